This design comes from an exercise in tuning for small area, a short achievable clock period and few clock cycles on the open sky130 flow, not from production work. Only simulation tests tie the RTL to the original design; equivalence was not proved. Runs are listed by start time; runs that overlapped did not see each other's results, and the first one shown may already differ from the original design. Not every run is shown, and edits may drop behaviour that the tests do not exercise. Power is estimated from default activity; no workload was simulated.

### design.v
module sbl_scanner #(
    parameter N_CELLS        = 36,
    parameter FLASH1_PERIOD  = 3,
    parameter FLASH2_PERIOD  = 1,
    parameter HOLD_THRESHOLD = 10,
    parameter SPI_MODE       = 0,
    parameter NB             = (N_CELLS + 7) / 8
) (
    input  wire            clk,
    input  wire            rst,
    input  wire            cmd_valid,
    output wire            cmd_ready,
    input  wire [63:0]     cmd_data,
    output reg             rsp_valid,
    input  wire            rsp_ready,
    output reg  [63:0]     rsp_data,
    output wire            xfer_req,
    output wire [NB*8-1:0] xfer_out,
    input  wire            xfer_ack,
    input  wire            xfer_ok,
    input  wire [NB*8-1:0] xfer_in,
    input  wire [7:0]      xfer_reason
);
    localparam PW = (N_CELLS > 1) ? $clog2(N_CELLS) : 1;
    localparam CFG_FAULT = (SPI_MODE < 0) || (SPI_MODE > 3) ||
                           (N_CELLS < 1) || (N_CELLS > 32767) ||
                           (FLASH1_PERIOD < 1) || (FLASH2_PERIOD < 1) ||
                           (HOLD_THRESHOLD < 0) || (HOLD_THRESHOLD > 65534);
    localparam [3:0] K_DONE = 4'h0, K_SNAP = 4'h1, K_EIDX = 4'h8,
                     K_EXFR = 4'h9, K_ECFG = 4'hA, K_EILL = 4'hB;
    localparam [2:0] S_IDLE = 3'd0, S_RESP = 3'd1, S_XFER = 3'd2,
                     S_DEC  = 3'd3, S_DONE = 3'd4;
    reg [2*N_CELLS-1:0]  st;      
    reg [N_CELLS-1:0]    lamp;    
    reg [N_CELLS-1:0]    tgl;     
    reg [N_CELLS-1:0]    nch;     
    reg [N_CELLS-1:0]    nho;     
    reg [N_CELLS-1:0]    hep;     
    reg [N_CELLS-1:0]    lsp;     
    reg [16*N_CELLS-1:0] cnt;     
    reg        cfg_fault;
    reg [31:0] sc;                
    reg [2:0]  state;
    reg [63:0] rsp_reg;           
    reg [N_CELLS-1:0] rx;         
    reg [PW-1:0] p;               
    reg          chg_sent;        
    reg [15:0]   k;               
    wire [NB*8-1:0] tx = {{(NB*8-N_CELLS){1'b0}}, lamp};
    genvar gj, gk;
    generate
        for (gj = 0; gj < NB; gj = gj + 1) begin : g_rev
            for (gk = 0; gk < 8; gk = gk + 1) begin : g_bit
                assign xfer_out[8*gj + 7 - gk] = tx[8*gj + gk];
            end
        end
    endgenerate
    wire [NB*8-1:0] rx_bytes;
    generate
        for (gj = 0; gj < NB; gj = gj + 1) begin : g_unrev
            for (gk = 0; gk < 8; gk = gk + 1) begin : g_bit
                assign rx_bytes[8*gj + gk] = xfer_in[8*gj + 7 - gk];
            end
        end
    endgenerate
    assign xfer_req  = (state == S_XFER);
    assign cmd_ready = (state == S_IDLE);
    wire [3:0]  opc    = cmd_data[3:0];
    wire [7:0]  c_cb   = cmd_data[15:8];
    wire [15:0] c_pos  = cmd_data[31:16];
    wire [15:0] c_cnt  = cmd_data[47:32];
    wire        rsv_bad = (cmd_data[7:4] != 4'd0) || (cmd_data[63:48] != 16'd0);
    wire is_set = !rsv_bad && (opc == 4'h1);
    wire is_get = !rsv_bad && (opc == 4'h2) && (c_cb == 8'd0) && (c_cnt == 16'd0);
    wire is_run = !rsv_bad && (opc == 4'h3) && (cmd_data[47:8] == 40'd0);
    wire pos_ok = (c_pos < N_CELLS);
    reg [7:0]  g_cb;
    reg [15:0] g_cnt;
    integer i;
    always @(*) begin
        g_cb  = 8'd0;
        g_cnt = 16'd0;
        for (i = 0; i < N_CELLS; i = i + 1) begin
            if (c_pos == i) begin
                g_cb  = {lsp[i], hep[i], nho[i], nch[i], tgl[i], lamp[i], st[2*i +: 2]};
                g_cnt = cnt[16*i +: 16];
            end
        end
    end
    wire flash1_tog = ((sc % FLASH1_PERIOD) == 0);
    wire flash2_tog = ((sc % FLASH2_PERIOD) == 0);
    reg [1:0]  d_st;
    reg        d_lamp, d_tgl, d_nch, d_nho, d_hep, d_lsp, d_sample;
    reg [15:0] d_cnt;
    always @(*) begin
        d_st = 2'd0; d_lamp = 1'b0; d_tgl = 1'b0; d_nch = 1'b0; d_nho = 1'b0;
        d_hep = 1'b0; d_lsp = 1'b0; d_cnt = 16'd0; d_sample = 1'b1;
        for (i = 0; i < N_CELLS; i = i + 1) begin
            if (p == i) begin
                d_st     = st[2*i +: 2];
                d_lamp   = lamp[i];
                d_tgl    = tgl[i];
                d_nch    = nch[i];
                d_nho    = nho[i];
                d_hep    = hep[i];
                d_lsp    = lsp[i];
                d_cnt    = cnt[16*i +: 16];
                d_sample = rx[i];
            end
        end
    end
    wire        pressed  = ~d_sample;
    wire        is_down  = pressed & ~d_lsp;
    wire        is_up    = ~pressed & d_lsp;
    wire [15:0] new_cnt  = !pressed ? 16'd0 :
                           (d_cnt == 16'hFFFF) ? 16'hFFFF : d_cnt + 16'd1;
    wire        is_hold  = (new_cnt > HOLD_THRESHOLD);
    wire        chg_ev   = d_nch & (is_down | is_up);
    wire        hold_ev  = d_nho & is_hold;
    wire [1:0]  new_st   = (d_tgl & is_down) ? ((d_st == 2'd0) ? 2'd1 : 2'd0) : d_st;
    wire        new_hep  = hold_ev ? 1'b1 : (chg_ev ? 1'b0 : d_hep);
    wire [15:0] p16 = p;
    wire [63:0] snap_chg  = {16'd0, new_cnt, p16,
                             d_lsp, 1'b0, d_nho, d_nch, d_tgl, d_lamp, d_st, 4'd0, K_SNAP};
    wire [63:0] snap_hold = {16'd0, new_cnt, p16,
                             d_lsp, 1'b1, d_nho, d_nch, d_tgl, d_lamp, d_st, 4'd0, K_SNAP};
    wire dec_send_chg  = chg_ev & ~chg_sent;
    wire dec_send_hold = ~dec_send_chg & hold_ev;
    wire dec_commit    = dec_send_chg ? 1'b0 : (dec_send_hold ? rsp_ready : 1'b1);
    always @(*) begin
        rsp_valid = 1'b0;
        rsp_data  = 64'd0;
        case (state)
            S_RESP: begin
                rsp_valid = 1'b1;
                rsp_data  = rsp_reg;
            end
            S_DEC: begin
                if (dec_send_chg) begin
                    rsp_valid = 1'b1;
                    rsp_data  = snap_chg;
                end else if (dec_send_hold) begin
                    rsp_valid = 1'b1;
                    rsp_data  = snap_hold;
                end
            end
            S_DONE: begin
                rsp_valid = 1'b1;
                rsp_data  = {sc, k, 8'd0, 4'd0, K_DONE};
            end
            default: ;
        endcase
    end
    always @(posedge clk) begin
        if (rst) begin
            st        <= {2*N_CELLS{1'b0}};
            lamp      <= {N_CELLS{1'b0}};
            tgl       <= {N_CELLS{1'b0}};
            nch       <= {N_CELLS{1'b0}};
            nho       <= {N_CELLS{1'b0}};
            hep       <= {N_CELLS{1'b0}};
            lsp       <= {N_CELLS{1'b0}};
            cnt       <= {16*N_CELLS{1'b0}};
            cfg_fault <= CFG_FAULT;
            sc        <= 32'd0;
            state     <= S_IDLE;
            rsp_reg   <= 64'd0;
            rx        <= {N_CELLS{1'b0}};
            p         <= {PW{1'b0}};
            chg_sent  <= 1'b0;
            k         <= 16'd0;
        end else begin
            case (state)
                S_IDLE: begin
                    if (cmd_valid) begin
                        state <= S_RESP;
                        if (cfg_fault) begin
                            rsp_reg <= {60'd0, K_ECFG};
                        end else if (is_set) begin
                            if (!pos_ok) begin
                                rsp_reg <= {32'd0, c_pos, 12'd0, K_EIDX};
                            end else begin
                                for (i = 0; i < N_CELLS; i = i + 1) begin
                                    if (c_pos == i) begin
                                        st[2*i +: 2]   <= c_cb[1:0];
                                        tgl[i]         <= c_cb[3];
                                        nch[i]         <= c_cb[4];
                                        nho[i]         <= c_cb[5];
                                        hep[i]         <= c_cb[6];
                                        lsp[i]         <= c_cb[7];
                                        cnt[16*i +: 16] <= c_cnt;
                                    end
                                end
                                rsp_reg <= {60'd0, K_DONE};
                            end
                        end else if (is_get) begin
                            if (!pos_ok)
                                rsp_reg <= {32'd0, c_pos, 12'd0, K_EIDX};
                            else
                                rsp_reg <= {16'd0, g_cnt, c_pos, g_cb, 4'd0, K_SNAP};
                        end else if (is_run) begin
                            for (i = 0; i < N_CELLS; i = i + 1) begin
                                case (st[2*i +: 2])
                                    2'd0: lamp[i] <= 1'b0;
                                    2'd1: lamp[i] <= 1'b1;
                                    2'd2: lamp[i] <= lamp[i] ^ flash1_tog;
                                    2'd3: lamp[i] <= lamp[i] ^ flash2_tog;
                                endcase
                            end
                            state <= S_XFER;
                        end else begin
                            rsp_reg <= {60'd0, K_EILL};
                        end
                    end
                end
                S_RESP: begin
                    if (rsp_ready)
                        state <= S_IDLE;
                end
                S_XFER: begin
                    if (xfer_ack) begin
                        if (xfer_ok) begin
                            rx       <= rx_bytes[N_CELLS-1:0];
                            p        <= {PW{1'b0}};
                            chg_sent <= 1'b0;
                            k        <= 16'd0;
                            state    <= S_DEC;
                        end else begin
                            rsp_reg <= {48'd0, xfer_reason, 4'd0, K_EXFR};
                            state   <= S_RESP;
                        end
                    end
                end
                S_DEC: begin
                    if (dec_send_chg && rsp_ready) begin
                        chg_sent <= 1'b1;
                        k        <= k + 16'd1;
                    end
                    if (dec_send_hold && rsp_ready)
                        k <= k + 16'd1;
                    if (dec_commit) begin
                        for (i = 0; i < N_CELLS; i = i + 1) begin
                            if (p == i) begin
                                cnt[16*i +: 16] <= new_cnt;
                                hep[i]          <= new_hep;
                                st[2*i +: 2]    <= new_st;
                                lsp[i]          <= pressed;
                            end
                        end
                        chg_sent <= 1'b0;
                        if (p == N_CELLS - 1)
                            state <= S_DONE;
                        else
                            p <= p + 1'b1;
                    end
                end
                S_DONE: begin
                    if (rsp_ready) begin
                        sc    <= sc + 32'd1;
                        state <= S_IDLE;
                    end
                end
                default: state <= S_IDLE;
            endcase
        end
    end
endmodule
### run.sh
#!/bin/bash
# synth_recipe.tcl (not shown) runs the flow's synth.tcl, then flattens the netlist and writes it again
# the make line also repeats each setting of config.mk as NAME=value (left out here)
make -C /OpenROAD-flow-scripts/flow DESIGN_CONFIG=/design/flow/config.mk WORK_HOME=/design/flow/orfs CLKGATE_MAP_FILE= SYNTH_SCRIPT=/design/flow/synth_recipe.tcl finish
### config.mk
export PLATFORM = sky130hd
export DESIGN_NAME = sbl_scanner
export DESIGN_NICKNAME = sbl_scanner
export VERILOG_FILES = /design/flow/design.v
export SDC_FILE = /design/flow/constraint.sdc
export NUM_CORES = 4
export LEC_CHECK = 0
export CAP_MARGIN = 20
export CORE_MARGIN = 2
export CORE_UTILIZATION = 30
export PLACE_DENSITY = 0.45
export SLEW_MARGIN = 20
### constraint.sdc
create_clock -name core_clock -period 12.0 [get_ports {clk}]
set_input_delay 2.4000 -clock core_clock [delete_from_list [all_inputs] [get_ports {clk}]]
set_output_delay 2.4000 -clock core_clock [all_outputs]
set_load 0.01 [all_outputs]
==> impl_metrics.ini, run 1 <==
[route]
drc = 0
ant_nets = 0
wl_mm = 289
wire_per_inst_um = 30.8
drt-initial-drc-count = 7596
via_per_inst = 6.25
firstDrtPassIters = 12
num_vias = 58800

[clocking]
cts.clk_slew.worst_paths_ns = 0.06
clockBufferDepth = 3
cts_tree = done
clkLatencyLatePin_ns = 0.80
cts_root_buf = clkbuf_16
ctsHoldBuffers = 0
htreeDepth = 3
numCtsBuffers = 121
clkSinkCount = 1001

[synth]
synth_area_per_cell_um2 = 7.83
synth_seq_area_share_pct = 36.6
synth_edf_count = 0
synth_ff_type = dfxtp_1
synthCells = 6992
netlist_area_um2 = 54700
postSynth.asyncResetShare_pct = 0
yosysWarnings = 1
synth_cell_types = 122
synth-seq-cells = 1001

[grt]
grt_max_degree = 183
grt_remaining_overflow = 0
grt_pass1_wl_mm = 408
antenna_found_initial = 10
grt_usage_pct = 29.8
grt_pass1_vias = 54400

[layout]
largest_reg_flops = 576
areaGrowthSynthToFinish_pct = 17.6
nets = 7055
fin_cells = 9404
drive_gt1_share_pct = 10.8
final_util_pct = 35.6
num-fill-cells = 19100
design_area_um2 = 64400

[placement]
io_buffers = 211
dp_hpwl_mm = 208
place_ws_ns = 0.569
placed_cells = 9170
gp_congestion = 0.975
placed_cell_area_um2 = 60100

[critical_path]
startpoint_type = flop
cp_max_fo = 11
crit_required_ns = 9.60
r2r_start = sc[27]$_SDFFE_PP0P_
critPathSlowestCell = o41ai_1
arrival_ns = 9.27
rr_worst_depth = 31
r2r_end = lamp[4]$_SDFFE_PP0P_
r2r_slack_ns = 2.63
startpoint = p[1]$_SDFFE_PP0P_
crit_type = flop to output pin
cp-end-kind = output pin
max_stage_delay_ns = 0.72
critPathCapture = rsp_data[47]

[pwr]
ir_worst_vdd_mv = 0.132
power.density_nw_per_um2 = 117
total_leakage_power_uw = 0.0210

[timing]
fin_worst_skew_ns = 0.0684
period_minus_slack_ns = 11.67
setup_viol = 0
drv_slew = 0
fin_ws_ns = 0.332
max_freq_mhz = 85.7
tightest_slew_ns = 1.22
slew_headroom_pct = 17.9
period_share_pct = 97.2
hold_viol = 0

[floorplanning]
start_util_pct = 30.3
fp.coreArea_um2 = 181000
pin_count = 225
die_y_um = 431
die_area_um2 = 186000
rows = 156
die_w_um = 431

[outcome]
status = finished clean

[run]
maxCapViolCount = 0

[hold_path]
hp-class = flop to flop
-- area by class of cell --
type                            count  area, um^2  share of cell area (%)
Inverter                           57         214                   0.332
Clock inverter                     49         601                   0.933
Clock buffer                      177        3490                    5.42
Multi-Input combinational cell   5231       32600                    50.6
Sequential cell                  1001       20000                    31.1
Timing Repair Buffer              513        4470                    6.94
Antenna cell                        6        15.0                  0.0233
Tap cell                         2370        2970                    4.61
-- critical path: cells and delay by family (launching register included) --
family	cells	cell delay, ns
buf+inv	6	1.35
simple gates	6	1.61
compound gates	17	4.50
flops	1	0.64
fa+ha+maj	1	0.31
-- repair_timing --
action	CTS	global route
setup buffers	0	1
endpoints found under the setup margin	20	30
resized for setup	4	11
pin swaps	0	2
-- where the power goes --
part	total [uW]	internal, uW	leakage [uW]	switching [uW]
clock network	3830	2190	0.00200	1640
logic	350	97.0	0.0109	253
registers	3360	3340	0.00807	18.1
-- cell families after synthesis --
group / count (synthesis) / synth area share, %
DFF: 1001 / 36.6
buffers and inverters: 768 / 5.56
muxes: 160 / 3.08
AOI/OAI and AO/OA: 2352 / 31.4
other: 1 / 0.00685
adders and majority gates: 12 / 0.274
and+or+nand+nor: 2646 / 22.2
xor gates and xnor gates: 52 / 0.832
-- how the worst min path moves through the flow --
stage	from	to	slack, ns	depth (start not counted)
2_1_floorplan	rsp_reg[22]$_SDFFE_PP0P_	rsp_reg[22]$_SDFFE_PP0P_	0.43	2
3_3_place_gp	rsp_reg[22]$_SDFFE_PP0P_	rsp_reg[22]$_SDFFE_PP0P_	0.44	2
3_5_place_dp	rsp_reg[22]$_SDFFE_PP0P_	rsp_reg[22]$_SDFFE_PP0P_	0.45	2
4_1_cts	rsp_reg[22]$_SDFFE_PP0P_	rsp_reg[22]$_SDFFE_PP0P_	0.46	2
5_1_grt	rsp_reg[22]$_SDFFE_PP0P_	rsp_reg[22]$_SDFFE_PP0P_	0.47	2
6_report	rsp_reg[22]$_SDFFE_PP0P_	rsp_reg[22]$_SDFFE_PP0P_	0.45	2
-- cells in the mapped netlist (all sizes together) (46+ instances only) --
cell type | n | area share, %
clkbuf | 559 | 3.8
a21oi | 362 | 3.3
mux2i | 134 | 2.5
nand3 | 250 | 2.3
a221o | 50 | 0.91
o22ai | 89 | 1.0
a31oi | 55 | 0.66
nor2b | 58 | 0.66
nand3b | 46 | 0.63
and2 | 63 | 0.72
o211ai | 151 | 2.4
inv | 56 | 0.38
dfxtp | 1001 | 37
o21ai | 205 | 1.9
nand2 | 630 | 4.3
nor4b | 76 | 1.2
a222oi | 61 | 1.1
nor3 | 82 | 0.77
a22oi | 242 | 3.3
buf | 152 | 1.3
a221oi | 165 | 2.7
a211oi | 671 | 9.2
nand4 | 59 | 0.67
nor2 | 1161 | 8.0
a22o | 59 | 0.94
-- layer usage --
layer / share of wire, % / wire length [um] / global-route usage [%]
met1: 43 / 123000 / 40.7
met2: 43 / 125000 / 45.2
met3: 8.2 / 23800 / 4.67
met4: 5.8 / 16700 / 15.3
met5: 0 / 0 / 0
-- through the flow --
| step | total power [uW] | hold slack, ns | setup TNS, ns |
|---|---|---|---|
| after floorplan | 3610 | 0.432 | 0 |
| after global routing | 7720 | 0.473 | -0.00575 |
| final | 7550 | 0.454 | 0 |
| after global placement | 3780 | 0.441 | 0 |
| after detailed placement | 3780 | 0.448 | 0 |
| after CTS | 7580 | 0.455 | 0 |
-- placed cells by master (no fill, tap or decap), types with 55 or more instances in the layout --
master,synthesis,final
nor2_1,1159,1098
dfxtp_1,1001,1000
a211oi_1,670,669
nand2_1,629,628
a21oi_1,360,353
buf_4,12,295
nand3_1,249,248
a22oi_1,240,235
clkdlybuf4s50_1,0,205
o21ai_0,200,196
a221oi_1,163,148
mux2i_1,133,133
clkbuf_16,0,121
o211ai_1,120,120
o22ai_1,88,88
nor4b_1,75,75
nor3_1,80,67
a222oi_1,61,61
a22o_1,59,59
nand4_1,59,59
nor2b_1,58,56
and2_1,57,56
inv_1,56,55
Testbench counts, summed over its fixed seeds: cycles 82,859.
==> run 2, diff against run 1 <==
==> design.v (replaced) <==
module sbl_scanner #(
    parameter N_CELLS        = 36,
    parameter FLASH1_PERIOD  = 3,
    parameter FLASH2_PERIOD  = 1,
    parameter HOLD_THRESHOLD = 10,
    parameter SPI_MODE       = 0,
    parameter NB             = (N_CELLS + 7) / 8
) (
    input  wire            clk,
    input  wire            rst,
    input  wire            cmd_valid,
    output wire            cmd_ready,
    input  wire [63:0]     cmd_data,
    output wire            rsp_valid,
    input  wire            rsp_ready,
    output wire [63:0]     rsp_data,
    output wire            xfer_req,
    output wire [NB*8-1:0] xfer_out,
    input  wire            xfer_ack,
    input  wire            xfer_ok,
    input  wire [NB*8-1:0] xfer_in,
    input  wire [7:0]      xfer_reason
);
    localparam N = N_CELLS;
    localparam [3:0] K_DONE = 4'h0, K_SNAP = 4'h1, K_EIDX = 4'h8,
                     K_EXFR = 4'h9, K_EILL = 4'hB;
    reg [2*N-1:0]  st;      
    reg [N-1:0]    lamp;    
    reg [N-1:0]    tgl;     
    reg [N-1:0]    nch;     
    reg [N-1:0]    nho;     
    reg [N-1:0]    hep;     
    reg [N-1:0]    lsp;     
    reg [16*N-1:0] cnt;     
    reg [31:0]     sc;      
    reg [1:0]      sc_m3;   
    reg        rdy_q;       
    reg        vld_q;       
    reg        last_q;      
    reg        req_q;       
    reg        dec_q;       
    reg        get_q;       
    reg        set_q;       
    reg        com_q;       
    reg [63:0] rsp_q;
    reg [7:0]  cb_q;
    reg [15:0] cn_q;
    reg [N-1:0] chp;        
    reg [N-1:0] hop;        
    reg [N-1:0] prs;        
    reg        ok_q;
    reg [7:0]  rsn_q;
    reg [6:0]  k_q;
    assign cmd_ready = rdy_q;
    assign rsp_valid = vld_q;
    assign rsp_data  = rsp_q;
    assign xfer_req  = req_q;
    wire [NB*8-1:0] tx = {{(NB*8-N){1'b0}}, lamp};
    wire [NB*8-1:0] rx_bytes;
    genvar gj, gk;
    generate
        for (gj = 0; gj < NB; gj = gj + 1) begin : g_rev
            for (gk = 0; gk < 8; gk = gk + 1) begin : g_bit
                assign xfer_out[8*gj + 7 - gk] = tx[8*gj + gk];
                assign rx_bytes[8*gj + gk]     = xfer_in[8*gj + 7 - gk];
            end
        end
    endgenerate
    wire [N-1:0] prs_in = ~rx_bytes[N-1:0];
    wire [3:0]  opc     = cmd_data[3:0];
    wire [15:0] c_pos   = cmd_data[31:16];
    wire        rsv_bad = (cmd_data[7:4] != 4'd0) || (cmd_data[63:48] != 16'd0);
    wire        c_set   = !rsv_bad && (opc == 4'h1);
    wire        c_get   = !rsv_bad && (opc == 4'h2) && (cmd_data[15:8] == 8'd0) &&
                          (cmd_data[47:32] == 16'd0);
    wire        c_run   = (cmd_data == 64'h3);
    wire        pos_ok  = (c_pos < N);
    wire        c_sg    = c_set | c_get;
    wire [63:0] simple_w = {32'd0, (c_sg && !pos_ok) ? c_pos : 16'd0, 12'd0,
                            c_sg ? (pos_ok ? K_DONE : K_EIDX) : K_EILL};
    wire [N-1:0] pos_oh;
    genvar gi;
    generate
        for (gi = 0; gi < N; gi = gi + 1) begin : g_pos
            assign pos_oh[gi] = (c_pos == gi);
        end
    endgenerate
    wire f1tog = (sc_m3 == 2'd0);
    wire [N-1:0]    enc;         
    wire [N-1:0]    ge10;        
    wire [N-1:0]    e_chg_in, e_hold_in;
    wire [N-1:0]    chg_ev, hold_ev, is_down;
    wire [16*N-1:0] new_cnt;     
    generate
        for (gi = 0; gi < N; gi = gi + 1) begin : g_cell
            wire [1:0]  s = st[2*gi +: 2];
            wire [15:0] c = cnt[16*gi +: 16];
            assign enc[gi] = (s == 2'd0) ? 1'b0 :
                             (s == 2'd1) ? 1'b1 :
                             (s == 2'd2) ? (lamp[gi] ^ f1tog) : ~lamp[gi];
            assign ge10[gi] = (c >= HOLD_THRESHOLD);
            assign e_chg_in[gi]  = nch[gi] & (prs_in[gi] ^ lsp[gi]);
            assign e_hold_in[gi] = nho[gi] & prs_in[gi] & ge10[gi];
            assign chg_ev[gi]    = nch[gi] & (prs[gi] ^ lsp[gi]);
            assign hold_ev[gi]   = nho[gi] & prs[gi] & ge10[gi];
            assign is_down[gi]   = prs[gi] & ~lsp[gi];
            wire        pv  = get_q | prs[gi];
            wire [16:0] sum = {1'b0, c} + {16'd0, ~get_q};
            assign new_cnt[16*gi +: 16] = !pv ? 16'd0 : (sum[16] ? 16'hFFFF : sum[15:0]);
        end
    endgenerate
    wire [N-1:0] pend = chp | hop;
    reg  [N-1:0] below;
    integer i, b;
    always @(*) begin
        below[0] = 1'b0;
        for (i = 1; i < N; i = i + 1)
            below[i] = below[i-1] | pend[i-1];
    end
    wire [N-1:0] oh = pend & ~below;
    wire         any = |pend;
    reg [15:0] s_cnt;
    reg [1:0]  s_st;
    reg        s_lamp, s_tgl, s_nch, s_nho, s_hep, s_lsp, s_chg;
    reg [5:0]  s_pos;
    always @(*) begin
        s_cnt = 16'd0; s_st = 2'd0; s_lamp = 1'b0; s_tgl = 1'b0; s_nch = 1'b0;
        s_nho = 1'b0; s_hep = 1'b0; s_lsp = 1'b0; s_chg = 1'b0; s_pos = 6'd0;
        for (i = 0; i < N; i = i + 1) begin
            s_cnt  = s_cnt  | ({16{oh[i]}} & new_cnt[16*i +: 16]);
            s_st   = s_st   | ({2{oh[i]}} & st[2*i +: 2]);
            s_lamp = s_lamp | (oh[i] & lamp[i]);
            s_tgl  = s_tgl  | (oh[i] & tgl[i]);
            s_nch  = s_nch  | (oh[i] & nch[i]);
            s_nho  = s_nho  | (oh[i] & nho[i]);
            s_hep  = s_hep  | (oh[i] & hep[i]);
            s_lsp  = s_lsp  | (oh[i] & lsp[i]);
            s_chg  = s_chg  | (oh[i] & chp[i]);
            s_pos  = s_pos  | ({6{oh[i]}} & i[5:0]);
        end
    end
    wire        w_hep  = get_q ? s_hep : ~s_chg;
    wire [63:0] snap_w = {16'd0, s_cnt, 10'd0, s_pos,
                          s_lsp, w_hep, s_nho, s_nch, s_tgl, s_lamp, s_st, 4'd0, K_SNAP};
    wire [63:0] done_w = {sc, 9'd0, k_q, 12'd0, K_DONE};
    wire [63:0] exfr_w = {48'd0, rsn_q, 4'd0, K_EXFR};
    wire [63:0] dec_w  = (dec_q && !ok_q) ? exfr_w : (any ? snap_w : done_w);
    wire        dec_last = get_q | !ok_q | !any;
    wire ld     = !vld_q | rsp_ready;
    wire dec_ld = (dec_q & ld) | get_q;
    wire take   = vld_q & rsp_ready;
    wire accept = rdy_q & cmd_valid;
    always @(posedge clk) begin
        if (rdy_q) begin
            rsp_q <= simple_w;
            cb_q  <= cmd_data[15:8];
            cn_q  <= cmd_data[47:32];
            chp   <= pos_oh;
            hop   <= {N{1'b0}};
        end else if (req_q) begin
            prs   <= prs_in;
            ok_q  <= xfer_ok;
            rsn_q <= xfer_reason;
            chp   <= e_chg_in;
            hop   <= e_hold_in;
            k_q   <= 7'd0;
        end else if (dec_ld) begin
            rsp_q <= dec_w;
            if (dec_q && ok_q && any) begin
                chp <= chp & ~oh;
                hop <= hop & (~oh | chp);
                k_q <= k_q + 7'd1;
            end
        end
        if (rst) begin
            st    <= {2*N{1'b0}};
            lamp  <= {N{1'b0}};
            tgl   <= {N{1'b0}};
            nch   <= {N{1'b0}};
            nho   <= {N{1'b0}};
            hep   <= {N{1'b0}};
            lsp   <= {N{1'b0}};
            cnt   <= {16*N{1'b0}};
            sc    <= 32'd0;
            sc_m3 <= 2'd0;
            rdy_q <= 1'b1;
            vld_q <= 1'b0;
            last_q <= 1'b0;
            req_q <= 1'b0;
            dec_q <= 1'b0;
            get_q <= 1'b0;
            set_q <= 1'b0;
            com_q <= 1'b0;
        end else begin
            for (i = 0; i < N; i = i + 1) begin
                if (accept && c_run)
                    lamp[i] <= enc[i];
                if (set_q && chp[i]) begin
                    st[2*i +: 2]    <= cb_q[1:0];
                    tgl[i]          <= cb_q[3];
                    nch[i]          <= cb_q[4];
                    nho[i]          <= cb_q[5];
                    hep[i]          <= cb_q[6];
                    lsp[i]          <= cb_q[7];
                    cnt[16*i +: 16] <= cn_q;
                end
                if (com_q) begin
                    cnt[16*i +: 16] <= new_cnt[16*i +: 16];
                    hep[i] <= hold_ev[i] ? 1'b1 : (chg_ev[i] ? 1'b0 : hep[i]);
                    if (tgl[i] && is_down[i])
                        st[2*i +: 2] <= (st[2*i +: 2] == 2'd0) ? 2'd1 : 2'd0;
                    lsp[i] <= prs[i];
                end
            end
            if (com_q) begin
                sc    <= sc + 32'd1;
                sc_m3 <= (&sc || sc_m3 == 2'd2) ? 2'd0 : sc_m3 + 2'd1;
            end
            set_q <= 1'b0;
            get_q <= 1'b0;
            com_q <= 1'b0;
            if (take) begin
                vld_q <= 1'b0;
                if (last_q) begin
                    last_q <= 1'b0;
                    rdy_q  <= 1'b1;
                end
            end
            if (accept) begin
                rdy_q <= 1'b0;
                if (c_run) begin
                    req_q <= 1'b1;
                end else if (c_get && pos_ok) begin
                    get_q <= 1'b1;
                end else begin
                    vld_q  <= 1'b1;
                    last_q <= 1'b1;
                    set_q  <= c_set && pos_ok;
                end
            end
            if (req_q && xfer_ack) begin
                req_q <= 1'b0;
                dec_q <= 1'b1;
            end
            if (dec_ld) begin
                vld_q  <= 1'b1;
                last_q <= dec_last;
                if (dec_q && dec_last) begin
                    dec_q <= 1'b0;
                    com_q <= ok_q;
                end
            end
        end
    end
endmodule
==> run 2 against run 1 <==
  * Synthesized area increased by 33%
  * Global-route usage increased by 4.5 points
  * First-iteration DRC count increased by 53%
  * Still clean on timing, DRC and antenna
  * Non-clock buffer count decreased by 57
  * Clock skew decreased by 0.0081 ns
  * Synthesized cell count increased by 40%
  * Setup slack improved by 5.8 ns
  * Clock power increased by 27%
  * Sequential cell count increased by 111
  * Power increased by 23%
  * Utilization decreased by 1.1 points
  * Cell area increased by 29%
==> impl_metrics.ini, run 2 <==
[run]
maxCapViolCount = 0

[timing]
tightest_slew_ns = 1.34
period_share_pct = 49.1
max_freq_mhz = 170
drv_slew = 0
slew_headroom_pct = 10.2
fin_ws_ns = 6.11
setup_viol = 0
period_minus_slack_ns = 5.89
fin_setup_tns_ns = 0
rsz0062_at_grt = false
hold_viol = 0
fin_worst_skew_ns = 0.0603

[clocking]
cts.clk_slew.worst_paths_ns = 0.06
cts_root_buf = clkbuf_16
htreeDepth = 4
clkSinkCount = 1112
cts_resized = 0
cts_tree = done
numCtsBuffers = 147
clockBufferDepth = 3
ctsHoldBuffers = 0
post-cts-setup-buffer-count = 0
clkLatencyLatePin_ns = 0.86

[synth]
synth_comb_area_leader = simple AND/OR/NAND/NOR gates
netlist_area_um2 = 72800
synth_area_leaders = dfxtp_1, nand2_1, a21oi_1
muxShareOfSynthArea_pct = 3.43
synth_edf_count = 130
yosysWarnings = 1
synthSimpleGateAreaFrac_pct = 28.4
synth_seq_area_share_pct = 32.3
synth.most_common_cell = nand2_1
synth-seq-cells = 1112
postSynth.asyncResetShare_pct = 0
synth-xor-area-share_pct = 3.78
synth_compound_area_share_pct = 24.5
synth_ff_type = dfxtp_1
synthAdderAreaFrac_pct = 1.92
synth_commonest_cells = nand2_1, dfxtp_1, nor2_1
synthCells = 9787
yosysTopAreaCell = dfxtp_1
synth_area_per_cell_um2 = 7.44
synth_cell_types = 99
yosysTopAreaCellShare_pct = 27.0

[critical_path]
crit_path_cell_trace = inv_2, buf_4, buf_4, ha_1, ha_1, nand3_1, nor3_1, and3_1, o21ai_0, o21ai_0, nor4_1, o221ai_1, o31a_1
critPathSlowestCell = nor4_1
max_stage_delay_ns = 0.78
startpoint_type = flop
cp-end-kind = flop
crit_type = flop to flop
crit_required_ns = 12.73
cp_max_fo = 32
r2r_slack_ns = 6.11
arrival_ns = 6.63

[layout]
areaGrowthSynthToFinish_pct = 14.0
largest_reg_flops = 576
drive_gt1_share_pct = 7.38
design_area_um2 = 83100
nets = 9754
top_register = cnt
final_cell_mix = nand2_1, dfxtp_1, nor2_1
fin_cells = 12900
final_common_cell = nand2_1
num-fill-cells = 25500

[grt]
grt_max_degree = 179
grt_usage_pct = 34.3
antenna_found_initial = 56
grt_pass1_vias = 74300
grt_pass1_wl_mm = 605
grt_remaining_overflow = 0

[placement]
dp_hpwl_mm = 319
io_buffers = 211
gp_congestion = 1.01
placed_cell_area_um2 = 77800
place_ws_ns = 5.68
placed_cells = 12600

[route]
drc = 0
drt-initial-drc-count = 11700
via_per_inst = 6.42
wl_mm = 442
num_vias = 82600
firstDrtPassIters = 6
wire_per_inst_um = 34.4
ant_nets = 0

[pwr]
combPwrFrac_pct = 6.7
power_frac_clock_pct = 52.3
internal_power_uw = 6730
power.total_uw = 9310
pwr-share-seq_pct = 41.0
total_leakage_power_uw = 0.0266
switching_power_uw = 2580
ir_worst_vdd_mv = 0.109
swShare_pct = 27.7
power.density_nw_per_um2 = 112

[floorplanning]
start_util_pct = 30.2
rows = 180
die_y_um = 497
pin_count = 225
fp.coreArea_um2 = 241000
die_area_um2 = 247000
die_w_um = 497

[outcome]
status = finished clean

[hold_path]
hp-class = flop to flop
run 2: cell types whose count changed after synthesis, sizes merged, moves of 131 or more:
cell    before   now
nor4        41   259
xnor2       36   187
nand3      250   617
a221oi     165    34
a211oi     671   406
o21ai      205   399
and3        21   353
a22oi      242    75
nand4       59   228
clkbuf     559   791
nor2      1161   889
a21oi      362   806
nand2      630  1310
run 2: final cells by class:
class / instances / area [um^2] / share of cell area, %
repair buffers: 456 / 4120 / 4.96
multi-input cells: 7627 / 45500 / 54.7
flip-flops and latches: 1112 / 23600 / 28.4
clock buffers: 211 / 4220 / 5.08
inverters: 180 / 686 / 0.825
clock inverters: 59 / 947 / 1.14
well taps: 3185 / 3990 / 4.80
diodes: 25 / 62.6 / 0.0753
run 2: routing by layer:
metal  wire length [um]  track usage, %
met5                162               0
met4              31700            20.8
met3              45500            8.92
met2             186000            50.8
met1             179000            44.5
run 2: final timing paths:
path,from,to,depth (start not counted)
setup / recovery,get_q$_SDFF_PP0_,rsp_q[35]$_SDFFE_PP0P_,13
hold / removal,nho[5]$_SDFFE_PP0P_,nho[5]$_SDFFE_PP0P_,2
hold reg to reg,nho[5]$_SDFFE_PP0P_,nho[5]$_SDFFE_PP0P_,2
setup reg to reg,get_q$_SDFF_PP0_,rsp_q[35]$_SDFFE_PP0P_,13
run 2: per-stage QoR:
step	hold slack, ns	utilization [%]
3_3_place_gp	0.442	32.2
3_5_place_dp	0.448	32.3
6_report	0.455	34.5
4_1_cts	0.457	34.4
5_1_grt	0.477	34.4
2_1_floorplan	0.436	-
run 2: kinds of logic (layout without fill, tap and decap cells):
| logic type | after synthesis | after routing |
|---|---|---|
| XOR/XNOR | 314 | 314 |
| AO/OA/AOI/OAI | 2700 | 2700 |
| AND/OR/NAND/NOR | 4250 | 4250 |
| flip-flops | 1112 | 1112 |
| adder cells (fa/ha/maj) | 112 | 112 |
| buffers and inverters | 1056 | 906 |
| other | 1 | 34 |
| multiplexers | 242 | 242 |
run 2: critical path: cells and delay by family, from the launching register on:
kind	cells	cell delay, ns
AO/OA/AOI/OAI	4	2.11
AND/OR/NAND/NOR	4	1.47
buffers and inverters	3	0.81
flip-flops	1	0.69
adder cells (fa/ha/maj)	2	0.56
run 2: power groups by stage:
stage               clock [uW]  sequential, uW  combinational [uW]
floorplan                    0            3880                 248
global route              5040            3810                 620
CTS                       4910            3810                 596
global placement             0            3900                 590
finish                    4870            3810                 627
detailed placement           0            3890                 595
Testbench counts for the RTL of run 2, summed over its fixed seeds: cycles 23,175.
==> run 3, diff against run 2 <==
--- a/design.v
+++ b/design.v
@@ -50,5 +50,4 @@
     reg [N-1:0] prs;        
     reg        ok_q;
-    reg [7:0]  rsn_q;
     reg [6:0]  k_q;
     assign cmd_ready = rdy_q;
@@ -144,6 +143,5 @@
                           s_lsp, w_hep, s_nho, s_nch, s_tgl, s_lamp, s_st, 4'd0, K_SNAP};
     wire [63:0] done_w = {sc, 9'd0, k_q, 12'd0, K_DONE};
-    wire [63:0] exfr_w = {48'd0, rsn_q, 4'd0, K_EXFR};
-    wire [63:0] dec_w  = (dec_q && !ok_q) ? exfr_w : (any ? snap_w : done_w);
+    wire [63:0] dec_w  = any ? snap_w : done_w;
     wire        dec_last = get_q | !ok_q | !any;
     wire ld     = !vld_q | rsp_ready;
@@ -151,4 +149,25 @@
     wire take   = vld_q & rsp_ready;
     wire accept = rdy_q & cmd_valid;
+    wire [7:0]  wcb = rst ? 8'd0  : cb_q;
+    wire [15:0] wcn = rst ? 16'd0 : cn_q;
+    always @(posedge clk) begin
+        for (i = 0; i < N; i = i + 1) begin
+            if (rst || (set_q && chp[i])) begin
+                st[2*i +: 2]    <= wcb[1:0];
+                tgl[i]          <= wcb[3];
+                nch[i]          <= wcb[4];
+                nho[i]          <= wcb[5];
+                hep[i]          <= wcb[6];
+                lsp[i]          <= wcb[7];
+                cnt[16*i +: 16] <= wcn;
+            end else if (com_q) begin
+                cnt[16*i +: 16] <= new_cnt[16*i +: 16];
+                hep[i] <= hold_ev[i] ? 1'b1 : (chg_ev[i] ? 1'b0 : hep[i]);
+                if (tgl[i] && is_down[i])
+                    st[2*i +: 2] <= (st[2*i +: 2] == 2'd0) ? 2'd1 : 2'd0;
+                lsp[i] <= prs[i];
+            end
+        end
+    end
     always @(posedge clk) begin
         if (rdy_q) begin
@@ -161,10 +180,11 @@
             prs   <= prs_in;
             ok_q  <= xfer_ok;
-            rsn_q <= xfer_reason;
+            rsp_q <= {48'd0, xfer_reason, 4'd0, K_EXFR};
             chp   <= e_chg_in;
             hop   <= e_hold_in;
             k_q   <= 7'd0;
         end else if (dec_ld) begin
-            rsp_q <= dec_w;
+            if (!dec_q || ok_q)
+                rsp_q <= dec_w;
             if (dec_q && ok_q && any) begin
                 chp <= chp & ~oh;
@@ -174,12 +194,5 @@
         end
         if (rst) begin
-            st    <= {2*N{1'b0}};
             lamp  <= {N{1'b0}};
-            tgl   <= {N{1'b0}};
-            nch   <= {N{1'b0}};
-            nho   <= {N{1'b0}};
-            hep   <= {N{1'b0}};
-            lsp   <= {N{1'b0}};
-            cnt   <= {16*N{1'b0}};
             sc    <= 32'd0;
             sc_m3 <= 2'd0;
@@ -193,24 +206,7 @@
             com_q <= 1'b0;
         end else begin
-            for (i = 0; i < N; i = i + 1) begin
+            for (i = 0; i < N; i = i + 1)
                 if (accept && c_run)
                     lamp[i] <= enc[i];
-                if (set_q && chp[i]) begin
-                    st[2*i +: 2]    <= cb_q[1:0];
-                    tgl[i]          <= cb_q[3];
-                    nch[i]          <= cb_q[4];
-                    nho[i]          <= cb_q[5];
-                    hep[i]          <= cb_q[6];
-                    lsp[i]          <= cb_q[7];
-                    cnt[16*i +: 16] <= cn_q;
-                end
-                if (com_q) begin
-                    cnt[16*i +: 16] <= new_cnt[16*i +: 16];
-                    hep[i] <= hold_ev[i] ? 1'b1 : (chg_ev[i] ? 1'b0 : hep[i]);
-                    if (tgl[i] && is_down[i])
-                        st[2*i +: 2] <= (st[2*i +: 2] == 2'd0) ? 2'd1 : 2'd0;
-                    lsp[i] <= prs[i];
-                end
-            end
             if (com_q) begin
                 sc    <= sc + 32'd1;
==> flow/run.sh (new file) <==
#!/bin/bash
# Standard ORFS layout, with repair_timing asked to leave a setup margin so
# that the optimiser keeps working on timing below the 12 ns clock.
set -euo pipefail
bash standard.sh SETUP_SLACK_MARGIN=8.5 finish > standard_flow.log 2>&1
==> standard.sh (new file) <==
#!/bin/bash
# synth_recipe.tcl (not shown) runs the flow's synth.tcl, then flattens the netlist and writes it again
# the make line also repeats each setting of config.mk as NAME=value (left out here)
make -C /OpenROAD-flow-scripts/flow DESIGN_CONFIG=/design/flow/config.mk WORK_HOME=/design/flow/orfs CLKGATE_MAP_FILE= SYNTH_SCRIPT=/design/flow/synth_recipe.tcl "${@:-finish}"
--- a/config.mk
+++ b/config.mk
@@ -8,5 +8,5 @@
 export CAP_MARGIN = 20
 export CORE_MARGIN = 2
-export CORE_UTILIZATION = 30
-export PLACE_DENSITY = 0.45
+export CORE_UTILIZATION = 50
+export PLACE_DENSITY = 0.6
 export SLEW_MARGIN = 20
removed: run.sh
==> run 3 against run 2 <==
  * Still clean
  * Hold slack better by 0.027 ns
  * Die area fell by 40%
  * Clock power down 11%
  * Register-to-register slack better by 1.7 ns
  * Cell area up 8.8%
  * Power up 11%
  * Fmax is 40% higher
  * Clock skew fell by 0.016 ns
  * Routed wire length fell by 8.0%
  * Utilization is 28 points higher
  * Sequential share of layout area is 6.9 points higher
  * Critical path type unchanged
  * Highest routed layer unchanged
==> impl_metrics.ini, run 3 <==
[timing]
rsz0062_at_grt = true
period_minus_slack_ns = 4.22
period_share_pct = 35.2
hold_viol = 0
fin_setup_tns_ns = 0
fin_ws_ns = 7.78
fin_worst_skew_ns = 0.0439
drv_slew = 0
slew_headroom_pct = 6.76
max_freq_mhz = 237
setup_viol = 0
tightest_slew_ns = 1.39

[critical_path]
cp-end-kind = flop
arrival_ns = 4.91
startpoint_type = flop
rr_worst_depth = 15
cp_max_fo = 8
r2r_slack_ns = 7.78
r2r_end = rsp_q[42]$_SDFFE_PN0P_
r2r_start = get_q$_SDFF_PP0_
crit_type = flop to flop
crit_required_ns = 12.68

[synth]
synth_area_per_cell_um2 = 8.59
yosysWarnings = 1
synth-seq-cells = 1104
synth_area_leaders = edfxtp_1, nand2_1, a21oi_1
synth.most_common_cell = nand2_1
synth_cell_types = 102
synth_commonest_cells = nand2_1, edfxtp_1, nor2_1
synth_seq_area_share_pct = 43.4
yosysTopAreaCellShare_pct = 39.2
synth_edf_count = 950
synthCells = 8478
postSynth.asyncResetShare_pct = 0
synth_ff_type = edfxtp_1
yosysTopAreaCell = edfxtp_1
netlist_area_um2 = 72900

[floorplanning]
die_y_um = 386
rows = 140
pin_count = 225
fp.coreArea_um2 = 145000
die_w_um = 386
start_util_pct = 50.2
die_area_um2 = 149000

[route]
wl_mm = 407
num_vias = 81400
wire_per_inst_um = 37.3
drc = 0
ant_nets = 0
firstDrtPassIters = 13
drt-initial-drc-count = 16100
via_per_inst = 7.47

[clocking]
cts.clk_slew.worst_paths_ns = 0.06
clkLatencyLatePin_ns = 0.83
cts_tree = done
cts_root_buf = clkbuf_16
numCtsBuffers = 136
clkSinkCount = 1104
htreeDepth = 4
clockBufferDepth = 3

[layout]
largest_reg_flops = 576
final_cell_mix = nand2_1, edfxtp_1, nor2_1, a21oi_1, buf_4
final_util_pct = 62.2
num-fill-cells = 12400
final_common_cell = nand2_1
drive_gt1_share_pct = 20.1
areaGrowthSynthToFinish_pct = 24.0
nets = 9063
top_register = cnt

[placement]
place_ws_ns = 6.08
dp_hpwl_mm = 274
io_buffers = 211
gp_congestion = 1.09

[run]
maxCapViolCount = 0

[hold_path]
whs_path_depth = 1
min_to = rsp_q[57]$_SDFFE_PN0P_
hold_start = rsp_q[57]$_SDFFE_PN0P_
hp-class = flop to flop

[pwr]
ir_worst_vdd_mv = 0.125
power.density_nw_per_um2 = 114
total_leakage_power_uw = 0.0316

[grt]
grt_remaining_overflow = 0
grt_max_degree = 160
grt_pass1_wl_mm = 548
grt_usage_pct = 52.3
antenna_found_initial = 39
grt_pass1_vias = 70900

[outcome]
status = finished clean
## run 3: changes by cell type in the layout (fill, tap and decap cells not counted), sizes merged, moves of 145 or more
cell,delta
dfxtp,-828
nand2,-145
and3,-202
edfxtp,+820
a211oi,-299
clkdlybuf4s50,-165
nand3,-246
buf,+448
## run 3: cell families (layout without fill, tap and decap cells)
family / Yosys count / in the layout / share of synthesized area (%)
xor gates and xnor gates: 324 / 324 / 3.89
DFF: 1104 / 1104 / 43.4
buffers and inverters: 819 / 1276 / 4.39
muxes: 98 / 98 / 1.39
adders and majority gates: 112 / 112 / 1.92
and+or+nand+nor: 3788 / 3790 / 25.2
AOI/OAI and AO/OA: 2232 / 2232 / 19.8
other: 1 / 33 / 0.00515
## run 3: how the worst max path moves through the flow
stage | from | to | slack [ns] | cells after the start
after global routing | cmd_data[3] | lamp[26]$_SDFFE_PP0P_ | 7.90 | 11
after global placement | rsp_ready | rsp_q[42]$_SDFFE_PN0P_ | 6.14 | 10
after detailed placement | rsp_ready | rsp_q[42]$_SDFFE_PN0P_ | 6.08 | 10
after CTS | get_q$_SDFF_PP0_ | rsp_q[42]$_SDFFE_PN0P_ | 8.03 | 13
final | get_q$_SDFF_PP0_ | rsp_q[42]$_SDFFE_PN0P_ | 7.78 | 15
after floorplan | cmd_data[37] | lamp[25]$_SDFFE_PP0P_ | 7.89 | 9
## run 3: through the flow
step | std cells | total power, uW | area (um^2) | hold WS (ns)
floorplan | 8486 | 5170 | 74000 | 0.461
global placement | 10200 | 5740 | 77500 | 0.464
detailed placement | 10200 | 5750 | 77600 | 0.466
CTS | 10800 | 10100 | 88100 | 0.485
global route | 10900 | 10400 | 90300 | 0.498
finish | 10900 | 10300 | 90400 | 0.482
## run 3: critical path: stages, from the launching register on
cell        delay, ns
dfxtp_4          0.38
clkinvlp_4       0.12
buf_12           0.19
buf_16           0.18
buf_6            0.12
buf_8            0.13
ha_4             0.15
nand4_1          0.19
buf_4            0.22
o31a_1           0.29
o21ai_1          0.47
o211ai_1         0.18
a2111o_1         0.41
nor4_4           0.46
nand4_1          0.32
o21a_1           0.25
## run 3: where the power goes
group	internal [uW]	switching (uW)	leakage (uW)
sequential	4340	232	0.0110
combinational	391	984	0.0183
clock	2490	1860	0.00222
## run 3: layout make-up
class | count | area [um^2] | area share (%)
Timing Repair Buffer | 782 | 7510 | 8.31
Tap cell | 1917 | 2400 | 2.65
Inverter | 244 | 931 | 1.03
Antenna cell | 24 | 60.1 | 0.0665
Clock buffer | 189 | 3930 | 4.35
Multi-Input combinational cell | 6565 | 43100 | 47.7
Sequential cell | 1104 | 31900 | 35.3
Clock inverter | 61 | 592 | 0.655
## run 3: what timing repair did
action | CTS | global route
resized for setup | 1468 | 277
setup endpoints to repair | 1193 | 407
hold buffers | 0 | 0
setup buffers | 261 | 107
pin swaps | 209 | 123
cloned | 16 | 3
## run 3: routing by layer
layer	routed length [um]	vias to the layer above	share of wire (%)	GRT usage (%)
li1	-	32800	-	-
met1	139000	39000	34	66.1
met2	153000	7793	38	68.2
met3	76300	1757	19	26.1
met4	37700	32	9.3	37.2
met5	809	-	0.20	0.162
Testbench counts for the RTL of run 3, summed over its fixed seeds: cycles 23,175.
==> run 4, diff against run 3 <==
--- a/design.v
+++ b/design.v
@@ -27,4 +27,5 @@
     reg [2*N-1:0]  st;      
     reg [N-1:0]    lamp;    
+    reg [N-1:0]    tx_q;    
     reg [N-1:0]    tgl;     
     reg [N-1:0]    nch;     
@@ -53,7 +54,7 @@
     assign cmd_ready = rdy_q;
     assign rsp_valid = vld_q;
-    assign rsp_data  = rsp_q;
+    assign rsp_data  = {rsp_q[63:8], 4'd0, rsp_q[3:0]};
     assign xfer_req  = req_q;
-    wire [NB*8-1:0] tx = {{(NB*8-N){1'b0}}, lamp};
+    wire [NB*8-1:0] tx = {{(NB*8-N){1'b0}}, tx_q};
     wire [NB*8-1:0] rx_bytes;
     genvar gj, gk;
@@ -90,5 +91,6 @@
     wire [N-1:0]    e_chg_in, e_hold_in;
     wire [N-1:0]    chg_ev, hold_ev, is_down;
-    wire [16*N-1:0] new_cnt;     
+    wire [16*N-1:0] sum;         
+    wire [N-1:0]    sat;         
     generate
         for (gi = 0; gi < N; gi = gi + 1) begin : g_cell
@@ -104,7 +106,26 @@
             assign hold_ev[gi]   = nho[gi] & prs[gi] & ge10[gi];
             assign is_down[gi]   = prs[gi] & ~lsp[gi];
-            wire        pv  = get_q | prs[gi];
-            wire [16:0] sum = {1'b0, c} + {16'd0, ~get_q};
-            assign new_cnt[16*gi +: 16] = !pv ? 16'd0 : (sum[16] ? 16'hFFFF : sum[15:0]);
+            wire       cin = ~get_q;
+            wire [3:0] a;
+            wire [3:0] k;
+            wire [15:0] cy;
+            genvar gg, gb;
+            for (gg = 0; gg < 4; gg = gg + 1) begin : g_grp
+                assign a[gg] = &c[4*gg +: 4];
+                if (gg == 0) begin : g_k0
+                    assign k[gg] = cin;
+                end else begin : g_kn
+                    assign k[gg] = k[gg-1] & a[gg-1];
+                end
+                for (gb = 0; gb < 4; gb = gb + 1) begin : g_b
+                    if (gb == 0) begin : g_c0
+                        assign cy[4*gg] = k[gg];
+                    end else begin : g_cn
+                        assign cy[4*gg+gb] = cy[4*gg+gb-1] & c[4*gg+gb-1];
+                    end
+                end
+            end
+            assign sum[16*gi +: 16] = c ^ cy;
+            assign sat[gi] = k[3] & a[3];
         end
     endgenerate
@@ -121,11 +142,13 @@
     reg [15:0] s_cnt;
     reg [1:0]  s_st;
-    reg        s_lamp, s_tgl, s_nch, s_nho, s_hep, s_lsp, s_chg;
+    reg        s_prs, s_sat, s_lamp, s_tgl, s_nch, s_nho, s_hep, s_lsp, s_chg;
     reg [5:0]  s_pos;
     always @(*) begin
-        s_cnt = 16'd0; s_st = 2'd0; s_lamp = 1'b0; s_tgl = 1'b0; s_nch = 1'b0;
+        s_cnt = 16'd0; s_prs = 1'b0; s_sat = 1'b0; s_st = 2'd0; s_lamp = 1'b0; s_tgl = 1'b0; s_nch = 1'b0;
         s_nho = 1'b0; s_hep = 1'b0; s_lsp = 1'b0; s_chg = 1'b0; s_pos = 6'd0;
         for (i = 0; i < N; i = i + 1) begin
-            s_cnt  = s_cnt  | ({16{oh[i]}} & new_cnt[16*i +: 16]);
+            s_cnt  = s_cnt  | ({16{oh[i]}} & sum[16*i +: 16]);
+            s_prs  = s_prs  | (oh[i] & prs[i]);
+            s_sat  = s_sat  | (oh[i] & sat[i]);
             s_st   = s_st   | ({2{oh[i]}} & st[2*i +: 2]);
             s_lamp = s_lamp | (oh[i] & lamp[i]);
@@ -140,5 +163,6 @@
     end
     wire        w_hep  = get_q ? s_hep : ~s_chg;
-    wire [63:0] snap_w = {16'd0, s_cnt, 10'd0, s_pos,
+    wire [15:0] w_cnt  = (s_cnt | {16{s_sat}}) & {16{s_prs | get_q}};
+    wire [63:0] snap_w = {16'd0, w_cnt, 10'd0, s_pos,
                           s_lsp, w_hep, s_nho, s_nch, s_tgl, s_lamp, s_st, 4'd0, K_SNAP};
     wire [63:0] done_w = {sc, 9'd0, k_q, 12'd0, K_DONE};
@@ -162,5 +186,6 @@
                 cnt[16*i +: 16] <= wcn;
             end else if (com_q) begin
-                cnt[16*i +: 16] <= new_cnt[16*i +: 16];
+                if (!(prs[i] && sat[i]))
+                    cnt[16*i +: 16] <= sum[16*i +: 16] & {16{prs[i]}};
                 hep[i] <= hold_ev[i] ? 1'b1 : (chg_ev[i] ? 1'b0 : hep[i]);
                 if (tgl[i] && is_down[i])
@@ -172,4 +197,5 @@
     always @(posedge clk) begin
         if (rdy_q) begin
+            tx_q  <= enc;
             rsp_q <= simple_w;
             cb_q  <= cmd_data[15:8];
@@ -206,7 +232,6 @@
             com_q <= 1'b0;
         end else begin
-            for (i = 0; i < N; i = i + 1)
-                if (accept && c_run)
-                    lamp[i] <= enc[i];
+            if (req_q)
+                lamp <= tx_q;
             if (com_q) begin
                 sc    <= sc + 32'd1;
--- a/config.mk
+++ b/config.mk
@@ -8,5 +8,5 @@
 export CAP_MARGIN = 20
 export CORE_MARGIN = 2
-export CORE_UTILIZATION = 50
-export PLACE_DENSITY = 0.6
+export CORE_UTILIZATION = 45
+export PLACE_DENSITY = 0.55
 export SLEW_MARGIN = 20
==> run 4 against run 3 <==
  * Largest power group unchanged
  * Clock power decreased by 3%
  * Die area increased by 0.68%
  * Critical path type is now input port to flop
  * Count of clock-buffer cells in the layout increased by 10
  * Critical endpoint is now rsp_q[9]$_SDFFE_PP0P_
  * Cell area decreased by 7.3%
==> impl_metrics.ini, run 4 <==
[timing]
rsz0062_at_grt = true
period_minus_slack_ns = 4.48
fin_setup_tns_ns = 0
period_share_pct = 37.3
fin_ws_ns = 7.52
setup_viol = 0
drv_slew = 0
fin_worst_skew_ns = 0.0256
max_freq_mhz = 223
slew_headroom_pct = 12.9
tightest_slew_ns = 1.31
hold_viol = 0

[pwr]
power_frac_clock_pct = 39.7
total_leakage_power_uw = 0.0314
swShare_pct = 30.2
ir_worst_vdd_mv = 0.121
switching_power_uw = 3200
power.density_nw_per_um2 = 126
internal_power_uw = 7390
combPwrFrac_pct = 16.0
pwr-share-seq_pct = 44.3
power.total_uw = 10600

[route]
drc = 0
drt-initial-drc-count = 11400
ant_nets = 0
top_layer = met5
drt-met1-wl_mm = 132
met3_length_mm = 59.2
via_per_inst = 7.42
met2_length_mm = 143
firstDrtPassIters = 7
wl_mm = 363
wire_per_inst_um = 41.9
num_vias = 64400

[synth]
synth_ff_type = edfxtp_1
yosysWarnings = 1
synth_area_leaders = edfxtp_1, ha_1, a22o_1
synth-seq-cells = 1140
netlist_area_um2 = 66000
synth_area_per_cell_um2 = 10.7
synth_cell_types = 84
yosysTopAreaCellShare_pct = 44.8
synth.most_common_cell = edfxtp_1
synth_commonest_cells = edfxtp_1, a22o_1, nand2_1
synthCells = 6194
yosysTopAreaCell = edfxtp_1
synth_edf_count = 986
synth_seq_area_share_pct = 49.5
postSynth.asyncResetShare_pct = 0

[floorplanning]
fp.coreArea_um2 = 146000
die_y_um = 387
start_util_pct = 45.3
die_area_um2 = 150000
pin_count = 225
die_w_um = 387
rows = 140

[critical_path]
r2r_end = rsp_q[42]$_SDFFE_PN0P_
startpoint_type = input port
r2r_slack_ns = 7.66
crit_type = input port to flop
startpoint = rsp_ready
rr_worst_depth = 16
crit_required_ns = 12.63
cp_max_fo = 2
cp-end-kind = flop
arrival_ns = 5.10
r2r_start = get_q$_SDFF_PP0_

[clocking]
htreeDepth = 4
cts_tree = done
ctsHoldBuffers = 0
cts_root_buf = clkbuf_16
clkSinkCount = 1140
clockBufferDepth = 3
clkLatencyLatePin_ns = 0.80
numCtsBuffers = 139
cts.clk_slew.worst_paths_ns = 0.06

[layout]
areaGrowthSynthToFinish_pct = 27.0
final_cell_mix = edfxtp_1, a22o_1, nand2_1
drive_gt1_share_pct = 25.0
nets = 7222
largest_reg_flops = 576
final_util_pct = 57.5
top_register = cnt
final_common_cell = edfxtp_1

[placement]
gp_congestion = 1.09
place_ws_ns = 6.09
io_buffers = 211
dp_hpwl_mm = 251

[grt]
grt_pass1_wl_mm = 487
grt_remaining_overflow = 0
grt_pass1_vias = 59100
grt_usage_pct = 46.7
antenna_found_initial = 28
grt_max_degree = 56

[outcome]
status = finished clean

[run]
maxCapViolCount = 0

[hold_path]
whs_path_depth = 2
min_to = rsp_q[56]$_SDFFE_PN0P_
hp-class = flop to flop
hold_start = rsp_q[56]$_SDFFE_PN0P_
## run 4: changes by cell type after synthesis, sizes merged, moves of 92 or more
| cell | before | now |
|---|---|---|
| and3 | 150 | 58 |
| nor2 | 881 | 399 |
| nand2 | 1165 | 484 |
| nand3 | 371 | 161 |
| xor2 | 142 | 49 |
| o22ai | 108 | 259 |
| clkbuf | 496 | 349 |
| a21oi | 847 | 146 |
| a22o | 34 | 485 |
| ha | 112 | 472 |
## run 4: power by group through the flow
stage	sequential (uW)	clock (uW)	combinational [uW]
after floorplan	4690	0	642
after global routing	4700	4330	1670
after CTS	4670	4180	1520
after detailed placement	4760	0	1300
after global placement	4760	0	1300
final	4690	4210	1690
## run 4: worst max-delay path by stage
stage	slack (ns)	end	cells after the start
final	7.52	rsp_q[9]$_SDFFE_PP0P_	10
after global routing	7.56	rsp_q[9]$_SDFFE_PP0P_	10
after CTS	7.73	rsp_q[9]$_SDFFE_PP0P_	10
after detailed placement	6.09	rsp_q[9]$_SDFFE_PP0P_	10
after global placement	6.11	rsp_q[9]$_SDFFE_PP0P_	10
after floorplan	7.97	rsp_q[26]$_SDFFCE_PN0P_	6
## run 4: worst max-delay path: stages
cell	delay [ns]
buf_8	0.09
nand2b_4	0.12
a21o_4	0.13
a21oi_4	0.05
a222oi_1	0.22
nand4_1	0.53
a21oi_2	0.27
nand4_1	0.40
nor4_4	0.72
a221oi_2	0.15
## run 4: what timing repair did
item,4_1_cts,5_1_grt
setup buffers,265,71
pin swaps,241,161
endpoints found under the setup margin,1419,366
gates cloned,17,3
gates resized for setup,1339,301
## run 4: final cells by class
class                   instances  area, um^2
flip-flops and latches       1140       32800
clock inverters                52         329
inverters                     198         779
well taps                    1917        2400
fillers                     12500       61900
multi-input cells            4455       36700
clock buffers                 199        4010
repair buffers                698        6790
diodes                         12        30.0
## run 4: through the flow
stage	hold WS [ns]	cells	cell area (um^2)
2_1_floorplan	0.466	6202	68300
3_3_place_gp	0.440	8050	71400
3_5_place_dp	0.448	8051	71400
4_1_cts	0.464	8584	81900
5_1_grt	0.482	8659	83800
6_report	0.460	8671	83800
## run 4: routing by layer
layer | vias to the layer above | track usage [%]
met3 | 1348 | 18.5
met4 | 20 | 30.7
met2 | 5732 | 63.4
met1 | 31800 | 61.2
li1 | 25500 | -
met5 | - | 0
## run 4: logic make-up after synthesis
family | Yosys count | share of synthesized area (%)
other | 1 | 0.00568
xor gates and xnor gates | 210 | 2.79
adders and majority gates | 472 | 8.94
muxes | 38 | 0.576
and+or+nand+nor | 1968 | 15.1
AOI/OAI and AO/OA | 1751 | 19.4
buffers and inverters | 614 | 3.65
DFF | 1140 | 49.5
Testbench counts for the RTL of run 4, summed over its fixed seeds: cycles 23,175.
==> run 5, diff against run 4 <==
--- a/design.v
+++ b/design.v
@@ -49,4 +49,6 @@
     reg [N-1:0] chp;        
     reg [N-1:0] hop;        
+    reg [N-1:0] oh;         
+    reg         any;        
     reg [N-1:0] prs;        
     reg        ok_q;
@@ -106,5 +108,5 @@
             assign hold_ev[gi]   = nho[gi] & prs[gi] & ge10[gi];
             assign is_down[gi]   = prs[gi] & ~lsp[gi];
-            wire       cin = ~get_q;
+            wire       cin = prs[gi];
             wire [3:0] a;
             wire [3:0] k;
@@ -130,5 +132,7 @@
         end
     endgenerate
-    wire [N-1:0] pend = chp | hop;
+    wire [N-1:0] chp_n = chp & ~oh;
+    wire [N-1:0] hop_n = hop & ~(oh & ~chp);
+    wire [N-1:0] pend  = req_q ? (e_chg_in | e_hold_in) : (chp_n | hop_n);
     reg  [N-1:0] below;
     integer i, b;
@@ -138,6 +142,6 @@
             below[i] = below[i-1] | pend[i-1];
     end
-    wire [N-1:0] oh = pend & ~below;
-    wire         any = |pend;
+    wire [N-1:0] oh_n  = pend & ~below;
+    wire         any_n = |pend;
     reg [15:0] s_cnt;
     reg [1:0]  s_st;
@@ -167,5 +171,5 @@
                           s_lsp, w_hep, s_nho, s_nch, s_tgl, s_lamp, s_st, 4'd0, K_SNAP};
     wire [63:0] done_w = {sc, 9'd0, k_q, 12'd0, K_DONE};
-    wire [63:0] dec_w  = any ? snap_w : done_w;
+    wire [63:0] dec_w  = (any | get_q) ? snap_w : done_w;
     wire        dec_last = get_q | !ok_q | !any;
     wire ld     = !vld_q | rsp_ready;
@@ -177,5 +181,5 @@
     always @(posedge clk) begin
         for (i = 0; i < N; i = i + 1) begin
-            if (rst || (set_q && chp[i])) begin
+            if (rst || (set_q && oh[i])) begin
                 st[2*i +: 2]    <= wcb[1:0];
                 tgl[i]          <= wcb[3];
@@ -198,9 +202,9 @@
         if (rdy_q) begin
             tx_q  <= enc;
+            prs   <= {N{1'b0}};
             rsp_q <= simple_w;
             cb_q  <= cmd_data[15:8];
             cn_q  <= cmd_data[47:32];
-            chp   <= pos_oh;
-            hop   <= {N{1'b0}};
+            oh    <= pos_oh;
         end else if (req_q) begin
             prs   <= prs_in;
@@ -209,4 +213,6 @@
             chp   <= e_chg_in;
             hop   <= e_hold_in;
+            oh    <= oh_n;
+            any   <= any_n;
             k_q   <= 7'd0;
         end else if (dec_ld) begin
@@ -214,6 +220,8 @@
                 rsp_q <= dec_w;
             if (dec_q && ok_q && any) begin
-                chp <= chp & ~oh;
-                hop <= hop & (~oh | chp);
+                chp <= chp_n;
+                hop <= hop_n;
+                oh  <= oh_n;
+                any <= any_n;
                 k_q <= k_q + 7'd1;
             end
==> flow/run.sh (replaced) <==
#!/bin/bash
# Standard ORFS layout, with repair_timing asked to leave a setup margin so
# that the optimiser keeps working on timing below the 12 ns clock.
set -euo pipefail
bash standard.sh SETUP_SLACK_MARGIN=8.2 finish > standard_flow.log 2>&1
--- a/config.mk
+++ b/config.mk
@@ -8,5 +8,5 @@
 export CAP_MARGIN = 20
 export CORE_MARGIN = 2
-export CORE_UTILIZATION = 45
-export PLACE_DENSITY = 0.55
+export CORE_UTILIZATION = 40
+export PLACE_DENSITY = 0.5
 export SLEW_MARGIN = 20
==> run 5 against run 4 <==
  * First-iteration DRC count is 4.1% lower
  * Setup slack better by 0.35 ns
  * Count of clock-buffer cells in the layout is 6 lower
  * Critical endpoint is now rsp_q[44]$_SDFFE_PN0P_
  * Largest power group unchanged
==> impl_metrics.ini, run 5 <==
[outcome]
status = finished clean

[layout]
drive_gt1_share_pct = 16.0
areaGrowthSynthToFinish_pct = 19.5
final_cell_mix = edfxtp_1, ha_1, a22o_1
multi_input_area_um2 = 33200
regArea_um2 = 33900
nets = 6966
fin_cells = 8662
design_area_um2 = 79800
final_common_cell = edfxtp_1
num-fill-cells = 15200
largest_reg_flops = 576
top_register = cnt
final_util_pct = 48.2

[grt]
grt_pass1_vias = 56100
grt_usage_pct = 47.3
grt_pass1_wl_mm = 530
grt_max_degree = 97
grt_remaining_overflow = 0
antenna_found_initial = 38

[hold_path]
hp-class = flop to flop
hold_start = rsp_q[48]$_SDFFE_PN0P_

[synth]
synth.most_common_cell = edfxtp_1
synthCells = 6097
netlist_area_um2 = 66700
synth_ff_type = edfxtp_1
yosysTopAreaCell = edfxtp_1
yosysWarnings = 1
synth_edf_count = 1023
postSynth.asyncResetShare_pct = 0
synth_commonest_cells = edfxtp_1, ha_1, a22o_1
synth-seq-cells = 1177
synth_cell_types = 77
synth_seq_area_share_pct = 50.6
synth_area_per_cell_um2 = 10.9
synth_area_leaders = edfxtp_1, ha_1, a22o_1
yosysTopAreaCellShare_pct = 46.0

[critical_path]
r2r_start = prs[8]$_SDFFE_PP0P_
arrival_ns = 4.85
crit_path_cell_trace = buf_4, nand3_1, nor4_4, ha_1, a22o_1, a221oi_4, nand3_2, nor4_4, nand4_1, o21a_1
startpoint_type = flop
cp-end-kind = flop
crit_top_cell = nor4_4
max_stage_delay_ns = 0.62
critPathSlowestCell = nand4_1
crit_type = flop to flop
cp_max_fo = 9
crit_required_ns = 12.72
startpoint = prs[8]$_SDFFE_PP0P_

[timing]
period_share_pct = 34.4
setup_viol = 0
max_freq_mhz = 242
drv_slew = 0
tightest_slew_ns = 1.36
slew_headroom_pct = 9.08
fin_ws_ns = 7.87
hold_viol = 0
fin_worst_skew_ns = 0.0400
fin_setup_tns_ns = 0
rsz0062_at_grt = true
period_minus_slack_ns = 4.13

[route]
via_per_inst = 7.18
ant_nets = 0
firstDrtPassIters = 8
drt-initial-drc-count = 10900
num_vias = 62200
wire_per_inst_um = 47.7
wl_mm = 413
drc = 0

[floorplanning]
die_w_um = 412
die_area_um2 = 170000
rows = 149
fp.coreArea_um2 = 165000
start_util_pct = 40.4
die_y_um = 412
pin_count = 225

[placement]
placed_cell_area_um2 = 72000
dp_hpwl_mm = 307
place_ws_ns = 6.10
placed_cells = 8256
gp_congestion = 1.13
io_buffers = 211

[clocking]
cts_tree = done
cts_root_buf = clkbuf_16
clockBufferDepth = 3
cts.clk_slew.worst_paths_ns = 0.07
ctsHoldBuffers = 0
clkSinkCount = 1177
numCtsBuffers = 146
htreeDepth = 4
clkLatencyLatePin_ns = 0.85

[run]
maxCapViolCount = 0

[pwr]
total_leakage_power_uw = 0.0297
power.density_nw_per_um2 = 132
ir_worst_vdd_mv = 0.156
==> run 5: changes by cell type in the layout (fill, tap and decap cells not counted), sizes merged, moves of 36 or more <==
| cell | previous run | this run |
|---|---|---|
| nor4 | 219 | 183 |
| edfxtp | 986 | 1023 |
| nor2b | 22 | 59 |
| ha | 472 | 508 |
| a22oi | 141 | 262 |
| nand4 | 228 | 183 |
| a31oi | 52 | 1 |
| o21ai | 239 | 167 |
| buf | 600 | 402 |
| nor3 | 176 | 94 |
==> run 5: final cells by class <==
class / instances / area share (%)
flip-flops and latches: 1177 / 42.4
multi-input cells: 4303 / 41.6
repair buffers: 508 / 5.77
clock buffers: 193 / 5.01
well taps: 2189 / 3.43
inverters: 204 / 0.983
clock inverters: 69 / 0.665
diodes: 19 / 0.0596
==> run 5: path summary, 6_finish.rpt <==
| check | to | slack [ns] | depth (start not counted) |
|---|---|---|---|
| max | rsp_q[44]$_SDFFE_PN0P_ | 7.87 | 10 |
| max reg2reg | rsp_q[44]$_SDFFE_PN0P_ | 7.87 | 10 |
| min reg2reg | rsp_q[48]$_SDFFE_PN0P_ | 0.45 | 2 |
| min | rsp_q[48]$_SDFFE_PN0P_ | 0.45 | 2 |
==> run 5: repair_timing <==
| item | in CTS | in global routing |
|---|---|---|
| gates resized for setup | 758 | 215 |
| setup buffers | 85 | 34 |
| gates cloned | 3 | 3 |
| endpoints found under the setup margin | 1255 | 338 |
| pin swaps | 66 | 85 |
==> run 5: routing by layer <==
metal / GRT usage (%) / vias to the layer above / wire (um)
met2: 64.4 / 4945 / 162000
met3: 18.8 / 1125 / 59400
met5: 0 / - / 309
met4: 35.0 / 20 / 38400
li1: - / 24400 / -
met1: 59.9 / 31700 / 153000
==> run 5: worst max-delay path, delay by kind of cell, from the launching register on <==
kind	cells	cell delay, ns
AOI/OAI and AO/OA	3	1.11
buffers and inverters	1	0.25
and+or+nand+nor	5	1.93
DFF	1	0.31
adders and majority gates	1	0.39
==> run 5: logic make-up after synthesis <==
kind of cell	share of synthesized area, %
and+or+nand+nor	13.8
AOI/OAI and AO/OA	19.0
DFF	50.6
buffers and inverters	3.70
adders and majority gates	9.52
xor gates and xnor gates	2.74
muxes	0.570
other	0.00562
==> run 5: stage by stage <==
stage               hold slack, ns  total power (uW)
floorplan                    0.446              5220
global route                 0.467             10600
finish                       0.450             10500
global placement             0.442              6000
detailed placement           0.446              6000
CTS                          0.451             10400
==> run 5: power by group <==
part           total (uW)  switching (uW)  internal [uW]
clock                4400            1950           2450
combinational        1300             983            317
sequential           4790             197           4600
Testbench counts for the RTL of run 5, summed over its fixed seeds: cycles 23,175.
==> run 6, diff against run 5 <==
--- a/design.v
+++ b/design.v
@@ -27,5 +27,4 @@
     reg [2*N-1:0]  st;      
     reg [N-1:0]    lamp;    
-    reg [N-1:0]    tx_q;    
     reg [N-1:0]    tgl;     
     reg [N-1:0]    nch;     
@@ -47,6 +46,6 @@
     reg [7:0]  cb_q;
     reg [15:0] cn_q;
-    reg [N-1:0] chp;        
-    reg [N-1:0] hop;        
+    reg [N-1:0] msk;        
+    reg         cdn;        
     reg [N-1:0] oh;         
     reg         any;        
@@ -58,5 +57,5 @@
     assign rsp_data  = {rsp_q[63:8], 4'd0, rsp_q[3:0]};
     assign xfer_req  = req_q;
-    wire [NB*8-1:0] tx = {{(NB*8-N){1'b0}}, tx_q};
+    wire [NB*8-1:0] tx = {{(NB*8-N){1'b0}}, lamp};
     wire [NB*8-1:0] rx_bytes;
     genvar gj, gk;
@@ -91,5 +90,5 @@
     wire [N-1:0]    enc;         
     wire [N-1:0]    ge10;        
-    wire [N-1:0]    e_chg_in, e_hold_in;
+    wire [N-1:0]    ev_in;       
     wire [N-1:0]    chg_ev, hold_ev, is_down;
     wire [16*N-1:0] sum;         
@@ -103,6 +102,6 @@
                              (s == 2'd2) ? (lamp[gi] ^ f1tog) : ~lamp[gi];
             assign ge10[gi] = (c >= HOLD_THRESHOLD);
-            assign e_chg_in[gi]  = nch[gi] & (prs_in[gi] ^ lsp[gi]);
-            assign e_hold_in[gi] = nho[gi] & prs_in[gi] & ge10[gi];
+            assign ev_in[gi]     = (nch[gi] & (prs_in[gi] ^ lsp[gi])) |
+                                   (nho[gi] & prs_in[gi] & ge10[gi]);
             assign chg_ev[gi]    = nch[gi] & (prs[gi] ^ lsp[gi]);
             assign hold_ev[gi]   = nho[gi] & prs[gi] & ge10[gi];
@@ -132,7 +131,7 @@
         end
     endgenerate
-    wire [N-1:0] chp_n = chp & ~oh;
-    wire [N-1:0] hop_n = hop & ~(oh & ~chp);
-    wire [N-1:0] pend  = req_q ? (e_chg_in | e_hold_in) : (chp_n | hop_n);
+    wire [N-1:0] both = oh & chg_ev & hold_ev;
+    wire         stay = (|both) & ~cdn;
+    wire [N-1:0] pend = req_q ? ev_in : ((chg_ev | hold_ev) & ~msk & ~oh);
     reg  [N-1:0] below;
     integer i, b;
@@ -162,9 +161,9 @@
             s_hep  = s_hep  | (oh[i] & hep[i]);
             s_lsp  = s_lsp  | (oh[i] & lsp[i]);
-            s_chg  = s_chg  | (oh[i] & chp[i]);
+            s_chg  = s_chg  | (oh[i] & chg_ev[i]);
             s_pos  = s_pos  | ({6{oh[i]}} & i[5:0]);
         end
     end
-    wire        w_hep  = get_q ? s_hep : ~s_chg;
+    wire        w_hep  = get_q ? s_hep : ~(s_chg & ~cdn);
     wire [15:0] w_cnt  = (s_cnt | {16{s_sat}}) & {16{s_prs | get_q}};
     wire [63:0] snap_w = {16'd0, w_cnt, 10'd0, s_pos,
@@ -201,5 +200,4 @@
     always @(posedge clk) begin
         if (rdy_q) begin
-            tx_q  <= enc;
             prs   <= {N{1'b0}};
             rsp_q <= simple_w;
@@ -211,6 +209,6 @@
             ok_q  <= xfer_ok;
             rsp_q <= {48'd0, xfer_reason, 4'd0, K_EXFR};
-            chp   <= e_chg_in;
-            hop   <= e_hold_in;
+            msk   <= {N{1'b0}};
+            cdn   <= 1'b0;
             oh    <= oh_n;
             any   <= any_n;
@@ -220,8 +218,12 @@
                 rsp_q <= dec_w;
             if (dec_q && ok_q && any) begin
-                chp <= chp_n;
-                hop <= hop_n;
-                oh  <= oh_n;
-                any <= any_n;
+                if (stay) begin
+                    cdn <= 1'b1;
+                end else begin
+                    cdn <= 1'b0;
+                    msk <= msk | oh;
+                    oh  <= oh_n;
+                    any <= any_n;
+                end
                 k_q <= k_q + 7'd1;
             end
@@ -240,6 +242,6 @@
             com_q <= 1'b0;
         end else begin
-            if (req_q)
-                lamp <= tx_q;
+            if (accept && c_run)
+                lamp <= enc;
             if (com_q) begin
                 sc    <= sc + 32'd1;
==> run 6 against run 5 <==
  * Still clean
  * Sequential share of layout area decreased by 2.1 points
  * Global-route usage up 1.8 points
  * Fmax down 0.62%
  * Routed wire length increased by 0.61%
  * Power is 4.7% lower
  * Non-clock buffer count is 84 higher
  * Via count rose by 0.58%
  * Final cell count decreased by 0.18%
  * First-iteration DRC count rose by 1.8%
  * Sequential power fell by 6.9%
  * Critical path type is now input port to flop
==> impl_metrics.ini, run 6 <==
[outcome]
status = finished clean

[placement]
gp_congestion = 1.12
io_buffers = 211
placed_cells = 8138
dp_hpwl_mm = 308

[route]
firstDrtPassIters = 7
wire_per_inst_um = 48.1
drc = 0
wl_mm = 416
via_per_inst = 7.23
drt-initial-drc-count = 11100
ant_nets = 0
num_vias = 62500

[critical_path]
crit_required_ns = 12.67
crit_type = input port to flop
arrival_ns = 4.83
cp-end-kind = flop
cp_max_fo = 5
critPathSlowestCell = or4_4
rr_worst_depth = 9
r2r_slack_ns = 8.00
startpoint_type = input port
max_stage_delay_ns = 0.56
crit_path_cell_trace = buf_6, or4_4, nor4_4, buf_4, nor4b_4, buf_4, nand3_4, nor2_4, buf_6, buf_8, buf_12, buf_12, buf_16, a311oi_1

[synth]
synth_cell_types = 86
synth.most_common_cell = edfxtp_1
synth_area_per_cell_um2 = 10.7
synth_area_leaders = edfxtp_1, ha_1, a22o_1
postSynth.asyncResetShare_pct = 0
synthCells = 6028
yosysTopAreaCell = edfxtp_1
synth_edf_count = 952
synth_commonest_cells = edfxtp_1, a22o_1, ha_1
synth_ff_type = edfxtp_1
synth-seq-cells = 1106
synth_seq_area_share_pct = 49.1
netlist_area_um2 = 64600
yosysTopAreaCellShare_pct = 44.3
yosysWarnings = 1

[clocking]
clkLatencyLatePin_ns = 0.82
cts.clk_slew.worst_paths_ns = 0.06
clkSinkCount = 1106
cts_root_buf = clkbuf_16
numCtsBuffers = 138
ctsHoldBuffers = 0
cts_tree = done
clockBufferDepth = 3
htreeDepth = 4

[grt]
grt_usage_pct = 49.0
grt_pass1_wl_mm = 531
grt_remaining_overflow = 0
grt_pass1_vias = 55400
antenna_found_initial = 55
grt_max_degree = 151

[layout]
final_cell_mix = edfxtp_1, a22o_1, ha_1
areaGrowthSynthToFinish_pct = 22.3
final_common_cell = edfxtp_1
num-fill-cells = 14800
drive_gt1_share_pct = 18.2
fin_cells = 8646
largest_reg_flops = 576
top_register = cnt
nets = 6970

[timing]
fin_setup_tns_ns = 0
max_freq_mhz = 241
setup_viol = 0
slew_headroom_pct = 16.1
tightest_slew_ns = 1.26
drv_slew = 0
fin_worst_skew_ns = 0.0452
hold_viol = 0
rsz0062_at_grt = true
period_share_pct = 34.6
period_minus_slack_ns = 4.15

[floorplanning]
start_util_pct = 40.2
rows = 147
pin_count = 225
die_area_um2 = 165000
fp.coreArea_um2 = 160000
die_y_um = 406
die_w_um = 406

[hold_path]
hp-class = flop to flop
whs_path_depth = 2

[run]
maxCapViolCount = 0

[pwr]
ir_worst_vdd_mv = 0.157
power.total_uw = 10000
total_leakage_power_uw = 0.0296
power.density_nw_per_um2 = 127
run 6: critical path: cells and delay by family:
family                 cells  cell delay (ns)
AND/OR/NAND/NOR            5             1.28
buffers and inverters      8             1.03
AO/OA/AOI/OAI              1             0.09
run 6: layout make-up:
type	instances	area [um^2]	area share, %
multi-input cells	4306	33600	42.6
flip-flops and latches	1106	31900	40.4
repair buffers	592	5540	7.02
clock buffers	204	3930	4.97
well taps	2160	2700	3.42
inverters	200	759	0.962
clock inverters	50	450	0.571
diodes	28	70.1	0.0888
run 6: path summary, 6_finish.rpt:
kind	startpoint	to
worst max register to register	prs[6]$_SDFFE_PP0P_	rsp_q[45]$_SDFFE_PN0P_
worst max-delay path	cmd_data[31]	lamp[8]$_SDFFE_PP0P_
worst min register to register	rsp_q[53]$_SDFFE_PN0P_	rsp_q[53]$_SDFFE_PN0P_
worst min-delay path	rsp_q[53]$_SDFFE_PN0P_	rsp_q[53]$_SDFFE_PN0P_
run 6: stage by stage:
stage	setup WS (ns)	util (%)	area, um^2	hold WS, ns
floorplan	7.59	-	66400	0.441
finish	7.85	49.2	78900	0.452
detailed placement	5.85	43.9	70400	0.446
CTS	7.97	48.4	77700	0.454
global placement	5.86	43.9	70300	0.441
global route	7.81	49.2	78900	0.469
run 6: logic make-up after synthesis:
family / Yosys count / share of synthesized area [%]
and+or+nand+nor: 1833 / 14.3
AOI/OAI and AO/OA: 1700 / 19.5
DFF: 1106 / 49.1
buffers and inverters: 626 / 3.73
adders and majority gates: 508 / 9.85
xor gates and xnor gates: 213 / 2.89
muxes: 41 / 0.640
other: 1 / 0.00581
run 6: repair_timing:
item	CTS	global route
cloned	11	6
setup buffers	161	47
pin swaps	104	109
setup endpoints to repair	1589	415
resized for setup	761	200
run 6: layer usage:
metal | wire length (um) | global-route usage [%] | up-vias
met2 | 162000 | 65.7 | 5422
met3 | 59400 | 20.0 | 1356
li1 | - | - | 24500
met5 | 343 | 0 | -
met4 | 45000 | 41.9 | 36
met1 | 149000 | 60.5 | 31200
run 6: power by group:
group | internal (uW) | switching (uW)
logic | 324 | 991
clock network | 2360 | 1860
registers | 4300 | 158
total | 6990 | 3010
Testbench counts for the RTL of run 6, summed over its fixed seeds: cycles 23,175.
==> run 7, diff against run 6 <==
--- a/config.mk
+++ b/config.mk
@@ -9,4 +9,6 @@
 export CORE_MARGIN = 2
 export CORE_UTILIZATION = 40
+export CTS_CLUSTER_DIAMETER = 60
+export CTS_CLUSTER_SIZE = 20
 export PLACE_DENSITY = 0.5
 export SLEW_MARGIN = 20
==> run 7 against run 6 <==
  * Routed wire length up 0.32%
  * Synthesized area is the same
  * Via count up 0.30%
  * Largest power group unchanged
==> impl_metrics.ini, run 7 <==
[route]
wl_mm = 417
drc = 0
num_vias = 62700
met2_length_mm = 162
ant_nets = 0
drt-initial-drc-count = 11100
via_per_inst = 7.27
top_layer = met5
drt-met1-wl_mm = 149
firstDrtPassIters = 6
met3_length_mm = 60.6
wire_per_inst_um = 48.3

[pwr]
ir_worst_vdd_mv = 0.154
total_leakage_power_uw = 0.0296
power.density_nw_per_um2 = 129

[clocking]
cts_tree = done
cts.clk_slew.worst_paths_ns = 0.07
clockBufferDepth = 3
clkSinkCount = 1106
ctsHoldBuffers = 0
numCtsBuffers = 134
htreeDepth = 4
clkLatencyLatePin_ns = 0.80
cts_root_buf = clkbuf_16

[timing]
setup_viol = 0
hold_viol = 0
drv_slew = 0
period_share_pct = 35.2
period_minus_slack_ns = 4.22
fin_setup_tns_ns = 0
fin_ws_ns = 7.78
rsz0062_at_grt = true
fin_worst_skew_ns = 0.0454
tightest_slew_ns = 1.26
max_freq_mhz = 237
slew_headroom_pct = 16.1
holdWs_ns = 0.453

[synth]
synth_area_leaders = edfxtp_1, ha_1, a22o_1
yosysTopAreaCellShare_pct = 44.3
yosysWarnings = 1
synth_seq_area_share_pct = 49.1
netlist_area_um2 = 64600
postSynth.asyncResetShare_pct = 0
synth_ff_type = edfxtp_1
synth_cell_types = 86
synthCells = 6028
synth.most_common_cell = edfxtp_1
yosysTopAreaCell = edfxtp_1
synth_commonest_cells = edfxtp_1, a22o_1, ha_1
synth_area_per_cell_um2 = 10.7
synth_edf_count = 952
synth-seq-cells = 1106

[grt]
grt_max_degree = 151
antenna_found_initial = 51
grt_remaining_overflow = 0
grt_pass1_vias = 55600
grt_pass1_wl_mm = 533
grt_usage_pct = 49.2

[critical_path]
crit_required_ns = 12.69
crit_type = input port to flop
cp-end-kind = flop
arrival_ns = 4.90
startpoint_type = input port
cp_max_fo = 5

[run]
maxCapViolCount = 0

[outcome]
status = finished clean

[floorplanning]
pin_count = 225
start_util_pct = 40.2
die_w_um = 406
fp.coreArea_um2 = 160000
die_area_um2 = 165000
rows = 147
die_y_um = 406

[placement]
place_ws_ns = 5.85
placed_cells = 8138
dp_hpwl_mm = 308
gp_congestion = 1.12
placed_cell_area_um2 = 70400
io_buffers = 211

[layout]
fin_cells = 8628
final_cell_mix = edfxtp_1, a22o_1, ha_1
top_register = cnt
design_area_um2 = 79100
final_common_cell = edfxtp_1
nets = 6963
drive_gt1_share_pct = 19.0
largest_reg_flops = 576
areaGrowthSynthToFinish_pct = 22.6

[hold_path]
hp-class = flop to flop
==> run 7: cell types whose count changed in the layout (fill, tap and decap cells not counted), moves of 11 or more <==
cell,before,now
clkbuf_1,47,4
clkbuf_8,17,3
clkinvlp_4,0,13
dlygate4sd2_1,13,26
inv_6,5,21
nor2_1,404,386
nor2_2,5,16
==> run 7: what timing repair did <==
action	CTS	global route
resized for setup	808	169
setup endpoints to repair	1592	378
pin swaps	134	85
hold endpoints to repair	0	0
setup buffers	171	31
cloned	15	4
==> run 7: cell type report <==
| type | instances | area [um^2] |
|---|---|---|
| fillers | 14800 | 81300 |
| multi-input cells | 4306 | 33600 |
| flip-flops and latches | 1106 | 31800 |
| repair buffers | 589 | 5540 |
| clock buffers | 147 | 3560 |
| well taps | 2160 | 2700 |
| clock inverters | 99 | 1080 |
| inverters | 200 | 759 |
| diodes | 21 | 52.6 |
==> run 7: cells by family (layout without fill, tap and decap cells) <==
| group | after synthesis | count (layout) | share of synthesized area (%) |
|---|---|---|---|
| muxes | 41 | 41 | 0.640 |
| and+or+nand+nor | 1833 | 1835 | 14.3 |
| other | 1 | 30 | 0.00581 |
| buffers and inverters | 626 | 1035 | 3.73 |
| adders and majority gates | 508 | 508 | 9.85 |
| xor gates and xnor gates | 213 | 213 | 2.89 |
| AOI/OAI and AO/OA | 1700 | 1700 | 19.5 |
| DFF | 1106 | 1106 | 49.1 |
==> run 7: where the power goes <==
group / internal (uW) / total (uW) / leakage, uW / switching (uW)
clock network: 2480 / 4440 / 0.00224 / 1960
registers: 4300 / 4460 / 0.0111 / 158
logic: 323 / 1320 / 0.0163 / 996
total: 7100 / 10200 / 0.0296 / 3110
==> run 7: final timing paths <==
check,startpoint,depth (start not counted),slack (ns),endpoint
min reg2reg,rsp_q[53]$_SDFFE_PN0P_,2,0.45,rsp_q[53]$_SDFFE_PN0P_
min,rsp_q[53]$_SDFFE_PN0P_,2,0.45,rsp_q[53]$_SDFFE_PN0P_
max,cmd_data[24],14,7.78,lamp[34]$_SDFFE_PP0P_
max reg2reg,prs[18]$_SDFFE_PP0P_,10,7.82,rsp_q[37]$_SDFFE_PN0P_
==> run 7: per-stage QoR <==
stage	utilization, %	power [uW]
after floorplan	-	4950
after global placement	43.9	5680
after detailed placement	43.9	5680
after CTS	48.8	10100
after global routing	49.3	10300
final	49.3	10200
==> run 7: metal layers <==
metal,global-route usage [%],up-vias
met1,60.3,31400
met4,42.1,24
met2,65.9,5350
met5,0.773,-
met3,20.7,1371
li1,-,24500
==> run 7: critical path, cell delays in order <==
cell      delay [ns]
buf_6           0.09
or4_4           0.54
nor4_4          0.29
buf_6           0.16
nor4b_4         0.21
buf_4           0.17
buf_6           0.10
nand4_4         0.09
buf_12          0.21
buf_8           0.13
buf_16          0.14
nor2_4          0.10
nor2_2          0.05
a311oi_1        0.22
==> run 8, diff against run 7 <==
--- a/design.v
+++ b/design.v
@@ -27,4 +27,5 @@
     reg [2*N-1:0]  st;      
     reg [N-1:0]    lamp;    
+    reg [N-1:0]    tx_q;    
     reg [N-1:0]    tgl;     
     reg [N-1:0]    nch;     
@@ -57,5 +58,5 @@
     assign rsp_data  = {rsp_q[63:8], 4'd0, rsp_q[3:0]};
     assign xfer_req  = req_q;
-    wire [NB*8-1:0] tx = {{(NB*8-N){1'b0}}, lamp};
+    wire [NB*8-1:0] tx = {{(NB*8-N){1'b0}}, tx_q};
     wire [NB*8-1:0] rx_bytes;
     genvar gj, gk;
@@ -107,5 +108,5 @@
             assign hold_ev[gi]   = nho[gi] & prs[gi] & ge10[gi];
             assign is_down[gi]   = prs[gi] & ~lsp[gi];
-            wire       cin = prs[gi];
+            wire       cin = 1'b1;
             wire [3:0] a;
             wire [3:0] k;
@@ -145,13 +146,12 @@
     reg [15:0] s_cnt;
     reg [1:0]  s_st;
-    reg        s_prs, s_sat, s_lamp, s_tgl, s_nch, s_nho, s_hep, s_lsp, s_chg;
+    reg        s_prs, s_lamp, s_tgl, s_nch, s_nho, s_hep, s_lsp, s_chg;
     reg [5:0]  s_pos;
     always @(*) begin
-        s_cnt = 16'd0; s_prs = 1'b0; s_sat = 1'b0; s_st = 2'd0; s_lamp = 1'b0; s_tgl = 1'b0; s_nch = 1'b0;
+        s_cnt = 16'd0; s_prs = 1'b0; s_st = 2'd0; s_lamp = 1'b0; s_tgl = 1'b0; s_nch = 1'b0;
         s_nho = 1'b0; s_hep = 1'b0; s_lsp = 1'b0; s_chg = 1'b0; s_pos = 6'd0;
         for (i = 0; i < N; i = i + 1) begin
-            s_cnt  = s_cnt  | ({16{oh[i]}} & sum[16*i +: 16]);
+            s_cnt  = s_cnt  | ({16{oh[i]}} & cnt[16*i +: 16]);
             s_prs  = s_prs  | (oh[i] & prs[i]);
-            s_sat  = s_sat  | (oh[i] & sat[i]);
             s_st   = s_st   | ({2{oh[i]}} & st[2*i +: 2]);
             s_lamp = s_lamp | (oh[i] & lamp[i]);
@@ -166,5 +166,6 @@
     end
     wire        w_hep  = get_q ? s_hep : ~(s_chg & ~cdn);
-    wire [15:0] w_cnt  = (s_cnt | {16{s_sat}}) & {16{s_prs | get_q}};
+    wire [15:0] s_inc  = (&s_cnt) ? s_cnt : s_cnt + 16'd1;
+    wire [15:0] w_cnt  = get_q ? s_cnt : (s_inc & {16{s_prs}});
     wire [63:0] snap_w = {16'd0, w_cnt, 10'd0, s_pos,
                           s_lsp, w_hep, s_nho, s_nch, s_tgl, s_lamp, s_st, 4'd0, K_SNAP};
@@ -200,5 +201,5 @@
     always @(posedge clk) begin
         if (rdy_q) begin
-            prs   <= {N{1'b0}};
+            tx_q  <= enc;
             rsp_q <= simple_w;
             cb_q  <= cmd_data[15:8];
@@ -230,4 +231,6 @@
         end
         if (rst) begin
+            rsp_q <= 64'd0;
+            tx_q  <= {N{1'b0}};
             lamp  <= {N{1'b0}};
             sc    <= 32'd0;
@@ -242,6 +245,6 @@
             com_q <= 1'b0;
         end else begin
-            if (accept && c_run)
-                lamp <= enc;
+            if (req_q)
+                lamp <= tx_q;
             if (com_q) begin
                 sc    <= sc + 32'd1;
--- a/config.mk
+++ b/config.mk
@@ -9,6 +9,4 @@
 export CORE_MARGIN = 2
 export CORE_UTILIZATION = 40
-export CTS_CLUSTER_DIAMETER = 60
-export CTS_CLUSTER_SIZE = 20
 export PLACE_DENSITY = 0.5
 export SLEW_MARGIN = 20
==> run 8 against run 7 <==
  * Power increased by 1.9%
  * Largest power group unchanged
  * Hold slack worse by 0.0052 ns
  * Largest cell class is now flip-flops and latches
  * Cell area down 2.8%
  * Fmax rose by 6.1%
  * Sequential cell count is 36 higher
==> impl_metrics.ini, run 8 <==
[outcome]
status = finished clean

[route]
ant_nets = 0
num_vias = 59600
wire_per_inst_um = 44.0
drt-initial-drc-count = 10100
firstDrtPassIters = 17
wl_mm = 370
via_per_inst = 7.09
drc = 0

[clocking]
cts_root_buf = clkbuf_16
clockBufferDepth = 3
numCtsBuffers = 141
clkLatencyLatePin_ns = 0.82
cts.clk_slew.worst_paths_ns = 0.06
htreeDepth = 4
clkSinkCount = 1142
ctsHoldBuffers = 0
cts_tree = done

[hold_path]
hold_start = rsp_q[53]$_SDFFE_PP0P_
whs_path_depth = 2
min_to = rsp_q[53]$_SDFFE_PP0P_
hp-class = flop to flop

[critical_path]
r2r_slack_ns = 8.02
r2r_start = cnt[68]$_DFFE_PP_
r2r_end = msk[17]$_SDFFCE_PP0P_
rr_worst_depth = 13
crit_type = flop to flop
critPathBufInv = 4
max_stage_delay_ns = 0.63
crit_path_cell_trace = nor4_1, a41oi_1, buf_4, nand4_1, o41ai_4, nor4_4, and4_4, a31oi_4, and2_4, nor2b_4, buf_12, buf_8, buf_16
critPathSlowestCell = nand4_1
arrival_ns = 4.49
cp-end-kind = flop
cp_max_fo = 5
path_delay_family = simple AND/OR/NAND/NOR gates
crit_required_ns = 12.52
startpoint_type = flop

[pwr]
internal_power_uw = 7260
ir_worst_vdd_mv = 0.157
combPwrFrac_pct = 12.8
power.density_nw_per_um2 = 135
swShare_pct = 30.2
pwr-share-seq_pct = 46.3
total_leakage_power_uw = 0.0290
switching_power_uw = 3140
power.total_uw = 10400
power_frac_clock_pct = 40.9

[synth]
synthCells = 5873
synth_commonest_cells = edfxtp_1, a22o_1, ha_1
postSynth.asyncResetShare_pct = 0
synth_ff_type = edfxtp_1
synth-seq-cells = 1142
yosysWarnings = 1
synth.most_common_cell = edfxtp_1
synth_area_per_cell_um2 = 11.0
synth_area_leaders = edfxtp_1, ha_1, a22o_1
yosysTopAreaCell = edfxtp_1
synth_cell_types = 91
netlist_area_um2 = 64300
synth_seq_area_share_pct = 50.6
yosysTopAreaCellShare_pct = 45.2
synth_edf_count = 969

[timing]
fin_worst_skew_ns = 0.0290
period_share_pct = 33.1
fin_setup_tns_ns = 0
period_minus_slack_ns = 3.98
hold_viol = 0
drv_slew = 0
tightest_slew_ns = 1.22
max_freq_mhz = 252
rsz0062_at_grt = true
slew_headroom_pct = 18.6
setup_viol = 0

[layout]
num-fill-cells = 14900
drive_gt1_share_pct = 16.4
fin_cells = 8407
design_area_um2 = 76900
final_common_cell = edfxtp_1
nets = 6679
areaGrowthSynthToFinish_pct = 19.5
top_register = cnt
largest_reg_flops = 576
final_cell_mix = edfxtp_1, a22o_1, ha_1

[floorplanning]
die_y_um = 405
pin_count = 225
die_w_um = 405
start_util_pct = 40.2
die_area_um2 = 164000
fp.coreArea_um2 = 160000
rows = 147

[grt]
grt_pass1_wl_mm = 485
grt_pass1_vias = 54700
grt_remaining_overflow = 0
antenna_found_initial = 42
grt_max_degree = 89
grt_usage_pct = 44.0

[placement]
placed_cell_area_um2 = 69800
dp_hpwl_mm = 270
placed_cells = 7962
io_buffers = 211
gp_congestion = 1.08

[run]
maxCapViolCount = 0
==> run 8: cell count changes after synthesis, moves of 40 or more <==
cell	previous run	this run
clkbuf_1	350	262
ha_1	508	437
nor2_1	454	381
and2_1	96	56
o211ai_1	6	71
buf_2	15	83
a21oi_1	204	145
a22oi_1	125	246
==> run 8: cells by family after synthesis <==
family	count (synthesis)	synth area share, %
compound gates	1716	19.9
fa+ha+maj	437	8.50
flops	1142	50.6
buf+inv	630	3.99
other cells	1	0.00583
mux	41	0.640
xor+xnor	219	2.98
simple gates	1687	13.4
==> run 8: worst max-delay path by stage <==
stage                     depth (start not counted)         startpoint  slack, ns               endpoint
after floorplan                                   6          rsp_ready       7.77          any$_DFFE_PP_
after global placement                           10         xfer_in[2]       6.31       oh[29]$_DFFE_PP_
after detailed placement                         10         xfer_in[2]       6.28       oh[29]$_DFFE_PP_
after CTS                                        13  cnt[77]$_DFFE_PP_       8.13  msk[18]$_SDFFCE_PP0P_
after global routing                             13  cnt[77]$_DFFE_PP_       8.11  msk[24]$_SDFFCE_PP0P_
final                                            13  cnt[68]$_DFFE_PP_       8.02  msk[17]$_SDFFCE_PP0P_
==> run 8: worst min-delay path, stage by stage, from the launching register on <==
cell and delay, ns:
dfxtp_1 0.30, nand2_1 0.05, a21oi_1 0.05
==> run 8: final cells by class <==
| cell class | count | area (um^2) | area share (%) |
|---|---|---|---|
| clock buffer | 192 | 3910 | 5.08 |
| tap | 2160 | 2700 | 3.52 |
| inverter | 209 | 790 | 1.03 |
| timing repair buffer | 521 | 4730 | 6.15 |
| sequential | 1142 | 32700 | 42.5 |
| multi-input combinational | 4109 | 31600 | 41.1 |
| clock inverter | 62 | 502 | 0.653 |
| antenna | 12 | 30.0 | 0.0391 |
==> run 8: metal layers <==
| layer | wire length (um) | vias up | track usage [%] |
|---|---|---|---|
| met5 | 435 | - | 0.565 |
| met4 | 25100 | 36 | 24.0 |
| met3 | 54100 | 999 | 19.0 |
| met2 | 149000 | 4473 | 60.8 |
| met1 | 141000 | 30300 | 57.3 |
| li1 | - | 23800 | - |
==> run 8: what timing repair did <==
| action | CTS | global route |
|---|---|---|
| pin swaps | 84 | 78 |
| gates resized for setup | 649 | 146 |
| setup endpoints to repair | 808 | 258 |
| setup buffers | 131 | 38 |
| gates cloned | 7 | 3 |
==> run 8: through the flow <==
step                hold slack, ns  setup slack (ns)  utilization, %
finish                       0.448              8.02            48.0
global route                 0.467              8.11            48.0
CTS                          0.452              8.13            47.6
detailed placement           0.444              6.28            43.6
global placement             0.440              6.31            43.6
floorplan                    0.433              7.77               -
==> run 8: power groups by stage <==
stage / logic, uW / clock network [uW] / registers [uW]
floorplan: 619 / 0 / 4690
global route: 1340 / 4410 / 4810
detailed placement: 1180 / 0 / 4880
CTS: 1230 / 4260 / 4790
global placement: 1180 / 0 / 4870
finish: 1330 / 4260 / 4820
Testbench counts for the RTL of run 8, summed over its fixed seeds: cycles 23,175.
==> run 9, diff against run 8 <==
--- a/config.mk
+++ b/config.mk
@@ -9,4 +9,5 @@
 export CORE_MARGIN = 2
 export CORE_UTILIZATION = 40
+export CTS_BUF_LIST = sky130_fd_sc_hd__clkbuf_8
 export PLACE_DENSITY = 0.5
 export SLEW_MARGIN = 20
==> run 9 against run 8 <==
  * Count of clock-buffer cells in the layout rose by 37
  * Largest power group unchanged
  * First-iteration DRC count fell by 0.14%
  * Routed wire length barely moved
  * Fmax fell by 1.3%
  * Synthesized cell count did not move
  * Still clean
  * Die area did not move
  * Clock power fell by 13%
  * Hold slack improved by 0.0054 ns
  * Cell area fell by 0.57%
  * Sequential cell count did not move
==> impl_metrics.ini, run 9 <==
[route]
via_per_inst = 7.05
drc = 0
num_vias = 60100
ant_nets = 0
firstDrtPassIters = 6
wire_per_inst_um = 43.4
drt-initial-drc-count = 10000
wl_mm = 370

[layout]
num-fill-cells = 15000
final_common_cell = edfxtp_1
multi_input_area_um2 = 31400
regArea_um2 = 32700
nets = 6723
drive_gt1_share_pct = 17.2
top_register = cnt
final_util_pct = 47.7
areaGrowthSynthToFinish_pct = 18.8
final_cell_mix = edfxtp_1, a22o_1, ha_1
fin_cells = 8519
largest_reg_flops = 576

[pwr]
internal_power_uw = 6730
pwr-share-seq_pct = 48.9
ir_worst_vdd_mv = 0.123
combPwrFrac_pct = 13.6
total_leakage_power_uw = 0.0290
power_frac_clock_pct = 37.5
swShare_pct = 31.8
switching_power_uw = 3130
power.density_nw_per_um2 = 129

[synth]
synth_comb_area_leader = compound AO/OA/AOI/OAI gates
synthCells = 5873
netlist_area_um2 = 64300
synth_edf_count = 969
synthSimpleGateAreaFrac_pct = 13.4
muxShareOfSynthArea_pct = 0.640
synth_seq_area_share_pct = 50.6
synth_compound_area_share_pct = 19.9
synth-xor-area-share_pct = 2.98
yosysWarnings = 1
yosysTopAreaCell = edfxtp_1
synth-seq-cells = 1142
synth_cell_types = 91
postSynth.asyncResetShare_pct = 0
synth_area_per_cell_um2 = 11.0
yosysTopAreaCellShare_pct = 45.2
synth_area_leaders = edfxtp_1, ha_1, a22o_1
synth_commonest_cells = edfxtp_1, a22o_1, ha_1
synth.most_common_cell = edfxtp_1
synthAdderAreaFrac_pct = 8.50
synth_ff_type = edfxtp_1

[outcome]
status = finished clean

[timing]
hold_viol = 0
tightest_slew_ns = 1.17
period_share_pct = 33.6
fin_worst_skew_ns = 0.0490
rsz0062_at_grt = true
setup_viol = 0
period_minus_slack_ns = 4.03
slew_headroom_pct = 21.7
holdWs_ns = 0.454
max_freq_mhz = 248
drv_slew = 0
fin_setup_tns_ns = 0

[critical_path]
crit_type = flop to flop
crit_path_cell_trace = buf_6, a22o_1, a221oi_1, nand4_1, or3_4, nand4_1, nor3_4, buf_4, a21oi_1, mux2i_1, o22ai_1
path_delay_family = compound AO/OA/AOI/OAI gates
critPathSlowestCell = a221oi_1
arrival_ns = 4.90
cp_max_fo = 29
crit_top_cell = nand4_1
startpoint_type = flop
max_stage_delay_ns = 0.79
critPathBufInv = 2
cp-end-kind = flop
crit_required_ns = 12.87

[clocking]
cts_tree = done
numCtsBuffers = 209
cts_root_buf = clkbuf_8
clkSinkCount = 1142
ctsHoldBuffers = 0
htreeDepth = 4
clockBufferDepth = 3
clkLatencyLatePin_ns = 1.01
cts.clk_slew.worst_paths_ns = 0.06

[placement]
dp_hpwl_mm = 270
placed_cells = 7962
io_buffers = 211
gp_congestion = 1.08

[grt]
grt_max_degree = 89
grt_usage_pct = 43.9
grt_remaining_overflow = 0
antenna_found_initial = 31
grt_pass1_vias = 55100
grt_pass1_wl_mm = 484

[floorplanning]
die_area_um2 = 164000
fp.coreArea_um2 = 160000
start_util_pct = 40.2
pin_count = 225
die_w_um = 405
die_y_um = 405
rows = 147

[hold_path]
hp-class = flop to flop

[run]
maxCapViolCount = 0
run 9: cell counts after synthesis:
No cell type changed its count.
run 9: worst paths after layout:
| check | from | end | slack (ns) | depth (start not counted) |
|---|---|---|---|---|
| hold reg to reg | rsp_q[53]$_SDFFE_PP0P_ | rsp_q[53]$_SDFFE_PP0P_ | 0.45 | 2 |
| hold / removal | rsp_q[53]$_SDFFE_PP0P_ | rsp_q[53]$_SDFFE_PP0P_ | 0.45 | 2 |
| setup / recovery | oh[12]$_DFFE_PP_ | rsp_q[33]$_SDFFE_PP0P_ | 7.97 | 11 |
| setup reg to reg | oh[12]$_DFFE_PP_ | rsp_q[33]$_SDFFE_PP0P_ | 7.97 | 11 |
run 9: through the flow:
step	worst slack, ns	instance area, um^2	power (uW)
5_1_grt	7.97	76400	10000
4_1_cts	8.01	75500	9740
3_3_place_gp	6.31	69800	6050
6_report	7.97	76400	9860
3_5_place_dp	6.28	69800	6050
2_1_floorplan	7.77	66000	5310
run 9: power groups by stage:
stage	registers (uW)	logic, uW	clock network (uW)
6_report	4820	1340	3700
5_1_grt	4810	1350	3880
4_1_cts	4790	1240	3720
3_5_place_dp	4880	1180	0
3_3_place_gp	4870	1180	0
2_1_floorplan	4690	619	0
run 9: repair_timing:
item                                    4_1_cts  5_1_grt
pin swaps                                    38       58
setup buffers                               111       35
resized for setup                           739      119
gates cloned                                  2        7
endpoints found under the setup margin      620      344
run 9: cells by family (layout without fill, tap and decap cells):
group                      Yosys count  in the layout
AOI/OAI and AO/OA                 1716           1716
and+or+nand+nor                   1687           1687
DFF                               1142           1142
buffers and inverters              630           1092
adders and majority gates          437            437
xor gates and xnor gates           219            219
muxes                               41             41
other                                1             25
run 9: worst register-to-register path, stage by stage (launching register included):
cell and delay, ns:
edfxtp_1 0.55, buf_6 0.29, a22o_1 0.39, a221oi_1 0.79, nand4_1 0.25, or3_4 0.55
nand4_1 0.24, nor3_4 0.11, buf_4 0.16, a21oi_1 0.17, mux2i_1 0.29, o22ai_1 0.12
run 9: metal layers:
layer	share of wire, %	track usage [%]	vias to the layer above
li1	-	-	23900
met1	38	56.6	30500
met2	40	60.5	4624
met3	15	19.7	972
met4	6.8	24.9	12
met5	0.027	0	-
run 9: area by class of cell:
type,instances,share of cell area (%)
clock buffers,229,4.12
diodes,16,0.0524
flip-flops and latches,1142,42.8
well taps,2160,3.54
clock inverters,157,1.02
repair buffers,497,6.31
inverters,209,1.03
multi-input cells,4109,41.1
==> run 10, diff against run 9 <==
--- a/design.v
+++ b/design.v
@@ -44,4 +44,5 @@
     reg        set_q;       
     reg        com_q;       
+    reg        rst_q;       
     reg [63:0] rsp_q;
     reg [7:0]  cb_q;
@@ -177,9 +178,9 @@
     wire take   = vld_q & rsp_ready;
     wire accept = rdy_q & cmd_valid;
-    wire [7:0]  wcb = rst ? 8'd0  : cb_q;
-    wire [15:0] wcn = rst ? 16'd0 : cn_q;
+    wire [7:0]  wcb = rst_q ? 8'd0  : cb_q;
+    wire [15:0] wcn = rst_q ? 16'd0 : cn_q;
     always @(posedge clk) begin
         for (i = 0; i < N; i = i + 1) begin
-            if (rst || (set_q && oh[i])) begin
+            if (rst_q || (set_q && oh[i])) begin
                 st[2*i +: 2]    <= wcb[1:0];
                 tgl[i]          <= wcb[3];
@@ -230,5 +231,6 @@
             end
         end
-        if (rst) begin
+        rst_q <= rst;
+        if (rst_q) begin
             rsp_q <= 64'd0;
             tx_q  <= {N{1'b0}};
@@ -236,5 +238,14 @@
             sc    <= 32'd0;
             sc_m3 <= 2'd0;
-            rdy_q <= 1'b1;
+        end else begin
+            if (req_q)
+                lamp <= tx_q;
+            if (com_q) begin
+                sc    <= sc + 32'd1;
+                sc_m3 <= (&sc || sc_m3 == 2'd2) ? 2'd0 : sc_m3 + 2'd1;
+            end
+        end
+        if (rst) begin
+            rdy_q <= 1'b0;
             vld_q <= 1'b0;
             last_q <= 1'b0;
@@ -244,11 +255,7 @@
             set_q <= 1'b0;
             com_q <= 1'b0;
+        end else if (rst_q) begin
+            rdy_q <= 1'b1;
         end else begin
-            if (req_q)
-                lamp <= tx_q;
-            if (com_q) begin
-                sc    <= sc + 32'd1;
-                sc_m3 <= (&sc || sc_m3 == 2'd2) ? 2'd0 : sc_m3 + 2'd1;
-            end
             set_q <= 1'b0;
             get_q <= 1'b0;
--- a/config.mk
+++ b/config.mk
@@ -9,5 +9,4 @@
 export CORE_MARGIN = 2
 export CORE_UTILIZATION = 40
-export CTS_BUF_LIST = sky130_fd_sc_hd__clkbuf_8
 export PLACE_DENSITY = 0.5
 export SLEW_MARGIN = 20
==> run 10 against run 9 <==
  * Cell area fell by 1.1%
  * Non-clock buffer count up 43
  * Routed wire length down 2.6%
  * Largest cell class unchanged
  * Largest power group unchanged
==> impl_metrics.ini, run 10 <==
[floorplanning]
die_y_um = 404
die_w_um = 404
die_area_um2 = 163000
fp.coreArea_um2 = 159000
pin_count = 225
rows = 146
start_util_pct = 40.4

[pwr]
ir_worst_vdd_mv = 0.155
power.density_nw_per_um2 = 133
swShare_pct = 28.5
power_frac_clock_pct = 42.1
total_leakage_power_uw = 0.0287
internal_power_uw = 7160
switching_power_uw = 2860
pwr-share-seq_pct = 47.9
combPwrFrac_pct = 10.0

[clocking]
clkLatencyLatePin_ns = 0.81
ctsHoldBuffers = 0
cts_tree = done
cts_root_buf = clkbuf_16
clockBufferDepth = 3
numCtsBuffers = 140
cts.clk_slew.worst_paths_ns = 0.06
clkSinkCount = 1143
htreeDepth = 4

[placement]
placed_cell_area_um2 = 68900
placed_cells = 7917
gp_congestion = 1.11
dp_hpwl_mm = 266
io_buffers = 211

[route]
wire_per_inst_um = 43.2
via_per_inst = 7.20
ant_nets = 0
drt-initial-drc-count = 10500
drc = 0
firstDrtPassIters = 8
wl_mm = 360
num_vias = 60100

[timing]
period_minus_slack_ns = 3.98
drv_slew = 0
fin_setup_tns_ns = 0
setup_viol = 0
fin_worst_skew_ns = 0.0277
rsz0062_at_grt = true
holdWs_ns = 0.448
hold_viol = 0
max_freq_mhz = 251
tightest_slew_ns = 1.16
slew_headroom_pct = 22.4
period_share_pct = 33.1

[layout]
areaGrowthSynthToFinish_pct = 18.1
fin_cells = 8338
design_area_um2 = 75600
nets = 6695
drive_gt1_share_pct = 14.6
final_cell_mix = edfxtp_1, a22o_1, ha_1
num-fill-cells = 14900
top_register = cnt
final_common_cell = edfxtp_1
largest_reg_flops = 576

[critical_path]
arrival_ns = 4.62
cp-end-kind = flop
crit_type = input port to flop
cp_max_fo = 2
startpoint_type = input port
crit_required_ns = 12.65

[synth]
synth.most_common_cell = edfxtp_1
yosysWarnings = 1
postSynth.asyncResetShare_pct = 0
synthCells = 5867
synth_edf_count = 969
synth_cell_types = 79
synth-seq-cells = 1143
synth_commonest_cells = edfxtp_1, a22o_1, ha_1
synth_area_leaders = edfxtp_1, ha_1, a22o_1
yosysTopAreaCellShare_pct = 45.5
netlist_area_um2 = 64000
yosysTopAreaCell = edfxtp_1
synth_seq_area_share_pct = 50.9
synth_ff_type = edfxtp_1
synth_area_per_cell_um2 = 10.9

[grt]
antenna_found_initial = 42
grt_usage_pct = 42.7
grt_pass1_wl_mm = 473
grt_max_degree = 82
grt_remaining_overflow = 0
grt_pass1_vias = 54400

[hold_path]
hp-class = flop to flop

[outcome]
status = finished clean

[run]
maxCapViolCount = 0
[run 10: cell count changes in the layout (fill, tap and decap cells not counted), moves of 35 or more]
| cell | delta |
|---|---|
| clkbuf_8 | -219 |
| clkbuf_16 | +140 |
| inv_1 | -79 |
| buf_6 | -77 |
| dfxtp_1 | +62 |
| nor2_1 | +54 |
| dfxtp_2 | -51 |
| buf_2 | +44 |
| buf_4 | +42 |
| clkdlybuf4s50_1 | -42 |
| a32oi_4 | -38 |
| a22oi_1 | +35 |
| nor2_4 | -35 |
[run 10: timing repair]
action,4_1_cts,5_1_grt
setup endpoints to repair,306,222
setup buffers,96,53
resized for setup,646,164
pin swaps,71,62
cloned,3,1
[run 10: logic make-up (layout without fill, tap and decap cells)]
| kind of cell | count (synthesis) | after routing | synth area share (%) |
|---|---|---|---|
| other | 1 | 28 | 0.00586 |
| XOR/XNOR | 219 | 219 | 3.00 |
| adder cells (fa/ha/maj) | 437 | 437 | 8.54 |
| AO/OA/AOI/OAI | 1730 | 1731 | 20.0 |
| buffers and inverters | 611 | 982 | 3.66 |
| flip-flops | 1143 | 1143 | 50.9 |
| multiplexers | 44 | 44 | 0.692 |
| AND/OR/NAND/NOR | 1682 | 1682 | 13.2 |
[run 10: critical path, cell delays in order]
cell and delay [ns]:
buf_12 0.12, xnor2_2 0.12, a32o_2 0.28, a21oi_4 0.18, nand3_2 0.14, nor4_4 0.33, nand2_1 0.10, or3_4 0.40
or4b_1 0.46, o21ai_1 0.08
[run 10: stage by stage]
stage	setup slack [ns]	total power (uW)	util, %
2_1_floorplan	7.61	5130	-
3_3_place_gp	6.38	5740	43.5
3_5_place_dp	6.38	5750	43.5
4_1_cts	8.11	9940	47.2
5_1_grt	7.97	10200	47.7
6_report	8.02	10000	47.7
[run 10: area by class of cell]
class                      count  area, um^2  area share [%]
timing repair buffer         540        4640            6.13
antenna                       19        47.5          0.0629
sequential                  1143       32700            43.2
inverter                     193         732           0.968
clock buffer                 187        3860            5.11
tap                         2072        2590            3.43
clock inverter                62         519           0.687
multi-input combinational   4122       30600            40.4
[run 10: final timing paths]
kind / to / slack, ns / cells after the start / from
setup / recovery: oh[33]$_DFFE_PP_ / 8.02 / 10 / xfer_in[16]
hold / removal: rsp_q[60]$_SDFFE_PP0P_ / 0.45 / 2 / rsp_q[60]$_SDFFE_PP0P_
setup reg to reg: rsp_q[36]$_SDFFE_PP0P_ / 8.03 / 13 / oh[28]$_DFFE_PP_
hold reg to reg: rsp_q[60]$_SDFFE_PP0P_ / 0.45 / 2 / rsp_q[60]$_SDFFE_PP0P_
[run 10: power by group through the flow]
stage	clock [uW]	sequential, uW	combinational [uW]
2_1_floorplan	0	4680	454
3_3_place_gp	0	4860	882
3_5_place_dp	0	4860	886
4_1_cts	4240	4770	924
5_1_grt	4380	4790	1010
6_report	4220	4800	998
[run 10: layer usage]
layer / part of all wire [%] / vias up / global-route usage, % / routed length (um)
met2: 40 / 4875 / 59.2 / 144000
met3: 15 / 1048 / 18.7 / 54500
met4: 6.8 / 42 / 23.0 / 24400
met5: 0.099 / - / 0 / 355
met1: 38 / 30300 / 55.6 / 137000
li1: - / 23800 / - / -
Testbench counts for the RTL of run 10, summed over its fixed seeds: cycles 23,183.
==> run 11, diff against run 10 <==
--- a/config.mk
+++ b/config.mk
@@ -8,5 +8,5 @@
 export CAP_MARGIN = 20
 export CORE_MARGIN = 2
-export CORE_UTILIZATION = 40
-export PLACE_DENSITY = 0.5
+export CORE_UTILIZATION = 50
+export PLACE_DENSITY = 0.62
 export SLEW_MARGIN = 20
==> run 11 against run 10 <==
  * Global-route usage is 8.9 points higher
  * Hold slack lost 0.0056 ns
  * Fmax is 1.5% lower
  * Count of clock-buffer cells in the layout shrank 10
  * Clock power shrank 4%
  * Sequential share of layout area rose by 0.17 points
  * Routed wire length shrank 3.2%
  * Final cell count decreased by 4.7%
  * Sequential cell count unchanged
==> impl_metrics.ini, run 11 <==
[synth]
synth_cell_types = 79
synthCells = 5867
synth-seq-cells = 1143
synth_area_per_cell_um2 = 10.9
synth_seq_area_share_pct = 50.9
yosysWarnings = 1
synth_ff_type = edfxtp_1
synth_edf_count = 969
synth.most_common_cell = edfxtp_1
synth_commonest_cells = edfxtp_1, a22o_1, ha_1
netlist_area_um2 = 64000
yosysTopAreaCellShare_pct = 45.5
postSynth.asyncResetShare_pct = 0
synth_area_leaders = edfxtp_1, ha_1, a22o_1
yosysTopAreaCell = edfxtp_1

[critical_path]
critPathBufInv = 1
cp-end-kind = flop
path_depth = 9
path_delay_family = simple AND/OR/NAND/NOR gates
crit_path_cell_trace = buf_6, a221oi_1, nand4_1, or3_1, nand4_1, o41a_1, nand4_1, xor2_1, o22ai_1
crit_required_ns = 12.65
max_stage_delay_ns = 0.87
crit_top_cell = nand4_1
cp_max_fo = 28
arrival_ns = 4.69
rr_worst_depth = 9
crit_type = flop to flop
startpoint_type = flop
critPathSlowestCell = a221oi_1
r2r_slack_ns = 7.96

[placement]
dp_hpwl_mm = 258
io_buffers = 211
gp_congestion = 1.11
placed_cell_area_um2 = 68400

[pwr]
ir_worst_vdd_mv = 0.154
total_leakage_power_uw = 0.0286
power.density_nw_per_um2 = 131

[clocking]
clkLatencyLatePin_ns = 0.81
cts_tree = done
cts_root_buf = clkbuf_16
htreeDepth = 4
clkSinkCount = 1143
numCtsBuffers = 135
clockBufferDepth = 3
cts.clk_slew.worst_paths_ns = 0.06
ctsHoldBuffers = 0

[floorplanning]
rows = 131
die_area_um2 = 131000
start_util_pct = 50.3
die_y_um = 362
fp.coreArea_um2 = 127000
pin_count = 225
die_w_um = 362

[grt]
grt_remaining_overflow = 0
grt_pass1_wl_mm = 461
antenna_found_initial = 35
grt_max_degree = 79
grt_usage_pct = 51.7
grt_pass1_vias = 55500

[hold_path]
whs_path_depth = 2
hp-class = flop to flop

[route]
drc = 0
wire_per_inst_um = 43.9
num_vias = 61200
ant_nets = 0
via_per_inst = 7.70
firstDrtPassIters = 9
drt-initial-drc-count = 11600
wl_mm = 349

[outcome]
status = finished clean

[timing]
period_share_pct = 33.7
setup_viol = 0
tightest_slew_ns = 1.26
max_freq_mhz = 248
hold_viol = 0
fin_worst_skew_ns = 0.0303
slew_headroom_pct = 15.9
drv_slew = 0
rsz0062_at_grt = true
period_minus_slack_ns = 4.04
fin_setup_tns_ns = 0

[run]
maxCapViolCount = 0

[layout]
nets = 6707
design_area_um2 = 75300
multi_input_area_um2 = 30700
largest_reg_flops = 576
areaGrowthSynthToFinish_pct = 17.6
regArea_um2 = 32600
final_cell_mix = edfxtp_1, a22o_1, ha_1
top_register = cnt
final_common_cell = edfxtp_1
num-fill-cells = 10600
drive_gt1_share_pct = 14.3
==> run 11: cell counts after synthesis <==
No cell type changed its count.
==> run 11: kinds of logic (layout without fill, tap and decap cells) <==
logic type	Yosys count	count (layout)	share of synthesized area, %
fa+ha+maj	437	437	8.54
simple gates	1682	1682	13.2
flops	1143	1143	50.9
xor+xnor	219	219	3.00
mux	44	44	0.692
compound gates	1730	1731	20.0
other cells	1	35	0.00586
buf+inv	611	993	3.66
==> run 11: cell type report <==
type                       instances  share of cell area, %
clock inverter                    66                  0.726
tap                             1662                   2.76
clock buffer                     177                   4.81
multi-input combinational       4122                   40.8
sequential                      1143                   43.3
inverter                         193                  0.979
antenna                           26                 0.0864
timing repair buffer             557                   6.47
==> run 11: worst paths after layout <==
path	endpoint	from
worst min register to register	rsp_q[57]$_SDFFE_PP0P_	rsp_q[57]$_SDFFE_PP0P_
worst min-delay path	rsp_q[57]$_SDFFE_PP0P_	rsp_q[57]$_SDFFE_PP0P_
worst max register to register	rsp_q[43]$_SDFFE_PP0P_	oh[7]$_DFFE_PP_
worst max-delay path	rsp_q[43]$_SDFFE_PP0P_	oh[7]$_DFFE_PP_
==> run 11: tightest hold or removal path, delay by kind of cell (launching register included) <==
kind / cells / cell delay, ns
flops: 1 / 0.30
compound gates: 1 / 0.05
simple gates: 1 / 0.05
==> run 11: metal layers <==
metal  GRT usage (%)  vias up  routed length [um]
met3            27.5     1231               62600
met2            69.5     5870              136000
met5          0.0370        -                 293
li1                -    23900                   -
met1            64.0    30200              122000
met4            33.3       14               28700
==> run 11: stage by stage <==
stage               power, uW  hold slack, ns  setup slack, ns  cells  util (%)
finish                   9850           0.443             7.96   7946      59.1
global route             9950           0.462             7.97   7923      59.1
CTS                      9690           0.447             8.08   7860      58.2
detailed placement       5730           0.443             6.44   7502      53.7
global placement         5710           0.439             6.44   7501      53.7
floorplan                5130           0.462             7.61   5875         -
==> run 11: what timing repair did <==
item                                    CTS  global route
endpoints found under the setup margin  310           266
pin swaps                                78            81
setup buffers                           113            60
gates cloned                              2             0
hold endpoints to repair                  0             0
resized for setup                       552           189
==> run 11: report_power, final <==
| part | switching, uW | internal [uW] | leakage [uW] |
|---|---|---|---|
| logic | 701 | 307 | 0.0155 |
| clock network | 1810 | 2230 | 0.00204 |
| registers | 315 | 4480 | 0.0111 |
| total | 2830 | 7020 | 0.0286 |
==> run 12, diff against run 11 <==
--- a/design.v
+++ b/design.v
@@ -235,4 +235,9 @@
             rsp_q <= 64'd0;
             tx_q  <= {N{1'b0}};
+            oh    <= {N{1'b0}};
+            msk   <= {N{1'b0}};
+            prs   <= {N{1'b0}};
+            any   <= 1'b0;
+            cdn   <= 1'b0;
             lamp  <= {N{1'b0}};
             sc    <= 32'd0;
--- a/config.mk
+++ b/config.mk
@@ -8,5 +8,5 @@
 export CAP_MARGIN = 20
 export CORE_MARGIN = 2
-export CORE_UTILIZATION = 50
-export PLACE_DENSITY = 0.62
+export CORE_UTILIZATION = 40
+export PLACE_DENSITY = 0.5
 export SLEW_MARGIN = 20
==> run 12 against run 11 <==
  * Utilization decreased by 12 points
  * Non-clock buffer count is 31 lower
  * Routed wire length increased by 7.0%
  * Critical endpoint is now oh[24]$_SDFFE_PP0P_
==> impl_metrics.ini, run 12 <==
[hold_path]
hold_start = rsp_q[56]$_SDFFE_PP0P_
hp-class = flop to flop

[layout]
num-fill-cells = 15200
areaGrowthSynthToFinish_pct = 17.4
drive_gt1_share_pct = 15.4
multi_input_area_um2 = 31900
regArea_um2 = 31600
final_common_cell = edfxtp_1
final_cell_mix = edfxtp_1, a22o_1, ha_1
final_util_pct = 47.2
design_area_um2 = 75700
nets = 6853
largest_reg_flops = 576
top_register = cnt

[critical_path]
arrival_ns = 4.73
crit_path_cell_trace = buf_12, a21boi_4, o22ai_2, a32oi_4, buf_12, nand4_1, nor4_4, buf_4, nand4_4, nor4_4, buf_4, buf_12, nand4b_1, a311oi_1
max_stage_delay_ns = 0.28
crit_type = input port to flop
critPathSlowestCell = a32oi_4
startpoint = xfer_in[6]
r2r_start = oh[27]$_SDFFE_PP0P_
startpoint_type = input port
cp-end-kind = flop
crit_top_cell = buf_12
cp_max_fo = 5
crit_required_ns = 12.73

[timing]
fin_worst_skew_ns = 0.0315
period_share_pct = 33.3
hold_viol = 0
setup_viol = 0
rsz0062_at_grt = true
fin_setup_tns_ns = 0
max_freq_mhz = 250
slew_headroom_pct = 8.53
drv_slew = 0
period_minus_slack_ns = 4.00
tightest_slew_ns = 1.37

[floorplanning]
fp.coreArea_um2 = 160000
die_area_um2 = 164000
pin_count = 225
die_y_um = 406
start_util_pct = 40.2
die_w_um = 406
rows = 147

[route]
via_per_inst = 7.14
wire_per_inst_um = 43.5
firstDrtPassIters = 6
wl_mm = 373
drc = 0
drt-initial-drc-count = 10400
ant_nets = 0
num_vias = 61300

[synth]
synth-seq-cells = 1143
synth_seq_area_share_pct = 48.8
synthCells = 6074
yosysTopAreaCell = edfxtp_1
synth_cell_types = 93
postSynth.asyncResetShare_pct = 0
synth_edf_count = 859
synth_commonest_cells = edfxtp_1, a22o_1, ha_1, nor2_1, nand2_1
synth_area_per_cell_um2 = 10.6
synth_ff_type = edfxtp_1
synth.most_common_cell = edfxtp_1
netlist_area_um2 = 64500
synth_area_leaders = edfxtp_1, dfxtp_1, ha_1
yosysTopAreaCellShare_pct = 40.0
yosysWarnings = 1

[clocking]
clkLatencyLatePin_ns = 0.84
cts_tree = done
clockBufferDepth = 3
htreeDepth = 4
cts_root_buf = clkbuf_16
numCtsBuffers = 144
cts.clk_slew.worst_paths_ns = 0.06
ctsHoldBuffers = 0
clkSinkCount = 1143

[outcome]
status = finished clean

[placement]
io_buffers = 211
dp_hpwl_mm = 271
placed_cell_area_um2 = 69200
gp_congestion = 1.11

[grt]
grt_pass1_vias = 55000
grt_pass1_wl_mm = 492
grt_remaining_overflow = 0
antenna_found_initial = 39
grt_max_degree = 118
grt_usage_pct = 44.2

[pwr]
ir_worst_vdd_mv = 0.154
power.total_uw = 10100
total_leakage_power_uw = 0.0285
power.density_nw_per_um2 = 134

[run]
maxCapViolCount = 0
[run 12: cell types whose count changed after synthesis, moves of 19 or more]
cell / previous run / this run
a22oi_1: 284 / 344
inv_1: 192 / 158
nor2_1: 396 / 437
a211oi_1: 7 / 56
clkbuf_1: 348 / 290
buf_2: 10 / 78
o21ai_1: 1 / 20
a221oi_1: 106 / 81
dfxtp_1: 174 / 284
edfxtp_1: 969 / 859
a22o_1: 495 / 466
nand2_1: 396 / 374
[run 12: per-stage QoR]
step | instances | hold slack [ns] | worst slack, ns
after global routing | 8574 | 0.470 | 7.95
after CTS | 8539 | 0.454 | 7.85
after global placement | 8183 | 0.441 | 5.75
after floorplan | 6082 | 0.441 | 7.73
final | 8586 | 0.449 | 8.00
after detailed placement | 8186 | 0.449 | 5.64
[run 12: path summary, 6_finish.rpt]
| check | slack [ns] | endpoint | cells after the start |
|---|---|---|---|
| setup / recovery | 8.00 | oh[24]$_SDFFE_PP0P_ | 14 |
| hold / removal | 0.45 | rsp_q[56]$_SDFFE_PP0P_ | 2 |
| setup reg to reg | 8.00 | rsp_q[32]$_SDFFE_PP0P_ | 11 |
| hold reg to reg | 0.45 | rsp_q[56]$_SDFFE_PP0P_ | 2 |
[run 12: repair_timing]
item,CTS,global route
endpoints found under the setup margin,365,161
pin swaps,72,62
resized for setup,659,164
setup buffers,89,28
gates cloned,3,2
[run 12: kinds of logic after synthesis]
logic type,Yosys count,share of synthesized area (%)
compound gates,1842,21.0
xor+xnor,222,3.01
fa+ha+maj,437,8.48
buf+inv,616,3.94
flops,1143,48.8
mux,44,0.685
other cells,1,0.00581
simple gates,1769,14.1
[run 12: area by class of cell]
type / instances / share of cell area [%]
multi-input cells: 4323 / 42.1
diodes: 13 / 0.0430
repair buffers: 526 / 5.78
clock buffers: 191 / 5.28
inverters: 160 / 0.800
clock inverters: 70 / 0.733
flip-flops and latches: 1143 / 41.7
well taps: 2160 / 3.57
[run 12: power breakdown]
group          leakage (uW)  internal, uW  switching, uW
combinational        0.0151           320            815
clock               0.00223          2470           1880
sequential           0.0111          4390            259
[run 12: layer usage]
metal  global-route usage [%]  vias up  wire (um)  share of wire [%]
met5                        0        -         72              0.019
met4                     36.2       14      37600                 10
met3                     12.5     1113      46300                 12
met2                     62.5     4852     152000                 41
met1                     56.0    30800     138000                 37
li1                         -    24500          -                  -
[run 12: critical path: cells and delay by family]
kind	cells	cell delay, ns
and+or+nand+nor	5	0.70
AOI/OAI and AO/OA	4	0.83
buffers and inverters	5	0.77
Testbench counts for the RTL of run 12, summed over its fixed seeds: cycles 23,183.
==> run 13, diff against run 12 <==
--- a/design.v
+++ b/design.v
@@ -48,5 +48,5 @@
     reg [7:0]  cb_q;
     reg [15:0] cn_q;
-    reg [N-1:0] msk;        
+    reg [N-1:0] evp;        
     reg         cdn;        
     reg [N-1:0] oh;         
@@ -135,11 +135,14 @@
     wire [N-1:0] both = oh & chg_ev & hold_ev;
     wire         stay = (|both) & ~cdn;
-    wire [N-1:0] pend = req_q ? ev_in : ((chg_ev | hold_ev) & ~msk & ~oh);
+    wire [N-1:0] pend = req_q ? ev_in : (evp & ~oh);
+    reg  [N-1:0] pfx [0:6];
     reg  [N-1:0] below;
     integer i, b;
     always @(*) begin
-        below[0] = 1'b0;
-        for (i = 1; i < N; i = i + 1)
-            below[i] = below[i-1] | pend[i-1];
+        pfx[0] = pend;
+        for (b = 0; b < 6; b = b + 1)
+            for (i = 0; i < N; i = i + 1)
+                pfx[b+1][i] = (i >= (1 << b)) ? (pfx[b][i] | pfx[b][i - (1 << b)]) : pfx[b][i];
+        below = {pfx[6][N-2:0], 1'b0};
     end
     wire [N-1:0] oh_n  = pend & ~below;
@@ -211,5 +214,5 @@
             ok_q  <= xfer_ok;
             rsp_q <= {48'd0, xfer_reason, 4'd0, K_EXFR};
-            msk   <= {N{1'b0}};
+            evp   <= ev_in;
             cdn   <= 1'b0;
             oh    <= oh_n;
@@ -224,5 +227,5 @@
                 end else begin
                     cdn <= 1'b0;
-                    msk <= msk | oh;
+                    evp <= evp & ~oh;
                     oh  <= oh_n;
                     any <= any_n;
@@ -236,5 +239,5 @@
             tx_q  <= {N{1'b0}};
             oh    <= {N{1'b0}};
-            msk   <= {N{1'b0}};
+            evp   <= {N{1'b0}};
             prs   <= {N{1'b0}};
             any   <= 1'b0;
==> run 13 against run 12 <==
  * Still clean on timing, DRC and antenna
  * Via count shrank 0.11%
  * Clock power is essentially flat
  * Highest routed layer unchanged
  * Fmax shrank 10%
  * Global-route usage grew 0.75 points
==> impl_metrics.ini, run 13 <==
[outcome]
status = finished clean

[synth]
synth-xor-area-share_pct = 2.96
synth_compound_area_share_pct = 20.5
synthCells = 6088
synth_cell_types = 79
synthSimpleGateAreaFrac_pct = 13.5
synth_comb_area_leader = compound AO/OA/AOI/OAI gates
synth_area_leaders = edfxtp_1, dfxtp_1, ha_1
postSynth.asyncResetShare_pct = 0
synth_seq_area_share_pct = 49.2
synth_ff_type = edfxtp_1
yosysTopAreaCellShare_pct = 40.3
synth_commonest_cells = edfxtp_1, a22o_1, nor2_1
synth.most_common_cell = edfxtp_1
netlist_area_um2 = 64000
muxShareOfSynthArea_pct = 1.15
synth_edf_count = 859
yosysWarnings = 2
yosysTopAreaCell = edfxtp_1
synthAdderAreaFrac_pct = 8.55
synth-seq-cells = 1143
synth_area_per_cell_um2 = 10.5

[layout]
drive_gt1_share_pct = 16.8
areaGrowthSynthToFinish_pct = 19.7
top_register = cnt
final_common_cell = edfxtp_1
nets = 6915
design_area_um2 = 76600
final_cell_mix = edfxtp_1, a22o_1, ha_1
final_util_pct = 48.3
largest_reg_flops = 576

[floorplanning]
die_y_um = 404
start_util_pct = 40.3
die_area_um2 = 163000
pin_count = 225
rows = 146
die_w_um = 404
fp.coreArea_um2 = 159000

[critical_path]
critPathBufInv = 3
r2r_slack_ns = 7.80
crit_required_ns = 12.69
crit_path_cell_trace = buf_6, xnor2_2, a31oi_2, o31ai_4, or4_4, nor3_4, buf_6, nand4_1, buf_4, nor4_4, nand3_2, o211a_1
startpoint = xfer_in[6]
path_delay_family = simple AND/OR/NAND/NOR gates
critPathCapture = any$_SDFFE_PP0P_
crit_type = input port to flop
max_stage_delay_ns = 0.59
cp_max_fo = 3
r2r_end = any$_SDFFE_PP0P_
rr_worst_depth = 11
arrival_ns = 5.16
critPathSlowestCell = or4_4
path_depth = 12
startpoint_type = input port
cp-end-kind = flop
r2r_start = cnt[148]$_DFFE_PP_
crit_top_cell = buf_6

[grt]
grt_usage_pct = 45.0
grt_pass1_vias = 55200
grt_pass1_wl_mm = 495
grt_max_degree = 116
grt_remaining_overflow = 0
antenna_found_initial = 37

[timing]
hold_viol = 0
period_share_pct = 37.2
max_freq_mhz = 224
slew_headroom_pct = 14.0
fin_setup_tns_ns = 0
holdWs_ns = 0.450
rsz0062_at_grt = true
fin_worst_skew_ns = 0.0308
period_minus_slack_ns = 4.46
drv_slew = 0
tightest_slew_ns = 1.28
setup_viol = 0

[clocking]
clkSinkCount = 1143
ctsHoldBuffers = 0
cts_root_buf = clkbuf_16
numCtsBuffers = 140
clockBufferDepth = 3
cts.clk_slew.worst_paths_ns = 0.06
htreeDepth = 4
clkLatencyLatePin_ns = 0.82
cts_tree = done

[pwr]
power.density_nw_per_um2 = 132
power.total_uw = 10100
pwr-share-seq_pct = 46.0
combPwrFrac_pct = 11.2
power_frac_clock_pct = 42.9
switching_power_uw = 2950
swShare_pct = 29.1
internal_power_uw = 7180
total_leakage_power_uw = 0.0290
ir_worst_vdd_mv = 0.172

[placement]
dp_hpwl_mm = 279
gp_congestion = 1.15
io_buffers = 211
placed_cell_area_um2 = 68900

[route]
wire_per_inst_um = 44.4
wl_mm = 380
firstDrtPassIters = 7
ant_nets = 0
num_vias = 61300
drc = 0
drt-initial-drc-count = 10800
via_per_inst = 7.16

[hold_path]
hp-class = flop to flop

[run]
maxCapViolCount = 0
-- run 13: changes by cell type after synthesis, moves of 35 or more --
cell	previous run	this run
clkbuf_1	290	364
a221oi_1	81	116
o211ai_1	76	21
inv_1	158	235
a21oi_1	160	212
buf_2	78	0
-- run 13: repair_timing --
action,4_1_cts,5_1_grt
pin swaps,75,114
resized for setup,639,304
endpoints found under the setup margin,275,279
cloned,10,4
setup buffers,72,63
-- run 13: layout make-up --
class,count,area (um^2)
Clock buffer,192,3910
Tap cell,2072,2590
Fill cell,14800,82000
Timing Repair Buffer,562,5200
Multi-Input combinational cell,4276,31800
Inverter,237,892
Clock inverter,61,609
Sequential cell,1143,31600
Antenna cell,13,32.5
-- run 13: cells by family after synthesis --
logic type      Yosys count
mux                      70
flops                  1143
fa+ha+maj               437
buf+inv                 681
xor+xnor                216
compound gates         1808
simple gates           1732
other cells               1
-- run 13: routing by layer --
layer	part of all wire, %	GRT usage (%)
met5	0.17	0.387
met4	6.8	24.6
met3	16	22.3
met2	40	62.8
met1	37	56.2
-- run 13: power groups by stage --
| stage | registers, uW | clock network (uW) | logic, uW |
|---|---|---|---|
| after floorplan | 4560 | 0 | 445 |
| after global placement | 4710 | 0 | 956 |
| after detailed placement | 4710 | 0 | 958 |
| after CTS | 4630 | 4360 | 1020 |
| after global routing | 4650 | 4490 | 1130 |
| final | 4660 | 4340 | 1130 |
-- run 13: how the worst min path moves through the flow --
stage / start / to / slack, ns / cells after the start
after floorplan: sc_m3[0]$_SDFFE_PP0P_ / sc_m3[0]$_SDFFE_PP0P_ / 0.44 / 2
after global placement: rsp_q[51]$_SDFFE_PP0P_ / rsp_q[51]$_SDFFE_PP0P_ / 0.44 / 2
after detailed placement: rsp_q[51]$_SDFFE_PP0P_ / rsp_q[51]$_SDFFE_PP0P_ / 0.45 / 2
after CTS: rsp_q[55]$_SDFFE_PP0P_ / rsp_q[55]$_SDFFE_PP0P_ / 0.45 / 2
after global routing: rsp_q[63]$_SDFFE_PP0P_ / rsp_q[63]$_SDFFE_PP0P_ / 0.47 / 2
final: rsp_q[55]$_SDFFE_PP0P_ / rsp_q[55]$_SDFFE_PP0P_ / 0.45 / 2
-- run 13: worst reg2reg max path, delay by kind of cell (launching register included) --
kind                   cells  cell delay (ns)
and+or+nand+nor            5             1.66
AOI/OAI and AO/OA          4             1.49
DFF                        1             0.56
buffers and inverters      2             0.37
-- run 13: metrics by stage --
stage | setup WS (ns) | std cells
2_1_floorplan | 7.08 | 6096
3_3_place_gp | 5.61 | 8140
3_5_place_dp | 5.61 | 8140
4_1_cts | 7.59 | 8475
5_1_grt | 7.50 | 8544
6_report | 7.54 | 8556
Testbench counts for the RTL of run 13, summed over its fixed seeds: cycles 23,183.
==> run 14, diff against run 13 <==
--- a/design.v
+++ b/design.v
@@ -109,5 +109,5 @@
             assign hold_ev[gi]   = nho[gi] & prs[gi] & ge10[gi];
             assign is_down[gi]   = prs[gi] & ~lsp[gi];
-            wire       cin = 1'b1;
+            wire       cin = prs[gi];
             wire [3:0] a;
             wire [3:0] k;
@@ -150,11 +150,12 @@
     reg [15:0] s_cnt;
     reg [1:0]  s_st;
-    reg        s_prs, s_lamp, s_tgl, s_nch, s_nho, s_hep, s_lsp, s_chg;
+    reg        s_prs, s_sat, s_lamp, s_tgl, s_nch, s_nho, s_hep, s_lsp, s_chg;
     reg [5:0]  s_pos;
     always @(*) begin
-        s_cnt = 16'd0; s_prs = 1'b0; s_st = 2'd0; s_lamp = 1'b0; s_tgl = 1'b0; s_nch = 1'b0;
+        s_cnt = 16'd0; s_prs = 1'b0; s_sat = 1'b0; s_st = 2'd0; s_lamp = 1'b0; s_tgl = 1'b0; s_nch = 1'b0;
         s_nho = 1'b0; s_hep = 1'b0; s_lsp = 1'b0; s_chg = 1'b0; s_pos = 6'd0;
         for (i = 0; i < N; i = i + 1) begin
-            s_cnt  = s_cnt  | ({16{oh[i]}} & cnt[16*i +: 16]);
+            s_cnt  = s_cnt  | ({16{oh[i]}} & sum[16*i +: 16]);
+            s_sat  = s_sat  | (oh[i] & sat[i]);
             s_prs  = s_prs  | (oh[i] & prs[i]);
             s_st   = s_st   | ({2{oh[i]}} & st[2*i +: 2]);
@@ -170,6 +171,5 @@
     end
     wire        w_hep  = get_q ? s_hep : ~(s_chg & ~cdn);
-    wire [15:0] s_inc  = (&s_cnt) ? s_cnt : s_cnt + 16'd1;
-    wire [15:0] w_cnt  = get_q ? s_cnt : (s_inc & {16{s_prs}});
+    wire [15:0] w_cnt  = (s_cnt | {16{s_sat}}) & {16{s_prs | get_q}};
     wire [63:0] snap_w = {16'd0, w_cnt, 10'd0, s_pos,
                           s_lsp, w_hep, s_nho, s_nch, s_tgl, s_lamp, s_st, 4'd0, K_SNAP};
@@ -206,4 +206,5 @@
         if (rdy_q) begin
             tx_q  <= enc;
+            prs   <= {N{1'b0}};
             rsp_q <= simple_w;
             cb_q  <= cmd_data[15:8];
==> run 14 against run 13 <==
  * First-iteration DRC count grew 6.6%
  * Count of clock-buffer cells in the layout grew 4
  * Critical path depth shrank 3
  * Final cell count grew 4.4%
  * Still clean
  * Sequential share of layout area shrank 0.50 points
  * Sequential power shrank 2%
  * Highest routed layer unchanged
  * Register-to-register slack gained 0.17 ns
  * Cell area grew 1.1%
==> impl_metrics.ini, run 14 <==
[clocking]
cts_tree = done
cts_root_buf = clkbuf_16
htreeDepth = 4
clockBufferDepth = 3
numCtsBuffers = 141
ctsHoldBuffers = 0
clkSinkCount = 1143
cts.clk_slew.worst_paths_ns = 0.06
clkLatencyLatePin_ns = 0.82

[synth]
muxShareOfSynthArea_pct = 1.21
netlist_area_um2 = 65700
yosysTopAreaCell = edfxtp_1
synthSimpleGateAreaFrac_pct = 14.5
yosysTopAreaCellShare_pct = 39.3
synthAdderAreaFrac_pct = 9.68
synth_comb_area_leader = compound AO/OA/AOI/OAI gates
synth_ff_type = edfxtp_1
synth_commonest_cells = edfxtp_1, ha_1, nand2_1
synth-seq-cells = 1143
synth_seq_area_share_pct = 47.9
synth-xor-area-share_pct = 2.77
synth_compound_area_share_pct = 19.8
synth_area_leaders = edfxtp_1, ha_1, dfxtp_1
synth.most_common_cell = edfxtp_1
synth_area_per_cell_um2 = 10.3
synth_edf_count = 859
synth_cell_types = 66
yosysWarnings = 2
postSynth.asyncResetShare_pct = 0
synthCells = 6385

[layout]
largest_reg_flops = 576
final_util_pct = 47.5
nets = 7239
top_register = cnt
regArea_um2 = 31500
multi_input_area_um2 = 33100
num-fill-cells = 15500
drive_gt1_share_pct = 14.3
final_cell_mix = edfxtp_1, ha_1, nand2_1
final_common_cell = edfxtp_1
design_area_um2 = 77400
areaGrowthSynthToFinish_pct = 17.9

[timing]
fin_worst_skew_ns = 0.0296
setup_viol = 0
rsz0062_at_grt = true
max_freq_mhz = 248
hold_viol = 0
period_share_pct = 33.6
drv_slew = 0
slew_headroom_pct = 6.17
fin_ws_ns = 7.97
period_minus_slack_ns = 4.03
tightest_slew_ns = 1.40
fin_setup_tns_ns = 0

[pwr]
power.total_uw = 10200
total_leakage_power_uw = 0.0293
ir_worst_vdd_mv = 0.153
power.density_nw_per_um2 = 131

[route]
drc = 0
firstDrtPassIters = 9
wire_per_inst_um = 46.1
wl_mm = 412
drt-initial-drc-count = 11600
via_per_inst = 7.20
num_vias = 64300
ant_nets = 0

[hold_path]
hold_start = rsp_q[62]$_SDFFE_PP0P_
whs_path_depth = 2
hp-class = flop to flop
min_to = rsp_q[62]$_SDFFE_PP0P_

[critical_path]
critPathBufInv = 1
arrival_ns = 4.74
max_stage_delay_ns = 0.87
cp_max_fo = 11
crit_path_cell_trace = buf_4, nand3_1, nor2_1, ha_1, a22oi_1, nand4_1, nor4_1, nand4_1, o21a_1
critPathSlowestCell = nor4_1
crit_type = flop to flop
r2r_end = rsp_q[36]$_SDFFE_PP0P_
rr_worst_depth = 9
path_delay_family = simple AND/OR/NAND/NOR gates
crit_top_cell = nand4_1
cp-end-kind = flop
crit_required_ns = 12.71
r2r_start = prs[10]$_SDFFE_PP0P_
startpoint_type = flop
r2r_slack_ns = 7.97

[placement]
dp_hpwl_mm = 310
place_ws_ns = 6.31
io_buffers = 211
gp_congestion = 1.14
placed_cell_area_um2 = 70900

[floorplanning]
die_w_um = 409
rows = 148
start_util_pct = 40.3
fp.coreArea_um2 = 163000
pin_count = 225
die_area_um2 = 167000
die_y_um = 409

[grt]
grt_max_degree = 85
grt_pass1_vias = 58300
grt_remaining_overflow = 0
grt_pass1_wl_mm = 535
grt_usage_pct = 47.6
antenna_found_initial = 61

[run]
maxCapViolCount = 0

[outcome]
status = finished clean
==> run 14: cell count changes in the layout (fill, tap and decap cells not counted), sizes merged, moves of 25 or more <==
cell,change
a21oi,+75
ha,+71
nand2,+67
nor4,+56
a22o,-37
a221oi,-34
o31ai,+34
nand4,+33
a22oi,-32
o22ai,+31
nand3,+27
a31oi,+25
==> run 14: per-layer routing <==
metal | routed length (um) | track usage [%] | vias up
met1 | 153000 | 60.4 | 32200
met3 | 64300 | 21.7 | 1217
met2 | 162000 | 65.4 | 5402
met5 | 493 | 0.718 | -
met4 | 32000 | 28.7 | 42
li1 | - | - | 25400
==> run 14: worst reg2reg max path, stage by stage (launching register included) <==
cell and delay (ns):
dfxtp_1 0.30, buf_4 0.30, nand3_1 0.23, nor2_1 0.16, ha_1 0.27, a22oi_1 0.64
nand4_1 0.41, nor4_1 0.88, nand4_1 0.47, o21a_1 0.30
==> run 14: cell families after synthesis <==
logic type / Yosys count
and+or+nand+nor: 1903
AOI/OAI and AO/OA: 1832
DFF: 1143
buffers and inverters: 715
adders and majority gates: 508
xor gates and xnor gates: 208
muxes: 75
other: 1
==> run 14: report_power, final <==
group / internal, uW / switching (uW)
Clock: 2460 / 1900
Combinational: 289 / 954
Sequential: 4380 / 179
==> run 14: what timing repair did <==
action                     CTS  global route
gates cloned                 3             0
setup endpoints to repair  610           211
pin swaps                   44            68
gates resized for setup    570           197
setup buffers               63            23
==> run 14: cell type report <==
type	instances	area share (%)
Multi-Input combinational cell	4535	42.7
Sequential cell	1143	40.7
Timing Repair Buffer	537	5.82
Clock buffer	196	5.20
Tap cell	2175	3.52
Inverter	255	1.25
Clock inverter	57	0.661
Antenna cell	32	0.103
==> run 14: worst max path at each step <==
stage / cells past startpoint / to / slack [ns] / from
floorplan: 8 / oh[35]$_SDFFE_PP0P_ / 7.71 / xfer_in[5]
global placement: 9 / rsp_q[16]$_SDFFE_PP0P_ / 6.37 / cmd_data[37]
detailed placement: 9 / rsp_q[16]$_SDFFE_PP0P_ / 6.31 / cmd_data[37]
CTS: 9 / rsp_q[16]$_SDFFE_PP0P_ / 8.14 / cmd_data[9]
global route: 11 / oh[35]$_SDFFE_PP0P_ / 8.04 / xfer_in[5]
finish: 9 / rsp_q[36]$_SDFFE_PP0P_ / 7.97 / prs[10]$_SDFFE_PP0P_
==> run 14: stage by stage <==
step           hold slack [ns]  instances
2_1_floorplan            0.448       6393
3_3_place_gp             0.442       8554
3_5_place_dp             0.447       8554
4_1_cts                  0.455       8873
5_1_grt                  0.482       8898
6_report                 0.452       8930
Testbench counts for the RTL of run 14, summed over its fixed seeds: cycles 23,183.
==> run 15, diff against run 14 <==
--- a/design.v
+++ b/design.v
@@ -48,5 +48,5 @@
     reg [7:0]  cb_q;
     reg [15:0] cn_q;
-    reg [N-1:0] evp;        
+    reg [N-1:0] msk;        
     reg         cdn;        
     reg [N-1:0] oh;         
@@ -135,14 +135,11 @@
     wire [N-1:0] both = oh & chg_ev & hold_ev;
     wire         stay = (|both) & ~cdn;
-    wire [N-1:0] pend = req_q ? ev_in : (evp & ~oh);
-    reg  [N-1:0] pfx [0:6];
+    wire [N-1:0] pend = req_q ? ev_in : ((chg_ev | hold_ev) & ~msk & ~oh);
     reg  [N-1:0] below;
     integer i, b;
     always @(*) begin
-        pfx[0] = pend;
-        for (b = 0; b < 6; b = b + 1)
-            for (i = 0; i < N; i = i + 1)
-                pfx[b+1][i] = (i >= (1 << b)) ? (pfx[b][i] | pfx[b][i - (1 << b)]) : pfx[b][i];
-        below = {pfx[6][N-2:0], 1'b0};
+        below[0] = 1'b0;
+        for (i = 1; i < N; i = i + 1)
+            below[i] = below[i-1] | pend[i-1];
     end
     wire [N-1:0] oh_n  = pend & ~below;
@@ -215,5 +212,5 @@
             ok_q  <= xfer_ok;
             rsp_q <= {48'd0, xfer_reason, 4'd0, K_EXFR};
-            evp   <= ev_in;
+            msk   <= {N{1'b0}};
             cdn   <= 1'b0;
             oh    <= oh_n;
@@ -228,5 +225,5 @@
                 end else begin
                     cdn <= 1'b0;
-                    evp <= evp & ~oh;
+                    msk <= msk | oh;
                     oh  <= oh_n;
                     any <= any_n;
@@ -240,5 +237,5 @@
             tx_q  <= {N{1'b0}};
             oh    <= {N{1'b0}};
-            evp   <= {N{1'b0}};
+            msk   <= {N{1'b0}};
             prs   <= {N{1'b0}};
             any   <= 1'b0;
==> run 15 against run 14 <==
  * Still clean
  * Clock power is 3% higher
  * Synthesized cell count is 0.39% lower
  * Sequential share of layout area fell by 0.17 points
  * Power is 2.1% higher
  * Clock skew up 0.010 ns
  * Cell area up 0.58%
  * Critical endpoint is now rsp_q[14]$_SDFFE_PP0P_
==> impl_metrics.ini, run 15 <==
[pwr]
ir_worst_vdd_mv = 0.172
pwr-share-seq_pct = 44.0
total_leakage_power_uw = 0.0297
power.density_nw_per_um2 = 133
swShare_pct = 30.3
power_frac_clock_pct = 43.1
combPwrFrac_pct = 12.9
internal_power_uw = 7240
switching_power_uw = 3150

[hold_path]
hp-class = flop to flop
hold_start = rsp_q[53]$_SDFFE_PP0P_
whs_path_depth = 2

[grt]
grt_max_degree = 109
grt_usage_pct = 48.9
antenna_found_initial = 50
grt_pass1_wl_mm = 549
grt_remaining_overflow = 0
grt_pass1_vias = 58500

[floorplanning]
pin_count = 225
die_w_um = 410
die_area_um2 = 168000
die_y_um = 410
fp.coreArea_um2 = 164000
start_util_pct = 40.1
rows = 149

[critical_path]
r2r_slack_ns = 7.96
startpoint = oh[23]$_SDFFE_PP0P_
startpoint_type = flop
arrival_ns = 4.72
cp_max_fo = 22
crit_type = flop to flop
cp-end-kind = flop
r2r_start = oh[23]$_SDFFE_PP0P_
rr_worst_depth = 8
crit_required_ns = 12.68

[clocking]
numCtsBuffers = 145
cts.clk_slew.worst_paths_ns = 0.07
clkLatencyLatePin_ns = 0.85
ctsHoldBuffers = 0
cts_root_buf = clkbuf_16
clkSinkCount = 1143
clockBufferDepth = 3
cts_tree = done
htreeDepth = 4

[synth]
synth_ff_type = edfxtp_1
synth-seq-cells = 1143
synth_commonest_cells = edfxtp_1, ha_1, a22o_1
synth_edf_count = 859
synth.most_common_cell = edfxtp_1
postSynth.asyncResetShare_pct = 0
yosysTopAreaCellShare_pct = 39.1
netlist_area_um2 = 66000
synth_seq_area_share_pct = 47.7
yosysWarnings = 1
synthCells = 6360
synth_area_leaders = edfxtp_1, ha_1, dfxtp_1
synth_cell_types = 89
synth_area_per_cell_um2 = 10.4
yosysTopAreaCell = edfxtp_1

[layout]
final_cell_mix = edfxtp_1, ha_1, a22o_1
nets = 7215
largest_reg_flops = 576
drive_gt1_share_pct = 14.7
final_common_cell = edfxtp_1
areaGrowthSynthToFinish_pct = 18.0
top_register = cnt

[timing]
max_freq_mhz = 247
rsz0062_at_grt = true
period_minus_slack_ns = 4.04
hold_viol = 0
tightest_slew_ns = 1.34
period_share_pct = 33.7
holdWs_ns = 0.454
slew_headroom_pct = 10.5
fin_worst_skew_ns = 0.0396
fin_ws_ns = 7.96
fin_setup_tns_ns = 0
setup_viol = 0
drv_slew = 0

[placement]
gp_congestion = 1.12
io_buffers = 211
place_ws_ns = 6.15
dp_hpwl_mm = 309

[route]
drc = 0
wire_per_inst_um = 47.5
via_per_inst = 7.27
wl_mm = 424
ant_nets = 0
firstDrtPassIters = 7
drt-initial-drc-count = 11600
num_vias = 64900

[run]
maxCapViolCount = 0

[outcome]
status = finished clean
run 15: cell count changes in the layout (fill, tap and decap cells not counted), moves of 24 or more:
| cell | delta |
|---|---|
| dfxtp_1 | -26 |
| a22o_1 | +42 |
| buf_2 | +34 |
| xnor2_1 | -24 |
| a21oi_1 | -30 |
| buf_4 | -30 |
| nor3b_1 | -29 |
run 15: logic make-up after synthesis:
family / synth area share, %
mux: 1.21
other cells: 0.00568
compound gates: 20.2
fa+ha+maj: 9.63
simple gates: 14.5
buf+inv: 4.05
flops: 47.7
xor+xnor: 2.75
run 15: path summary, 6_finish.rpt:
check                                               to
worst max-delay path            rsp_q[14]$_SDFFE_PP0P_
worst min-delay path            rsp_q[53]$_SDFFE_PP0P_
worst max register to register  rsp_q[14]$_SDFFE_PP0P_
worst min register to register  rsp_q[53]$_SDFFE_PP0P_
run 15: critical path, cell delays in order (launching register included):
cell and delay, ns:
dfxtp_1 0.47, buf_4 0.47, a22o_1 0.54, a221oi_1 1.05, nand4_1 0.19, nor3_1 0.31, nand4_1 0.25, o311ai_0 0.40
a21oi_1 0.14
run 15: cell type report:
cell class                      instances  area, um^2
Fill cell                           15600       86600
Multi-Input combinational cell       4536       33400
Sequential cell                      1143       31600
Timing Repair Buffer                  526        4500
Clock buffer                          192        4090
Tap cell                             2189        2740
Inverter                              237         897
Clock inverter                         72         594
Antenna cell                           29        72.6
run 15: layer usage:
layer  up-vias  track usage (%)  share of wire, %
li1      25500                -                 -
met1     32300             60.3                36
met2      5638             66.7                39
met3      1481             18.1                14
met4        24             42.3                11
met5         -                0             0.038
run 15: timing repair:
item                                    CTS  global route
setup buffers                            65            14
endpoints found under the setup margin  339           155
pin swaps                                54            47
gates resized for setup                 624           150
gates cloned                              3             3
run 15: stage by stage:
step	util [%]	total power [uW]	cell area, um^2	std cells
floorplan	-	5060	66400	6368
global placement	43.4	5830	71300	8543
detailed placement	43.4	5830	71400	8544
CTS	46.8	10200	76900	8876
global route	47.3	10500	77800	8896
finish	47.3	10400	77800	8924
run 15: power groups by stage:
stage | clock, uW | sequential, uW | combinational [uW]
5_1_grt | 4600 | 4570 | 1290
3_5_place_dp | 0 | 4640 | 1190
4_1_cts | 4460 | 4560 | 1220
6_report | 4480 | 4570 | 1330
2_1_floorplan | 0 | 4550 | 510
3_3_place_gp | 0 | 4640 | 1190
Testbench counts for the RTL of run 15, summed over its fixed seeds: cycles 23,183.
==> run 16, diff against run 15 <==
--- a/design.v
+++ b/design.v
@@ -109,5 +109,5 @@
             assign hold_ev[gi]   = nho[gi] & prs[gi] & ge10[gi];
             assign is_down[gi]   = prs[gi] & ~lsp[gi];
-            wire       cin = prs[gi];
+            wire       cin = 1'b1;
             wire [3:0] a;
             wire [3:0] k;
@@ -147,12 +147,11 @@
     reg [15:0] s_cnt;
     reg [1:0]  s_st;
-    reg        s_prs, s_sat, s_lamp, s_tgl, s_nch, s_nho, s_hep, s_lsp, s_chg;
+    reg        s_prs, s_lamp, s_tgl, s_nch, s_nho, s_hep, s_lsp, s_chg;
     reg [5:0]  s_pos;
     always @(*) begin
-        s_cnt = 16'd0; s_prs = 1'b0; s_sat = 1'b0; s_st = 2'd0; s_lamp = 1'b0; s_tgl = 1'b0; s_nch = 1'b0;
+        s_cnt = 16'd0; s_prs = 1'b0; s_st = 2'd0; s_lamp = 1'b0; s_tgl = 1'b0; s_nch = 1'b0;
         s_nho = 1'b0; s_hep = 1'b0; s_lsp = 1'b0; s_chg = 1'b0; s_pos = 6'd0;
         for (i = 0; i < N; i = i + 1) begin
-            s_cnt  = s_cnt  | ({16{oh[i]}} & sum[16*i +: 16]);
-            s_sat  = s_sat  | (oh[i] & sat[i]);
+            s_cnt  = s_cnt  | ({16{oh[i]}} & cnt[16*i +: 16]);
             s_prs  = s_prs  | (oh[i] & prs[i]);
             s_st   = s_st   | ({2{oh[i]}} & st[2*i +: 2]);
@@ -168,5 +167,6 @@
     end
     wire        w_hep  = get_q ? s_hep : ~(s_chg & ~cdn);
-    wire [15:0] w_cnt  = (s_cnt | {16{s_sat}}) & {16{s_prs | get_q}};
+    wire [15:0] s_inc  = (&s_cnt) ? s_cnt : s_cnt + 16'd1;
+    wire [15:0] w_cnt  = get_q ? s_cnt : (s_inc & {16{s_prs}});
     wire [63:0] snap_w = {16'd0, w_cnt, 10'd0, s_pos,
                           s_lsp, w_hep, s_nho, s_nch, s_tgl, s_lamp, s_st, 4'd0, K_SNAP};
@@ -203,5 +203,4 @@
         if (rdy_q) begin
             tx_q  <= enc;
-            prs   <= {N{1'b0}};
             rsp_q <= simple_w;
             cb_q  <= cmd_data[15:8];
@@ -236,9 +235,4 @@
             rsp_q <= 64'd0;
             tx_q  <= {N{1'b0}};
-            oh    <= {N{1'b0}};
-            msk   <= {N{1'b0}};
-            prs   <= {N{1'b0}};
-            any   <= 1'b0;
-            cdn   <= 1'b0;
             lamp  <= {N{1'b0}};
             sc    <= 32'd0;
==> flow/run.sh (replaced) <==
#!/bin/bash
# Standard ORFS layout, with repair_timing asked to leave a setup margin so
# that the optimiser keeps working on timing below the 12 ns clock, and with
# gate sizing free to change a cell's footprint.
set -euo pipefail
bash standard.sh SETUP_SLACK_MARGIN=8.2 MATCH_CELL_FOOTPRINT=0 finish > standard_flow.log 2>&1
==> run 16 against run 15 <==
  * Routed wire length shrank 13%
  * Clock skew is 0.011 ns lower
  * Synthesized area shrank 3.0%
  * Count of clock-buffer cells in the layout down 2
  * Utilization is 0.62 points higher
  * Sequential share of layout area is 2.3 points higher
  * Final cell count decreased by 6.6%
  * Via count fell by 8.0%
  * Combinational power is 24% lower
  * Critical path type is now input port to flop
  * Critical endpoint is now oh[33]$_DFFE_PP_
  * Largest power group unchanged
==> impl_metrics.ini, run 16 <==
[outcome]
status = finished clean

[critical_path]
crit_type = input port to flop
r2r_start = cnt[279]$_DFFE_PP_
cp-end-kind = flop
r2r_slack_ns = 8.02
r2r_end = any$_DFFE_PP_
startpoint_type = input port
crit_path_cell_trace = clkbuf_4, nand2b_1, a41oi_2, o21ai_2, o2111ai_4, nor4_4, nand2_1, or3_4, or4b_1, o21ai_1
path_delay_family = simple AND/OR/NAND/NOR gates
max_stage_delay_ns = 0.52
crit_required_ns = 12.65
critPathSlowestCell = or4b_1
cp_max_fo = 3
rr_worst_depth = 11
arrival_ns = 4.72
critPathBufInv = 1

[synth]
synth_ff_type = edfxtp_1
yosysTopAreaCell = edfxtp_1
synth_edf_count = 969
synth_seq_area_share_pct = 50.9
synth_commonest_cells = edfxtp_1, a22o_1, ha_1
synth_cell_types = 79
yosysTopAreaCellShare_pct = 45.5
netlist_area_um2 = 64000
synth_area_leaders = edfxtp_1, ha_1, a22o_1
synth_area_per_cell_um2 = 10.9
synth.most_common_cell = edfxtp_1
synthCells = 5867
yosysWarnings = 1
synth-seq-cells = 1143
postSynth.asyncResetShare_pct = 0

[timing]
tightest_slew_ns = 1.21
setup_viol = 0
period_share_pct = 33.9
slew_headroom_pct = 19.5
fin_worst_skew_ns = 0.0284
holdWs_ns = 0.445
hold_viol = 0
max_freq_mhz = 246
fin_setup_tns_ns = 0
rsz0062_at_grt = true
drv_slew = 0
period_minus_slack_ns = 4.07

[layout]
final_util_pct = 48.0
drive_gt1_share_pct = 13.0
multi_input_area_um2 = 30600
num-fill-cells = 14700
final_common_cell = edfxtp_1
final_cell_mix = edfxtp_1, a22o_1, ha_1
areaGrowthSynthToFinish_pct = 18.8
nets = 6688
largest_reg_flops = 576
regArea_um2 = 32600
top_register = cnt

[grt]
grt_pass1_vias = 54600
grt_remaining_overflow = 0
grt_usage_pct = 43.8
antenna_found_initial = 41
grt_max_degree = 84
grt_pass1_wl_mm = 483

[placement]
dp_hpwl_mm = 273
gp_congestion = 1.09
io_buffers = 211

[clocking]
numCtsBuffers = 141
clkSinkCount = 1143
ctsHoldBuffers = 0
htreeDepth = 4
cts.clk_slew.worst_paths_ns = 0.07
clockBufferDepth = 3
cts_tree = done
clkLatencyLatePin_ns = 0.82
cts_root_buf = clkbuf_16

[route]
wire_per_inst_um = 44.2
drt-initial-drc-count = 9837
drc = 0
firstDrtPassIters = 8
num_vias = 59700
via_per_inst = 7.16
wl_mm = 368
ant_nets = 0

[floorplanning]
fp.coreArea_um2 = 159000
start_util_pct = 40.4
die_y_um = 404
die_w_um = 404
pin_count = 225
die_area_um2 = 163000
rows = 146

[hold_path]
whs_path_depth = 2
hold_start = rsp_q[59]$_SDFFE_PP0P_
min_to = rsp_q[59]$_SDFFE_PP0P_
hp-class = flop to flop

[pwr]
ir_worst_vdd_mv = 0.155
power.density_nw_per_um2 = 133
total_leakage_power_uw = 0.0301

[run]
maxCapViolCount = 0
run 16: changes by cell type after synthesis, sizes merged, moves of 31 or more:
cell	previous run	this run
nor4	202	140
nand2	441	396
o22ai	271	232
mux2	37	2
a21oi	258	151
edfxtp	859	969
dfxtp	284	174
o21ai	224	189
ha	508	437
o31ai	36	5
o211ai	3	74
inv	234	192
run 16: final cells by class:
| type | count | share of cell area [%] |
|---|---|---|
| repair buffers | 533 | 6.64 |
| flip-flops and latches | 1143 | 42.9 |
| multi-input cells | 4121 | 40.2 |
| clock buffers | 190 | 5.08 |
| well taps | 2072 | 3.41 |
| diodes | 16 | 0.0526 |
| inverters | 193 | 0.962 |
| clock inverters | 71 | 0.788 |
run 16: cell families after synthesis:
logic type	count (synthesis)	synth area share, %
AND/OR/NAND/NOR	1682	13.2
multiplexers	44	0.692
buffers and inverters	611	3.66
AO/OA/AOI/OAI	1730	20.0
adder cells (fa/ha/maj)	437	8.54
other	1	0.00586
flip-flops	1143	50.9
XOR/XNOR	219	3.00
run 16: where the power goes:
part | internal, uW | switching (uW) | total [uW]
logic | 307 | 701 | 1010
registers | 4480 | 317 | 4800
clock network | 2420 | 1870 | 4290
total | 7210 | 2890 | 10100
run 16: worst max-delay path by stage:
stage               cells after the start  slack (ns)          endpoint   startpoint
floorplan                               9        7.61  oh[33]$_DFFE_PP_  xfer_in[30]
global placement                        9        6.26  oh[29]$_DFFE_PP_  xfer_in[15]
detailed placement                      9        6.21  oh[29]$_DFFE_PP_  xfer_in[15]
CTS                                    11        8.10  oh[33]$_DFFE_PP_   xfer_in[6]
global route                           10        7.89  oh[33]$_DFFE_PP_  xfer_in[29]
finish                                 10        7.93  oh[33]$_DFFE_PP_  xfer_in[28]
run 16: layer usage:
layer  wire [um]  vias to the layer above  track usage (%)
met5         234                        -                0
met4       24800                       34             24.2
met3       54200                      932             18.4
met2      148000                     4659             60.7
met1      141000                    30200             57.3
li1            -                    23800                -
run 16: what timing repair did:
item / in CTS / in global routing
gates resized for setup: 360 / 133
gates cloned: 2 / 2
pin swaps: 70 / 56
setup buffers: 94 / 38
endpoints found under the setup margin: 334 / 183
run 16: through the flow:
| stage | power (uW) | instance area [um^2] | std cells | worst slack [ns] |
|---|---|---|---|---|
| 4_1_cts | 10000 | 75200 | 8283 | 8.10 |
| 2_1_floorplan | 5130 | 64300 | 5875 | 7.61 |
| 6_report | 10100 | 76100 | 8339 | 7.93 |
| 3_5_place_dp | 5760 | 69000 | 7926 | 6.21 |
| 5_1_grt | 10200 | 76000 | 8324 | 7.89 |
| 3_3_place_gp | 5760 | 69000 | 7926 | 6.26 |
run 16: worst register-to-register path: stages (launching register included):
cell	delay (ns)
edfxtp_1	0.86
nor4_1	0.16
nand4_1	0.32
nand2_1	0.23
nor4_1	0.79
nor3_1	0.15
and4_1	0.26
a41oi_4	0.34
and2_4	0.22
nor2b_4	0.05
buf_12	0.14
clkbuf_16	0.20
Testbench counts for the RTL of run 16, summed over its fixed seeds: cycles 23,183.
==> run 17, diff against run 16 <==
==> flow/run.sh (replaced) <==
#!/bin/bash
# Standard ORFS layout, with repair_timing asked to leave a setup margin so
# that the optimiser keeps working on timing below the 12 ns clock.
set -euo pipefail
bash standard.sh SETUP_SLACK_MARGIN=8.0 finish > standard_flow.log 2>&1
==> run 17 against run 16 <==
  * Still clean on timing, DRC and antenna
  * Combinational power about the same
  * Setup slack got worse by 0.17 ns
  * Final cell count decreased by 0.74%
  * Cell area decreased by 1.1%
  * Critical path type is now flop to flop
  * Highest routed layer unchanged
==> impl_metrics.ini, run 17 <==
[synth]
synthAdderAreaFrac_pct = 8.54
synthSimpleGateAreaFrac_pct = 13.2
synth_comb_area_leader = compound AO/OA/AOI/OAI gates
yosysTopAreaCellShare_pct = 45.5
synth_cell_types = 79
synth_seq_area_share_pct = 50.9
synth.most_common_cell = edfxtp_1
synth_edf_count = 969
postSynth.asyncResetShare_pct = 0
synth_area_per_cell_um2 = 10.9
synth_commonest_cells = edfxtp_1, a22o_1, ha_1
synth_compound_area_share_pct = 20.0
netlist_area_um2 = 64000
yosysWarnings = 1
synth-xor-area-share_pct = 3.00
muxShareOfSynthArea_pct = 0.692
synthCells = 5867
synth_ff_type = edfxtp_1
synth-seq-cells = 1143
yosysTopAreaCell = edfxtp_1
synth_area_leaders = edfxtp_1, ha_1, a22o_1

[critical_path]
crit_required_ns = 12.50
crit_type = flop to flop
startpoint_type = flop
arrival_ns = 4.74
cp_max_fo = 37
cp-end-kind = flop

[route]
firstDrtPassIters = 7
num_vias = 60100
drt-initial-drc-count = 10200
ant_nets = 0
wl_mm = 374
wire_per_inst_um = 45.1
drc = 0
via_per_inst = 7.26

[timing]
max_freq_mhz = 236
rsz0062_at_grt = true
hold_viol = 0
tightest_slew_ns = 1.39
drv_slew = 0
fin_worst_skew_ns = 0.0279
slew_headroom_pct = 7.14
fin_ws_ns = 7.76
fin_setup_tns_ns = 0
setup_viol = 0
period_minus_slack_ns = 4.24
period_share_pct = 35.3

[grt]
grt_remaining_overflow = 0
grt_max_degree = 76
antenna_found_initial = 43
grt_pass1_vias = 54500
grt_pass1_wl_mm = 489
grt_usage_pct = 44.5

[layout]
nets = 6642
final_util_pct = 47.4
drive_gt1_share_pct = 11.5
largest_reg_flops = 576
areaGrowthSynthToFinish_pct = 17.5
final_cell_mix = edfxtp_1, a22o_1, ha_1
final_common_cell = edfxtp_1
top_register = cnt

[clocking]
cts_root_buf = clkbuf_16
cts_tree = done
clkLatencyLatePin_ns = 0.81
ctsHoldBuffers = 0
numCtsBuffers = 141
htreeDepth = 4
cts.clk_slew.worst_paths_ns = 0.06
clockBufferDepth = 3
clkSinkCount = 1143

[pwr]
ir_worst_vdd_mv = 0.149
power.density_nw_per_um2 = 136
total_leakage_power_uw = 0.0285

[floorplanning]
die_w_um = 404
pin_count = 225
rows = 146
die_y_um = 404
die_area_um2 = 163000
fp.coreArea_um2 = 159000
start_util_pct = 40.4

[placement]
place_ws_ns = 5.99
gp_congestion = 1.07
io_buffers = 211
dp_hpwl_mm = 279

[hold_path]
hp-class = flop to flop

[run]
maxCapViolCount = 0

[outcome]
status = finished clean
## run 17: worst paths after layout
check	startpoint	end	slack (ns)	cells after the start
setup / recovery	lsp[20]$_DFFE_PP_	msk[3]$_SDFFCE_PP0P_	7.76	11
hold / removal	rsp_q[57]$_SDFFE_PP0P_	rsp_q[57]$_SDFFE_PP0P_	0.44	2
hold reg to reg	rsp_q[57]$_SDFFE_PP0P_	rsp_q[57]$_SDFFE_PP0P_	0.44	2
setup reg to reg	lsp[20]$_DFFE_PP_	msk[3]$_SDFFCE_PP0P_	7.76	11
## run 17: cell type report
| type | count | area, um^2 |
|---|---|---|
| Multi-Input combinational cell | 4121 | 30300 |
| Clock inverter | 65 | 728 |
| Antenna cell | 15 | 37.5 |
| Fill cell | 14900 | 83300 |
| Sequential cell | 1143 | 32600 |
| Clock buffer | 181 | 3910 |
| Tap cell | 2072 | 2590 |
| Inverter | 193 | 727 |
| Timing Repair Buffer | 487 | 4280 |
## run 17: routing by layer
| metal | share of wire, % | up-vias | track usage [%] |
|---|---|---|---|
| met1 | 39 | 30700 | 59.5 |
| met4 | 6.4 | 28 | 24.3 |
| li1 | - | 23700 | - |
| met5 | 0.11 | - | 0 |
| met2 | 40 | 4679 | 61.6 |
| met3 | 14 | 956 | 16.9 |
## run 17: timing repair
item / CTS / global route
hold endpoints to repair: 0 / 0
cloned: 2 / 1
setup buffers: 68 / 17
pin swaps: 42 / 37
resized for setup: 297 / 91
endpoints found under the setup margin: 259 / 190
## run 17: cell families (layout without fill, tap and decap cells)
| group | Yosys count | count (layout) |
|---|---|---|
| AO/OA/AOI/OAI | 1730 | 1730 |
| AND/OR/NAND/NOR | 1682 | 1682 |
| flip-flops | 1143 | 1143 |
| buffers and inverters | 611 | 926 |
| adder cells (fa/ha/maj) | 437 | 437 |
| XOR/XNOR | 219 | 219 |
| multiplexers | 44 | 44 |
| other | 1 | 24 |
## run 17: stage by stage
stage | hold slack, ns | power [uW] | instances | instance area [um^2]
2_1_floorplan | 0.462 | 5130 | 5875 | 64100
3_3_place_gp | 0.440 | 5760 | 7926 | 68800
3_5_place_dp | 0.444 | 5770 | 7927 | 68900
4_1_cts | 0.449 | 10200 | 8243 | 74700
5_1_grt | 0.466 | 10400 | 8263 | 75200
6_report | 0.445 | 10200 | 8277 | 75200
## run 17: worst max-delay path, cell delays in order (launching register included)
cell and delay (ns):
edfxtp_1 0.73, inv_1 0.10, ha_1 0.34, nor2b_1 0.21, nand2_1 0.19, nor3_1 0.94, a311o_1 0.37, nor4_2 0.09
a41oi_2 0.40, and2_1 0.25, nor2b_4 0.06, buf_12 0.19
## run 17: report_power, final
group / leakage (uW) / switching, uW / internal, uW
sequential: 0.0111 / 336 / 4480
combinational: 0.0152 / 689 / 296
clock: 0.00228 / 1870 / 2570
==> run 18, diff against run 17 <==
==> flow/run.sh (replaced) <==
#!/bin/bash
# Standard ORFS layout, with repair_timing asked to leave a setup margin so
# that the optimiser keeps working on timing below the 12 ns clock.
set -euo pipefail
bash standard.sh SETUP_SLACK_MARGIN=8.4 finish > standard_flow.log 2>&1
==> run 18 against run 17 <==
  * Largest power group unchanged
  * Still clean on timing, DRC and antenna
  * Hold slack improved by 0.0078 ns
  * Setup slack improved by 0.30 ns
  * Via count rose by 0.90%
  * Highest routed layer unchanged
  * Utilization rose by 1.7 points
  * Critical path type is now input port to flop
==> impl_metrics.ini, run 18 <==
[critical_path]
critPathSlowestCell = or4b_1
cp_max_fo = 3
crit_path_cell_trace = buf_2, nand2b_4, a41oi_1, o21ai_2, o2111ai_4, nor4_4, nand2_1, or3_4, or4b_1, o21ai_1
crit_type = input port to flop
critPathBufInv = 1
r2r_start = oh[29]$_DFFE_PP_
cp-end-kind = flop
arrival_ns = 4.59
max_stage_delay_ns = 0.47
path_delay_family = simple AND/OR/NAND/NOR gates
crit_required_ns = 12.65
startpoint_type = input port
startpoint = xfer_in[28]

[outcome]
status = finished clean

[route]
drc = 0
drt-initial-drc-count = 10500
firstDrtPassIters = 8
wl_mm = 374
wire_per_inst_um = 44.1
ant_nets = 0
via_per_inst = 7.15
num_vias = 60600

[layout]
final_cell_mix = edfxtp_1, a22o_1, ha_1
nets = 6843
design_area_um2 = 77900
largest_reg_flops = 576
drive_gt1_share_pct = 19.0
top_register = cnt
areaGrowthSynthToFinish_pct = 21.8
final_util_pct = 49.2
final_common_cell = edfxtp_1
num-fill-cells = 14800

[timing]
fin_worst_skew_ns = 0.0254
slew_headroom_pct = 14.1
fin_setup_tns_ns = 0
period_share_pct = 32.8
hold_viol = 0
setup_viol = 0
rsz0062_at_grt = true
period_minus_slack_ns = 3.94
tightest_slew_ns = 1.28
max_freq_mhz = 254
drv_slew = 0
fin_ws_ns = 8.06

[synth]
postSynth.asyncResetShare_pct = 0
yosysWarnings = 1
synth_cell_types = 79
synth_ff_type = edfxtp_1
synth.most_common_cell = edfxtp_1
synth_area_per_cell_um2 = 10.9
synth-seq-cells = 1143
yosysTopAreaCellShare_pct = 45.5
yosysTopAreaCell = edfxtp_1
synth_commonest_cells = edfxtp_1, a22o_1, ha_1
synth_edf_count = 969
synthCells = 5867
netlist_area_um2 = 64000
synth_seq_area_share_pct = 50.9
synth_area_leaders = edfxtp_1, ha_1, a22o_1

[clocking]
numCtsBuffers = 142
cts_tree = done
cts_root_buf = clkbuf_16
clockBufferDepth = 3
clkSinkCount = 1143
cts.clk_slew.worst_paths_ns = 0.06
clkLatencyLatePin_ns = 0.80
htreeDepth = 4
ctsHoldBuffers = 0

[floorplanning]
pin_count = 225
die_w_um = 404
fp.coreArea_um2 = 159000
start_util_pct = 40.4
die_area_um2 = 163000
die_y_um = 404
rows = 146

[hold_path]
hp-class = flop to flop
hold_start = rsp_q[59]$_SDFFE_PP0P_

[grt]
grt_remaining_overflow = 0
grt_usage_pct = 44.3
antenna_found_initial = 35
grt_pass1_wl_mm = 488
grt_pass1_vias = 54900
grt_max_degree = 83

[placement]
placed_cell_area_um2 = 69000
gp_congestion = 1.08
place_ws_ns = 6.23
io_buffers = 211
dp_hpwl_mm = 276

[run]
maxCapViolCount = 0

[pwr]
power.density_nw_per_um2 = 130
total_leakage_power_uw = 0.0298
ir_worst_vdd_mv = 0.150
==> run 18: changes by cell type in the layout (fill, tap and decap cells not counted), sizes merged, moves of 3 or more <==
cell and delta:
buf +317, dlygate4sd2 -80, clkdlybuf4s50 -49, clkinv +20
bufinv -6, dlymetal6s2s +6, diode -4, clkbuf +3
clkdlybuf4s15 +3
==> run 18: where the power goes <==
group	leakage, uW	switching, uW	internal [uW]
Sequential	0.0111	308	4480
Combinational	0.0165	744	352
Clock	0.00217	1870	2390
Total	0.0298	2920	7230
==> run 18: what timing repair did <==
| action | CTS | global route |
|---|---|---|
| cloned | 4 | 2 |
| pin swaps | 95 | 83 |
| resized for setup | 1051 | 177 |
| endpoints found under the setup margin | 415 | 307 |
| setup buffers | 159 | 130 |
==> run 18: cells by family after synthesis <==
logic type / share of synthesized area [%]
compound gates: 20.0
xor+xnor: 3.00
fa+ha+maj: 8.54
buf+inv: 3.66
flops: 50.9
mux: 0.692
other cells: 0.00586
simple gates: 13.2
==> run 18: layout make-up <==
class / instances / area (um^2) / share of cell area [%]
well taps: 2072 / 2590 / 3.33
multi-input cells: 4122 / 31100 / 39.9
inverters: 193 / 739 / 0.949
repair buffers: 686 / 6340 / 8.14
flip-flops and latches: 1143 / 32700 / 42.0
clock buffers: 180 / 3830 / 4.91
clock inverters: 76 / 593 / 0.761
diodes: 11 / 27.5 / 0.0353
==> run 18: worst register-to-register path: stages (launching register included) <==
cell and delay, ns:
edfxtp_1 0.57, buf_4 0.32, buf_6 0.28, nand2_1 0.44, o22ai_1 0.24, nor2_4 0.30
and4_4 0.29, a41oi_4 0.17, and2_4 0.24, nor2b_4 0.23, buf_8 0.20, buf_16 0.18
==> run 18: layer usage <==
layer / up-vias / track usage (%) / wire length [um]
li1: 24100 / - / -
met1: 31000 / 59.3 / 145000
met2: 4613 / 61.5 / 152000
met3: 899 / 17.1 / 53800
met4: 34 / 23.3 / 23000
met5: - / 0.803 / 494
==> run 18: path summary, 6_finish.rpt <==
path | endpoint | slack (ns) | cells past startpoint
max | oh[33]$_DFFE_PP_ | 8.06 | 10
min | rsp_q[59]$_SDFFE_PP0P_ | 0.45 | 2
min reg2reg | rsp_q[59]$_SDFFE_PP0P_ | 0.45 | 2
max reg2reg | msk[29]$_SDFFCE_PP0P_ | 8.25 | 11
==> run 18: stage by stage <==
stage                     power (uW)  hold WS (ns)  std cells
after CTS                      10000         0.456       8340
after global placement          5760         0.441       7921
after detailed placement        5770         0.443       7921
after global routing           10300         0.476       8473
after floorplan                 5130         0.462       5875
final                          10100         0.452       8483

afterwards: timing with drivers on the ports:
Ports are ideal in the flow. The routed layouts listed here were re-timed in OpenROAD.
Step 1 assumes that a clkbuf_16 drives the clock port and a buf_2 every other input.
Step 2 also shifts input and output timing later by t, the mid clock arrival at the registers, as if the neighbouring blocks saw the same clock.
Three values: ideal, step 1, step 2; two values: the first two.
| run | t (ns) | slack for setup (ns) | hold WS [ns] | worst setup path after step 2 |
|---|---|---|---|---|
| run 1 | 0.852 | 0.332 / 0.250 / 1.102 | 0.454 / 0.454 / 0.454 | register to output |
| run 2 | 0.928 | 6.108 / 6.108 / 5.436 | 0.455 / 0.455 / 0.455 | input to register |
| run 3 | 0.894 | 7.777 / 7.777 / 7.017 | 0.482 / 0.482 / 0.482 | input to register |
| run 4 | 0.866 | 7.524 / 7.540 / 6.674 | 0.460 / 0.460 / 0.460 | input to register |
| run 5 | 0.923 | 7.874 / 7.874 / 7.187 | 0.450 / 0.450 / 0.450 | input to register |
| run 6 | 0.889 | 7.848 / 7.903 / 7.015 | 0.452 / 0.452 / 0.452 | input to register |
| run 7 | 0.871 | 7.782 / 7.824 / 6.964 | 0.453 / 0.453 / 0.453 | input to register |
| run 8 | 0.888 | 8.024 / 8.024 / 7.303 | 0.448 / 0.448 / 0.448 | input to register |
| run 9 | 1.082 | 7.972 / 7.972 / 7.122 | 0.454 / 0.454 / 0.454 | input to register |
| run 10 | 0.877 | 8.024 / 8.029 / 7.179 | 0.448 / 0.448 / 0.448 | input to register |
| run 11 | 0.877 | 7.962 / 7.962 / 7.188 | 0.443 / 0.443 / 0.443 | input to register |
| run 12 | 0.912 | 8.001 / 8.004 / 7.112 | 0.449 / 0.449 / 0.449 | input to register |
| run 13 | 0.890 | 7.536 / 7.551 / 6.661 | 0.450 / 0.450 / 0.450 | input to register |
| run 14 | 0.901 | 7.967 / 7.967 / 7.144 | 0.452 / 0.452 / 0.452 | input to register |
| run 15 | 0.944 | 7.955 / 7.955 / 7.198 | 0.454 / 0.454 / 0.454 | input to register |
| run 16 | 0.883 | 7.930 / 7.977 / 7.094 | 0.445 / 0.445 / 0.445 | input to register |
| run 17 | 0.875 | 7.764 / 7.764 / 7.110 | 0.445 / 0.445 / 0.445 | input to register |
| run 18 | 0.882 | 8.065 / 8.125 / 7.243 | 0.452 / 0.452 / 0.452 | input to register |
After both steps setup and hold are still met in every run listed. The setup slack of run 12, which loses most, moves by +0.003 ns with the drivers and by -0.889 ns with both steps.
